What follows belongs to an exercise in optimizing a design on an open flow for small area; a production flow would make more cautious choices. Function was checked by simulation only, so behaviour that the tests miss may differ from the original. Order is by start time. A run may have started before the one above it ended, and the first run may already hold edits. Some runs may be left out. An edit can pass the tests and still lose a function that they never use. Power and IR drop assume default switching activity.

--- flow/run.sh ---
#!/bin/bash
# synth_recipe.tcl (not shown) runs the flow's synth.tcl, then flattens the netlist and writes it again
# the make line also repeats each setting of config.mk as NAME=value (left out here)
make -C /OpenROAD-flow-scripts/flow DESIGN_CONFIG=/design/flow/config.mk WORK_HOME=/design/flow/orfs CLKGATE_MAP_FILE= SYNTH_SCRIPT=/design/flow/synth_recipe.tcl finish
--- flow/config.mk ---
export PLATFORM = sky130hd
export DESIGN_NAME = twpc_scan
export DESIGN_NICKNAME = twpc_scan
export VERILOG_FILES = /design/flow/design.v
export SDC_FILE = /design/flow/constraint.sdc
export NUM_CORES = 4
export LEC_CHECK = 0
export CAP_MARGIN = 20
export CORE_MARGIN = 2
export CORE_UTILIZATION = 40
export SLEW_MARGIN = 20
--- flow/constraint.sdc ---
create_clock -name core_clock -period 5.0 [get_ports {clk}]
set_input_delay 1.0000 -clock core_clock [delete_from_list [all_inputs] [get_ports {clk}]]
set_output_delay 1.0000 -clock core_clock [all_outputs]
set_load 0.01 [all_outputs]
--- flow/design.v ---
module twpc_scan #(
    parameter NUM_SCAN = 32,
    parameter IDX_W    = 5
) (
    input  wire                clk,
    input  wire                rst,         
    input  wire [NUM_SCAN-1:0] scan_in,       
    input  wire                rep_clear,   
    output reg  [NUM_SCAN-1:0] sc_drv,      
    output reg                 rep_valid,
    output reg  [IDX_W-1:0]    rep_line,
    output reg  [7:0]          rep_id
);
    localparam [2:0] PH_PULSE = 3'd0, PH_REL = 3'd1, PH_PROBE = 3'd2, PH_BIT = 3'd3, PH_CHECK = 3'd4;
    reg [IDX_W-1:0] sc_idx;
    reg [2:0]       sc_ph;
    reg [3:0]       sc_k;
    reg [7:0]       sc_val;
    reg [7:0]       cache [0:NUM_SCAN-1];
    wire       s      = scan_in[sc_idx];
    wire [7:0] cached = cache[sc_idx];
    wire [IDX_W-1:0] next_idx = (sc_idx == NUM_SCAN - 1) ? {IDX_W{1'b0}} : sc_idx + 1'b1;
    integer j;
    always @(posedge clk) begin
        if (rst) begin
            sc_idx    <= {IDX_W{1'b0}};
            sc_ph     <= PH_PULSE;
            sc_k      <= 4'd0;
            sc_val    <= 8'd0;
            sc_drv    <= {NUM_SCAN{1'b0}};
            rep_valid <= 1'b0;
            rep_line  <= {IDX_W{1'b0}};
            rep_id    <= 8'd0;
            for (j = 0; j < NUM_SCAN; j = j + 1)
                cache[j] <= 8'd0;
        end else begin
            sc_drv <= {NUM_SCAN{1'b0}};
            if (rep_clear)
                rep_valid <= 1'b0;
            case (sc_ph)
                PH_PULSE: begin
                    sc_drv[sc_idx] <= 1'b1;
                    sc_ph          <= PH_REL;
                end
                PH_REL: sc_ph <= PH_PROBE;
                PH_PROBE: begin
                    if (s) begin
                        sc_ph  <= PH_BIT;
                        sc_k   <= 4'd0;
                        sc_val <= 8'd0;
                    end else begin
                        sc_idx <= next_idx;
                        sc_ph  <= PH_PULSE;
                    end
                end
                PH_BIT: begin
                    sc_val[sc_k[2:0]] <= s;
                    sc_k <= sc_k + 4'd1;
                    if (sc_k == 4'd7)
                        sc_ph <= PH_CHECK;
                end
                default: begin   
                    if (s && sc_val != cached) begin
                        cache[sc_idx] <= sc_val;
                        rep_valid     <= 1'b1;
                        rep_line      <= sc_idx;
                        rep_id        <= sc_val;
                    end
                    sc_idx <= next_idx;
                    sc_ph  <= PH_PULSE;
                end
            endcase
        end
    end
endmodule
==> out/results.ini, run 1 <==
[logic_synthesis]
synth_xor_area_share_pct=0.9226
async_reset_ff_share_pct=0
synth_compound_area_share_pct=6.433
synth_top_area_cell=edfxtp_1
synth_common_cells=nor3_1, edfxtp_1, mux2i_1
ys.flop_type=edfxtp_1
synth_fa_ha_area_share_pct=0.8237
yosysMostFrequentCell=nor3_1
netlist_area_sq_um=15190
synth_nets=1316
synthMuxAreaShare_pct=11.33
synth.area.top_cells=edfxtp_1, dfxtp_1, nor3_1, mux2i_1, mux4_2
synth_simple_gate_area_share_pct=16.65
synthCells=1271
ys_seq_area_share_pct=59.97
synth-edff-count=256
syn-mean-instance-area_sq_um=11.95
synth_seq_cells=327
ys.warnings.count=1
synth_comb_area_leader=simple AND/OR/NAND/NOR gates
netlist.area_leader.share_pct=50.61
ys_types=44

[timing]
slew_violations=0
hold_violations=0
whs_ps=473.9
rsz0062_at_grt=false
worstMarginPinSlew_ps=971.5
finalClockSkew_ps=18.00
setup_viol=0
fin_crit_sh_pct=82.95
relSlewSlack_pct=35.01
tns_ps=0
fmax_ghz=0.2411
fin_crit_ps=4148

[floorplanning]
ios=81
dieArea_sq_um=39550
core.rowCount=71
core_sq_um=37490
initial_core_util_pct=40.52
die_y_um=198.9
fp.dieW_um=198.9

[clock_tree]
cts_max_level=2
clkLatencyLatePin_ps=540
cts.reportedPaths.clkPinSlew_ps=60
cts_tree=done
cts_buffers=38
cts_sinks=327
hold_buffers=0
ctsResizeCount=0
postCtsSetupBuffers=0
max-clock-path-buffers=3
root_buffer=clkbuf_16

[grt]
grt_max_degree=57
grt_pass1_vias=10800
track_usage_pct=24.13
grt_pass1_wl_um=68590
antenna_found_initial=0
grt_overflow=0

[worst_hold_path]
hp-class=reg -> reg
whs_path_depth=2
min_from=rep_line[2]

[final_layout]
finalNetCount=1350
antenna_cells=0
area_delta_synth_final_pct=16.52
drive_gt1_share_pct=12.28

[run_status]
status=no timing/DRC/antenna violations

[route]
drt-total-wl_um=47180
vias=10890
drt-initial-drc-count=1356
drcViolationCount=0
drt_pass1_iterations=5
ant_nets=0
wl_per_cell_um=25.56
avgViaCountPerCell=5.897

[power_and_ir_drop]
power_density_nw_per_um2=345.7
total_power_mw=6.119
ir_drop_mv=0.2382
p_leak_nw=5.336

[placement]
numPortBuffers=80
dpl.hpwl_um=31700
gp_congestion=0.9922

[setup_path]
crit_arrival_ps=4390
crit_path_end_kind=flip-flop
path_max_fanout=52
worstSetupPathType=reg -> reg
cp.required_ps=5250
r2r_cells=10
startpoint_type=flip-flop

[flow_run]
maxCapViolations=0

state kept, by name, summed over array words and instances (netlist names), named ones only:
name,cells
cache,256
sc_drv,32
sc_k,4
sc_ph,3
sc_idx,5
sc_val,8
rep_id,8
rep_line,5
rep_valid,1
final timing paths:
| check | end | slack [ps] |
|---|---|---|
| worst min register to register | rep_line[2] | 470 |
| worst max register to register | cache[26][3] | 850 |
| worst max-delay path | cache[26][3] | 850 |
| worst min-delay path | rep_line[2] | 470 |
per-layer routing:
layer	vias up	share of wire, %	global-route usage (%)
met5	-	0	0
met4	0	4.1	10.14
met2	602	45	37.08
met3	115	11	8.376
li1	4859	-	-
met1	5310	40	31.04
layout by cell type (no fill, tap or decap), drive strengths merged, types with 14 or more instances in the layout:
master,count
nor3,273
edfxtp,256
mux2i,119
clkdlybuf4s50,79
dfxtp,71
nand2,62
clkbuf,58
nor2,44
buf,42
a22oi,35
a31o,32
nand2b,31
a21oi,30
nand3,25
mux4,22
and2,21
o21ai,19
nand4,14
critical path, stage by stage, from the launching register on:
cell and delay [ps]:
dfxtp_1 740, buf_4 300, mux4_2 540, o21ai_0 230, nor3_1 120, a311oi_1 390, xor2_1 190, nand2_1 120
o31ai_4 760, buf_12 320, nor3_1 100
where the power goes:
part           switching (mW)  internal, mW
Sequential             0.0470          3.03
Clock                    1.10          1.67
Combinational           0.166         0.112
cell families (layout without fill, tap and decap cells):
logic type      after synthesis  after routing
buf+inv                     133            197
mux                         144            144
compound gates              138            138
flops                       327            327
xor+xnor                     16             16
fa+ha+maj                    10             10
simple gates                503            503
metrics by stage:
stage               util, %  instance area, sq um  std cells  setup slack [ps]
finish                47.21                 17700       1846             852.4
global route          47.21                 17700       1846             672.4
CTS                   47.21                 17700       1846             918.7
detailed placement    43.89                 16450       1776             938.7
global placement      43.82                 16430       1775             956.9
floorplan                 -                 15190       1271              1912
layout make-up:
cell class / count / area (sq um)
inverter: 6 / 22.52
timing repair buffer: 121 / 1186
clock inverter: 12 / 115.1
fill: 3419 / 19790
tap: 511 / 639.4
sequential: 327 / 9112
multi-input combinational: 811 / 5493
clock buffer: 58 / 1130
==> run 2: changes to the inputs <==
==> flow/design.v (replaced) <==
module twpc_scan #(
    parameter NUM_SCAN = 32,
    parameter IDX_W    = 5
) (
    input  wire                clk,
    input  wire                rst,         
    input  wire [NUM_SCAN-1:0] scan_in,       
    input  wire                rep_clear,   
    output wire [NUM_SCAN-1:0] sc_drv,      
    output reg                 rep_valid,
    output reg  [IDX_W-1:0]    rep_line,
    output reg  [7:0]          rep_id
);
    localparam [3:0] PH_PULSE = 4'd0, PH_REL = 4'd1, PH_PROBE = 4'd2, PH_CHECK = 4'd11;
    reg [IDX_W-1:0] sc_idx;
    reg [3:0]       sc_ph;
    reg             first;      
    reg [7:0]       sc_val;     
    reg [7:0]       ring [0:NUM_SCAN-1];
    wire       s      = scan_in[sc_idx];
    wire [7:0] cached = first ? 8'd0 : ring[0];
    wire is_check = (sc_ph == PH_CHECK);
    wire report   = is_check && s && (sc_val != cached);
    wire advance  = is_check || (sc_ph == PH_PROBE && !s);
    genvar g;
    generate
        for (g = 0; g < NUM_SCAN; g = g + 1) begin : g_drv
            assign sc_drv[g] = (sc_ph == PH_REL) && (sc_idx == g);
        end
    endgenerate
    always @(posedge clk)
        sc_val <= {s, sc_val[7:1]};
    integer j;
    always @(posedge clk)
        if (advance) begin
            for (j = 0; j < NUM_SCAN - 1; j = j + 1)
                ring[j] <= ring[j + 1];
            ring[NUM_SCAN - 1] <= report ? sc_val : cached;
        end
    always @(posedge clk) begin
        if (rst) begin
            sc_idx    <= {IDX_W{1'b0}};
            sc_ph     <= PH_PULSE;
            first     <= 1'b1;
            rep_valid <= 1'b0;
            rep_line  <= {IDX_W{1'b0}};
            rep_id    <= 8'd0;
        end else begin
            if (rep_clear)
                rep_valid <= 1'b0;
            if (report) begin
                rep_valid <= 1'b1;
                rep_line  <= sc_idx;
                rep_id    <= sc_val;
            end
            if (advance) begin
                sc_idx <= sc_idx + 1'b1;
                sc_ph  <= PH_PULSE;
                if (sc_idx == NUM_SCAN - 1)
                    first <= 1'b0;
            end else begin
                sc_ph <= sc_ph + 4'd1;
            end
        end
    end
endmodule
==> run 2 against run 1 <==
Still clean. Clock skew is 5.6 ps lower. Critical path depth shrank 5. Total power down 19%. Via count down 58%. Synthesized cell count decreased by 60%. Clock power is 29% lower. Worst hold slack got worse by 70 ps. Sequential power fell by 8.1%. Routed wire length down 67%. Critical path type is now reg -> out. Critical endpoint is now sc_drv[31].
==> out/results.ini, run 2 <==
[run_status]
status=no timing/DRC/antenna violations

[floorplanning]
core.rowCount=57  ; -20%
fp.dieW_um=160.5  ; -19%
die_y_um=160.5  ; -19%
dieArea_sq_um=25750  ; -35%
initial_core_util_pct=40.50  ; about the same
ios=81  ; unchanged
core_sq_um=24180  ; -36%

[route]
dr_wl_met3_um=1238  ; -77%
drt-total-wl_um=15440  ; -67%
wl_per_cell_um=16.25  ; -36%
wl_met1_um=7338  ; -61%
ant_nets=0  ; unchanged
dr_wl_met2_um=6570  ; -69%
drt_pass1_iterations=4  ; -1
maxUsedRoutingLayer=met4
drcViolationCount=0  ; unchanged
vias=4620  ; -58%
drt-initial-drc-count=392  ; -71%
avgViaCountPerCell=4.863  ; -18%

[timing]
slew_violations=0  ; unchanged
whs_ps=403.9  ; -70.01 ps
relSlewSlack_pct=40.50  ; +5.5 points
hold_violations=0  ; unchanged
tns_ps=0  ; unchanged
worstMarginPinSlew_ps=889.7  ; -81.81 ps
fin_crit_ps=3887  ; -260.1 ps
rsz0062_at_grt=false
setup_viol=0  ; unchanged
fin_crit_sh_pct=77.75  ; -5.2 points
finalClockSkew_ps=12.45  ; -5.550 ps
fmax_ghz=0.2572  ; +6.7%

[setup_path]
worstSetupPathType=reg -> out
cp.required_ps=4000  ; -1250 ps
crit_arrival_ps=2890  ; -1500 ps
crit_path_end_kind=output port
startpoint_type=flip-flop
path_max_fanout=19  ; -63%

[grt]
grt_overflow=0  ; unchanged
grt_pass1_wl_um=24810  ; -64%
grt_pass1_vias=4713  ; -56%
grt_max_degree=67  ; +18%
antenna_found_initial=0  ; unchanged
track_usage_pct=11.85  ; -12 points

[logic_synthesis]
ys_types=49  ; +11%
syn-mean-instance-area_sq_um=19.31  ; +62%
netlist_area_sq_um=9792  ; -36%
ys.flop_type=edfxtp_1
synth.area.top_cells=edfxtp_1, dfxtp_1, nor2_1, mux2i_1, ha_1
yosysMostFrequentCell=edfxtp_1
synth_common_cells=edfxtp_1, nor2_1, dfxtp_1
synth_nets=551  ; -58%
synth_top_area_cell=edfxtp_1
ys.warnings.count=2  ; +1
ys_seq_area_share_pct=85.05  ; +25 points
netlist.area_leader.share_pct=78.51  ; +28 points
async_reset_ff_share_pct=0  ; unchanged
synthCells=507  ; -60%
synth-edff-count=256  ; unchanged
synth_seq_cells=288  ; -12%

[power_and_ir_drop]
p_leak_nw=3.778  ; -29%
power_density_nw_per_um2=420.1  ; +22%
ir_drop_mv=0.2534  ; +6.4%
total_power_mw=4.983  ; -19%

[flow_run]
maxCapViolations=0  ; unchanged

[clock_tree]
ctsResizeCount=0  ; unchanged
cts_max_level=1  ; -1
root_buffer=clkbuf_16
cts_buffers=28  ; -26%
cts_sinks=288  ; -12%
cts_tree=done
clkLatencyLatePin_ps=530  ; about the same
postCtsSetupBuffers=0  ; unchanged
cts.reportedPaths.clkPinSlew_ps=60  ; about the same
hold_buffers=0  ; unchanged
max-clock-path-buffers=3  ; unchanged

[final_layout]
largest_reg_flops=256  ; unchanged
mostFrequentLayoutCell=edfxtp_1
regMostFlops=ring
finalNetCount=648  ; -52%
final_cell_mix=edfxtp_1, clkdlybuf4s50_1, nor2_1
antenna_cells=0  ; unchanged
final_area_sq_um=11860  ; -33%
top_regs=ring (256), rep_id (8), sc_val (8)
area_delta_synth_final_pct=21.13
drive_gt1_share_pct=8.786  ; -3.5 points
fill_cells=1948  ; -43%

[placement]
dpl.hpwl_um=8675  ; -73%
gp_congestion=0.8126  ; -18%
post_dp_cell_area_sq_um=10990  ; -33%
numPortBuffers=80  ; unchanged

[worst_hold_path]
hp-class=reg -> reg

-- run 2: cell count changes after synthesis, moves of 22 or more --
cell / change
a22oi_1: -35
a31o_2: -32
buf_2: -46
clkbuf_1: -54
dfxtp_1: -39
mux2i_1: -106
nand2_1: -51
nand2b_1: -22
nor3_1: -268
-- run 2: cell families after synthesis --
group,count (synthesis),synth area share [%]
AOI/OAI and AO/OA,56,3.834
xor gates and xnor gates,3,0.2684
adders and majority gates,9,1.150
buffers and inverters,28,1.457
DFF,288,85.05
muxes,19,2.670
and+or+nand+nor,104,5.571
-- run 2: metal layers --
| layer | vias up | track usage [%] |
|---|---|---|
| met1 | 2295 | 17.35 |
| met3 | 25 | 3.616 |
| met4 | 0 | 3.522 |
| met2 | 134 | 17.18 |
| li1 | 2166 | - |
| met5 | - | 0 |
-- run 2: worst paths after layout --
path | from | to | slack, ps | cells past startpoint
worst min-delay path | sc_val[7] | sc_val[6] | 400 | 0
worst min register to register | sc_val[7] | sc_val[6] | 400 | 0
worst max register to register | sc_idx[1] | ring[11][2] | 1550 | 6
worst max-delay path | sc_idx[1] | sc_drv[31] | 1110 | 5
-- run 2: layout make-up --
class / count / area [sq um] / area share [%]
clock buffer: 37 / 755.7 / 6.371
clock inverter: 15 / 117.6 / 0.9916
inverter: 9 / 33.78 / 0.2848
multi-input combinational: 191 / 1338 / 11.28
sequential: 288 / 8328 / 70.21
tap: 324 / 405.4 / 3.418
timing repair buffer: 86 / 883.3 / 7.447
-- run 2: report_power, final --
part           leakage, nW  switching [mW]  internal, mW  total (mW)
sequential            2.59          0.0558          2.77        2.82
combinational        0.761           0.114        0.0699       0.184
clock                0.432           0.815          1.16        1.98
-- run 2: through the flow --
| step | setup WS (ps) | util, % | cells |
|---|---|---|---|
| final | 1113 | 49.06 | 950 |
| after global placement | 1205 | 45.45 | 898 |
| after detailed placement | 1123 | 45.45 | 898 |
| after floorplan | 678.2 | - | 507 |
| after CTS | 1096 | 49.06 | 950 |
| after global routing | 931.2 | 49.06 | 950 |
-- run 2: worst max-delay path, stage by stage, from the launching register on --
cell and delay (ps):
dfxtp_1 890, ha_1 370, and3_1 210, ha_1 170, and3_1 150, clkdlybuf4s50_1 560
==> run 3: changes to the inputs <==
==> flow/design.v (replaced) <==
module twpc_scan #(
    parameter NUM_SCAN = 32,
    parameter IDX_W    = 5
) (
    input  wire                clk,
    input  wire                rst,         
    input  wire [NUM_SCAN-1:0] scan_in,       
    input  wire                rep_clear,   
    output wire [NUM_SCAN-1:0] sc_drv,      
    output reg                 rep_valid,
    output reg  [IDX_W-1:0]    rep_line,
    output reg  [7:0]          rep_id
);
    localparam [3:0] PH_PULSE = 4'd0, PH_REL = 4'd1, PH_PROBE = 4'd2, PH_CHECK = 4'd11;
    reg [IDX_W-1:0] sc_idx;
    reg [3:0]       sc_ph;
    reg [7:0]       sc_val;     
    reg [2:0]       rot;        
    reg             sweep;      
    reg [7:0]       cached;     
    reg [7:0]       ring [0:3][0:7];
    wire s = scan_in[sc_idx];
    wire is_check = (sc_ph == PH_CHECK);
    wire report   = is_check && s && (sc_val != cached);
    wire advance  = is_check || (sc_ph == PH_PROBE && !s);
    genvar g;
    generate
        for (g = 0; g < NUM_SCAN; g = g + 1) begin : g_drv
            assign sc_drv[g] = (sc_ph == PH_REL) && (sc_idx == g);
        end
    endgenerate
    wire       wr_hit = (rep_line[2:0] == rot);
    wire [7:0] head [0:3];
    genvar r, e;
    generate
        for (r = 0; r < 4; r = r + 1) begin : g_ring
            assign head[r] = (sweep || (wr_hit && rep_line[4:3] == r)) ? rep_id : ring[r][0];
            always @(posedge clk) begin
                ring[r][7] <= head[r];
            end
            for (e = 0; e < 7; e = e + 1) begin : g_ent
                always @(posedge clk)
                    ring[r][e] <= ring[r][e + 1];
            end
        end
    endgenerate
    always @(posedge clk) begin
        sc_val <= {s, sc_val[7:1]};
        if (sc_idx[2:0] == rot)
            cached <= head[sc_idx[4:3]];
    end
    always @(posedge clk) begin
        if (rst) begin
            sc_idx    <= {IDX_W{1'b0}};
            sc_ph     <= PH_PULSE;
            rot       <= 3'd0;
            sweep     <= 1'b1;
            rep_valid <= 1'b0;
            rep_line  <= {IDX_W{1'b0}};
            rep_id    <= 8'd0;
        end else begin
            rot <= rot + 3'd1;
            if (rot == 3'd7)
                sweep <= 1'b0;
            if (rep_clear)
                rep_valid <= 1'b0;
            if (report) begin
                rep_valid <= 1'b1;
                rep_line  <= sc_idx;
                rep_id    <= sc_val;
            end
            if (advance) begin
                sc_idx <= sc_idx + 1'b1;
                sc_ph  <= PH_PULSE;
            end else begin
                sc_ph <= sc_ph + 4'd1;
            end
        end
    end
endmodule
==> run 3 against run 2 <==
Still clean. Cell area fell by 16%. Register-to-register slack better by 430 ps. Total power down 8.5%. Setup slack better by 83 ps. Area after synthesis is 18% lower. Largest power group unchanged. Highest routed layer unchanged.
==> out/results.ini, run 3 <==
[run_status]
status=no timing/DRC/antenna violations

[setup_path]
critPathMaxStageDelay_ps=850  ; -40 ps
worstSetupPathType=reg -> out
startpoint_type=flip-flop
r2r-start=sc_idx[2]
r2r-end=rep_id[3]
crit_start=sc_idx[0]
r2r_cells=6  ; unchanged
path_buf_inv=1  ; unchanged
cp-endpoint=sc_drv[31]
cp.required_ps=4000  ; about the same
crit_path_end_kind=output port
cp_slowest_cell=dfxtp_1
crit_cells=5  ; unchanged
critPathTopFamily=flip-flops
crit_arrival_ps=2800  ; -90 ps
path_max_fanout=17  ; -2
path_cells=ha_1 -> and3_1 -> ha_1 -> and3_1 -> clkdlybuf4s50_1
regToRegSetupSlack_ps=1980  ; +430 ps

[route]
ant_nets=0  ; unchanged
wl_per_cell_um=14.75  ; -9.2%
drt_pass1_iterations=4  ; unchanged
avgViaCountPerCell=4.354  ; -10%
vias=4023  ; -13%
drcViolationCount=0  ; unchanged
drt-total-wl_um=13630  ; -12%
drt-initial-drc-count=147  ; -63%

[power_and_ir_drop]
p_clk_share_pct=43.2  ; +3.6 points
combPwrFrac_pct=3.0  ; -0.7 points
seqPwrFrac_pct=53.8  ; -2.9 points
ir_drop_mv=0.2879  ; +14%
power_density_nw_per_um2=457.4  ; +8.9%
p_leak_nw=3.837  ; +1.6%
switching_share_pct=20.46  ; +0.71 points
intPower_mw=3.626  ; -9.3%
switching_power_mw=0.9327  ; -5.2%

[final_layout]
multi_input_area_sq_um=1827  ; +37%
regMostFlops=ring
fill_cells=1683  ; -14%
finalNetCount=684  ; +5.6%
final_cell_mix=dfxtp_1, clkdlybuf4s50_1, nor2_1
seq_area_sq_um=6066  ; -27%
area_delta_synth_final_pct=24.41
instances_no_fill=924  ; -2.7%
fin_util_pct=50.88  ; +1.8 points
antenna_cells=0  ; unchanged
mostFrequentLayoutCell=dfxtp_1
drive_gt1_share_pct=16.69  ; +7.9 points
final_area_sq_um=9968  ; -16%
largest_reg_flops=256  ; unchanged

[floorplanning]
ios=81  ; unchanged
initial_core_util_pct=40.90  ; +0.40 points
fp.dieW_um=145.5  ; -9.3%
dieArea_sq_um=21180  ; -18%
core_sq_um=19590  ; -19%
die_y_um=145.5  ; -9.3%
core.rowCount=51  ; -11%

[clock_tree]
cts_tree=done
ctsResizeCount=0  ; unchanged
postCtsSetupBuffers=0  ; unchanged
max-clock-path-buffers=3  ; unchanged
hold_buffers=0  ; unchanged
cts.reportedPaths.clkPinSlew_ps=60  ; about the same
cts_buffers=27  ; -3.6%
cts_sinks=299  ; +3.8%
clkLatencyLatePin_ps=520  ; about the same
cts_max_level=1  ; unchanged
root_buffer=clkbuf_16

[logic_synthesis]
ys.warnings.count=2  ; unchanged
synth.area.top_cells=dfxtp_1, mux2_2, mux4_2, edfxtp_1, nor2_1
synthCells=541  ; +6.7%
ys_types=48  ; -2.0%
netlist.area_leader.share_pct=72.70  ; -5.8 points
ys.flop_type=dfxtp_1
synth_top_area_cell=dfxtp_1
synth_simple_gate_area_share_pct=6.262  ; +0.69 points
netlist_area_sq_um=8013  ; -18%
synth_nets=587  ; +6.5%
synth_seq_cells=299  ; +3.8%
synth_compound_area_share_pct=2.249  ; -1.6 points
synthMuxAreaShare_pct=10.90  ; +8.2 points
synth_fa_ha_area_share_pct=1.718  ; +0.57 points
synth_xor_area_share_pct=1.640  ; +1.4 points
ys_seq_area_share_pct=75.70  ; -9.3 points
synth_comb_area_leader=multiplexers
synth-edff-count=8  ; -97%
yosysMostFrequentCell=dfxtp_1
synth_common_cells=dfxtp_1, nor2_1, mux2_2
async_reset_ff_share_pct=0  ; unchanged
syn-mean-instance-area_sq_um=14.81  ; -23%

[timing]
hold_violations=0  ; unchanged
worstMarginPinSlew_ps=899.6  ; +9.892 ps
rsz0062_at_grt=false
fin_crit_ps=3805  ; -82.85 ps
whs_ps=322.6  ; -81.26 ps
fin_crit_sh_pct=76.09  ; -1.7 points
slew_violations=0  ; unchanged
relSlewSlack_pct=39.83  ; -0.67 points
setup_viol=0  ; unchanged
finalClockSkew_ps=10.68  ; -1.772 ps
tns_ps=0  ; unchanged
fmax_ghz=0.2628  ; +2.2%

[grt]
antenna_found_initial=0  ; unchanged
grt_pass1_vias=4260  ; -9.6%
grt_overflow=0  ; unchanged
grt_pass1_wl_um=22280  ; -10%
grt_max_degree=30  ; -55%
track_usage_pct=13.06  ; +1.2 points

[placement]
gp_congestion=0.7569  ; -6.9%
place_inst=874  ; -2.7%
numPortBuffers=80  ; unchanged
post_dp_cell_area_sq_um=9089  ; -17%
dpl.hpwl_um=9109  ; +5.0%

[worst_hold_path]
hp-class=reg -> reg

[flow_run]
maxCapViolations=0  ; unchanged

## run 3: changes by cell type after synthesis, sizes merged, moves of 10 or more
cell | previous run | this run
a21oi | 16 | 6
o31ai | 13 | 1
mux2 | 1 | 34
edfxtp | 256 | 8
nand4 | 12 | 2
dfxtp | 32 | 291
nor2 | 38 | 54
## run 3: final cells by class
type / count / share of cell area [%]
Inverter: 7 / 0.2636
Tap cell: 265 / 3.326
Clock inverter: 17 / 1.293
Clock buffer: 33 / 7.531
Multi-Input combinational cell: 218 / 18.33
Timing Repair Buffer: 85 / 8.410
Sequential cell: 299 / 60.85
## run 3: per-layer routing
layer	vias to the layer above	GRT usage, %	wire, um
li1	2009	-	-
met1	1934	17.72	6643
met2	55	21.09	6245
met3	25	2.790	441
met4	0	3.971	301
met5	-	0	0
## run 3: worst min-delay path by stage
stage                              to  cells past startpoint         from  slack [ps]
after CTS                  ring[4][7]                      0   ring[5][7]         330
after global routing      ring[11][4]                      0  ring[12][4]         330
after global placement    ring[25][6]                      0  ring[26][6]         310
after floorplan            ring[0][0]                      0   ring[1][0]         310
final                      ring[5][4]                      0   ring[6][4]         320
after detailed placement   ring[4][2]                      0   ring[5][2]         310
## run 3: through the flow
stage / setup WS (ps) / total power, mW
6_report: 1195 / 4.559
5_1_grt: 1056 / 4.730
4_1_cts: 1154 / 4.619
3_5_place_dp: 1609 / 2.644
3_3_place_gp: 1674 / 2.641
2_1_floorplan: 2199 / 2.584
## run 3: cells by family after synthesis
| group | count (synthesis) |
|---|---|
| AO/OA/AOI/OAI | 23 |
| XOR/XNOR | 15 |
| adder cells (fa/ha/maj) | 11 |
| buffers and inverters | 24 |
| flip-flops | 299 |
| multiplexers | 66 |
| AND/OR/NAND/NOR | 103 |
## run 3: power by group through the flow
stage	Clock [mW]	Combinational [mW]	Sequential [mW]
detailed placement	0	0.138	2.51
finish	1.97	0.137	2.45
global route	2.12	0.150	2.46
global placement	0	0.136	2.50
floorplan	0	0.0908	2.49
CTS	2.03	0.139	2.45
==> run 4: changes to the inputs <==
--- a/flow/config.mk
+++ b/flow/config.mk
@@ -8,4 +8,5 @@
 export CAP_MARGIN = 20
 export CORE_MARGIN = 2
 export CORE_UTILIZATION = 40
+export CTS_BUF_LIST = sky130_fd_sc_hd__clkbuf_4
 export SLEW_MARGIN = 20
==> run 4 against run 3 <==
Routed wire length is 4.6% higher. Via count is 6.3% higher. Global-route usage is 0.92 points higher. Worst hold slack worse by 10 ps. Critical path depth stayed put.
==> out/results.ini, run 4 <==
[run_status]
status=no timing/DRC/antenna violations

[power_and_ir_drop]
ir_drop_mv=0.2191  ; -24%
power_density_nw_per_um2=442.0  ; -3.4%
switching_share_pct=21.30  ; +0.84 points
switching_power_mw=0.9343  ; +0.17%
p_leak_nw=3.910  ; +1.9%
intPower_mw=3.452  ; -4.8%
combPwrFrac_pct=3.1  ; about the same
p_clk_share_pct=41.0  ; -2.2 points
seqPwrFrac_pct=55.9  ; +2.1 points

[route]
ant_nets=0  ; unchanged
drt-initial-drc-count=152  ; +3.4%
drt_pass1_iterations=4  ; unchanged
avgViaCountPerCell=4.316  ; -0.87%
vias=4277  ; +6.3%
wl_per_cell_um=14.38  ; -2.5%
drcViolationCount=0  ; unchanged
drt-total-wl_um=14250  ; +4.6%

[logic_synthesis]
synth_compound_area_share_pct=2.249  ; unchanged
ys_seq_area_share_pct=75.70  ; unchanged
synthMuxAreaShare_pct=10.90  ; unchanged
synth_fa_ha_area_share_pct=1.718  ; unchanged
synth_simple_gate_area_share_pct=6.262  ; unchanged
async_reset_ff_share_pct=0  ; unchanged
synth-edff-count=8  ; unchanged
synthCells=541  ; unchanged
yosysMostFrequentCell=dfxtp_1
synth_nets=587  ; unchanged
synth_comb_area_leader=multiplexers
synth.area.top_cells=dfxtp_1, mux2_2, mux4_2, edfxtp_1, nor2_1
syn-mean-instance-area_sq_um=14.81  ; unchanged
ys_types=48  ; unchanged
ys.flop_type=dfxtp_1
ys.warnings.count=2  ; unchanged
netlist_area_sq_um=8013  ; unchanged
synth_top_area_cell=dfxtp_1
synth_xor_area_share_pct=1.640  ; unchanged
synth_seq_cells=299  ; unchanged
synth_common_cells=dfxtp_1, nor2_1, mux2_2
netlist.area_leader.share_pct=72.70  ; unchanged

[final_layout]
final_cell_mix=dfxtp_1, clkbuf_4, clkdlybuf4s50_1
regMostFlops=ring
mostFrequentLayoutCell=dfxtp_1
drive_gt1_share_pct=23.42  ; +6.7 points
antenna_cells=0  ; unchanged
seq_area_sq_um=6066  ; unchanged
area_delta_synth_final_pct=23.84
multi_input_area_sq_um=1827  ; unchanged
final_area_sq_um=9923  ; -0.45%
fill_cells=1737  ; +3.2%
finalNetCount=727  ; +6.3%
largest_reg_flops=256  ; unchanged

[floorplanning]
core_sq_um=19590  ; unchanged
core.rowCount=51  ; unchanged
ios=81  ; unchanged
dieArea_sq_um=21180  ; unchanged
initial_core_util_pct=40.90  ; unchanged
fp.dieW_um=145.5  ; unchanged
die_y_um=145.5  ; unchanged

[clock_tree]
cts.reportedPaths.clkPinSlew_ps=70  ; about the same
postCtsSetupBuffers=0  ; unchanged
hold_buffers=0  ; unchanged
clkLatencyLatePin_ps=620  ; +100 ps
max-clock-path-buffers=3  ; unchanged
cts_tree=done
root_buffer=clkbuf_4
cts_max_level=3  ; +2
ctsResizeCount=0  ; unchanged
cts_buffers=70  ; +160%
cts_sinks=299  ; unchanged

[setup_path]
regToRegSetupSlack_ps=1970  ; about the same
cp.required_ps=4000  ; about the same
critPathTopFamily=flip-flops
crit_arrival_ps=2920  ; +120 ps
r2r-end=rep_id[4]
crit_cells=5  ; unchanged
crit_start=sc_idx[1]
worstSetupPathType=reg -> out
r2r_cells=6  ; unchanged
r2r-start=sc_idx[2]
cp-endpoint=sc_drv[31]
crit_path_end_kind=output port
path_buf_inv=1  ; unchanged
path_cells=ha_1 -> and3_1 -> ha_1 -> and3_1 -> clkdlybuf4s50_1
critPathMaxStageDelay_ps=850  ; about the same
path_max_fanout=17  ; unchanged
startpoint_type=flip-flop
cp_slowest_cell=dfxtp_1

[grt]
track_usage_pct=13.98  ; +0.92 points
grt_pass1_vias=4647  ; +9.1%
grt_max_degree=30  ; unchanged
antenna_found_initial=0  ; unchanged
grt_pass1_wl_um=23380  ; +5.0%
grt_overflow=0  ; unchanged

[timing]
relSlewSlack_pct=40.38  ; +0.54 points
fmax_ghz=0.2553  ; -2.9%
slew_violations=0  ; unchanged
fin_crit_sh_pct=78.33  ; +2.2 points
rsz0062_at_grt=false
hold_violations=0  ; unchanged
tns_ps=0  ; unchanged
finalClockSkew_ps=18.21  ; +7.525 ps
worstMarginPinSlew_ps=891.4  ; -8.136 ps
setup_viol=0  ; unchanged
fin_crit_ps=3917  ; +111.9 ps

[worst_hold_path]
hp-class=reg -> reg

[placement]
gp_congestion=0.7569  ; unchanged
numPortBuffers=80  ; unchanged
dpl.hpwl_um=9109  ; unchanged
post_dp_cell_area_sq_um=9089  ; unchanged

[flow_run]
maxCapViolations=0  ; unchanged

[run 4: cell counts after synthesis]
Identical to the previous run, type by type.
[run 4: final cells by class]
type | count | area share [%]
well taps | 265 | 3.341
flip-flops and latches | 299 | 61.13
multi-input cells | 218 | 18.41
inverters | 7 | 0.2648
clock buffers | 105 | 7.944
repair buffers | 85 | 8.448
clock inverters | 12 | 0.4665
[run 4: worst reg2reg max path: stages, from the launching register on]
cell	delay (ps)
dfxtp_1	770
nand2_1	390
o31ai_1	510
nor4_4	130
nor3_4	770
mux2i_1	290
nor2_1	60
[run 4: stage by stage]
stage	setup WS (ps)	power [mW]	utilization, %	hold slack, ps	std cells
5_1_grt	910.7	4.606	50.65	317.7	991
2_1_floorplan	2199	2.584	-	309.6	541
6_report	1083	4.386	50.65	312.2	991
4_1_cts	1029	4.455	50.65	317.1	991
3_5_place_dp	1609	2.644	46.39	312.1	874
3_3_place_gp	1674	2.641	46.38	309.6	874
[run 4: power by group through the flow]
| stage | registers (mW) | clock network, mW | logic [mW] |
|---|---|---|---|
| after global routing | 2.45 | 2.00 | 0.150 |
| after global placement | 2.50 | 0 | 0.136 |
| after detailed placement | 2.51 | 0 | 0.138 |
| final | 2.45 | 1.80 | 0.137 |
| after floorplan | 2.49 | 0 | 0.0908 |
| after CTS | 2.45 | 1.86 | 0.139 |
[run 4: logic make-up (layout without fill, tap and decap cells)]
logic type	after synthesis	after routing
AND/OR/NAND/NOR	103	103
buffers and inverters	24	209
XOR/XNOR	15	15
AO/OA/AOI/OAI	23	23
adder cells (fa/ha/maj)	11	11
multiplexers	66	66
flip-flops	299	299
[run 4: routing by layer]
metal  track usage [%]  share of wire (%)
met4             5.637                1.4
met3             5.235                4.7
met5                 0                  0
met1             17.81                 47
met2             21.56                 47
[run 4: worst min path at each step]
stage / depth (start not counted) / from / to
2_1_floorplan: 0 / ring[1][0] / ring[0][0]
3_3_place_gp: 0 / ring[26][6] / ring[25][6]
3_5_place_dp: 0 / ring[5][2] / ring[4][2]
4_1_cts: 0 / ring[10][6] / ring[9][6]
5_1_grt: 0 / ring[26][0] / ring[25][0]
6_report: 0 / ring[26][0] / ring[25][0]
==> run 5: changes to the inputs <==
--- a/flow/config.mk
+++ b/flow/config.mk
@@ -7,6 +7,6 @@
 export LEC_CHECK = 0
 export CAP_MARGIN = 20
 export CORE_MARGIN = 2
-export CORE_UTILIZATION = 40
-export CTS_BUF_LIST = sky130_fd_sc_hd__clkbuf_4
+export CORE_UTILIZATION = 60
+export CTS_BUF_LIST = sky130_fd_sc_hd__clkbuf_2
 export SLEW_MARGIN = 20
==> run 5 against run 4 <==
Still clean on timing, DRC and antenna. Global-route usage up 6.2 points. Register-to-register slack worse by 280 ps. Cell count fell by 9.6%. Clock skew is 30 ps higher. Setup slack got worse by 110 ps. Critical path depth unchanged. Area after synthesis stayed put. Critical path type unchanged.
==> out/results.ini, run 5 <==
[run_status]
status=no timing/DRC/antenna violations

[placement]
gp_congestion=0.7629  ; +0.79%
numPortBuffers=80  ; unchanged
pre_cts_slack_ps=1628  ; +19.05 ps
dpl.hpwl_um=8829  ; -3.1%

[setup_path]
path_max_fanout=17  ; unchanged
regToRegSetupSlack_ps=1690  ; -280 ps
r2r-end=rep_line[4]
cp.required_ps=4000  ; about the same
crit_arrival_ps=3030  ; +110 ps
crit_start=sc_idx[0]
cp-endpoint=sc_drv[15]
worstSetupPathType=reg -> out
crit_path_end_kind=output port
r2r-start=sc_idx[3]
r2r_cells=6  ; unchanged
startpoint_type=flip-flop

[clock_tree]
cts_max_level=3  ; unchanged
cts_sinks=299  ; unchanged
ctsResizeCount=0  ; unchanged
cts.reportedPaths.clkPinSlew_ps=100  ; +30 ps
cts_tree=done
hold_buffers=0  ; unchanged
clkLatencyLatePin_ps=790  ; +170 ps
root_buffer=clkbuf_2
max-clock-path-buffers=3  ; unchanged
postCtsSetupBuffers=0  ; unchanged
cts_buffers=67  ; -4.3%

[timing]
fin_crit_ps=4026  ; +109.8 ps
relSlewSlack_pct=26.85  ; -14 points
setup_slack_ps=973.7  ; -109.8 ps
hold_violations=0  ; unchanged
fin_crit_sh_pct=80.53  ; +2.2 points
finalClockSkew_ps=48.28  ; +30.07 ps
fmax_ghz=0.2484  ; -2.7%
rsz0062_at_grt=false
setup_viol=0  ; unchanged
slew_violations=0  ; unchanged
worstMarginPinSlew_ps=1093  ; +201.8 ps
tns_ps=0  ; unchanged

[logic_synthesis]
synthMuxAreaShare_pct=10.90  ; unchanged
synth_common_cells=dfxtp_1, nor2_1, mux2_2
synth_nets=587  ; unchanged
ys.warnings.count=2  ; unchanged
netlist_area_sq_um=8013  ; unchanged
synth_xor_area_share_pct=1.640  ; unchanged
yosysMostFrequentCell=dfxtp_1
netlist.area_leader.share_pct=72.70  ; unchanged
synth_seq_cells=299  ; unchanged
async_reset_ff_share_pct=0  ; unchanged
synth_compound_area_share_pct=2.249  ; unchanged
ys_types=48  ; unchanged
synth-edff-count=8  ; unchanged
syn-mean-instance-area_sq_um=14.81  ; unchanged
synth_fa_ha_area_share_pct=1.718  ; unchanged
synth.area.top_cells=dfxtp_1, mux2_2, mux4_2, edfxtp_1, nor2_1
synth_top_area_cell=dfxtp_1
ys_seq_area_share_pct=75.70  ; unchanged
synth_simple_gate_area_share_pct=6.262  ; unchanged
ys.flop_type=dfxtp_1
synthCells=541  ; unchanged
synth_comb_area_leader=multiplexers

[route]
wl_per_cell_um=15.43  ; +7.3%
vias=4256  ; -0.49%
ant_nets=0  ; unchanged
drcViolationCount=0  ; unchanged
drt-initial-drc-count=119  ; -22%
drt-total-wl_um=13820  ; -3.0%
drt_pass1_iterations=4  ; unchanged
avgViaCountPerCell=4.750  ; +10%

[grt]
grt_pass1_vias=4400  ; -5.3%
track_usage_pct=20.17  ; +6.2 points
grt_max_degree=30  ; unchanged
grt_pass1_wl_um=22030  ; -5.8%
antenna_found_initial=1  ; +1
grt_overflow=0  ; unchanged

[power_and_ir_drop]
total_power_mw=3.985  ; -9.1%
p_leak_nw=3.832  ; -2.0%
power_density_nw_per_um2=417.9  ; -5.4%
ir_drop_mv=0.3101  ; +42%

[flow_run]
maxCapViolations=0  ; unchanged

[floorplanning]
fp.dieW_um=119.6  ; -18%
ios=81  ; unchanged
core_sq_um=13140  ; -33%
initial_core_util_pct=60.99  ; +20 points
core.rowCount=42  ; -18%
dieArea_sq_um=14290  ; -33%
die_y_um=119.6  ; -18%

[worst_hold_path]
hp-class=reg -> reg

[final_layout]
regMostFlops=ring
drive_gt1_share_pct=22.53  ; -0.88 points
finalNetCount=722  ; -0.69%
fill_cells=887  ; -49%
area_delta_synth_final_pct=19.00
final_cell_mix=dfxtp_1, clkbuf_2, clkdlybuf4s50_1
largest_reg_flops=256  ; unchanged
mostFrequentLayoutCell=dfxtp_1

==> run 5: cell counts after synthesis <==
No cell type changed its count.
==> run 5: cell type report <==
| cell class | count | area, sq um | area share (%) |
|---|---|---|---|
| well taps | 176 | 220.2 | 2.309 |
| inverters | 7 | 26.28 | 0.2756 |
| repair buffers | 83 | 818.3 | 8.582 |
| clock buffers | 95 | 475.5 | 4.986 |
| flip-flops and latches | 299 | 6066 | 63.61 |
| clock inverters | 17 | 102.6 | 1.076 |
| diodes | 1 | 2.502 | 0.02624 |
| multi-input cells | 218 | 1824 | 19.13 |
==> run 5: how the worst min path moves through the flow <==
stage	from	end	slack, ps	cells after the start
6_report	ring[9][3]	ring[8][3]	310	0
5_1_grt	ring[20][7]	ring[19][7]	290	0
4_1_cts	ring[20][7]	ring[19][7]	300	0
3_5_place_dp	ring[22][0]	ring[21][0]	310	0
3_3_place_gp	ring[27][4]	ring[26][4]	310	0
2_1_floorplan	ring[1][0]	ring[0][0]	310	0
==> run 5: kinds of logic (layout without fill, tap and decap cells) <==
logic type	count (synthesis)	in the layout
flip-flops	299	299
AND/OR/NAND/NOR	103	103
multiplexers	66	66
buffers and inverters	24	202
AO/OA/AOI/OAI	23	23
XOR/XNOR	15	15
adder cells (fa/ha/maj)	11	11
other	0	1
==> run 5: critical path, cell delays in order (launching register included) <==
cell and delay (ps):
dfxtp_1 900, ha_1 360, and3_1 200, ha_1 150, and3_1 140, clkdlybuf4s50_1 540
==> run 5: per-stage QoR <==
step | area, sq um | hold WS [ps] | utilization (%) | std cells
final | 9535 | 305.0 | 72.58 | 896
after global placement | 8960 | 310.1 | 68.20 | 783
after detailed placement | 8960 | 312.1 | 68.20 | 783
after global routing | 9535 | 288.5 | 72.58 | 896
after CTS | 9538 | 297.1 | 72.60 | 895
after floorplan | 8013 | 309.6 | - | 541
==> run 5: where the power goes <==
group          total (mW)  switching [mW]  leakage, nW  internal, mW
registers            2.45          0.0309         2.43          2.42
clock network        1.40           0.836        0.439         0.562
logic               0.136          0.0612        0.964        0.0745
==> run 5: layer usage <==
layer  GRT usage [%]  share of wire [%]  up-vias
li1                -                  -     2114
met1           25.50                 46     2021
met2           31.39                 46      100
met3           6.559                5.7       21
met4           9.926                1.9        0
met5               0                  0        -
==> run 6: changes to the inputs <==
==> flow/flow/run.sh (new file) <==
#!/bin/bash
# Standard layout, with the port buffers made of the smallest buffer cell and
# a clock tree without dummy loads. Each tool's output is logged under orfs/logs;
# make's own output goes to make_finish.log.
set -euo pipefail
CTS="-sink_clustering_enable -repair_clock_nets -sink_clustering_size 9 -sink_clustering_max_diameter 50 -buf_list sky130_fd_sc_hd__clkbuf_4 -dont_use_dummy_load"
bash standard.sh \
  "BUFFER_PORTS_ARGS=-buffer_cell sky130_fd_sc_hd__buf_1" \
  "CTS_ARGS=$CTS" \
  finish > make_finish.log 2>&1
==> flow/standard.sh (new file) <==
#!/bin/bash
# synth_recipe.tcl (not shown) runs the flow's synth.tcl, then flattens the netlist and writes it again
# the make line also repeats each setting of config.mk as NAME=value (left out here)
make -C /OpenROAD-flow-scripts/flow DESIGN_CONFIG=/design/flow/config.mk WORK_HOME=/design/flow/orfs CLKGATE_MAP_FILE= SYNTH_SCRIPT=/design/flow/synth_recipe.tcl "${@:-finish}"
--- a/flow/config.mk
+++ b/flow/config.mk
@@ -8,5 +8,4 @@
 export CAP_MARGIN = 20
 export CORE_MARGIN = 2
 export CORE_UTILIZATION = 60
-export CTS_BUF_LIST = sky130_fd_sc_hd__clkbuf_2
 export SLEW_MARGIN = 20
removed: flow/run.sh
==> run 6 against run 5 <==
Cell count is 8.0% lower. Clock skew rose by 1.8 ps. Via count fell by 4.0%. Clock power decreased by 27%. Area after synthesis unchanged. Critical endpoint unchanged. Still clean. Worst hold slack lost 18 ps. Critical path type unchanged. Setup slack improved by 600 ps.
==> out/results.ini, run 6 <==
[run_status]
status=no timing/DRC/antenna violations

[grt]
grt_pass1_wl_um=20270  ; -8.0%
grt_max_degree=30  ; unchanged
antenna_found_initial=1  ; unchanged
grt_overflow=0  ; unchanged
track_usage_pct=18.24  ; -1.9 points
grt_pass1_vias=3996  ; -9.2%

[flow_run]
maxCapViolations=0  ; unchanged

[route]
drt_pass1_iterations=5  ; +1
vias=4087  ; -4.0%
drt-total-wl_um=12410  ; -10%
wl_per_cell_um=15.06  ; -2.4%
avgViaCountPerCell=4.960  ; +4.4%
drt-initial-drc-count=123  ; +3.4%
drcViolationCount=0  ; unchanged
ant_nets=0  ; unchanged

[timing]
rsz0062_at_grt=false
tns_ps=0  ; unchanged
relSlewSlack_pct=26.71  ; -0.14 points
slew_violations=0  ; unchanged
worstMarginPinSlew_ps=1095  ; +2.133 ps
finalClockSkew_ps=50.04  ; +1.758 ps
fmax_ghz=0.2919  ; +18%
fin_crit_ps=3426  ; -600.3 ps
fin_crit_sh_pct=68.52  ; -12 points
hold_violations=0  ; unchanged
setup_viol=0  ; unchanged

[clock_tree]
cts_buffers=39  ; -42%
root_buffer=clkbuf_4
clkLatencyLatePin_ps=610  ; -180 ps
cts_sinks=299  ; unchanged
max-clock-path-buffers=3  ; unchanged
cts_max_level=2  ; -1
cts.reportedPaths.clkPinSlew_ps=90  ; about the same
postCtsSetupBuffers=0  ; unchanged
ctsResizeCount=0  ; unchanged
cts_tree=done
hold_buffers=0  ; unchanged

[setup_path]
critPathTopFamily=flip-flops
path_cells=ha_1 -> and3_1 -> ha_1 -> and3_1 -> buf_1
regToRegSetupSlack_ps=2050  ; +360 ps
cp_slowest_cell=dfxtp_1
crit_path_end_kind=output port
worstSetupPathType=reg -> out
critPathMaxStageDelay_ps=850  ; -50 ps
path_buf_inv=1  ; unchanged
startpoint_type=flip-flop
cp.required_ps=4000  ; about the same
crit_arrival_ps=2430  ; -600 ps
path_max_fanout=17  ; unchanged

[logic_synthesis]
ys.flop_type=dfxtp_1
synth_common_cells=dfxtp_1, nor2_1, mux2_2
yosysMostFrequentCell=dfxtp_1
async_reset_ff_share_pct=0  ; unchanged
synth_top_area_cell=dfxtp_1
synth-edff-count=8  ; unchanged
synth_nets=587  ; unchanged
syn-mean-instance-area_sq_um=14.81  ; unchanged
synth.area.top_cells=dfxtp_1, mux2_2, mux4_2, edfxtp_1, nor2_1
synthCells=541  ; unchanged
netlist.area_leader.share_pct=72.70  ; unchanged
synth_seq_cells=299  ; unchanged
netlist_area_sq_um=8013  ; unchanged
ys.warnings.count=2  ; unchanged
ys_types=48  ; unchanged
ys_seq_area_share_pct=75.70  ; unchanged

[floorplanning]
die_y_um=119.6  ; unchanged
core.rowCount=42  ; unchanged
ios=81  ; unchanged
core_sq_um=13140  ; unchanged
initial_core_util_pct=60.99  ; unchanged
fp.dieW_um=119.6  ; unchanged
dieArea_sq_um=14290  ; unchanged

[final_layout]
largest_reg_flops=256  ; unchanged
fin_util_pct=66.72  ; -5.9 points
finalNetCount=695  ; -3.7%
regMostFlops=ring
final_cell_mix=dfxtp_1, buf_1, nor2_1
drive_gt1_share_pct=15.61  ; -6.9 points
area_delta_synth_final_pct=9.400
mostFrequentLayoutCell=dfxtp_1

[power_and_ir_drop]
p_leak_nw=3.384  ; -12%
ir_drop_mv=0.3201  ; +3.2%
power_density_nw_per_um2=408.7  ; -2.2%

[placement]
gp_congestion=0.7739  ; +1.4%
numPortBuffers=80  ; unchanged
dpl.hpwl_um=8128  ; -7.9%

[worst_hold_path]
hp-class=reg -> reg

[run 6: per-stage QoR]
step	instances	hold slack, ps	total power [mW]	worst slack (ps)	instance area (sq um)
final	824	286.7	3.582	1574	8766
after global routing	824	303.0	3.751	1374	8766
after CTS	823	291.2	3.629	1503	8760
after detailed placement	784	312.1	2.623	1980	8467
after global placement	784	309.6	2.620	2009	8467
after floorplan	541	309.6	2.584	2199	8013
[run 6: layer usage]
layer	global-route usage (%)	wire, um
met5	0	0
met3	4.563	684
met2	27.93	5543
met1	25.16	5884
met4	7.206	297
[run 6: final cells by class]
| cell class | instances | area [sq um] |
|---|---|---|
| sequential | 299 | 6066 |
| fill | 1022 | 4372 |
| multi-input combinational | 218 | 1828 |
| timing repair buffer | 84 | 330.3 |
| clock buffer | 39 | 292.8 |
| tap | 176 | 220.2 |
| inverter | 7 | 26.28 |
| antenna | 1 | 2.502 |
[run 6: cells by family after synthesis]
group                      after synthesis  share of synthesized area, %
adders and majority gates               11                         1.718
xor gates and xnor gates                15                         1.640
AOI/OAI and AO/OA                       23                         2.249
muxes                                   66                         10.90
buffers and inverters                   24                         1.530
DFF                                    299                         75.70
and+or+nand+nor                        103                         6.262
[run 6: worst paths after layout]
check / cells past startpoint / startpoint / to
setup reg to reg: 6 / sc_idx[2] / rep_id[2]
hold / removal: 0 / ring[4][2] / ring[3][2]
hold reg to reg: 0 / ring[4][2] / ring[3][2]
setup / recovery: 5 / sc_idx[0] / sc_drv[15]
[run 6: power breakdown]
group | internal (mW) | switching [mW] | total [mW]
clock network | 0.361 | 0.655 | 1.02
logic | 0.0555 | 0.0611 | 0.117
registers | 2.42 | 0.0287 | 2.45
total | 2.84 | 0.745 | 3.58
==> run 7: changes to the inputs <==
==> flow/flow/run.sh (replaced) <==
#!/bin/bash
# Standard layout, with the port buffers made of the smallest buffer cell and
# a clock tree without dummy loads. Each tool's output is logged under orfs/logs;
# make's own output goes to make_finish.log.
set -euo pipefail
CTS="-sink_clustering_enable -repair_clock_nets -sink_clustering_size 18 -sink_clustering_max_diameter 60 -buf_list sky130_fd_sc_hd__clkbuf_8 -dont_use_dummy_load"
bash standard.sh \
  "BUFFER_PORTS_ARGS=-buffer_cell sky130_fd_sc_hd__buf_1" \
  "CTS_ARGS=$CTS" \
  finish > make_finish.log 2>&1
==> run 7 against run 6 <==
Clock power about the same. Flip-flop and latch count is the same. Combinational power about the same. Synthesized cell count is the same. Via count shrank 3.2%. Register-to-register slack improved by 30 ps. Routed wire length is 0.44% lower. Area after synthesis unchanged. Maximum frequency rose by 3.5%. Worst hold slack worse by 14 ps. Critical path depth unchanged. Critical endpoint unchanged.
==> out/results.ini, run 7 <==
[placement]
dpl.hpwl_um=8128  ; unchanged
gp_congestion=0.7739  ; unchanged
place_inst=784  ; unchanged
numPortBuffers=80  ; unchanged

[floorplanning]
core_sq_um=13140  ; unchanged
initial_core_util_pct=60.99  ; unchanged
die_y_um=119.6  ; unchanged
dieArea_sq_um=14290  ; unchanged
core.rowCount=42  ; unchanged
fp.dieW_um=119.6  ; unchanged
ios=81  ; unchanged

[timing]
setup_viol=0  ; unchanged
fin_crit_sh_pct=66.20  ; -2.3 points
fmax_ghz=0.3021  ; +3.5%
tns_ps=0  ; unchanged
hold_violations=0  ; unchanged
finalClockSkew_ps=71.31  ; +21.28 ps
relSlewSlack_pct=39.79  ; +13 points
fin_crit_ps=3310  ; -116.2 ps
rsz0062_at_grt=false
worstMarginPinSlew_ps=900.3  ; -195.1 ps
whs_ps=272.8  ; -13.85 ps
slew_violations=0  ; unchanged

[logic_synthesis]
synth-edff-count=8  ; unchanged
syn-mean-instance-area_sq_um=14.81  ; unchanged
synth_xor_area_share_pct=1.640  ; unchanged
synth_fa_ha_area_share_pct=1.718  ; unchanged
synth_top_area_cell=dfxtp_1
synth_seq_cells=299  ; unchanged
synth_nets=587  ; unchanged
netlist_area_sq_um=8013  ; unchanged
synth_comb_area_leader=multiplexers
ys.flop_type=dfxtp_1
yosysMostFrequentCell=dfxtp_1
netlist.area_leader.share_pct=72.70  ; unchanged
synthMuxAreaShare_pct=10.90  ; unchanged
synth_compound_area_share_pct=2.249  ; unchanged
ys_seq_area_share_pct=75.70  ; unchanged
async_reset_ff_share_pct=0  ; unchanged
synth.area.top_cells=dfxtp_1, mux2_2, mux4_2, edfxtp_1, nor2_1
synth_common_cells=dfxtp_1, nor2_1, mux2_2
synthCells=541  ; unchanged
ys_types=48  ; unchanged
synth_simple_gate_area_share_pct=6.262  ; unchanged
ys.warnings.count=2  ; unchanged

[final_layout]
regMostFlops=ring
fin_util_pct=66.66  ; about the same
final_cell_mix=dfxtp_1, buf_1, nor2_1
area_delta_synth_final_pct=9.291  ; about the same
antenna_cells=0  ; -1
finalNetCount=677  ; -2.6%
largest_reg_flops=256  ; unchanged
drive_gt1_share_pct=13.20  ; -2.4 points
instances_no_fill=805  ; -2.3%
fill_cells=1026  ; +0.39%
mostFrequentLayoutCell=dfxtp_1

[flow_run]
maxCapViolations=0  ; unchanged

[route]
vias=3958  ; -3.2%
avgViaCountPerCell=4.917  ; -0.87%
drt-initial-drc-count=129  ; +4.9%
ant_nets=0  ; unchanged
drt_pass1_iterations=5  ; unchanged
drcViolationCount=0  ; unchanged
drt-total-wl_um=12350  ; -0.44%
wl_per_cell_um=15.35  ; +1.9%

[clock_tree]
root_buffer=clkbuf_8
ctsResizeCount=0  ; unchanged
cts_buffers=20  ; -49%
cts_max_level=1  ; -1
postCtsSetupBuffers=0  ; unchanged
clkLatencyLatePin_ps=530  ; -80 ps
cts_sinks=299  ; unchanged
cts_tree=done
cts.reportedPaths.clkPinSlew_ps=90  ; about the same
max-clock-path-buffers=3  ; unchanged
hold_buffers=0  ; unchanged

[power_and_ir_drop]
power_density_nw_per_um2=406.7  ; -0.47%
ir_drop_mv=0.2939  ; -8.2%
p_leak_nw=3.355  ; -0.87%
total_power_mw=3.562  ; -0.57%

[run_status]
status=no timing/DRC/antenna violations

[setup_path]
crit_path_end_kind=output port
regToRegSetupSlack_ps=2080  ; +30 ps
path_max_fanout=17  ; unchanged
worstSetupPathType=reg -> out
startpoint_type=flip-flop
cp.required_ps=4000  ; about the same
crit_arrival_ps=2310  ; -120 ps

[grt]
grt_max_degree=30  ; unchanged
grt_pass1_wl_um=20020  ; -1.2%
grt_pass1_vias=3850  ; -3.7%
track_usage_pct=17.77  ; -0.47 points
antenna_found_initial=0  ; -1
grt_overflow=0  ; unchanged

[worst_hold_path]
hp-class=reg -> reg

==> run 7: cell counts after synthesis <==
No cell type changed its count.
==> run 7: power by group <==
group	internal [mW]	total (mW)	leakage, nW	switching (mW)
clock	0.361	0.996	0.144	0.635
sequential	2.42	2.45	2.43	0.0290
combinational	0.0556	0.116	0.782	0.0609
==> run 7: metal layers <==
layer	global-route usage [%]	up-vias	wire (um)
met1	25.35	1878	5941
met3	2.994	26	627
li1	-	1957	-
met5	0	-	0
met2	28.29	97	5458
met4	5.147	0	327
==> run 7: layout make-up <==
type / instances / area, sq um / area share (%)
flip-flops and latches: 299 / 6066 / 69.27
multi-input cells: 218 / 1828 / 20.87
repair buffers: 85 / 341.6 / 3.901
clock buffers: 20 / 275.3 / 3.143
well taps: 176 / 220.2 / 2.515
inverters: 7 / 26.28 / 0.3000
==> run 7: worst paths after layout <==
kind / from / endpoint / cells after the start
max: sc_idx[0] / sc_drv[15] / 5
min: ring[7][7] / ring[6][7] / 0
max reg2reg: sc_idx[2] / rep_id[2] / 6
min reg2reg: ring[7][7] / ring[6][7] / 0
==> run 7: cell families (layout without fill, tap and decap cells) <==
logic type	Yosys count	in the layout
XOR/XNOR	15	15
buffers and inverters	24	112
AO/OA/AOI/OAI	23	23
adder cells (fa/ha/maj)	11	11
flip-flops	299	299
AND/OR/NAND/NOR	103	103
multiplexers	66	66
==> run 7: worst max-delay path, cell delays in order (launching register included) <==
cell and delay, ps:
dfxtp_1 850, ha_1 350, and3_1 210, ha_1 150
and3_1 140, buf_1 150
==> run 7: stage by stage <==
stage | instance area [sq um] | setup WS, ps
floorplan | 8013 | 2199
global placement | 8467 | 2009
detailed placement | 8467 | 1980
CTS | 8742 | 1615
global route | 8757 | 1490
finish | 8757 | 1690
==> run 8: changes to the inputs <==
==> flow/flow/run.sh (replaced) <==
#!/bin/bash
# Standard layout, with the port buffers made of the smallest buffer cell and
# a clock tree without dummy loads. Each tool's output is logged under orfs/logs;
# make's own output goes to make_finish.log.
set -euo pipefail
CTS="-sink_clustering_enable -repair_clock_nets -sink_clustering_size 10 -sink_clustering_max_diameter 50 -buf_list sky130_fd_sc_hd__clkbuf_4 -dont_use_dummy_load"
bash standard.sh \
  "BUFFER_PORTS_ARGS=-buffer_cell sky130_fd_sc_hd__buf_1" \
  "CTS_ARGS=$CTS" \
  finish > make_finish.log 2>&1
--- a/flow/config.mk
+++ b/flow/config.mk
@@ -7,5 +7,5 @@
 export LEC_CHECK = 0
 export CAP_MARGIN = 20
 export CORE_MARGIN = 2
-export CORE_UTILIZATION = 60
+export CORE_UTILIZATION = 75
 export SLEW_MARGIN = 20
==> run 8 against run 7 <==
Routed wire length up 13%. Die area is 19% lower. Sequential power is essentially flat. Total power is 0.18% lower. Cell area shrank 0.87%.
==> out/results.ini, run 8 <==
[clock_tree]
cts_max_level=2  ; +1
cts_buffers=35  ; +75%
root_buffer=clkbuf_4
cts_sinks=299  ; unchanged
max-clock-path-buffers=3  ; unchanged
postCtsSetupBuffers=0  ; unchanged
ctsResizeCount=0  ; unchanged
cts_tree=done
hold_buffers=0  ; unchanged
clkLatencyLatePin_ps=580  ; +50 ps
cts.reportedPaths.clkPinSlew_ps=110  ; +20 ps

[power_and_ir_drop]
power_density_nw_per_um2=409.6  ; +0.70%
p_leak_nw=3.369  ; +0.41%
ir_drop_mv=0.2747  ; -6.5%

[logic_synthesis]
synth_nets=587  ; unchanged
ys.flop_type=dfxtp_1
netlist_area_sq_um=8013  ; unchanged
ys_seq_area_share_pct=75.70  ; unchanged
syn-mean-instance-area_sq_um=14.81  ; unchanged
netlist.area_leader.share_pct=72.70  ; unchanged
synthCells=541  ; unchanged
ys_types=48  ; unchanged
synth_top_area_cell=dfxtp_1
synth-edff-count=8  ; unchanged
yosysMostFrequentCell=dfxtp_1
synth_seq_cells=299  ; unchanged
synth.area.top_cells=dfxtp_1, mux2_2, mux4_2, edfxtp_1, nor2_1
async_reset_ff_share_pct=0  ; unchanged
ys.warnings.count=2  ; unchanged
synth_common_cells=dfxtp_1, nor2_1, mux2_2

[grt]
grt_pass1_wl_um=22030  ; +10%
track_usage_pct=25.22  ; +7.5 points
grt_max_degree=30  ; unchanged
grt_pass1_vias=4326  ; +12%
antenna_found_initial=0  ; unchanged
grt_overflow=0  ; unchanged

[setup_path]
critPathMaxStageDelay_ps=880  ; +30 ps
worstSetupPathType=reg -> out
regToRegSetupSlack_ps=1980  ; -100 ps
cp_slowest_cell=dfxtp_1
crit_arrival_ps=2430  ; +120 ps
startpoint_type=flip-flop
crit_path_end_kind=output port
path_buf_inv=1  ; unchanged
r2r_cells=6  ; unchanged
critPathTopFamily=flip-flops
path_max_fanout=17  ; unchanged
crit_cells=5  ; unchanged
path_cells=ha_1 -> and3_1 -> ha_1 -> and3_1 -> buf_1
cp.required_ps=4000  ; about the same

[timing]
setup_slack_ps=1570  ; -120.1 ps
setup_viol=0  ; unchanged
worstMarginPinSlew_ps=1104  ; +203.9 ps
tns_ps=0  ; unchanged
slew_violations=0  ; unchanged
fin_crit_ps=3430  ; +120.1 ps
fin_crit_sh_pct=68.60  ; +2.4 points
hold_violations=0  ; unchanged
rsz0062_at_grt=false
fmax_ghz=0.2916  ; -3.5%
relSlewSlack_pct=26.24  ; -14 points
finalClockSkew_ps=62.39  ; -8.918 ps

[run_status]
status=no timing/DRC/antenna violations

[route]
vias=4141  ; +4.6%
drcViolationCount=0  ; unchanged
drt-total-wl_um=13960  ; +13%
wl_per_cell_um=17.92  ; +17%
drt-initial-drc-count=220  ; +71%
ant_nets=0  ; unchanged
drt_pass1_iterations=4  ; -1
avgViaCountPerCell=5.316  ; +8.1%

[final_layout]
instances_no_fill=779  ; -3.2%
regMostFlops=ring
final_cell_mix=dfxtp_1, buf_1, nor2_1
largest_reg_flops=256  ; unchanged
mostFrequentLayoutCell=dfxtp_1
antenna_cells=0  ; unchanged
finalNetCount=691  ; +2.1%
area_delta_synth_final_pct=8.339
drive_gt1_share_pct=15.09  ; +1.9 points

[floorplanning]
core_sq_um=10370  ; -21%
fp.dieW_um=107.4  ; -10%
dieArea_sq_um=11530  ; -19%
initial_core_util_pct=77.27  ; +16 points
die_y_um=107.4  ; -10%
ios=81  ; unchanged
core.rowCount=37  ; -12%

[placement]
numPortBuffers=80  ; unchanged
pre_cts_slack_ps=1942  ; -37.95 ps
dpl.hpwl_um=9285  ; +14%
place_inst=743  ; -5.2%
gp_congestion=0.7933  ; +2.5%

[worst_hold_path]
hp-class=reg -> reg
whs_path_depth=0  ; unchanged

[flow_run]
maxCapViolations=0  ; unchanged

run 8: cell counts after synthesis:
No cell type changed its count.
run 8: cells by family after synthesis:
logic type	Yosys count	synth area share, %
flip-flops	299	75.70
adder cells (fa/ha/maj)	11	1.718
multiplexers	66	10.90
AND/OR/NAND/NOR	103	6.262
buffers and inverters	24	1.530
XOR/XNOR	15	1.640
AO/OA/AOI/OAI	23	2.249
run 8: area by class of cell:
type | count | area, sq um
inverters | 7 | 26.28
repair buffers | 84 | 331.6
clock buffers | 35 | 262.8
multi-input cells | 218 | 1824
flip-flops and latches | 299 | 6066
fillers | 499 | 1689
well taps | 136 | 170.2
run 8: power breakdown:
group | switching, mW | internal [mW]
sequential | 0.0322 | 2.42
combinational | 0.0648 | 0.0555
clock | 0.656 | 0.326
total | 0.753 | 2.80
run 8: worst paths after layout:
kind	end	startpoint
worst max-delay path	sc_drv[15]	sc_idx[0]
worst min-delay path	ring[17][5]	ring[18][5]
worst max register to register	rep_line[4]	sc_idx[2]
worst min register to register	ring[17][5]	ring[18][5]
run 8: metal layers:
layer	share of wire, %	track usage, %	up-vias
met2	50	43.35	139
met3	5.6	4.782	28
li1	-	-	1994
met5	0	0	-
met4	2.5	9.066	0
met1	42	32.14	1980
run 8: worst reg2reg max path, delay by kind of cell, from the launching register on:
| family | cells | cell delay [ps] |
|---|---|---|
| AO/OA/AOI/OAI | 1 | 470 |
| flip-flops | 1 | 750 |
| multiplexers | 1 | 330 |
| AND/OR/NAND/NOR | 4 | 1370 |
run 8: through the flow:
step	instance area [sq um]	util, %	hold WS, ps	power, mW
after floorplan	8013	-	309.6	2.584
after global placement	8409	81.09	309.7	2.617
after detailed placement	8411	81.11	312.1	2.626
after CTS	8673	83.64	283.2	3.585
after global routing	8681	83.71	295.4	3.688
final	8681	83.71	303.0	3.556
==> run 9: changes to the inputs <==
==> flow/flow/run.sh (replaced) <==
#!/bin/bash
# The standard layout (standard.sh) with three changes:
#  - synthesis is synth_recipe.tcl unchanged except that its ABC pass maps with
#    flow/area.abc (area-recovering &nf mapping) instead of ORFS's speed script;
#  - the port buffers use the smallest buffer cell;
#  - the clock tree uses clkbuf_4 in small clusters, without dummy loads.
# make's output goes to make_finish.log; each tool's full log is under orfs/logs.
set -euo pipefail
W=$(pwd)
cat > "$W/area_synth.tcl" <<TCL
# synth_recipe.tcl with ABC's script replaced by $W/flow/area.abc
proc abc {args} {
  set i [lsearch -exact \$args -script]
  if { \$i >= 0 } { lset args [expr { \$i + 1 }] $W/flow/area.abc }
  puts "abc (area script): \$args"
  yosys abc {*}\$args
}
source $W/synth_recipe.tcl
TCL
CTS="-sink_clustering_enable -repair_clock_nets -sink_clustering_size 10 -sink_clustering_max_diameter 50 -buf_list sky130_fd_sc_hd__clkbuf_4 -dont_use_dummy_load"
bash standard.sh \
  "SYNTH_SCRIPT=$W/area_synth.tcl" \
  "BUFFER_PORTS_ARGS=-buffer_cell sky130_fd_sc_hd__buf_1" \
  "CTS_ARGS=$CTS" \
  finish > make_finish.log 2>&1
==> flow/flow/area.abc (new file) <==
&get -n
&st
&syn2
&dch
&nf -R 1000 -p
&put
==> run 9 against run 8 <==
Non-clock buffer count is 1 higher. Still clean on timing, DRC and antenna. Critical endpoint unchanged. Critical path depth did not move. Clock power increased by 0.9%. Combinational power fell by 5%. First-iteration DRC count down 9.1%. Largest cell class unchanged.
==> out/results.ini, run 9 <==
[logic_synthesis]
synth_seq_cells=299  ; unchanged
syn-mean-instance-area_sq_um=15.41  ; +4.0%
async_reset_ff_share_pct=0  ; unchanged
synth-edff-count=8  ; unchanged
netlist.area_leader.share_pct=75.47  ; +2.8 points
netlist_area_sq_um=7719  ; -3.7%
yosysMostFrequentCell=dfxtp_1
synth_common_cells=dfxtp_1, nor2_1, mux2_1
synthCells=501  ; -7.4%
ys_seq_area_share_pct=78.59  ; +2.9 points
synth.area.top_cells=dfxtp_1, mux2_1, mux4_2, edfxtp_1, nor2_1
synth_nets=547  ; -6.8%
ys.warnings.count=2  ; unchanged
ys_types=28  ; -42%
synth_top_area_cell=dfxtp_1
ys.flop_type=dfxtp_1

[setup_path]
r2r-end=sc_idx[3]
worstSetupPathType=reg -> out
crit_path_end_kind=output port
path_cells=ha_1 -> and3_1 -> ha_1 -> and3_1 -> buf_1
critPathMaxStageDelay_ps=860  ; -20 ps
cp.required_ps=4000  ; about the same
r2r-start=sc_idx[0]
critPathTopFamily=flip-flops
startpoint_type=flip-flop
regToRegSetupSlack_ps=1960  ; -20 ps
r2r_cells=9  ; +3
path_buf_inv=1  ; unchanged
cp_slowest_cell=dfxtp_1
crit_arrival_ps=2440  ; about the same
path_max_fanout=15  ; -2

[timing]
rsz0062_at_grt=false
relSlewSlack_pct=42.24  ; +16 points
setup_viol=0  ; unchanged
fin_crit_ps=3438  ; +7.640 ps
whs_ps=295.3  ; -7.744 ps
slew_violations=0  ; unchanged
tns_ps=0  ; unchanged
fmax_ghz=0.2909  ; -0.22%
fin_crit_sh_pct=68.75  ; +0.15 points
finalClockSkew_ps=86.38  ; +23.99 ps
hold_violations=0  ; unchanged
worstMarginPinSlew_ps=861.7  ; -242.5 ps

[placement]
numPortBuffers=80  ; unchanged
dpl.hpwl_um=8704  ; -6.3%
gp_congestion=0.7591  ; -4.3%

[clock_tree]
root_buffer=clkbuf_4
postCtsSetupBuffers=0  ; unchanged
cts_max_level=2  ; unchanged
max-clock-path-buffers=3  ; unchanged
cts_tree=done
cts_sinks=299  ; unchanged
cts.reportedPaths.clkPinSlew_ps=100  ; about the same
hold_buffers=0  ; unchanged
clkLatencyLatePin_ps=580  ; about the same
cts_buffers=36  ; +2.9%
ctsResizeCount=0  ; unchanged

[route]
drt-initial-drc-count=200  ; -9.1%
drt_pass1_iterations=5  ; +1
wl_per_cell_um=17.71  ; -1.2%
vias=4006  ; -3.3%
avgViaCountPerCell=5.264  ; -0.97%
drcViolationCount=0  ; unchanged
drt-total-wl_um=13480  ; -3.5%
ant_nets=0  ; unchanged

[grt]
grt_pass1_wl_um=21120  ; -4.1%
grt_max_degree=25  ; -17%
grt_overflow=0  ; unchanged
grt_pass1_vias=4063  ; -6.1%
antenna_found_initial=1  ; +1
track_usage_pct=24.88  ; -0.34 points

[power_and_ir_drop]
ir_drop_mv=0.2922  ; +6.4%
p_leak_nw=3.471  ; +3.0%
power_density_nw_per_um2=418.3  ; +2.1%

[final_layout]
final_cell_mix=dfxtp_1, buf_1, nor2_1
fill_cells=495  ; -0.80%
drive_gt1_share_pct=9.325  ; -5.8 points
mostFrequentLayoutCell=dfxtp_1
regMostFlops=ring
largest_reg_flops=256  ; unchanged
multi_input_area_sq_um=1632  ; -11%
seq_area_sq_um=6066  ; unchanged
finalNetCount=670  ; -3.0%
area_delta_synth_final_pct=10.24

[floorplanning]
core.rowCount=37  ; unchanged
fp.dieW_um=105.4  ; -1.8%
ios=81  ; unchanged
dieArea_sq_um=11120  ; -3.5%
core_sq_um=10140  ; -2.2%
initial_core_util_pct=76.13  ; -1.1 points
die_y_um=105.4  ; -1.8%

[worst_hold_path]
min_from=ring[18][5]
hp-class=reg -> reg
whs_path_depth=0  ; unchanged
min_to=ring[17][5]

[flow_run]
maxCapViolations=0  ; unchanged

[run_status]
status=no timing/DRC/antenna violations

-- run 9: cell count changes in the layout (fill, tap and decap cells not counted), moves of 4 or more --
cell / change
nand3_1: -5
inv_1: -6
mux4_2: +4
nor2b_1: -5
mux2_1: +31
mux2i_1: -6
nor3_1: -5
clkinv_1: +7
mux2_2: -32
xor2_1: +4
-- run 9: cell type report --
cell class | instances | share of cell area [%]
multi-input combinational | 195 | 19.17
clock buffer | 36 | 3.176
tap | 136 | 2.000
timing repair buffer | 85 | 3.970
inverter | 7 | 0.3088
sequential | 299 | 71.28
antenna | 3 | 0.08822
-- run 9: cell families after synthesis --
group	Yosys count	synth area share [%]
simple gates	88	4.831
xor+xnor	18	2.042
mux	61	11.02
compound gates	17	1.394
buf+inv	7	0.3405
fa+ha+maj	11	1.783
flops	299	78.59
-- run 9: per-layer routing --
layer | up-vias | part of all wire (%) | GRT usage, %
met5 | - | 0 | 0
met4 | 0 | 1.8 | 7.429
met3 | 30 | 4.0 | 5.133
met2 | 123 | 51 | 41.84
met1 | 1928 | 44 | 32.89
li1 | 1925 | - | -
-- run 9: through the flow --
stage / power (mW) / setup slack [ps] / util [%] / instances / instance area, sq um
floorplan: 2.574 / 2160 / - / 501 / 7719
CTS: 3.591 / 1509 / 83.86 / 758 / 8502
global route: 3.691 / 1302 / 83.93 / 761 / 8509
global placement: 2.612 / 2019 / 81.19 / 722 / 8232
finish: 3.559 / 1562 / 83.93 / 761 / 8509
detailed placement: 2.622 / 1907 / 81.19 / 722 / 8232
-- run 9: how the worst max path moves through the flow --
stage	to	from	slack, ps	cells past startpoint
after detailed placement	sc_idx[3]	scan_in[11]	1910	10
final	sc_drv[15]	sc_idx[0]	1560	5
after global routing	sc_drv[31]	sc_idx[0]	1300	5
after floorplan	rep_id[0]	scan_in[11]	2160	8
after global placement	sc_idx[3]	scan_in[11]	2020	10
after CTS	sc_drv[31]	sc_idx[0]	1510	5
-- run 9: power breakdown --
| part | switching (mW) | internal, mW | total [mW] |
|---|---|---|---|
| Clock | 0.657 | 0.335 | 0.991 |
| Combinational | 0.0597 | 0.0540 | 0.114 |
| Sequential | 0.0323 | 2.42 | 2.45 |
==> run 10: changes to the inputs <==
==> flow/design.v (replaced) <==
module twpc_ao22 #(
    parameter W = 8
) (
    input  wire [W-1:0] a,
    input  wire         sa,
    input  wire [W-1:0] b,
    input  wire         sb,
    output wire [W-1:0] y
);
    assign y = (a & {W{sa}}) | (b & {W{sb}});
endmodule
module twpc_ao5 #(
    parameter W = 8
) (
    input  wire [W-1:0] a,
    input  wire         sa,
    input  wire [W-1:0] b,
    input  wire         sb,
    input  wire [W-1:0] c,
    input  wire         sc,
    input  wire [W-1:0] d,
    input  wire         sd,
    input  wire [W-1:0] e,
    input  wire         se,
    output wire [W-1:0] y
);
    assign y = (a & {W{sa}}) | (b & {W{sb}}) | (c & {W{sc}}) | (d & {W{sd}}) | (e & {W{se}});
endmodule
module twpc_scan #(
    parameter NUM_SCAN = 32,
    parameter IDX_W    = 5
) (
    input  wire                clk,
    input  wire                rst,         
    input  wire [NUM_SCAN-1:0] scan_in,       
    input  wire                rep_clear,   
    output wire [NUM_SCAN-1:0] sc_drv,      
    output reg                 rep_valid,
    output reg  [IDX_W-1:0]    rep_line,
    output reg  [7:0]          rep_id
);
    localparam [3:0] PH_PULSE = 4'b0000, PH_REL = 4'b0001, PH_PROBE = 4'b0011,
                     PH_CHECK = 4'b0101;
    reg [IDX_W-1:0] sc_idx;
    reg [3:0]       sc_ph;
    reg [7:0]       sc_val;     
    reg [2:0]       rot;        
    reg             sweep;      
    reg [7:0]       cached;     
    reg [7:0]       ring [0:3][0:7];
    wire s = scan_in[sc_idx];
    wire is_check = (sc_ph == PH_CHECK);
    wire report   = is_check && s && (sc_val != cached);
    wire advance  = is_check || (sc_ph == PH_PROBE && !s);
    genvar g;
    generate
        for (g = 0; g < NUM_SCAN; g = g + 1) begin : g_drv
            assign sc_drv[g] = (sc_ph == PH_REL) && (sc_idx == g);
        end
    endgenerate
    wire        wr_hit = (rep_line[2:0] == rot);
    wire [31:0] heads;
    genvar r, e;
    generate
        for (r = 0; r < 4; r = r + 1) begin : g_ring
            wire we = sweep || (wr_hit && rep_line[4:3] == r);
            twpc_ao22 #(.W(8)) u_head (
                .a(rep_id), .sa(we), .b(ring[r][0]), .sb(!we), .y(heads[8 * r +: 8])
            );
            always @(posedge clk) begin
                ring[r][7] <= heads[8 * r +: 8];
            end
            for (e = 0; e < 7; e = e + 1) begin : g_ent
                always @(posedge clk)
                    ring[r][e] <= ring[r][e + 1];
            end
        end
    endgenerate
    wire       cap = (sc_idx[2:0] == rot);
    wire [7:0] cached_d;
    twpc_ao5 #(.W(8)) u_cap (
        .a(heads[7:0]),   .sa(cap && sc_idx[4:3] == 2'd0),
        .b(heads[15:8]),  .sb(cap && sc_idx[4:3] == 2'd1),
        .c(heads[23:16]), .sc(cap && sc_idx[4:3] == 2'd2),
        .d(heads[31:24]), .sd(cap && sc_idx[4:3] == 2'd3),
        .e(cached),       .se(!cap),
        .y(cached_d)
    );
    wire load = report && !rst;
    wire hold = !report && !rst;
    wire [7:0]       rep_id_d;
    wire [IDX_W-1:0] rep_line_d;
    twpc_ao22 #(.W(8))     u_rid  (.a(sc_val), .sa(load), .b(rep_id),   .sb(hold), .y(rep_id_d));
    twpc_ao22 #(.W(IDX_W)) u_rline(.a(sc_idx), .sa(load), .b(rep_line), .sb(hold), .y(rep_line_d));
    always @(posedge clk) begin
        sc_val   <= {s, sc_val[7:1]};
        cached   <= cached_d;
        rep_id   <= rep_id_d;
        rep_line <= rep_line_d;
    end
    always @(posedge clk) begin
        if (rst) begin
            sc_idx    <= {IDX_W{1'b0}};
            sc_ph     <= PH_PULSE;
            rot       <= 3'd0;
            sweep     <= 1'b1;
            rep_valid <= 1'b0;
        end else begin
            rot <= rot + 3'd1;
            if (rot == 3'd7)
                sweep <= 1'b0;
            if (rep_clear)
                rep_valid <= 1'b0;
            if (report)
                rep_valid <= 1'b1;
            sc_idx <= sc_idx + advance;
            if (advance)
                sc_ph <= PH_PULSE;
            else
                sc_ph <= {sc_ph[2:0], ~(sc_ph[3] ^ sc_ph[2])};
        end
    end
endmodule
--- a/flow/config.mk
+++ b/flow/config.mk
@@ -9,3 +9,5 @@
 export CORE_MARGIN = 2
 export CORE_UTILIZATION = 75
 export SLEW_MARGIN = 20
+export SYNTH_HIERARCHICAL = 1
+export SYNTH_MINIMUM_KEEP_SIZE = 0
==> run 10 against run 9 <==
Largest power group unchanged. Die area decreased by 3.9%. Utilization increased by 0.23 points. Flip-flop and latch count unchanged. Sequential share of layout area increased by 2.2 points. First-iteration DRC count increased by 84%. Still clean on timing, DRC and antenna. Sequential power about the same. Combinational power decreased by 28%. Highest routed layer unchanged. Clock-buffer cell count decreased by 1. Clock power decreased by 2.5%. Largest cell class unchanged.
==> out/results.ini, run 10 <==
[timing]
hold_violations=0  ; unchanged
relSlewSlack_pct=37.61  ; -4.6 points
fmax_ghz=0.3064  ; +5.3%
rsz0062_at_grt=false
finalClockSkew_ps=72.66  ; -13.72 ps
worstMarginPinSlew_ps=934.0  ; +72.32 ps
fin_crit_ps=3264  ; -173.9 ps
tns_ps=0  ; unchanged
fin_crit_sh_pct=65.27  ; -3.5 points
slew_violations=0  ; unchanged
whs_ps=299.0  ; +3.710 ps
setup_viol=0  ; unchanged

[logic_synthesis]
synth_seq_cells=299  ; unchanged
ys.warnings.count=9  ; +7
yosysMostFrequentCell=dfxtp_1
netlist.area_leader.share_pct=80.80  ; +5.3 points
async_reset_ff_share_pct=0  ; unchanged
ys.flop_type=dfxtp_1
synth_nets=558  ; +2.0%
ys_seq_area_share_pct=80.80  ; +2.2 points
synth_common_cells=dfxtp_1, a22o_1, nor2_1
synthCells=517  ; +3.2%
synth-edff-count=0  ; -8
synth.area.top_cells=dfxtp_1, a22o_1, nor2_1, xnor2_1, o22ai_1
ys_types=28  ; unchanged
syn-mean-instance-area_sq_um=14.33  ; -7.0%
synth_top_area_cell=dfxtp_1
netlist_area_sq_um=7408  ; -4.0%

[route]
drt_pass1_iterations=7  ; +2
ant_nets=0  ; unchanged
wl_per_cell_um=17.70  ; about the same
vias=4229  ; +5.6%
drt-total-wl_um=13560  ; +0.62%
drt-initial-drc-count=367  ; +84%
drcViolationCount=0  ; unchanged
avgViaCountPerCell=5.521  ; +4.9%

[floorplanning]
die_y_um=103.4  ; -2.0%
ios=81  ; unchanged
fp.dieW_um=103.4  ; -2.0%
dieArea_sq_um=10690  ; -3.9%
core.rowCount=36  ; -2.7%
initial_core_util_pct=76.50  ; +0.37 points
core_sq_um=9684  ; -4.5%

[placement]
post_dp_cell_area_sq_um=7875  ; -4.3%
gp_congestion=0.8517  ; +12%
dpl.hpwl_um=9337  ; +7.3%
numPortBuffers=80  ; unchanged
place_inst=730  ; +1.1%

[clock_tree]
hold_buffers=0  ; unchanged
postCtsSetupBuffers=0  ; unchanged
clkLatencyLatePin_ps=580  ; about the same
cts_tree=done
cts_buffers=35  ; -2.8%
ctsResizeCount=0  ; unchanged
root_buffer=clkbuf_4
cts_max_level=2  ; unchanged
max-clock-path-buffers=3  ; unchanged
cts.reportedPaths.clkPinSlew_ps=90  ; about the same
cts_sinks=299  ; unchanged

[final_layout]
multi_input_area_sq_um=1399  ; -14%
drive_gt1_share_pct=5.854  ; -3.5 points
area_delta_synth_final_pct=10.02
mostFrequentLayoutCell=dfxtp_1
instances_no_fill=766  ; +0.66%
fill_cells=486  ; -1.8%
seq_area_sq_um=5986  ; -1.3%
final_cell_mix=dfxtp_1, buf_1, a22o_1
finalNetCount=675  ; +0.75%
largest_reg_flops=256  ; unchanged
regMostFlops=ring
final_area_sq_um=8150  ; -4.2%

[power_and_ir_drop]
ir_drop_mv=0.2685  ; -8.1%
power_density_nw_per_um2=428.3  ; +2.4%
total_power_mw=3.491  ; -1.9%
p_leak_nw=3.182  ; -8.3%

[setup_path]
startpoint_type=flip-flop
worstSetupPathType=reg -> out
crit_start=sc_ph[2]
crit_arrival_ps=2260  ; -180 ps
r2r-start=sc_idx[1]
path_max_fanout=4  ; -11
crit_path_end_kind=output port
cp.required_ps=4000  ; about the same
r2r_cells=9  ; unchanged

[grt]
antenna_found_initial=0  ; -1
grt_overflow=0  ; unchanged
grt_max_degree=17  ; -32%
grt_pass1_vias=4127  ; +1.6%
grt_pass1_wl_um=20010  ; -5.3%
track_usage_pct=25.07  ; +0.18 points

[worst_hold_path]
whs_path_depth=0  ; unchanged
hp-class=reg -> reg
min_from=ring[15][5]

[run_status]
status=no timing/DRC/antenna violations

[flow_run]
maxCapViolations=0  ; unchanged

-- run 10: cell type report --
type / instances / share of cell area [%]
diodes: 1 / 0.03070
well taps: 133 / 2.042
repair buffers: 80 / 3.684
clock buffers: 35 / 3.224
flip-flops and latches: 299 / 73.44
multi-input cells: 209 / 17.16
inverters: 9 / 0.4145
-- run 10: path summary, 6_finish.rpt --
kind | to | slack [ps]
worst max-delay path | sc_drv[29] | 1740
worst min-delay path | ring[14][5] | 300
worst max register to register | rep_id[4] | 1840
worst min register to register | ring[14][5] | 300
-- run 10: critical path, cell delays in order (launching register included) --
cell	delay, ps
dfxtp_1	330
clkinv_1	60
ha_1	190
nand2_1	100
nor3b_1	460
nand3_1	240
nor2_1	170
buf_1	170
-- run 10: metal layers --
metal  up-vias  routed length [um]  track usage [%]
li1       2020                   -                -
met1      1990                5549            30.87
met2       178                6710            43.08
met3        41                 933            5.712
met4         0                 365            9.818
met5         -                   0                0
-- run 10: cells by family (layout without fill, tap and decap cells) --
| kind of cell | Yosys count | in the layout | share of synthesized area, % |
|---|---|---|---|
| other cells | 0 | 1 | 0 |
| simple gates | 93 | 93 | 5.641 |
| fa+ha+maj | 6 | 6 | 1.013 |
| xor+xnor | 17 | 17 | 2.010 |
| compound gates | 93 | 93 | 10.08 |
| buf+inv | 9 | 124 | 0.4560 |
| flops | 299 | 299 | 80.80 |
-- run 10: metrics by stage --
stage | setup WS [ps] | utilization [%]
2_1_floorplan | 2364 | -
3_3_place_gp | 2042 | 81.32
3_5_place_dp | 1867 | 81.32
4_1_cts | 1719 | 84.03
5_1_grt | 1474 | 84.13
6_report | 1736 | 84.16
-- run 10: where the power goes --
part	switching (mW)	total [mW]	internal, mW	leakage [nW]
registers	0.0230	2.44	2.42	2.41
logic	0.0505	0.0823	0.0319	0.606
clock network	0.640	0.966	0.326	0.161
total	0.714	3.49	2.78	3.18
==> run 11: changes to the inputs <==
--- a/flow/flow/run.sh
+++ b/flow/flow/run.sh
@@ -17,7 +17,7 @@
 }
 source $W/synth_recipe.tcl
 TCL
-CTS="-sink_clustering_enable -repair_clock_nets -sink_clustering_size 10 -sink_clustering_max_diameter 50 -buf_list sky130_fd_sc_hd__clkbuf_4 -dont_use_dummy_load"
+CTS="-sink_clustering_enable -repair_clock_nets -sink_clustering_size 10 -sink_clustering_max_diameter 50 -buf_list {sky130_fd_sc_hd__clkbuf_2 sky130_fd_sc_hd__clkbuf_4 sky130_fd_sc_hd__clkbuf_8} -dont_use_dummy_load"
 bash standard.sh \
   "SYNTH_SCRIPT=$W/area_synth.tcl" \
   "BUFFER_PORTS_ARGS=-buffer_cell sky130_fd_sc_hd__buf_1" \
--- a/flow/config.mk
+++ b/flow/config.mk
@@ -7,7 +7,7 @@
 export LEC_CHECK = 0
 export CAP_MARGIN = 20
 export CORE_MARGIN = 2
-export CORE_UTILIZATION = 75
+export CORE_UTILIZATION = 80
 export SLEW_MARGIN = 20
 export SYNTH_HIERARCHICAL = 1
 export SYNTH_MINIMUM_KEEP_SIZE = 0
==> run 11 against run 10 <==
Non-clock buffer count unchanged. Clock power up 45%. Register-to-register slack worse by 610 ps. Worst hold slack better by 11 ps. Routed wire length up 54%. Via count up 19%. Synthesized cell count unchanged. Highest routed layer unchanged.
==> out/results.ini, run 11 <==
[run_status]
status=no timing/DRC/antenna violations

[floorplanning]
core.rowCount=35  ; -2.8%
fp.dieW_um=100.2  ; -3.1%
initial_core_util_pct=81.33  ; +4.8 points
dieArea_sq_um=10050  ; -6.0%
core_sq_um=9109  ; -5.9%
die_y_um=100.2  ; -3.1%
ios=81  ; unchanged

[timing]
worstMarginPinSlew_ps=1108  ; +173.8 ps
tns_ps=0  ; unchanged
slew_violations=0  ; unchanged
relSlewSlack_pct=26.00  ; -12 points
finalClockSkew_ps=29.37  ; -43.29 ps
setup_viol=0  ; unchanged
hold_violations=0  ; unchanged
fmax_ghz=0.2655  ; -13%
fin_crit_sh_pct=75.32  ; +10 points
fin_crit_ps=3766  ; +502.6 ps
whs_ps=310.0  ; +11.03 ps
rsz0062_at_grt=false

[placement]
post_dp_cell_area_sq_um=7848  ; -0.35%
dpl.hpwl_um=10320  ; +11%
gp_congestion=0.8731  ; +2.5%
numPortBuffers=80  ; unchanged

[worst_hold_path]
min_from=ring[13][1]
hp-class=reg -> reg

[logic_synthesis]
ys_seq_area_share_pct=80.80  ; unchanged
synth_common_cells=dfxtp_1, a22o_1, nor2_1
synth.area.top_cells=dfxtp_1, a22o_1, nor2_1, xnor2_1, o22ai_1
synth_top_area_cell=dfxtp_1
synth_nets=558  ; unchanged
netlist_area_sq_um=7408  ; unchanged
synth_seq_cells=299  ; unchanged
syn-mean-instance-area_sq_um=14.33  ; unchanged
yosysMostFrequentCell=dfxtp_1
ys.warnings.count=9  ; unchanged
ys.flop_type=dfxtp_1
ys_types=28  ; unchanged
netlist.area_leader.share_pct=80.80  ; unchanged
synth-edff-count=0  ; unchanged
async_reset_ff_share_pct=0  ; unchanged
synthCells=517  ; unchanged

[setup_path]
worstSetupPathType=reg -> reg
cp.required_ps=5370  ; +1370 ps
crit_arrival_ps=4140  ; +1880 ps
r2r-start=sc_idx[1]
crit_path_end_kind=flip-flop
path_max_fanout=16  ; +12
startpoint_type=flip-flop
regToRegSetupSlack_ps=1230  ; -610 ps
crit_start=sc_idx[1]

[final_layout]
seq_area_sq_um=5986  ; unchanged
area_delta_synth_final_pct=12.60
final_cell_mix=dfxtp_1, buf_1, a22o_1
largest_reg_flops=256  ; unchanged
drive_gt1_share_pct=5.854  ; unchanged
finalNetCount=675  ; unchanged
multi_input_area_sq_um=1399  ; unchanged
regMostFlops=ring
fill_cells=229  ; -53%
mostFrequentLayoutCell=dfxtp_1
final_area_sq_um=8342  ; +2.3%

[route]
dr_wl_met3_um=2301  ; +150%
vias=5024  ; +19%
drt_pass1_iterations=8  ; +1
wl_met1_um=7084  ; +28%
maxUsedRoutingLayer=met4
drcViolationCount=0  ; unchanged
drt-initial-drc-count=708  ; +93%
drt-total-wl_um=20880  ; +54%
ant_nets=0  ; unchanged
dr_wl_met2_um=9789  ; +46%
wl_per_cell_um=28.07  ; +59%
avgViaCountPerCell=6.753  ; +22%

[clock_tree]
cts_tree=done
hold_buffers=0  ; unchanged
cts_max_level=2  ; unchanged
clkLatencyLatePin_ps=490  ; -90 ps
postCtsSetupBuffers=0  ; unchanged
cts_sinks=299  ; unchanged
max-clock-path-buffers=3  ; unchanged
ctsResizeCount=0  ; unchanged
root_buffer=clkbuf_8
cts_buffers=35  ; unchanged
cts.reportedPaths.clkPinSlew_ps=70  ; -20 ps

[grt]
grt_overflow=0  ; unchanged
grt_max_degree=17  ; unchanged
grt_pass1_wl_um=29660  ; +48%
grt_pass1_vias=5075  ; +23%
track_usage_pct=40.44  ; +15 points
antenna_found_initial=2  ; +2

[power_and_ir_drop]
p_leak_nw=3.273  ; +2.8%
ir_drop_mv=0.4091  ; +52%
power_density_nw_per_um2=473.4  ; +11%
total_power_mw=3.949  ; +13%

[flow_run]
maxCapViolations=0  ; unchanged

-- run 11: cell counts after synthesis --
Identical to the previous run, type by type.
-- run 11: cell families (layout without fill, tap and decap cells) --
logic type               Yosys count  after routing  share of synthesized area [%]
AO/OA/AOI/OAI                     93             93                          10.08
XOR/XNOR                          17             17                          2.010
adder cells (fa/ha/maj)            6              6                          1.013
buffers and inverters              9            124                         0.4560
flip-flops                       299            299                          80.80
other                              0              1                              0
AND/OR/NAND/NOR                   93             93                          5.641
-- run 11: metrics by stage --
stage	setup slack, ps	utilization [%]	std cells
2_1_floorplan	2364	-	517
3_5_place_dp	1877	86.15	708
4_1_cts	1538	91.44	743
6_report	1234	91.58	744
5_1_grt	1086	91.55	743
3_3_place_gp	2042	86.15	708
-- run 11: cell type report --
type / count / share of cell area [%]
Multi-Input combinational cell: 209 / 16.77
Antenna cell: 1 / 0.03000
Timing Repair Buffer: 80 / 3.600
Clock buffer: 35 / 5.775
Tap cell: 111 / 1.665
Sequential cell: 299 / 71.76
Inverter: 9 / 0.4050
-- run 11: metal layers --
layer	GRT usage, %	vias to the layer above
met5	0.5128	-
met4	24.13	0
met3	10.45	192
met2	67.11	569
met1	47.41	2263
li1	-	2000
-- run 11: critical path: stages, from the launching register on --
cell      delay, ps
dfxtp_1         530
or2_0           730
o22ai_1         210
nor2_1          180
nand2_1          80
o311ai_0        150
nand4_1         140
o31a_1          190
clkinv_1         80
o211ai_1        140
nor2_1          800
a22o_1          410
-- run 11: final timing paths --
path | end | cells after the start
max | rep_id[5] | 11
min reg2reg | ring[12][1] | 0
max reg2reg | rep_id[5] | 11
min | ring[12][1] | 0
-- run 11: power by group --
group	switching [mW]	internal, mW	leakage, nW
sequential	0.0302	2.42	2.41
clock	0.773	0.626	0.252
combinational	0.0679	0.0323	0.606
==> run 12: changes to the inputs <==
--- a/flow/flow/run.sh
+++ b/flow/flow/run.sh
@@ -17,7 +17,7 @@
 }
 source $W/synth_recipe.tcl
 TCL
-CTS="-sink_clustering_enable -repair_clock_nets -sink_clustering_size 10 -sink_clustering_max_diameter 50 -buf_list {sky130_fd_sc_hd__clkbuf_2 sky130_fd_sc_hd__clkbuf_4 sky130_fd_sc_hd__clkbuf_8} -dont_use_dummy_load"
+CTS="-sink_clustering_enable -repair_clock_nets -sink_clustering_size 20 -sink_clustering_max_diameter 45 -buf_list sky130_fd_sc_hd__clkbuf_8 -dont_use_dummy_load"
 bash standard.sh \
   "SYNTH_SCRIPT=$W/area_synth.tcl" \
   "BUFFER_PORTS_ARGS=-buffer_cell sky130_fd_sc_hd__buf_1" \
==> run 12 against run 11 <==
Via count down 12%. Clock power down 29%. Synthesized cell count unchanged. Clock-buffer cell count down 16. Utilization down 2.4 points. Global-route usage down 8.1 points. Sequential power about the same. Flip-flop and latch count unchanged. Routed wire length down 20%. Cell count down 2.2%. Worst hold slack worse by 14 ps. Largest power group unchanged. Highest routed layer unchanged.
==> out/results.ini, run 12 <==
[run_status]
status=no timing/DRC/antenna violations

[clock_tree]
cts_sinks=299  ; unchanged
max-clock-path-buffers=3  ; unchanged
root_buffer=clkbuf_8
cts_buffers=19  ; -46%
cts_max_level=1  ; -1
cts_tree=done
ctsResizeCount=0  ; unchanged
clkLatencyLatePin_ps=520  ; +30 ps
cts.reportedPaths.clkPinSlew_ps=110  ; +40 ps
postCtsSetupBuffers=0  ; unchanged
hold_buffers=0  ; unchanged

[setup_path]
r2r_cells=8  ; -3
crit_path_end_kind=flip-flop
crit_arrival_ps=3880  ; -260 ps
cp-endpoint=cached[4]
critPathTopFamily=compound AO/OA/AOI/OAI gates
startpoint_type=flip-flop
cp_slowest_cell=o21bai_1
path_buf_inv=1  ; unchanged
cpMostUsedCell=nand2_1
r2r-start=rot[2]
path_max_fanout=9  ; -7
cp.required_ps=5370  ; about the same
crit_cells=8  ; -3
critPathMaxStageDelay_ps=810  ; about the same
r2r-end=cached[4]
regToRegSetupSlack_ps=1490  ; +260 ps
path_cells=xor2_1 -> nor3_1 -> nand2_1 -> o21bai_1 -> clkinv_1 -> a22o_1 -> a222oi_1 -> nand2_1
crit_start=rot[2]
worstSetupPathType=reg -> reg

[timing]
finalClockSkew_ps=31.29  ; +1.922 ps
worstMarginPinSlew_ps=1030  ; -78.21 ps
fmax_ghz=0.2849  ; +7.3%
rsz0062_at_grt=false
relSlewSlack_pct=31.22  ; +5.2 points
slew_violations=0  ; unchanged
fin_crit_sh_pct=70.20  ; -5.1 points
setup_slack_ps=1490  ; +256.1 ps
hold_violations=0  ; unchanged
tns_ps=0  ; unchanged
fin_crit_ps=3510  ; -256.1 ps
setup_viol=0  ; unchanged

[logic_synthesis]
syn-mean-instance-area_sq_um=14.33  ; unchanged
synth_seq_cells=299  ; unchanged
yosysMostFrequentCell=dfxtp_1
synth_common_cells=dfxtp_1, a22o_1, nor2_1
netlist_area_sq_um=7408  ; unchanged
synth-edff-count=0  ; unchanged
synth_top_area_cell=dfxtp_1
ys.flop_type=dfxtp_1
synth.area.top_cells=dfxtp_1, a22o_1, nor2_1, xnor2_1, o22ai_1
ys_seq_area_share_pct=80.80  ; unchanged
synthCells=517  ; unchanged
netlist.area_leader.share_pct=80.80  ; unchanged
synth_nets=558  ; unchanged
ys_types=28  ; unchanged
ys.warnings.count=9  ; unchanged
async_reset_ff_share_pct=0  ; unchanged

[floorplanning]
ios=81  ; unchanged
dieArea_sq_um=10050  ; unchanged
initial_core_util_pct=81.33  ; unchanged
fp.dieW_um=100.2  ; unchanged
core.rowCount=35  ; unchanged
core_sq_um=9109  ; unchanged
die_y_um=100.2  ; unchanged

[route]
drcViolationCount=0  ; unchanged
drt-initial-drc-count=437  ; -38%
drt_pass1_iterations=6  ; -2
wl_per_cell_um=22.84  ; -19%
vias=4413  ; -12%
drt-total-wl_um=16620  ; -20%
avgViaCountPerCell=6.062  ; -10%
ant_nets=0  ; unchanged

[final_layout]
mostFrequentLayoutCell=dfxtp_1
finalNetCount=659  ; -2.4%
drive_gt1_share_pct=3.409  ; -2.4 points
regMostFlops=ring
final_cell_mix=dfxtp_1, buf_1, a22o_1
area_delta_synth_final_pct=9.627
largest_reg_flops=256  ; unchanged

[grt]
grt_overflow=0  ; unchanged
grt_pass1_vias=4462  ; -12%
track_usage_pct=32.37  ; -8.1 points
grt_pass1_wl_um=24580  ; -17%
grt_max_degree=21  ; +4
antenna_found_initial=0  ; -2

[power_and_ir_drop]
p_leak_nw=3.157  ; -3.5%
power_density_nw_per_um2=435.8  ; -7.9%
ir_drop_mv=0.3739  ; -8.6%

[placement]
gp_congestion=0.8731  ; unchanged
numPortBuffers=80  ; unchanged
pre_cts_slack_ps=1877  ; unchanged
dpl.hpwl_um=10320  ; unchanged

[worst_hold_path]
hp-class=reg -> reg

[flow_run]
maxCapViolations=0  ; unchanged

## run 12: worst min-delay path by stage
stage / startpoint / end / slack (ps) / cells past startpoint
detailed placement: ring[1][4] / ring[0][4] / 310 / 0
global route: ring[23][2] / ring[22][2] / 290 / 0
floorplan: ring[1][0] / ring[0][0] / 310 / 0
finish: ring[23][2] / ring[22][2] / 300 / 0
global placement: ring[28][4] / ring[27][4] / 310 / 0
CTS: ring[23][2] / ring[22][2] / 290 / 0
## run 12: cells by family (layout without fill, tap and decap cells)
| family | count (synthesis) | count (layout) | synth area share [%] |
|---|---|---|---|
| flops | 299 | 299 | 80.80 |
| compound gates | 93 | 93 | 10.08 |
| simple gates | 93 | 93 | 5.641 |
| xor+xnor | 17 | 17 | 2.010 |
| buf+inv | 9 | 108 | 0.4560 |
| fa+ha+maj | 6 | 6 | 1.013 |
| other cells | 0 | 1 | 0 |
## run 12: power breakdown
group / leakage, nW / switching (mW) / internal [mW]
clock network: 0.137 / 0.658 / 0.345
registers: 2.41 / 0.0255 / 2.42
logic: 0.606 / 0.0597 / 0.0320
## run 12: layout make-up
cell class | count | area, sq um
fillers | 321 | 987.2
diodes | 1 | 2.502
multi-input cells | 209 | 1399
inverters | 9 | 33.78
clock buffers | 19 | 261.5
well taps | 111 | 138.9
repair buffers | 80 | 300.3
flip-flops and latches | 299 | 5986
## run 12: layer usage
layer / routed length, um / vias up / GRT usage [%] / part of all wire [%]
li1: - / 1973 / - / -
met1: 6438 / 2053 / 40.06 / 39
met2: 8088 / 295 / 55.91 / 49
met3: 1244 / 92 / 6.267 / 7.5
met4: 852 / 0 / 13.38 / 5.1
met5: 0 / - / 0 / 0
## run 12: per-stage QoR
stage                     instances  utilization, %  cell area [sq um]  power, mW  hold WS (ps)
after floorplan                 517               -               7408      2.539         309.6
after global placement          708           86.15               7848      2.569         309.6
after detailed placement        708           86.15               7848      2.580         312.1
after CTS                       727           89.02               8109      3.538         294.7
after global routing            727           89.13               8119      3.640         289.6
final                           728           89.16               8122      3.539         295.6
==> run 13: changes to the inputs <==
--- a/flow/design.v
+++ b/flow/design.v
@@ -106,8 +106,8 @@
             sweep     <= 1'b1;
             rep_valid <= 1'b0;
         end else begin
-            rot <= rot + 3'd1;
-            if (rot == 3'd7)
+            rot <= {rot[1:0], rot[2] ^ (rot[1] | ~rot[0])};
+            if (rot == 3'b100)    
                 sweep <= 1'b0;
             if (rep_clear)
                 rep_valid <= 1'b0;
--- a/flow/flow/run.sh
+++ b/flow/flow/run.sh
@@ -17,7 +17,7 @@
 }
 source $W/synth_recipe.tcl
 TCL
-CTS="-sink_clustering_enable -repair_clock_nets -sink_clustering_size 20 -sink_clustering_max_diameter 45 -buf_list sky130_fd_sc_hd__clkbuf_8 -dont_use_dummy_load"
+CTS="-sink_clustering_enable -repair_clock_nets -sink_clustering_size 10 -sink_clustering_max_diameter 40 -buf_list sky130_fd_sc_hd__clkbuf_4 -dont_use_dummy_load"
 bash standard.sh \
   "SYNTH_SCRIPT=$W/area_synth.tcl" \
   "BUFFER_PORTS_ARGS=-buffer_cell sky130_fd_sc_hd__buf_1" \
==> run 13 against run 12 <==
Die area about the same. Combinational power increased by 13%. First-iteration DRC count increased by 11%. Area after synthesis about the same. Flip-flop and latch count unchanged. Worst hold slack got worse by 38 ps. Via count increased by 5.3%. Non-clock buffer count unchanged. Clock-buffer cell count increased by 17. Clock power increased by 4%. Cell area about the same. Largest power group unchanged. Highest routed layer unchanged.
==> out/results.ini, run 13 <==
[run_status]
status=no timing/DRC/antenna violations

[clock_tree]
cts_sinks=299  ; unchanged
postCtsSetupBuffers=0  ; unchanged
max-clock-path-buffers=3  ; unchanged
hold_buffers=0  ; unchanged
root_buffer=clkbuf_4
clkLatencyLatePin_ps=590  ; +70 ps
cts_max_level=2  ; +1
cts_tree=done
ctsResizeCount=0  ; unchanged
cts_buffers=36  ; +17
cts.reportedPaths.clkPinSlew_ps=110  ; about the same

[setup_path]
r2r-start=sc_idx[1]
regToRegSetupSlack_ps=1410  ; -80 ps
cp-endpoint=rep_line[1]
r2r_cells=9  ; +1
r2r-end=rep_line[1]
startpoint_type=flip-flop
crit_arrival_ps=4090  ; +210 ps
path_max_fanout=16  ; +7
worstSetupPathType=reg -> reg
cp.required_ps=5500  ; +130 ps
crit_path_end_kind=flip-flop
crit_start=sc_idx[1]

[route]
ant_nets=0  ; unchanged
drt_pass1_iterations=6  ; unchanged
wl_per_cell_um=22.81  ; -0.12%
vias=4649  ; +5.3%
avgViaCountPerCell=6.240  ; +2.9%
drt-total-wl_um=16990  ; +2.2%
drt-initial-drc-count=484  ; +11%
drcViolationCount=0  ; unchanged

[final_layout]
area_delta_synth_final_pct=9.652  ; about the same
antenna_cells=0  ; -1
finalNetCount=675  ; +2.4%
fin_util_pct=89.11  ; about the same
mostFrequentLayoutCell=dfxtp_1
fill_cells=336  ; +4.7%
final_cell_mix=dfxtp_1, buf_1, a22o_1
largest_reg_flops=256  ; unchanged
drive_gt1_share_pct=5.836  ; +2.4 points
regMostFlops=ring

[floorplanning]
ios=81  ; unchanged
dieArea_sq_um=10040  ; about the same
core_sq_um=9109  ; unchanged
fp.dieW_um=100.2  ; about the same
core.rowCount=35  ; unchanged
die_y_um=100.2  ; about the same
initial_core_util_pct=81.26  ; about the same

[timing]
fin_crit_sh_pct=71.75  ; +1.5 points
finalClockSkew_ps=113.1  ; +81.78 ps
relSlewSlack_pct=18.43  ; -13 points
rsz0062_at_grt=false
fin_crit_ps=3588  ; +77.42 ps
fmax_ghz=0.2787  ; -2.2%
hold_violations=0  ; unchanged
worstMarginPinSlew_ps=1214  ; +184.6 ps
slew_violations=0  ; unchanged
setup_slack_ps=1412  ; -77.42 ps
setup_viol=0  ; unchanged
tns_ps=0  ; unchanged

[flow_run]
maxCapViolations=0  ; unchanged

[power_and_ir_drop]
power_density_nw_per_um2=442.1  ; +1.4%
seqPwrFrac_pct=68.2  ; -0.9 points
p_leak_nw=3.172  ; +0.46%
switching_share_pct=22.25  ; +1.3 points
p_clk_share_pct=28.9  ; +0.6 points
switching_power_mw=0.7984  ; +7.5%
ir_drop_mv=0.3183  ; -15%
combPwrFrac_pct=2.9  ; +0.3 points
intPower_mw=2.790  ; -0.23%

[logic_synthesis]
synth_seq_cells=299  ; unchanged
yosysMostFrequentCell=dfxtp_1
synth_nets=557  ; -0.18%
netlist_area_sq_um=7402  ; about the same
ys.flop_type=dfxtp_1
synthCells=518  ; +0.19%
syn-mean-instance-area_sq_um=14.29  ; -0.28%
netlist.area_leader.share_pct=80.87  ; about the same
ys_seq_area_share_pct=80.87  ; about the same
synth_common_cells=dfxtp_1, a22o_1, nor2_1
ys.warnings.count=9  ; unchanged
synth_top_area_cell=dfxtp_1
synth-edff-count=0  ; unchanged
async_reset_ff_share_pct=0  ; unchanged
synth.area.top_cells=dfxtp_1, a22o_1, nor2_1, xnor2_1, o22ai_1
ys_types=28  ; unchanged

[grt]
antenna_found_initial=0  ; unchanged
track_usage_pct=33.25  ; +0.88 points
grt_pass1_wl_um=24900  ; +1.3%
grt_max_degree=17  ; -19%
grt_overflow=0  ; unchanged
grt_pass1_vias=4494  ; +0.72%

[placement]
dpl.hpwl_um=9774  ; -5.3%
numPortBuffers=80  ; unchanged
pre_cts_slack_ps=1549  ; -327.8 ps
gp_congestion=0.8706  ; -0.29%

[worst_hold_path]
hp-class=reg -> reg

-- run 13: cell types whose count changed after synthesis, sizes merged --
cell / delta
clkinv: -1
ha: -2
nand2b: +1
nand2: +1
nor2: +1
xnor2: +1
-- run 13: power groups by stage --
stage	Clock [mW]	Combinational [mW]	Sequential, mW
floorplan	0	0.0581	2.49
global route	1.13	0.110	2.45
detailed placement	0	0.0934	2.50
finish	1.04	0.104	2.45
global placement	0	0.0856	2.49
CTS	1.04	0.0981	2.45
-- run 13: layout make-up --
cell class,count,area (sq um),share of cell area [%]
Multi-Input combinational cell,211,1391,17.14
Timing Repair Buffer,80,300.3,3.700
Clock buffer,36,270.3,3.330
Tap cell,111,138.9,1.711
Inverter,8,30.03,0.3700
Sequential cell,299,5986,73.75
-- run 13: per-stage QoR --
stage | area, sq um | cells | hold slack, ps | total power, mW
floorplan | 7402 | 518 | 309.6 | 2.548
global placement | 7841 | 709 | 309.5 | 2.580
detailed placement | 7841 | 709 | 312.1 | 2.593
CTS | 8112 | 745 | 260.8 | 3.580
global route | 8117 | 745 | 266.5 | 3.696
finish | 8117 | 745 | 258.0 | 3.588
-- run 13: worst min path at each step --
stage                            from     endpoint  cells past startpoint
after global routing      ring[15][4]  ring[14][4]                      0
after detailed placement   ring[1][0]   ring[0][0]                      0
final                     ring[15][4]  ring[14][4]                      0
after CTS                 ring[15][4]  ring[14][4]                      0
after global placement    ring[30][6]  ring[29][6]                      0
after floorplan            ring[1][0]   ring[0][0]                      0
-- run 13: worst max-delay path: stages, from the launching register on --
cell	delay, ps
dfxtp_1	530
or2_0	740
o22ai_1	160
o311ai_0	500
nand4_1	160
o31a_1	170
clkinv_1	80
o211ai_1	160
nor2_1	760
a22o_1	290
-- run 13: metal layers --
layer	up-vias	global-route usage [%]	part of all wire, %
met4	0	11.70	4.8
met5	-	0	0
met3	96	6.894	8.9
li1	2020	-	-
met1	2172	43.14	38
met2	361	56.01	48
-- run 13: logic make-up (layout without fill, tap and decap cells) --
kind of cell,Yosys count,after routing,share of synthesized area (%)
fa+ha+maj,4,4,0.6762
buf+inv,8,124,0.4057
flops,299,299,80.87
simple gates,96,96,5.831
compound gates,93,93,10.09
xor+xnor,18,18,2.130
==> run 14: changes to the inputs <==
--- a/flow/flow/run.sh
+++ b/flow/flow/run.sh
@@ -17,7 +17,7 @@
 }
 source $W/synth_recipe.tcl
 TCL
-CTS="-sink_clustering_enable -repair_clock_nets -sink_clustering_size 10 -sink_clustering_max_diameter 40 -buf_list sky130_fd_sc_hd__clkbuf_4 -dont_use_dummy_load"
+CTS="-sink_clustering_enable -repair_clock_nets -sink_clustering_size 11 -sink_clustering_max_diameter 40 -buf_list sky130_fd_sc_hd__clkbuf_4 -dont_use_dummy_load"
 bash standard.sh \
   "SYNTH_SCRIPT=$W/area_synth.tcl" \
   "BUFFER_PORTS_ARGS=-buffer_cell sky130_fd_sc_hd__buf_1" \
--- a/flow/config.mk
+++ b/flow/config.mk
@@ -7,7 +7,8 @@
 export LEC_CHECK = 0
 export CAP_MARGIN = 20
 export CORE_MARGIN = 2
-export CORE_UTILIZATION = 80
+export CORE_UTILIZATION = 75
+export PLACE_DENSITY = 0.85
 export SLEW_MARGIN = 20
 export SYNTH_HIERARCHICAL = 1
 export SYNTH_MINIMUM_KEEP_SIZE = 0
==> run 14 against run 13 <==
Total power decreased by 3.9%. Setup slack improved by 220 ps. Register-to-register slack better by 380 ps. Area after synthesis stayed put. Worst hold slack better by 64 ps. First-iteration DRC count shrank 29%. Critical endpoint is now sc_drv[31].
==> out/results.ini, run 14 <==
[run_status]
status=no timing/DRC/antenna violations

[final_layout]
mostFrequentLayoutCell=dfxtp_1
antenna_cells=0  ; unchanged
drive_gt1_share_pct=5.238  ; -0.60 points
final_cell_mix=dfxtp_1, buf_1, a22o_1
fin_util_pct=83.79  ; -5.3 points
finalNetCount=671  ; -0.59%
largest_reg_flops=256  ; unchanged
regMostFlops=ring
final_area_sq_um=8114  ; about the same
area_delta_synth_final_pct=9.618  ; about the same
fill_cells=494  ; +47%

[logic_synthesis]
netlist.area_leader.share_pct=80.87  ; unchanged
synth-edff-count=0  ; unchanged
ys.warnings.count=9  ; unchanged
synth_seq_cells=299  ; unchanged
synth_top_area_cell=dfxtp_1
ys_seq_area_share_pct=80.87  ; unchanged
synth_nets=557  ; unchanged
netlist_area_sq_um=7402  ; unchanged
ys.flop_type=dfxtp_1
synth_common_cells=dfxtp_1, a22o_1, nor2_1
yosysMostFrequentCell=dfxtp_1
synth.area.top_cells=dfxtp_1, a22o_1, nor2_1, xnor2_1, o22ai_1
ys_types=28  ; unchanged
async_reset_ff_share_pct=0  ; unchanged
syn-mean-instance-area_sq_um=14.29  ; unchanged
synthCells=518  ; unchanged

[timing]
tns_ps=0  ; unchanged
relSlewSlack_pct=26.90  ; +8.5 points
slew_violations=0  ; unchanged
worstMarginPinSlew_ps=1088  ; -126.0 ps
fin_crit_ps=3364  ; -223.5 ps
setup_viol=0  ; unchanged
fin_crit_sh_pct=67.28  ; -4.5 points
rsz0062_at_grt=false
hold_violations=0  ; unchanged
fmax_ghz=0.2973  ; +6.6%
setup_slack_ps=1636  ; +223.5 ps
whs_ps=322.5  ; +64.45 ps
finalClockSkew_ps=48.05  ; -65.03 ps

[clock_tree]
cts_sinks=299  ; unchanged
max-clock-path-buffers=3  ; unchanged
cts_max_level=1  ; -1
root_buffer=clkbuf_4
cts_tree=done
cts.reportedPaths.clkPinSlew_ps=110  ; about the same
postCtsSetupBuffers=0  ; unchanged
cts_buffers=31  ; -14%
hold_buffers=0  ; unchanged
ctsResizeCount=0  ; unchanged
clkLatencyLatePin_ps=620  ; +30 ps

[setup_path]
path_buf_inv=2  ; +1
regToRegSetupSlack_ps=1790  ; +380 ps
crit_arrival_ps=2360  ; -1730 ps
cp_slowest_cell=nor3b_1
path_max_fanout=4  ; -12
startpoint_type=flip-flop
critPathTopFamily=simple AND/OR/NAND/NOR gates
path_cells=clkinv_1 -> ha_1 -> nand2_1 -> nor3b_1 -> nand3_1 -> nor2_1 -> buf_1
crit_path_end_kind=output port
critPathMaxStageDelay_ps=520  ; -240 ps
cp.required_ps=4000  ; -1500 ps
worstSetupPathType=reg -> out

[grt]
grt_pass1_vias=3903  ; -13%
grt_pass1_wl_um=19950  ; -20%
track_usage_pct=24.65  ; -8.6 points
antenna_found_initial=0  ; unchanged
grt_overflow=0  ; unchanged
grt_max_degree=17  ; unchanged

[route]
dr_wl_met2_um=6685  ; -18%
wl_per_cell_um=17.20  ; -25%
avgViaCountPerCell=5.532  ; -11%
ant_nets=0  ; unchanged
maxUsedRoutingLayer=met4
drt_pass1_iterations=6  ; unchanged
drt-initial-drc-count=342  ; -29%
wl_met1_um=5413  ; -16%
dr_wl_met3_um=762  ; -49%
drcViolationCount=0  ; unchanged
drt-total-wl_um=13120  ; -23%
vias=4221  ; -9.2%

[placement]
numPortBuffers=80  ; unchanged
gp_congestion=0.8536  ; -2.0%
dpl.hpwl_um=9239  ; -5.5%
pre_cts_slack_ps=1857  ; +308.0 ps
post_dp_cell_area_sq_um=7876  ; +0.45%

[power_and_ir_drop]
p_leak_nw=3.153  ; -0.59%
power_density_nw_per_um2=424.9  ; -3.9%
ir_drop_mv=0.3246  ; +2.0%

[flow_run]
maxCapViolations=0  ; unchanged

[floorplanning]
core_sq_um=9684  ; +6.3%
initial_core_util_pct=76.43  ; -4.8 points
die_y_um=103.3  ; +3.1%
ios=81  ; unchanged
core.rowCount=36  ; +2.9%
fp.dieW_um=103.3  ; +3.1%
dieArea_sq_um=10680  ; +6.4%

[worst_hold_path]
hp-class=reg -> reg

[run 14: where the power goes]
part	internal (mW)	total, mW	switching [mW]	leakage [nW]
Sequential	2.42	2.44	0.0243	2.41
Clock	0.285	0.910	0.626	0.143
Combinational	0.0352	0.0928	0.0577	0.596
Total	2.74	3.45	0.708	3.15
[run 14: path summary, 6_finish.rpt]
kind	from	to	cells after the start
worst max register to register	sc_idx[1]	rep_id[6]	9
worst min register to register	ring[14][0]	ring[13][0]	0
worst min-delay path	ring[14][0]	ring[13][0]	0
worst max-delay path	sc_ph[2]	sc_drv[31]	7
[run 14: metal layers]
layer  GRT usage (%)  vias to the layer above
li1                -                     2016
met1           32.49                     2017
met2           42.33                      164
met3           4.301                       24
met4           6.883                        0
met5               0                        -
[run 14: area by class of cell]
cell class / instances / area [sq um] / share of cell area [%]
clock buffer: 31 / 232.7 / 2.868
multi-input combinational: 211 / 1391 / 17.15
inverter: 8 / 30.03 / 0.3701
timing repair buffer: 81 / 307.8 / 3.793
sequential: 299 / 5986 / 73.77
tap: 133 / 166.4 / 2.051
[run 14: worst register-to-register path: stages, from the launching register on]
cell	delay [ps]
dfxtp_1	480
or2_0	700
o22ai_1	200
o311ai_0	340
nand4_1	140
o31a_1	160
clkinv_1	70
o211ai_1	130
nor2_1	660
a22o_1	280
[run 14: kinds of logic (layout without fill, tap and decap cells)]
| kind of cell | count (synthesis) | in the layout | share of synthesized area [%] |
|---|---|---|---|
| fa+ha+maj | 4 | 4 | 0.6762 |
| flops | 299 | 299 | 80.87 |
| xor+xnor | 18 | 18 | 2.130 |
| simple gates | 96 | 96 | 5.831 |
| buf+inv | 8 | 120 | 0.4057 |
| compound gates | 93 | 93 | 10.09 |
[run 14: stage by stage]
step	cells	power [mW]
final	763	3.448
after global routing	763	3.579
after CTS	763	3.471
after detailed placement	732	2.590
after global placement	732	2.581
after floorplan	518	2.548
==> run 15: changes to the inputs <==
--- a/flow/flow/run.sh
+++ b/flow/flow/run.sh
@@ -17,7 +17,7 @@
 }
 source $W/synth_recipe.tcl
 TCL
-CTS="-sink_clustering_enable -repair_clock_nets -sink_clustering_size 11 -sink_clustering_max_diameter 40 -buf_list sky130_fd_sc_hd__clkbuf_4 -dont_use_dummy_load"
+CTS="-sink_clustering_enable -repair_clock_nets -sink_clustering_size 12 -sink_clustering_max_diameter 40 -buf_list sky130_fd_sc_hd__clkbuf_4 -dont_use_dummy_load"
 bash standard.sh \
   "SYNTH_SCRIPT=$W/area_synth.tcl" \
   "BUFFER_PORTS_ARGS=-buffer_cell sky130_fd_sc_hd__buf_1" \
--- a/flow/config.mk
+++ b/flow/config.mk
@@ -8,7 +8,7 @@
 export CAP_MARGIN = 20
 export CORE_MARGIN = 2
 export CORE_UTILIZATION = 75
-export PLACE_DENSITY = 0.85
+export PLACE_DENSITY = 0.9
 export SLEW_MARGIN = 20
 export SYNTH_HIERARCHICAL = 1
 export SYNTH_MINIMUM_KEEP_SIZE = 0
==> run 15 against run 14 <==
Worst hold slack worse by 26 ps. Cell area down 0.25%. Non-clock buffer count down 1. Sequential share of layout area up 0.18 points. Total power down 0.21%. Utilization down 0.21 points. Critical path type is now reg -> reg. Register-to-register slack worse by 130 ps.
==> out/results.ini, run 15 <==
[final_layout]
mostFrequentLayoutCell=dfxtp_1
area_delta_synth_final_pct=9.347
finalNetCount=668  ; -0.45%
regMostFlops=ring
drive_gt1_share_pct=4.785  ; -0.45 points
fin_util_pct=83.58  ; -0.21 points
final_cell_mix=dfxtp_1, buf_1, a22o_1
instances_no_fill=761  ; -0.26%
largest_reg_flops=256  ; unchanged

[grt]
grt_max_degree=17  ; unchanged
antenna_found_initial=0  ; unchanged
grt_pass1_wl_um=19690  ; -1.3%
track_usage_pct=24.43  ; -0.22 points
grt_overflow=0  ; unchanged
grt_pass1_vias=3900  ; -0.077%

[clock_tree]
postCtsSetupBuffers=0  ; unchanged
ctsResizeCount=0  ; unchanged
max-clock-path-buffers=3  ; unchanged
root_buffer=clkbuf_4
clkLatencyLatePin_ps=630  ; about the same
cts_buffers=29  ; -6.5%
cts.reportedPaths.clkPinSlew_ps=120  ; about the same
cts_sinks=299  ; unchanged
cts_max_level=1  ; unchanged
cts_tree=done
hold_buffers=0  ; unchanged

[power_and_ir_drop]
p_leak_nw=3.140  ; -0.43%
power_density_nw_per_um2=425.1  ; about the same
ir_drop_mv=0.3093  ; -4.7%

[logic_synthesis]
netlist_area_sq_um=7402  ; unchanged
netlist.area_leader.share_pct=80.87  ; unchanged
ys.warnings.count=9  ; unchanged
synth_seq_cells=299  ; unchanged
synth.area.top_cells=dfxtp_1, a22o_1, nor2_1, xnor2_1, o22ai_1
yosysMostFrequentCell=dfxtp_1
synth-edff-count=0  ; unchanged
async_reset_ff_share_pct=0  ; unchanged
ys.flop_type=dfxtp_1
synth_nets=557  ; unchanged
ys_types=28  ; unchanged
ys_seq_area_share_pct=80.87  ; unchanged
synth_top_area_cell=dfxtp_1
synthCells=518  ; unchanged
synth_common_cells=dfxtp_1, a22o_1, nor2_1
syn-mean-instance-area_sq_um=14.29  ; unchanged

[setup_path]
critPathTopFamily=simple AND/OR/NAND/NOR gates
path_cells=or2_0 -> o22ai_1 -> o311ai_0 -> nand4_1 -> o31a_1 -> clkinv_1 -> o211ai_1 -> nor2_1 -> a22o_1
worstSetupPathType=reg -> reg
path_max_fanout=16  ; +12
path_buf_inv=1  ; -1
startpoint_type=flip-flop
crit_path_end_kind=flip-flop
cp_slowest_cell=or2_0
cp.required_ps=5560  ; +1560 ps
critPathMaxStageDelay_ps=710  ; +190 ps
crit_arrival_ps=3900  ; +1540 ps

[floorplanning]
initial_core_util_pct=76.43  ; unchanged
core.rowCount=36  ; unchanged
ios=81  ; unchanged
dieArea_sq_um=10680  ; unchanged
fp.dieW_um=103.3  ; unchanged
core_sq_um=9684  ; unchanged
die_y_um=103.3  ; unchanged

[route]
wl_per_cell_um=17.76  ; +3.3%
drt-initial-drc-count=380  ; +11%
vias=4253  ; +0.76%
drcViolationCount=0  ; unchanged
ant_nets=0  ; unchanged
avgViaCountPerCell=5.589  ; +1.0%
drt-total-wl_um=13520  ; +3.0%
drt_pass1_iterations=6  ; unchanged

[timing]
finalClockSkew_ps=41.47  ; -6.584 ps
rsz0062_at_grt=false
setup_viol=0  ; unchanged
worstMarginPinSlew_ps=1183  ; +95.35 ps
relSlewSlack_pct=20.49  ; -6.4 points
tns_ps=0  ; unchanged
whs_ps=296.0  ; -26.48 ps
fmax_ghz=0.2992  ; +0.65%
hold_violations=0  ; unchanged
fin_crit_ps=3342  ; -21.79 ps
slew_violations=0  ; unchanged
fin_crit_sh_pct=66.85  ; -0.44 points

[placement]
gp_congestion=0.8610  ; +0.87%
dpl.hpwl_um=8633  ; -6.6%
place_inst=731  ; -0.14%
numPortBuffers=80  ; unchanged

[run_status]
status=no timing/DRC/antenna violations

[worst_hold_path]
hp-class=reg -> reg

[flow_run]
maxCapViolations=0  ; unchanged

==> run 15: cell counts after synthesis <==
Identical to the previous run, type by type.
==> run 15: path summary, 6_finish.rpt <==
path | start | cells past startpoint | to | slack (ps)
max | sc_idx[0] | 9 | rep_id[3] | 1660
min | ring[28][0] | 0 | ring[27][0] | 300
max reg2reg | sc_idx[0] | 9 | rep_id[3] | 1660
min reg2reg | ring[28][0] | 0 | ring[27][0] | 300
==> run 15: cells by family after synthesis <==
family	Yosys count	synth area share, %
AO/OA/AOI/OAI	93	10.09
AND/OR/NAND/NOR	96	5.831
buffers and inverters	8	0.4057
adder cells (fa/ha/maj)	4	0.6762
flip-flops	299	80.87
XOR/XNOR	18	2.130
==> run 15: per-layer routing <==
layer	routed length, um	track usage, %
met5	0	0
met4	359	8.603
met3	972	4.704
met2	6492	40.10
met1	5691	32.79
==> run 15: where the power goes <==
part	internal, mW	switching [mW]	leakage [nW]
logic	0.0346	0.0593	0.592
clock network	0.268	0.634	0.133
registers	2.42	0.0247	2.41
==> run 15: final cells by class <==
type	count	area [sq um]
Tap cell	133	166.4
Sequential cell	299	5986
Antenna cell	1	2.502
Inverter	8	30.03
Fill cell	466	1590
Timing Repair Buffer	80	300.3
Clock buffer	29	217.7
Multi-Input combinational cell	211	1391
==> run 15: stage by stage <==
stage               setup WS [ps]  power (mW)  instance area (sq um)
floorplan                    2362       2.548                   7402
global placement             2042       2.580                   7869
detailed placement           1814       2.588                   7869
CTS                          1712       3.454                   8087
global route                 1452       3.552                   8092
finish                       1658       3.441                   8094
==> run 16: changes to the inputs <==
--- a/flow/design.v
+++ b/flow/design.v
@@ -34,7 +34,7 @@
     input  wire                rst,         
     input  wire [NUM_SCAN-1:0] scan_in,       
     input  wire                rep_clear,   
-    output wire [NUM_SCAN-1:0] sc_drv,      
+    output reg  [NUM_SCAN-1:0] sc_drv,      
     output reg                 rep_valid,
     output reg  [IDX_W-1:0]    rep_line,
     output reg  [7:0]          rep_id
@@ -55,7 +55,8 @@
     genvar g;
     generate
         for (g = 0; g < NUM_SCAN; g = g + 1) begin : g_drv
-            assign sc_drv[g] = (sc_ph == PH_REL) && (sc_idx == g);
+            always @(posedge clk)
+                sc_drv[g] <= !rst && (sc_ph == PH_PULSE) && (sc_idx == g);
         end
     endgenerate
     wire        wr_hit = (rep_line[2:0] == rot);
--- a/flow/flow/run.sh
+++ b/flow/flow/run.sh
@@ -17,7 +17,7 @@
 }
 source $W/synth_recipe.tcl
 TCL
-CTS="-sink_clustering_enable -repair_clock_nets -sink_clustering_size 12 -sink_clustering_max_diameter 40 -buf_list sky130_fd_sc_hd__clkbuf_4 -dont_use_dummy_load"
+CTS="-sink_clustering_enable -repair_clock_nets -sink_clustering_size 11 -sink_clustering_max_diameter 40 -buf_list sky130_fd_sc_hd__clkbuf_4 -dont_use_dummy_load"
 bash standard.sh \
   "SYNTH_SCRIPT=$W/area_synth.tcl" \
   "BUFFER_PORTS_ARGS=-buffer_cell sky130_fd_sc_hd__buf_1" \
--- a/flow/config.mk
+++ b/flow/config.mk
@@ -8,7 +8,7 @@
 export CAP_MARGIN = 20
 export CORE_MARGIN = 2
 export CORE_UTILIZATION = 75
-export PLACE_DENSITY = 0.9
+export PLACE_DENSITY = 0.85
 export SLEW_MARGIN = 20
 export SYNTH_HIERARCHICAL = 1
 export SYNTH_MINIMUM_KEEP_SIZE = 0
==> run 16 against run 15 <==
Still clean on timing, DRC and antenna. Register-to-register slack lost 190 ps. Synthesized cell count grew 6.2%. Cell area increased by 8.7%. Non-clock buffer count stayed put. Critical path type unchanged.
==> out/results.ini, run 16 <==
[placement]
gp_congestion=0.8265  ; -4.0%
numPortBuffers=80  ; unchanged
dpl.hpwl_um=10620  ; +23%
pre_cts_slack_ps=1693  ; -120.9 ps

[setup_path]
crit_arrival_ps=3990  ; +90 ps
critPathMaxStageDelay_ps=790  ; +80 ps
r2r-start=sc_idx[1]
path_cells=or2_0 -> o22ai_1 -> o311ai_0 -> nand4_1 -> o31a_1 -> clkinv_1 -> o211ai_1 -> nor2_1 -> a22o_1
cp_slowest_cell=or2_0
regToRegSetupSlack_ps=1460  ; -190 ps
path_max_fanout=16  ; unchanged
startpoint_type=flip-flop
r2r_cells=9  ; unchanged
cp.required_ps=5460  ; -100 ps
r2r-end=rep_id[6]
cp-endpoint=rep_id[6]
crit_start=sc_idx[1]
crit_path_end_kind=flip-flop
worstSetupPathType=reg -> reg

[final_layout]
final_cell_mix=dfxtp_1, buf_1, a22o_1
area_delta_synth_final_pct=9.328  ; about the same
mostFrequentLayoutCell=dfxtp_1
largest_reg_flops=256  ; unchanged
top_regs=ring (256), sc_drv (32)
fill_cells=495  ; +6.2%
finalNetCount=707  ; +5.8%
drive_gt1_share_pct=5.706  ; +0.92 points
antenna_cells=0  ; -1
regMostFlops=ring

[clock_tree]
root_buffer=clkbuf_4
clkLatencyLatePin_ps=600  ; -30 ps
cts_sinks=331  ; +11%
hold_buffers=0  ; unchanged
cts.reportedPaths.clkPinSlew_ps=100  ; -20 ps
cts_max_level=2  ; +1
postCtsSetupBuffers=0  ; unchanged
ctsResizeCount=0  ; unchanged
cts_tree=done
cts_buffers=36  ; +24%
max-clock-path-buffers=3  ; unchanged

[timing]
fin_crit_ps=3537  ; +194.9 ps
setup_viol=0  ; unchanged
setup_slack_ps=1463  ; -194.9 ps
whs_ps=320.1  ; +24.15 ps
worstMarginPinSlew_ps=1044  ; -139.3 ps
fin_crit_sh_pct=70.74  ; +3.9 points
finalClockSkew_ps=78.03  ; +36.57 ps
tns_ps=0  ; unchanged
hold_violations=0  ; unchanged
slew_violations=0  ; unchanged
fmax_ghz=0.2827  ; -5.5%
relSlewSlack_pct=30.25  ; +9.8 points
rsz0062_at_grt=false

[power_and_ir_drop]
power_density_nw_per_um2=437.9  ; +3.0%
p_leak_nw=3.428  ; +9.2%
ir_drop_mv=0.3320  ; +7.3%

[route]
vias=4662  ; +9.6%
drt-total-wl_um=16230  ; +20%
wl_per_cell_um=20.23  ; +14%
drt-initial-drc-count=342  ; -10%
drt_pass1_iterations=6  ; unchanged
avgViaCountPerCell=5.813  ; +4.0%
ant_nets=0  ; unchanged
drcViolationCount=0  ; unchanged

[floorplanning]
core_sq_um=10370  ; +7.1%
core.rowCount=37  ; +2.8%
ios=81  ; unchanged
fp.dieW_um=107.6  ; +4.1%
die_y_um=107.6  ; +4.1%
dieArea_sq_um=11570  ; +8.4%
initial_core_util_pct=77.61  ; +1.2 points

[grt]
antenna_found_initial=0  ; unchanged
grt_max_degree=18  ; +1
grt_pass1_wl_um=24760  ; +26%
grt_pass1_vias=4798  ; +23%
track_usage_pct=28.61  ; +4.2 points
grt_overflow=0  ; unchanged

[flow_run]
maxCapViolations=0  ; unchanged

[logic_synthesis]
ys.warnings.count=9  ; unchanged
synth-edff-count=0  ; unchanged
synth_top_area_cell=dfxtp_1
synthCells=550  ; +6.2%
synth_common_cells=dfxtp_1, a22o_1, nor2_1
netlist.area_leader.share_pct=82.34  ; +1.5 points
synth_seq_cells=331  ; +11%
ys.flop_type=dfxtp_1
synth_nets=589  ; +5.7%
netlist_area_sq_um=8048  ; +8.7%
yosysMostFrequentCell=dfxtp_1
ys_types=30  ; +7.1%
syn-mean-instance-area_sq_um=14.63  ; +2.4%
async_reset_ff_share_pct=0  ; unchanged
ys_seq_area_share_pct=82.34  ; +1.5 points
synth.area.top_cells=dfxtp_1, a22o_1, nor2_1, xnor2_1, o22ai_1

[worst_hold_path]
hp-class=reg -> reg
whs_path_depth=0  ; unchanged

[run_status]
status=no timing/DRC/antenna violations

==> run 16: how the worst min path moves through the flow <==
stage,start,endpoint,slack [ps]
5_1_grt,sc_val[4],sc_val[3],310
4_1_cts,ring[1][3],ring[0][3],320
3_3_place_gp,ring[27][6],ring[26][6],310
6_report,ring[11][1],ring[10][1],320
3_5_place_dp,ring[23][6],ring[22][6],310
2_1_floorplan,ring[1][0],ring[0][0],310
==> run 16: critical path: cells and delay by family (launching register included) <==
family	cells	cell delay [ps]
buffers and inverters	1	70
AND/OR/NAND/NOR	3	1670
AO/OA/AOI/OAI	5	1220
flip-flops	1	480
==> run 16: cell type report <==
class | count | area (sq um) | share of cell area [%]
timing repair buffer | 80 | 300.3 | 3.413
inverter | 8 | 30.03 | 0.3413
multi-input combinational | 211 | 1401 | 15.93
sequential | 331 | 6626 | 75.31
clock buffer | 36 | 270.3 | 3.072
tap | 136 | 170.2 | 1.934
==> run 16: cells by family (layout without fill, tap and decap cells) <==
| group | after synthesis | in the layout | synth area share (%) |
|---|---|---|---|
| AO/OA/AOI/OAI | 93 | 93 | 9.282 |
| XOR/XNOR | 18 | 18 | 1.959 |
| adder cells (fa/ha/maj) | 4 | 4 | 0.6219 |
| buffers and inverters | 8 | 124 | 0.3731 |
| flip-flops | 331 | 331 | 82.34 |
| AND/OR/NAND/NOR | 96 | 96 | 5.426 |
==> run 16: layer usage <==
layer	track usage [%]	up-vias	share of wire, %
li1	-	2121	-
met1	34.46	2206	40
met2	50.00	267	49
met3	5.751	68	6.6
met4	12.18	0	4.0
met5	0	-	0
==> run 16: power by group <==
| part | total, mW | internal [mW] | switching (mW) |
|---|---|---|---|
| combinational | 0.0986 | 0.0336 | 0.0651 |
| clock | 1.05 | 0.335 | 0.718 |
| sequential | 2.70 | 2.68 | 0.0254 |
==> run 16: metrics by stage <==
step / instance area [sq um] / utilization (%) / instances / power (mW)
finish: 8798 / 84.85 / 802 / 3.853
global route: 8798 / 84.85 / 802 / 3.966
CTS: 8788 / 84.75 / 802 / 3.860
detailed placement: 8518 / 82.14 / 766 / 2.852
global placement: 8518 / 82.14 / 766 / 2.841
floorplan: 8048 / - / 550 / 2.808
==> run 17: changes to the inputs <==
--- a/flow/design.v
+++ b/flow/design.v
@@ -34,7 +34,7 @@
     input  wire                rst,         
     input  wire [NUM_SCAN-1:0] scan_in,       
     input  wire                rep_clear,   
-    output reg  [NUM_SCAN-1:0] sc_drv,      
+    output wire [NUM_SCAN-1:0] sc_drv,      
     output reg                 rep_valid,
     output reg  [IDX_W-1:0]    rep_line,
     output reg  [7:0]          rep_id
@@ -55,8 +55,7 @@
     genvar g;
     generate
         for (g = 0; g < NUM_SCAN; g = g + 1) begin : g_drv
-            always @(posedge clk)
-                sc_drv[g] <= !rst && (sc_ph == PH_PULSE) && (sc_idx == g);
+            assign sc_drv[g] = (sc_ph == PH_REL) && (sc_idx == g);
         end
     endgenerate
     wire        wr_hit = (rep_line[2:0] == rot);
--- a/flow/flow/run.sh
+++ b/flow/flow/run.sh
@@ -17,7 +17,7 @@
 }
 source $W/synth_recipe.tcl
 TCL
-CTS="-sink_clustering_enable -repair_clock_nets -sink_clustering_size 11 -sink_clustering_max_diameter 40 -buf_list sky130_fd_sc_hd__clkbuf_4 -dont_use_dummy_load"
+CTS="-sink_clustering_enable -repair_clock_nets -sink_clustering_size 12 -sink_clustering_max_diameter 35 -buf_list sky130_fd_sc_hd__clkbuf_4 -dont_use_dummy_load"
 bash standard.sh \
   "SYNTH_SCRIPT=$W/area_synth.tcl" \
   "BUFFER_PORTS_ARGS=-buffer_cell sky130_fd_sc_hd__buf_1" \
--- a/flow/config.mk
+++ b/flow/config.mk
@@ -7,8 +7,8 @@
 export LEC_CHECK = 0
 export CAP_MARGIN = 20
 export CORE_MARGIN = 2
-export CORE_UTILIZATION = 75
-export PLACE_DENSITY = 0.85
+export CORE_UTILIZATION = 70
+export PLACE_DENSITY = 0.9
 export SLEW_MARGIN = 20
 export SYNTH_HIERARCHICAL = 1
 export SYNTH_MINIMUM_KEEP_SIZE = 0
==> run 17 against run 16 <==
Critical path type unchanged. Global-route usage fell by 5.0 points. Clock-buffer cell count fell by 5. Still clean on timing, DRC and antenna. Largest cell class unchanged. Largest power group unchanged. Highest routed layer unchanged. Synthesized cell count fell by 5.8%.
==> out/results.ini, run 17 <==
[run_status]
status=no timing/DRC/antenna violations

[final_layout]
mostFrequentLayoutCell=dfxtp_1
fin_util_pct=78.94  ; -5.9 points
fill_cells=607  ; +23%
area_delta_synth_final_pct=9.601
final_area_sq_um=8113  ; -7.8%
multi_input_area_sq_um=1391  ; -0.71%
largest_reg_flops=256  ; unchanged
finalNetCount=670  ; -5.2%
final_cell_mix=dfxtp_1, buf_1, a22o_1
seq_area_sq_um=5986  ; -9.7%
regMostFlops=ring
drive_gt1_share_pct=5.087  ; -0.62 points

[logic_synthesis]
yosysMostFrequentCell=dfxtp_1
ys.flop_type=dfxtp_1
synth_nets=557  ; -5.4%
synth_simple_gate_area_share_pct=5.832  ; +0.41 points
ys_seq_area_share_pct=80.87  ; -1.5 points
synth-edff-count=0  ; unchanged
synth_xor_area_share_pct=2.130  ; +0.17 points
synth_compound_area_share_pct=10.09  ; +0.81 points
netlist.area_leader.share_pct=80.87  ; -1.5 points
synthMuxAreaShare_pct=0  ; unchanged
async_reset_ff_share_pct=0  ; unchanged
netlist_area_sq_um=7402  ; -8.0%
syn-mean-instance-area_sq_um=14.29  ; -2.3%
synth_common_cells=dfxtp_1, a22o_1, nor2_1
synth_comb_area_leader=compound AO/OA/AOI/OAI gates
ys_types=28  ; -6.7%
synth_seq_cells=299  ; -9.7%
synth_fa_ha_area_share_pct=0.6761  ; +0.054 points
ys.warnings.count=9  ; unchanged
synth.area.top_cells=dfxtp_1, a22o_1, nor2_1, xnor2_1, o22ai_1
synth_top_area_cell=dfxtp_1
synthCells=518  ; -5.8%

[worst_hold_path]
hp-class=reg -> reg

[grt]
antenna_found_initial=1  ; +1
track_usage_pct=23.58  ; -5.0 points
grt_pass1_vias=4339  ; -9.6%
grt_pass1_wl_um=20800  ; -16%
grt_overflow=0  ; unchanged
grt_max_degree=17  ; -1

[power_and_ir_drop]
p_leak_nw=3.149  ; -8.1%
ir_drop_mv=0.2634  ; -21%
power_density_nw_per_um2=425.6  ; -2.8%

[timing]
finalClockSkew_ps=67.94  ; -10.09 ps
hold_violations=0  ; unchanged
fin_crit_sh_pct=65.26  ; -5.5 points
whs_ps=268.1  ; -52.06 ps
worstMarginPinSlew_ps=1169  ; +124.5 ps
fmax_ghz=0.3065  ; +8.4%
setup_viol=0  ; unchanged
tns_ps=0  ; unchanged
rsz0062_at_grt=false
fin_crit_ps=3263  ; -274.1 ps
setup_slack_ps=1737  ; +274.1 ps
slew_violations=0  ; unchanged
relSlewSlack_pct=21.49  ; -8.8 points

[placement]
gp_congestion=0.9137  ; +11%
dpl.hpwl_um=8934  ; -16%
pre_cts_slack_ps=1866  ; +172.7 ps
post_dp_cell_area_sq_um=7873  ; -7.6%
numPortBuffers=80  ; unchanged

[setup_path]
startpoint_type=flip-flop
crit_path_end_kind=flip-flop
worstSetupPathType=reg -> reg
path_max_fanout=16  ; unchanged
cp.required_ps=5530  ; +70 ps
regToRegSetupSlack_ps=1740  ; +270 ps
crit_arrival_ps=3790  ; -200 ps

[clock_tree]
max-clock-path-buffers=3  ; unchanged
cts_max_level=1  ; -1
postCtsSetupBuffers=0  ; unchanged
cts.reportedPaths.clkPinSlew_ps=100  ; about the same
clkLatencyLatePin_ps=610  ; about the same
cts_sinks=299  ; -9.7%
cts_buffers=31  ; -14%
hold_buffers=0  ; unchanged
ctsResizeCount=0  ; unchanged
cts_tree=done
root_buffer=clkbuf_4

[route]
drt-total-wl_um=13390  ; -17%
dr_wl_met2_um=6487  ; -19%
wl_per_cell_um=17.48  ; -14%
avgViaCountPerCell=5.557  ; -4.4%
drt-initial-drc-count=338  ; -1.2%
drcViolationCount=0  ; unchanged
wl_met1_um=5751  ; -12%
ant_nets=0  ; unchanged
maxUsedRoutingLayer=met4
drt_pass1_iterations=6  ; unchanged
vias=4257  ; -8.7%
dr_wl_met3_um=784  ; -27%

[floorplanning]
core_sq_um=10280  ; -0.89%
die_y_um=106.8  ; -0.70%
initial_core_util_pct=72.02  ; -5.6 points
fp.dieW_um=106.8  ; -0.70%
dieArea_sq_um=11410  ; -1.4%
ios=81  ; unchanged
core.rowCount=37  ; unchanged

[flow_run]
maxCapViolations=0  ; unchanged

-- run 17: cell types whose count changed in the layout (fill, tap and decap cells not counted) --
| cell | change |
|---|---|
| clkbuf_4 | -5 |
| nor4b_1 | -1 |
| nor3b_1 | +1 |
| and2_0 | -2 |
| nand2b_1 | -1 |
| nor4_1 | -1 |
| nor2b_1 | +2 |
| nor3_2 | -1 |
| nor2_1 | +1 |
| diode_2 | +1 |
| nand2_1 | +1 |
| dfxtp_1 | -32 |
| or2_0 | +1 |
-- run 17: cells by family after synthesis --
family / after synthesis
adders and majority gates: 4
AOI/OAI and AO/OA: 93
DFF: 299
buffers and inverters: 8
and+or+nand+nor: 96
xor gates and xnor gates: 18
-- run 17: power by group --
part	internal (mW)	switching [mW]	leakage (nW)	total, mW
clock	0.285	0.627	0.143	0.912
sequential	2.42	0.0233	2.41	2.44
combinational	0.0346	0.0624	0.592	0.0970
-- run 17: critical path, stage by stage, from the launching register on --
cell      delay (ps)
dfxtp_1          500
or2_0            700
o22ai_1          160
nor2_1           140
nand2_1           80
o311ai_0         150
nand4_1          170
o31a_1           170
clkinv_1          70
o211ai_1         100
nor2_1           710
a22o_1           270
-- run 17: metrics by stage --
step / total power, mW / cells
floorplan: 2.548 / 518
global placement: 2.582 / 734
detailed placement: 2.590 / 734
CTS: 3.475 / 765
global route: 3.574 / 765
finish: 3.453 / 766
-- run 17: area by class of cell --
class | instances | area share, %
clock buffer | 31 | 2.869
antenna | 1 | 0.03085
inverter | 8 | 0.3701
sequential | 299 | 73.78
tap | 136 | 2.097
multi-input combinational | 211 | 17.15
timing repair buffer | 80 | 3.701
-- run 17: layer usage --
| layer | GRT usage (%) | up-vias |
|---|---|---|
| met4 | 7.607 | 0 |
| met1 | 29.88 | 2003 |
| met5 | 0 | - |
| met3 | 4.195 | 42 |
| li1 | - | 2012 |
| met2 | 41.26 | 200 |
-- run 17: worst paths after layout --
check	from	endpoint	cells after the start
worst max-delay path	sc_idx[1]	rep_id[0]	11
worst min-delay path	ring[13][6]	ring[12][6]	0
worst max register to register	sc_idx[1]	rep_id[0]	11
worst min register to register	ring[13][6]	ring[12][6]	0

==> afterwards: timing with drivers on the ports <==
The flow's constraints put no driver on any port. The routed layouts listed below were extracted and timed again, unchanged, in two steps.
Step 1 (the two cells are an assumption about what drives the block):
set clk [get_ports {clk}]
set_driving_cell -lib_cell sky130_fd_sc_hd__clkbuf_16 $clk
set_driving_cell -lib_cell sky130_fd_sc_hd__buf_2 [delete_from_list [all_inputs] $clk]
Step 2 times the ports against the registers' clock, not the clock port: input delays grow and output delays shrink by t, the midpoint of the rising clock arrivals with the driver on.
Slacks: no drivers / after step 1 / after step 2; pairs: no drivers / after step 1.
| run | shift t [ns] | setup slack, ns | worst hold slack (ns) | worst setup path after step 2 |
|---|---|---|---|---|
| run 1 | 0.581 | 0.852 / 0.852 / 0.852 | 0.474 / 0.474 / 0.474 | register to register |
| run 2 | 0.556 | 1.113 / 1.079 / 1.141 | 0.404 / 0.404 / 0.404 | input to register |
| run 3 | 0.556 | 1.195 / 1.153 / 1.589 | 0.323 / 0.323 / 0.323 | input to register |
| run 4 | 0.643 | 1.083 / 1.050 / 1.617 | 0.312 / 0.312 / 0.312 | input to register |
| run 5 | 0.797 | 0.974 / 0.936 / 1.611 | 0.305 / 0.305 / 0.305 | input to register |
| run 6 | 0.605 | 1.574 / 1.542 / 1.986 | 0.287 / 0.287 / 0.287 | input to register |
| run 7 | 0.528 | 1.690 / 1.655 / 1.966 | 0.273 / 0.273 / 0.273 | input to register |
| run 8 | 0.584 | 1.570 / 1.537 / 1.899 | 0.303 / 0.303 / 0.303 | input to register |
| run 9 | 0.563 | 1.562 / 1.532 / 1.877 | 0.295 / 0.295 / 0.295 | input to register |
| run 10 | 0.568 | 1.736 / 1.711 / 1.836 | 0.299 / 0.299 / 0.299 | register to register |
| run 11 | 0.514 | 1.234 / 1.234 / 1.195 | 0.310 / 0.310 / 0.310 | input to register |
| run 12 | 0.532 | 1.490 / 1.490 / 1.490 | 0.296 / 0.296 / 0.296 | register to register |
| run 13 | 0.559 | 1.412 / 1.412 / 1.412 | 0.258 / 0.258 / 0.258 | register to register |
| run 14 | 0.631 | 1.636 / 1.603 / 1.789 | 0.322 / 0.322 / 0.322 | register to register |
| run 15 | 0.641 | 1.658 / 1.658 / 1.658 | 0.296 / 0.296 / 0.296 | register to register |
| run 16 | 0.593 | 1.463 / 1.463 / 1.463 | 0.320 / 0.320 / 0.320 | register to register |
| run 17 | 0.613 | 1.737 / 1.737 / 1.737 | 0.268 / 0.268 / 0.268 | register to register |
After both steps every run listed still meets setup and hold. The setup slack of run 11, which loses most, moves by 0.000 ns with the drivers and by -0.039 ns with both steps.
